This design comes from an exercise in tuning on the open sky130 flow, not from production work.
The RTL was checked by simulation tests, not by an equivalence proof against the original design.
Runs are listed by start time; runs that overlapped did not see each other's results, and the first one shown may already differ from the original design.
The series may have gaps, and a smaller design here may also do less where the tests do not look.

===== design.v =====
module xoshiro256p_step (
    input  wire [63:0] s0_i,
    input  wire [63:0] s1_i,
    input  wire [63:0] s2_i,
    input  wire [63:0] s3_i,
    output wire [63:0] r_o,
    output wire [63:0] s0_o,
    output wire [63:0] s1_o,
    output wire [63:0] s2_o,
    output wire [63:0] s3_o
);
    wire [63:0] t    = s1_i << 17;
    wire [63:0] s2_a = s2_i ^ s0_i;
    wire [63:0] s3_a = s3_i ^ s1_i;
    assign r_o  = s0_i + s3_i;
    assign s1_o = s1_i ^ s2_a;
    assign s0_o = s0_i ^ s3_a;
    assign s2_o = s2_a ^ t;
    assign s3_o = {s3_a[18:0], s3_a[63:19]};    
endmodule
module lzc64 (
    input  wire [63:0] x_i,
    output reg  [6:0]  n_o
);
    integer i;
    always @(*) begin
        n_o = 7'd64;
        for (i = 0; i < 64; i = i + 1)
            if (x_i[i])
                n_o = 7'd63 - i[6:0];
    end
endmodule
module xoshiro_pow (
    input  wire        clk,
    input  wire        rst,       
    input  wire        req,
    input  wire        we,
    input  wire [7:0]  addr,      
    input  wire [1:0]  size,      
    input  wire [31:0] wdata,
    output reg         rvalid,
    output reg  [31:0] rdata,
    output reg         err,
    output wire        done_o
);
    localparam BUF_WORDS = 32;                        
    localparam [63:0] SEED_INIT = 64'h001ED8B55FAC9DEC;
    localparam [63:0] SEED_MULT = 64'h106689D45497FDB5;
    localparam [3:0] PH_IDLE   = 4'h0,
                     PH_SEED   = 4'h1,
                     PH_DERIVE = 4'h2,
                     PH_FILL   = 4'h3,
                     PH_BINIT  = 4'h4,
                     PH_BOUNCE = 4'h5,
                     PH_TEST   = 4'h6,
                     PH_INCR   = 4'h7,
                     PH_FOUND  = 4'h8;
    localparam [3:0] CMD_NOP = 4'h0, CMD_START = 4'h1, CMD_ABORT = 4'h2, CMD_CLRERR = 4'h3;
    localparam [3:0] E_NONE = 4'h0, E_BAD_CMD = 4'h1, E_BUSY_START = 4'h2,
                     E_BAD_BUF_LEN = 4'h3, E_BUS_ERR = 4'h4;
    reg [7:0]  diff_reg;
    reg [31:0] buflen_reg;
    reg [31:0] digest [0:7];
    reg [3:0]  err_reg;
    reg [3:0]  phase;
    reg [63:0] lh [0:3];
    reg [63:0] s0, s1, s2, s3;
    reg [63:0] seed;
    reg [31:0] nonce;
    reg [63:0] acc;
    reg [5:0]  fidx;
    reg [10:0] round;
    reg [7:0]  diff_l;
    reg [5:0]  n_l;
    reg [63:0] work_buf [0:BUF_WORDS-1];
    wire busy  = (phase >= PH_SEED) && (phase <= PH_INCR);
    wire found = (phase == PH_FOUND);
    assign done_o = found;
    wire [63:0] r, s0_n, s1_n, s2_n, s3_n;
    xoshiro256p_step u_prng (
        .s0_i(s0), .s1_i(s1), .s2_i(s2), .s3_i(s3),
        .r_o(r), .s0_o(s0_n), .s1_o(s1_n), .s2_o(s2_n), .s3_o(s3_n)
    );
    wire [30:0] idx_full = r[30:0] % {25'd0, n_l};
    wire [4:0]  idx      = idx_full[4:0];
    wire [6:0] lzc;
    lzc64 u_lzc (.x_i(acc), .n_o(lzc));
    wire        acc_ok  = (size == 2'd2) && (addr[1:0] == 2'b00);
    wire [5:0]  reg_idx = addr[7:2];
    wire [3:0]  cmd     = wdata[3:0];
    wire        wr_ctrl = req && we && acc_ok && (reg_idx == 6'h00);
    wire        buflen_ok = (buflen_reg != 32'd0) && (buflen_reg <= BUF_WORDS);
    wire        start_ok  = wr_ctrl && (cmd == CMD_START) && !busy && buflen_ok;
    reg [3:0]  raise;    
    always @(*) begin
        raise = E_NONE;
        if (req) begin
            if (!acc_ok)
                raise = E_BUS_ERR;
            else if (wr_ctrl) begin
                if (cmd >= 4'h4)
                    raise = E_BAD_CMD;
                else if (cmd == CMD_START) begin
                    if (busy)
                        raise = E_BUSY_START;
                    else if (!buflen_ok)
                        raise = E_BAD_BUF_LEN;
                end
            end
        end
    end
    reg [31:0] rd_val;
    always @(*) begin
        case (reg_idx)
            6'h01: rd_val = {20'd0, err_reg, phase, 2'b00, found, busy};
            6'h02: rd_val = {24'd0, diff_reg};
            6'h03: rd_val = buflen_reg;
            6'h04: rd_val = digest[0];
            6'h05: rd_val = digest[1];
            6'h06: rd_val = digest[2];
            6'h07: rd_val = digest[3];
            6'h08: rd_val = digest[4];
            6'h09: rd_val = digest[5];
            6'h0A: rd_val = digest[6];
            6'h0B: rd_val = digest[7];
            6'h0C: rd_val = nonce;
            6'h0D: rd_val = BUF_WORDS;
            6'h0E: rd_val = acc[31:0];
            6'h0F: rd_val = acc[63:32];
            6'h10: rd_val = seed[31:0];
            6'h11: rd_val = seed[63:32];
            default: rd_val = 32'd0;
        endcase
    end
    always @(posedge clk) begin
        if (rst) begin
            rvalid <= 1'b0;
            rdata  <= 32'd0;
            err    <= 1'b0;
        end else begin
            rvalid <= req;
            err    <= req && !acc_ok;
            rdata  <= (req && !we && acc_ok) ? rd_val : 32'd0;
        end
    end
    integer k;
    always @(posedge clk) begin
        if (rst) begin
            diff_reg   <= 8'd12;
            buflen_reg <= BUF_WORDS;
            for (k = 0; k < 8; k = k + 1)
                digest[k] <= 32'd0;
            err_reg    <= E_NONE;
        end else begin
            if (req && we && acc_ok) begin
                case (reg_idx)
                    6'h02: diff_reg   <= wdata[7:0];
                    6'h03: buflen_reg <= wdata;
                    6'h04: digest[0]  <= wdata;
                    6'h05: digest[1]  <= wdata;
                    6'h06: digest[2]  <= wdata;
                    6'h07: digest[3]  <= wdata;
                    6'h08: digest[4]  <= wdata;
                    6'h09: digest[5]  <= wdata;
                    6'h0A: digest[6]  <= wdata;
                    6'h0B: digest[7]  <= wdata;
                    default: ;
                endcase
            end
            if (wr_ctrl && cmd == CMD_CLRERR)
                err_reg <= E_NONE;
            else if (raise != E_NONE && err_reg == E_NONE)
                err_reg <= raise;
        end
    end
    always @(posedge clk) begin
        if (rst) begin
            phase  <= PH_IDLE;
            for (k = 0; k < 4; k = k + 1)
                lh[k] <= 64'd0;
            s0     <= 64'd0;
            s1     <= 64'd0;
            s2     <= 64'd0;
            s3     <= 64'd0;
            seed   <= SEED_INIT;
            nonce  <= 32'd0;
            acc    <= 64'd0;
            fidx   <= 6'd0;
            round  <= 11'd0;
            diff_l <= 8'd0;
            n_l    <= 6'd0;
        end else if (start_ok) begin
            lh[0]  <= {digest[0], digest[1]};
            lh[1]  <= {digest[2], digest[3]};
            lh[2]  <= {digest[4], digest[5]};
            lh[3]  <= {digest[6], digest[7]};
            diff_l <= diff_reg;
            n_l    <= buflen_reg[5:0];
            seed   <= SEED_INIT;
            nonce  <= 32'd0;
            phase  <= PH_SEED;
        end else if (wr_ctrl && cmd == CMD_ABORT) begin
            phase  <= PH_IDLE;
        end else begin
            case (phase)
                PH_SEED: begin
                    seed  <= seed * SEED_MULT;
                    phase <= PH_DERIVE;
                end
                PH_DERIVE: begin
                    s0    <= lh[0] ^ seed;
                    s1    <= lh[1] ^ seed;
                    s2    <= lh[2] ^ seed;
                    s3    <= lh[3] ^ seed;
                    fidx  <= 6'd0;
                    phase <= PH_FILL;
                end
                PH_FILL: begin
                    s0    <= s0_n;
                    s1    <= s1_n;
                    s2    <= s2_n;
                    s3    <= s3_n;
                    fidx  <= fidx + 6'd1;
                    if (fidx + 6'd1 == n_l)
                        phase <= PH_BINIT;
                end
                PH_BINIT: begin
                    acc   <= work_buf[0];
                    round <= 11'd0;
                    phase <= PH_BOUNCE;
                end
                PH_BOUNCE: begin
                    s0    <= s0_n;
                    s1    <= s1_n;
                    s2    <= s2_n;
                    s3    <= s3_n;
                    acc   <= acc ^ work_buf[idx];
                    round <= round + 11'd1;
                    if (round == 11'd1023)
                        phase <= PH_TEST;
                end
                PH_TEST: begin
                    if ({1'b0, lzc} >= diff_l)
                        phase <= PH_FOUND;
                    else
                        phase <= PH_INCR;
                end
                PH_INCR: begin
                    nonce <= nonce + 32'd1;
                    phase <= PH_SEED;
                end
                default: ;
            endcase
        end
    end
    always @(posedge clk) begin
        if (!rst && phase == PH_FILL && !(wr_ctrl && cmd == CMD_ABORT))
            work_buf[fidx[4:0]] <= r;
    end
endmodule

===== constraint.sdc =====
create_clock -name core_clock -period 75.0 [get_ports {clk}]
set_input_delay 15.0000 -clock core_clock [delete_from_list [all_inputs] [get_ports {clk}]]
set_output_delay 15.0000 -clock core_clock [all_outputs]
set_load 0.01 [all_outputs]

===== run.sh =====
#!/bin/bash
# synth_recipe.tcl (not shown) runs the flow's synth.tcl, then flattens the netlist and writes it again
# the make line also repeats each setting of config.mk as NAME=value (left out here)
make -C /OpenROAD-flow-scripts/flow DESIGN_CONFIG=/design/flow/config.mk WORK_HOME=/design/flow/orfs CLKGATE_MAP_FILE= SYNTH_SCRIPT=/design/flow/synth_recipe.tcl finish

===== config.mk =====
export PLATFORM = sky130hd
export DESIGN_NAME = xoshiro_pow
export DESIGN_NICKNAME = xoshiro_pow
export VERILOG_FILES = /design/flow/design.v
export SDC_FILE = /design/flow/constraint.sdc
export NUM_CORES = 4
export LEC_CHECK = 0
export CAP_MARGIN = 20
export CORE_MARGIN = 2
export CORE_UTILIZATION = 30
export PLACE_DENSITY = 0.55
export SETUP_SLACK_MARGIN = 3
export SLEW_MARGIN = 20

==> impl_metrics.csv, run 1 <==
group,metric,value,unit
timing,report.final.setup_viol,0,
synth,ys.flop_type,"edfxtp_1",
timing,period_needed,67.97,ns
clock_network,clockBufferDepth,4,
route,drtAntennaViolNets,0,
synth,synth_comb_area_leader,"adder cells",
timing,rsz0062_at_grt,"false",
timing,worst_pin_slew,1.28,ns
synth,synth_xor_area_frac,0.0427,
global_route,grt_pass1_wl,1010000,um
finish,largest_reg_flops,2048,
worst_hold_path,min_delay_path_depth,2,
placed_design,dpl.hpwl,464000,um
finish,fin_util,0.350,
placed_design,gp_congestion,0.974,
clock_network,cts_tree,"built",
synth,synth_warnings,4,
synth,synth_edf_count,2048,
worst_hold_path,hp-class,"flip-flop to flip-flop",
route,drc,0,
clock_network,clk_pin_slew,0.06,ns
finish,nFillCells,59403,
setup_path,r2r_cells,368,
global_route,antenna_found_initial,42,
setup_path,critPathKind,"flip-flop to flip-flop",
route,drt_iter0_markers,19159,
synth,yosysSeqAreaShare,0.456,
synth,synthArstFlopShare,0,
synth,synthSimpleGateAreaFrac,0.120,
finish,layout-drive-gt1-share,0.117,
clock_network,cts-htree-levels,5,
route,vias,145018,
clock_network,root_buffer,"clkbuf_16",
setup_path,crit_path_top_delay_cell,"or4_4",
finish,nets,19259,
global_route,overflow,0,
clock_network,insertion_delay,1.02,ns
floorplan,fp.dieArea,608000,um2
synth,syn_inst,17325,
synth,muxShareOfSynthArea,0.0209,
synth,synth.distinct_cells,144,
timing,hold_viol,0,
timing,relSlewSlack,0.142,
placed_design,portBuffers,80,
timing,hold-worst-slack,0.441,ns
synth,synth.avg_cell_area,10.4,um2
status,status,"complete, no violations",
setup_path,cp_common_cell,"o21a_1",
finish,layout_common_cells,"nand2_1 (2,647), edfxtp_1 (2,048), inv_1 (1,437)",
setup_path,cp-end-kind,"flip-flop",
floorplan,die_w,780,um
floorplan,initial_core_util,0.301,
timing,tns,0,ns
route,vias_per_cell,5.61,
setup_path,cp_max_fo,17,
floorplan,ios,81,
timing,fin_skew,0.121,ns
clock_network,numCtsBuffers,336,
clock_network,holdBufCountCts,0,
job,drv_cap,0,
timing,clock.fmax,14.7,MHz
setup_path,cp.arrival,68.89,ns
route,wl_per_cell,28.2,um
route,wirelength,729000,um
setup_path,r2r_start,"s0[29]",
floorplan,rows,284,
worst_hold_path,hold_start,"digest[4][22]",
setup_path,cpPeakStageDelay,0.60,ns
floorplan,core_area,599000,um2
route,first_pass_iters,9,
setup_path,startpoint,"s0[29]",
synth,ys_ff_latch,3084,
clock_network,cts_sinks,3084,
global_route,grt_pass1_vias,137155,
finish,final_common_cell,"nand2_1",
timing,maxSlewViolCount,0,
finish,design_area,210000,um2
timing,period_share,0.906,
floorplan,die_h,780,um
synth,synth_compound_area_frac,0.153,
finish,multi_input_area,91700,um2
synth,netlist_area,180000,um2
synth,synth_fa_ha_area_frac,0.154,
global_route,grt_use_total,0.227,
setup_path,cp-start-kind,"flip-flop",
finish,regArea,82300,um2
finish,area_growth,16.2,%
setup_path,worstPathRequired,75.92,ns
global_route,grt_max_degree,215,
placed_design,dpl-instance-area,194000,um2
==> Yosys cell counts, types with 45 or more instances <==
cell	number	area share
and2_1	55	0.0019
a21oi_1	1078	0.030
mux2_2	45	0.0028
nand2b_1	74	0.0026
a221oi_1	390	0.019
a31oi_1	739	0.026
a32oi_1	78	0.0038
xor2_1	368	0.018
clkbuf_1	868	0.018
dfxtp_1	1036	0.11
and3_1	79	0.0027
a21o_1	124	0.0052
buf_1	66	0.0014
mux2i_1	107	0.0059
nand4_1	56	0.0019
mux4_2	96	0.012
nor2_1	754	0.016
a211oi_1	126	0.0052
o21ai_1	63	0.0017
and4_1	58	0.0028
o31ai_1	61	0.0025
nand2_1	2666	0.055
buf_2	107	0.0030
o21a_1	151	0.0063
xnor2_1	505	0.025
inv_1	1438	0.030
a22oi_1	86	0.0036
nor4_1	138	0.0048
nor3_1	363	0.010
a21boi_0	75	0.0031
o21ai_0	369	0.010
nand3_1	215	0.0060
a222oi_1	55	0.0031
ha_1	769	0.053
o22ai_1	85	0.0029
edfxtp_1	2048	0.34
fa_1	909	0.10
or3_1	122	0.0042
o211ai_1	221	0.0092
==> layout make-up <==
| cell class | instances | area share |
|---|---|---|
| Inverter | 1440 | 0.0258 |
| Antenna cell | 14 | 0.000167 |
| Clock inverter | 163 | 0.00988 |
| Clock buffer | 459 | 0.0445 |
| Multi-Input combinational cell | 11790 | 0.437 |
| Sequential cell | 3084 | 0.392 |
| Timing Repair Buffer | 883 | 0.0419 |
| Tap cell | 8008 | 0.0478 |
==> timing repair <==
| action | in CTS | in global routing |
|---|---|---|
| endpoints found under the setup margin | 64 | 64 |
| gates cloned | 8 | 41 |
| pin swaps | 10 | 75 |
| gates resized for setup | 32 | 404 |
| setup buffers | 37 | 91 |
==> per-layer routing <==
metal | part of all wire | track usage | up-vias
met2 | 0.44 | 0.348 | 7975
li1 | - | - | 62450
met5 | 0.00020 | 0 | -
met4 | 0.059 | 0.110 | 22
met1 | 0.40 | 0.303 | 72967
met3 | 0.11 | 0.0498 | 1604
==> critical path: cells and delay by family, from the launching register on <==
kind	cells	cell delay (ns)
compound gates	169	29.11
flops	1	0.38
fa+ha+maj	32	9.67
buf+inv	35	4.35
mux	8	2.49
simple gates	124	21.68
==> logic make-up after synthesis <==
group,after synthesis
AO/OA/AOI/OAI,4097
XOR/XNOR,877
adder cells (fa/ha/maj),1679
buffers and inverters,2514
flip-flops,3084
multiplexers,251
other,2
AND/OR/NAND/NOR,4821
==> worst paths after layout <==
path / end / slack, ns
worst max-delay path: acc[39] / 7.03
worst min-delay path: lh[2][54] / 0.44
worst max register to register: acc[39] / 7.03
worst min register to register: lh[2][54] / 0.44
==> metrics by stage <==
step | setup slack (ns) | cells
2_1_floorplan | 3.09 | 17378
3_3_place_gp | 2.26 | 25023
3_5_place_dp | 2.39 | 25026
4_1_cts | 3.02 | 25693
5_1_grt | 2.65 | 25835
6_report | 7.03 | 25841
Power of run 1 is left out: the tool's default activity adds up to more than one toggle a clock period on the data nets, which glitch-free logic cannot reach.
==> run 2: changes to the inputs <==
==> design.v (replaced) <==
module xoshiro256p_step (
    input  wire [63:0] s0_i,
    input  wire [63:0] s1_i,
    input  wire [63:0] s2_i,
    input  wire [63:0] s3_i,
    output wire [63:0] s0_o,
    output wire [63:0] s1_o,
    output wire [63:0] s2_o,
    output wire [63:0] s3_o
);
    wire [63:0] t    = s1_i << 17;
    wire [63:0] s2_a = s2_i ^ s0_i;
    wire [63:0] s3_a = s3_i ^ s1_i;
    assign s1_o = s1_i ^ s2_a;
    assign s0_o = s0_i ^ s3_a;
    assign s2_o = s2_a ^ t;
    assign s3_o = {s3_a[18:0], s3_a[63:19]};    
endmodule
module resid_wtab (
    input  wire [5:0]   n_i,
    output reg  [154:0] w_o
);
    always @(*) begin
        case (n_i)
            6'd1: w_o = 155'h000000000000000000000000000000000000000;
            6'd2: w_o = 155'h000000000000000000000000000000000000001;
            6'd3: w_o = 155'h044110441104411044110441104411044110441;
            6'd4: w_o = 155'h000000000000000000000000000000000000041;
            6'd5: w_o = 155'h104119041190411904119041190411904119041;
            6'd6: w_o = 155'h104411044110441104411044110441104411041;
            6'd7: w_o = 155'h048209041208241048209041208241048209041;
            6'd8: w_o = 155'h000000000000000000000000000000000001041;
            6'd9: w_o = 155'h04a74104129d04104a74104129d04104a741041;
            6'd10: w_o = 155'h104641046410464104641046410464104641041;
            6'd11: w_o = 155'h04c33a5454104130ce951504104c33a54541041;
            6'd12: w_o = 155'h110441104411044110441104411044110441041;
            6'd13: w_o = 155'h30c3410413a8a95b0c3410413a8a95b0c341041;
            6'd14: w_o = 155'h208241048209041208241048209041208241041;
            6'd15: w_o = 155'h104141041410414104141041410414104141041;
            6'd16: w_o = 155'h000000000000000000000000000000000041041;
            6'd17: w_o = 155'h35f0410414b5f0410414b5f0410414b5f041041;
            6'd18: w_o = 155'h29d04104a74104129d04104a74104129d041041;
            6'd19: w_o = 155'h2df1925c76c104105456186b7c64971db041041;
            6'd20: w_o = 155'h119041190411904119041190411904119041041;
            6'd21: w_o = 155'h0570410415c10410570410415c1041057041041;
            6'd22: w_o = 155'h30ce951504104c33a5454104130ce9515041041;
            6'd23: w_o = 155'h0db24c104105861b649820820b0c36c93041041;
            6'd24: w_o = 155'h411044110441104411044110441104411041041;
            6'd25: w_o = 155'h61861b8f0410416cecb92635be1861b8f041041;
            6'd26: w_o = 155'h30d04104ea2a56c30d04104ea2a56c30d041041;
            6'd27: w_o = 155'h4ef9d368a2c104105c78d973be74da28b041041;
            6'd28: w_o = 155'h209041208241048209041208241048209041041;
            6'd29: w_o = 155'h10417d97451637d36b9df1c7926786187041041;
            6'd30: w_o = 155'h105041050410504105041050410504105041041;
            6'd31: w_o = 155'h06082083041041820820c104106082083041041;
            6'd32: w_o = 155'h000000000000000000000000000000001041041;
            default: w_o = 155'd0;
        endcase
    end
endmodule
module resid_sum (
    input  wire [30:0]  x_i,
    input  wire [154:0] w_i,
    output wire [9:0]   s_o
);
    wire [154:0] p;
    genvar g;
    generate
        for (g = 0; g < 31; g = g + 1) begin : g_pp
            assign p[g*5 +: 5] = x_i[g] ? w_i[g*5 +: 5] : 5'd0;
        end
    endgenerate
    wire c1 = p[0] ^ p[5] ^ p[10];
    wire c2 = (p[0] & p[5]) | (p[0] & p[10]) | (p[5] & p[10]);
    wire c3 = p[15] ^ p[20] ^ p[25];
    wire c4 = (p[15] & p[20]) | (p[15] & p[25]) | (p[20] & p[25]);
    wire c5 = p[30] ^ p[35] ^ p[40];
    wire c6 = (p[30] & p[35]) | (p[30] & p[40]) | (p[35] & p[40]);
    wire c7 = p[45] ^ p[50] ^ p[55];
    wire c8 = (p[45] & p[50]) | (p[45] & p[55]) | (p[50] & p[55]);
    wire c9 = p[60] ^ p[65] ^ p[70];
    wire c10 = (p[60] & p[65]) | (p[60] & p[70]) | (p[65] & p[70]);
    wire c11 = p[75] ^ p[80] ^ p[85];
    wire c12 = (p[75] & p[80]) | (p[75] & p[85]) | (p[80] & p[85]);
    wire c13 = p[90] ^ p[95] ^ p[100];
    wire c14 = (p[90] & p[95]) | (p[90] & p[100]) | (p[95] & p[100]);
    wire c15 = p[105] ^ p[110] ^ p[115];
    wire c16 = (p[105] & p[110]) | (p[105] & p[115]) | (p[110] & p[115]);
    wire c17 = p[120] ^ p[125] ^ p[130];
    wire c18 = (p[120] & p[125]) | (p[120] & p[130]) | (p[125] & p[130]);
    wire c19 = p[135] ^ p[140] ^ p[145];
    wire c20 = (p[135] & p[140]) | (p[135] & p[145]) | (p[140] & p[145]);
    wire c21 = p[150] ^ c1 ^ c3;
    wire c22 = (p[150] & c1) | (p[150] & c3) | (c1 & c3);
    wire c23 = c5 ^ c7 ^ c9;
    wire c24 = (c5 & c7) | (c5 & c9) | (c7 & c9);
    wire c25 = c11 ^ c13 ^ c15;
    wire c26 = (c11 & c13) | (c11 & c15) | (c13 & c15);
    wire c27 = c17 ^ c19 ^ c21;
    wire c28 = (c17 & c19) | (c17 & c21) | (c19 & c21);
    wire c29 = c23 ^ c25 ^ c27;
    wire c30 = (c23 & c25) | (c23 & c27) | (c25 & c27);
    wire c31 = p[1] ^ p[6] ^ p[11];
    wire c32 = (p[1] & p[6]) | (p[1] & p[11]) | (p[6] & p[11]);
    wire c33 = p[16] ^ p[21] ^ p[26];
    wire c34 = (p[16] & p[21]) | (p[16] & p[26]) | (p[21] & p[26]);
    wire c35 = p[31] ^ p[36] ^ p[41];
    wire c36 = (p[31] & p[36]) | (p[31] & p[41]) | (p[36] & p[41]);
    wire c37 = p[46] ^ p[51] ^ p[56];
    wire c38 = (p[46] & p[51]) | (p[46] & p[56]) | (p[51] & p[56]);
    wire c39 = p[61] ^ p[66] ^ p[71];
    wire c40 = (p[61] & p[66]) | (p[61] & p[71]) | (p[66] & p[71]);
    wire c41 = p[76] ^ p[81] ^ p[86];
    wire c42 = (p[76] & p[81]) | (p[76] & p[86]) | (p[81] & p[86]);
    wire c43 = p[91] ^ p[96] ^ p[101];
    wire c44 = (p[91] & p[96]) | (p[91] & p[101]) | (p[96] & p[101]);
    wire c45 = p[106] ^ p[111] ^ p[116];
    wire c46 = (p[106] & p[111]) | (p[106] & p[116]) | (p[111] & p[116]);
    wire c47 = p[121] ^ p[126] ^ p[131];
    wire c48 = (p[121] & p[126]) | (p[121] & p[131]) | (p[126] & p[131]);
    wire c49 = p[136] ^ p[141] ^ p[146];
    wire c50 = (p[136] & p[141]) | (p[136] & p[146]) | (p[141] & p[146]);
    wire c51 = p[151] ^ c2 ^ c4;
    wire c52 = (p[151] & c2) | (p[151] & c4) | (c2 & c4);
    wire c53 = c6 ^ c8 ^ c10;
    wire c54 = (c6 & c8) | (c6 & c10) | (c8 & c10);
    wire c55 = c12 ^ c14 ^ c16;
    wire c56 = (c12 & c14) | (c12 & c16) | (c14 & c16);
    wire c57 = c18 ^ c20 ^ c22;
    wire c58 = (c18 & c20) | (c18 & c22) | (c20 & c22);
    wire c59 = c24 ^ c26 ^ c28;
    wire c60 = (c24 & c26) | (c24 & c28) | (c26 & c28);
    wire c61 = c30 ^ c31 ^ c33;
    wire c62 = (c30 & c31) | (c30 & c33) | (c31 & c33);
    wire c63 = c35 ^ c37 ^ c39;
    wire c64 = (c35 & c37) | (c35 & c39) | (c37 & c39);
    wire c65 = c41 ^ c43 ^ c45;
    wire c66 = (c41 & c43) | (c41 & c45) | (c43 & c45);
    wire c67 = c47 ^ c49 ^ c51;
    wire c68 = (c47 & c49) | (c47 & c51) | (c49 & c51);
    wire c69 = c53 ^ c55 ^ c57;
    wire c70 = (c53 & c55) | (c53 & c57) | (c55 & c57);
    wire c71 = c59 ^ c61 ^ c63;
    wire c72 = (c59 & c61) | (c59 & c63) | (c61 & c63);
    wire c73 = c65 ^ c67 ^ c69;
    wire c74 = (c65 & c67) | (c65 & c69) | (c67 & c69);
    wire c75 = p[2] ^ p[7] ^ p[12];
    wire c76 = (p[2] & p[7]) | (p[2] & p[12]) | (p[7] & p[12]);
    wire c77 = p[17] ^ p[22] ^ p[27];
    wire c78 = (p[17] & p[22]) | (p[17] & p[27]) | (p[22] & p[27]);
    wire c79 = p[32] ^ p[37] ^ p[42];
    wire c80 = (p[32] & p[37]) | (p[32] & p[42]) | (p[37] & p[42]);
    wire c81 = p[47] ^ p[52] ^ p[57];
    wire c82 = (p[47] & p[52]) | (p[47] & p[57]) | (p[52] & p[57]);
    wire c83 = p[62] ^ p[67] ^ p[72];
    wire c84 = (p[62] & p[67]) | (p[62] & p[72]) | (p[67] & p[72]);
    wire c85 = p[77] ^ p[82] ^ p[87];
    wire c86 = (p[77] & p[82]) | (p[77] & p[87]) | (p[82] & p[87]);
    wire c87 = p[92] ^ p[97] ^ p[102];
    wire c88 = (p[92] & p[97]) | (p[92] & p[102]) | (p[97] & p[102]);
    wire c89 = p[107] ^ p[112] ^ p[117];
    wire c90 = (p[107] & p[112]) | (p[107] & p[117]) | (p[112] & p[117]);
    wire c91 = p[122] ^ p[127] ^ p[132];
    wire c92 = (p[122] & p[127]) | (p[122] & p[132]) | (p[127] & p[132]);
    wire c93 = p[137] ^ p[142] ^ p[147];
    wire c94 = (p[137] & p[142]) | (p[137] & p[147]) | (p[142] & p[147]);
    wire c95 = p[152] ^ c32 ^ c34;
    wire c96 = (p[152] & c32) | (p[152] & c34) | (c32 & c34);
    wire c97 = c36 ^ c38 ^ c40;
    wire c98 = (c36 & c38) | (c36 & c40) | (c38 & c40);
    wire c99 = c42 ^ c44 ^ c46;
    wire c100 = (c42 & c44) | (c42 & c46) | (c44 & c46);
    wire c101 = c48 ^ c50 ^ c52;
    wire c102 = (c48 & c50) | (c48 & c52) | (c50 & c52);
    wire c103 = c54 ^ c56 ^ c58;
    wire c104 = (c54 & c56) | (c54 & c58) | (c56 & c58);
    wire c105 = c60 ^ c62 ^ c64;
    wire c106 = (c60 & c62) | (c60 & c64) | (c62 & c64);
    wire c107 = c66 ^ c68 ^ c70;
    wire c108 = (c66 & c68) | (c66 & c70) | (c68 & c70);
    wire c109 = c72 ^ c74 ^ c75;
    wire c110 = (c72 & c74) | (c72 & c75) | (c74 & c75);
    wire c111 = c77 ^ c79 ^ c81;
    wire c112 = (c77 & c79) | (c77 & c81) | (c79 & c81);
    wire c113 = c83 ^ c85 ^ c87;
    wire c114 = (c83 & c85) | (c83 & c87) | (c85 & c87);
    wire c115 = c89 ^ c91 ^ c93;
    wire c116 = (c89 & c91) | (c89 & c93) | (c91 & c93);
    wire c117 = c95 ^ c97 ^ c99;
    wire c118 = (c95 & c97) | (c95 & c99) | (c97 & c99);
    wire c119 = c101 ^ c103 ^ c105;
    wire c120 = (c101 & c103) | (c101 & c105) | (c103 & c105);
    wire c121 = c107 ^ c109 ^ c111;
    wire c122 = (c107 & c109) | (c107 & c111) | (c109 & c111);
    wire c123 = c113 ^ c115 ^ c117;
    wire c124 = (c113 & c115) | (c113 & c117) | (c115 & c117);
    wire c125 = c119 ^ c121 ^ c123;
    wire c126 = (c119 & c121) | (c119 & c123) | (c121 & c123);
    wire c127 = p[3] ^ p[8] ^ p[13];
    wire c128 = (p[3] & p[8]) | (p[3] & p[13]) | (p[8] & p[13]);
    wire c129 = p[18] ^ p[23] ^ p[28];
    wire c130 = (p[18] & p[23]) | (p[18] & p[28]) | (p[23] & p[28]);
    wire c131 = p[33] ^ p[38] ^ p[43];
    wire c132 = (p[33] & p[38]) | (p[33] & p[43]) | (p[38] & p[43]);
    wire c133 = p[48] ^ p[53] ^ p[58];
    wire c134 = (p[48] & p[53]) | (p[48] & p[58]) | (p[53] & p[58]);
    wire c135 = p[63] ^ p[68] ^ p[73];
    wire c136 = (p[63] & p[68]) | (p[63] & p[73]) | (p[68] & p[73]);
    wire c137 = p[78] ^ p[83] ^ p[88];
    wire c138 = (p[78] & p[83]) | (p[78] & p[88]) | (p[83] & p[88]);
    wire c139 = p[93] ^ p[98] ^ p[103];
    wire c140 = (p[93] & p[98]) | (p[93] & p[103]) | (p[98] & p[103]);
    wire c141 = p[108] ^ p[113] ^ p[118];
    wire c142 = (p[108] & p[113]) | (p[108] & p[118]) | (p[113] & p[118]);
    wire c143 = p[123] ^ p[128] ^ p[133];
    wire c144 = (p[123] & p[128]) | (p[123] & p[133]) | (p[128] & p[133]);
    wire c145 = p[138] ^ p[143] ^ p[148];
    wire c146 = (p[138] & p[143]) | (p[138] & p[148]) | (p[143] & p[148]);
    wire c147 = p[153] ^ c76 ^ c78;
    wire c148 = (p[153] & c76) | (p[153] & c78) | (c76 & c78);
    wire c149 = c80 ^ c82 ^ c84;
    wire c150 = (c80 & c82) | (c80 & c84) | (c82 & c84);
    wire c151 = c86 ^ c88 ^ c90;
    wire c152 = (c86 & c88) | (c86 & c90) | (c88 & c90);
    wire c153 = c92 ^ c94 ^ c96;
    wire c154 = (c92 & c94) | (c92 & c96) | (c94 & c96);
    wire c155 = c98 ^ c100 ^ c102;
    wire c156 = (c98 & c100) | (c98 & c102) | (c100 & c102);
    wire c157 = c104 ^ c106 ^ c108;
    wire c158 = (c104 & c106) | (c104 & c108) | (c106 & c108);
    wire c159 = c110 ^ c112 ^ c114;
    wire c160 = (c110 & c112) | (c110 & c114) | (c112 & c114);
    wire c161 = c116 ^ c118 ^ c120;
    wire c162 = (c116 & c118) | (c116 & c120) | (c118 & c120);
    wire c163 = c122 ^ c124 ^ c126;
    wire c164 = (c122 & c124) | (c122 & c126) | (c124 & c126);
    wire c165 = c127 ^ c129 ^ c131;
    wire c166 = (c127 & c129) | (c127 & c131) | (c129 & c131);
    wire c167 = c133 ^ c135 ^ c137;
    wire c168 = (c133 & c135) | (c133 & c137) | (c135 & c137);
    wire c169 = c139 ^ c141 ^ c143;
    wire c170 = (c139 & c141) | (c139 & c143) | (c141 & c143);
    wire c171 = c145 ^ c147 ^ c149;
    wire c172 = (c145 & c147) | (c145 & c149) | (c147 & c149);
    wire c173 = c151 ^ c153 ^ c155;
    wire c174 = (c151 & c153) | (c151 & c155) | (c153 & c155);
    wire c175 = c157 ^ c159 ^ c161;
    wire c176 = (c157 & c159) | (c157 & c161) | (c159 & c161);
    wire c177 = c163 ^ c165 ^ c167;
    wire c178 = (c163 & c165) | (c163 & c167) | (c165 & c167);
    wire c179 = c169 ^ c171 ^ c173;
    wire c180 = (c169 & c171) | (c169 & c173) | (c171 & c173);
    wire c181 = c175 ^ c177 ^ c179;
    wire c182 = (c175 & c177) | (c175 & c179) | (c177 & c179);
    wire c183 = p[4] ^ p[9] ^ p[14];
    wire c184 = (p[4] & p[9]) | (p[4] & p[14]) | (p[9] & p[14]);
    wire c185 = p[19] ^ p[24] ^ p[29];
    wire c186 = (p[19] & p[24]) | (p[19] & p[29]) | (p[24] & p[29]);
    wire c187 = p[34] ^ p[39] ^ p[44];
    wire c188 = (p[34] & p[39]) | (p[34] & p[44]) | (p[39] & p[44]);
    wire c189 = p[49] ^ p[54] ^ p[59];
    wire c190 = (p[49] & p[54]) | (p[49] & p[59]) | (p[54] & p[59]);
    wire c191 = p[64] ^ p[69] ^ p[74];
    wire c192 = (p[64] & p[69]) | (p[64] & p[74]) | (p[69] & p[74]);
    wire c193 = p[79] ^ p[84] ^ p[89];
    wire c194 = (p[79] & p[84]) | (p[79] & p[89]) | (p[84] & p[89]);
    wire c195 = p[94] ^ p[99] ^ p[104];
    wire c196 = (p[94] & p[99]) | (p[94] & p[104]) | (p[99] & p[104]);
    wire c197 = p[109] ^ p[114] ^ p[119];
    wire c198 = (p[109] & p[114]) | (p[109] & p[119]) | (p[114] & p[119]);
    wire c199 = p[124] ^ p[129] ^ p[134];
    wire c200 = (p[124] & p[129]) | (p[124] & p[134]) | (p[129] & p[134]);
    wire c201 = p[139] ^ p[144] ^ p[149];
    wire c202 = (p[139] & p[144]) | (p[139] & p[149]) | (p[144] & p[149]);
    wire c203 = p[154] ^ c128 ^ c130;
    wire c204 = (p[154] & c128) | (p[154] & c130) | (c128 & c130);
    wire c205 = c132 ^ c134 ^ c136;
    wire c206 = (c132 & c134) | (c132 & c136) | (c134 & c136);
    wire c207 = c138 ^ c140 ^ c142;
    wire c208 = (c138 & c140) | (c138 & c142) | (c140 & c142);
    wire c209 = c144 ^ c146 ^ c148;
    wire c210 = (c144 & c146) | (c144 & c148) | (c146 & c148);
    wire c211 = c150 ^ c152 ^ c154;
    wire c212 = (c150 & c152) | (c150 & c154) | (c152 & c154);
    wire c213 = c156 ^ c158 ^ c160;
    wire c214 = (c156 & c158) | (c156 & c160) | (c158 & c160);
    wire c215 = c162 ^ c164 ^ c166;
    wire c216 = (c162 & c164) | (c162 & c166) | (c164 & c166);
    wire c217 = c168 ^ c170 ^ c172;
    wire c218 = (c168 & c170) | (c168 & c172) | (c170 & c172);
    wire c219 = c174 ^ c176 ^ c178;
    wire c220 = (c174 & c176) | (c174 & c178) | (c176 & c178);
    wire c221 = c180 ^ c182 ^ c183;
    wire c222 = (c180 & c182) | (c180 & c183) | (c182 & c183);
    wire c223 = c185 ^ c187 ^ c189;
    wire c224 = (c185 & c187) | (c185 & c189) | (c187 & c189);
    wire c225 = c191 ^ c193 ^ c195;
    wire c226 = (c191 & c193) | (c191 & c195) | (c193 & c195);
    wire c227 = c197 ^ c199 ^ c201;
    wire c228 = (c197 & c199) | (c197 & c201) | (c199 & c201);
    wire c229 = c203 ^ c205 ^ c207;
    wire c230 = (c203 & c205) | (c203 & c207) | (c205 & c207);
    wire c231 = c209 ^ c211 ^ c213;
    wire c232 = (c209 & c211) | (c209 & c213) | (c211 & c213);
    wire c233 = c215 ^ c217 ^ c219;
    wire c234 = (c215 & c217) | (c215 & c219) | (c217 & c219);
    wire c235 = c221 ^ c223 ^ c225;
    wire c236 = (c221 & c223) | (c221 & c225) | (c223 & c225);
    wire c237 = c227 ^ c229 ^ c231;
    wire c238 = (c227 & c229) | (c227 & c231) | (c229 & c231);
    wire c239 = c233 ^ c235 ^ c237;
    wire c240 = (c233 & c235) | (c233 & c237) | (c235 & c237);
    wire c241 = c184 ^ c186 ^ c188;
    wire c242 = (c184 & c186) | (c184 & c188) | (c186 & c188);
    wire c243 = c190 ^ c192 ^ c194;
    wire c244 = (c190 & c192) | (c190 & c194) | (c192 & c194);
    wire c245 = c196 ^ c198 ^ c200;
    wire c246 = (c196 & c198) | (c196 & c200) | (c198 & c200);
    wire c247 = c202 ^ c204 ^ c206;
    wire c248 = (c202 & c204) | (c202 & c206) | (c204 & c206);
    wire c249 = c208 ^ c210 ^ c212;
    wire c250 = (c208 & c210) | (c208 & c212) | (c210 & c212);
    wire c251 = c214 ^ c216 ^ c218;
    wire c252 = (c214 & c216) | (c214 & c218) | (c216 & c218);
    wire c253 = c220 ^ c222 ^ c224;
    wire c254 = (c220 & c222) | (c220 & c224) | (c222 & c224);
    wire c255 = c226 ^ c228 ^ c230;
    wire c256 = (c226 & c228) | (c226 & c230) | (c228 & c230);
    wire c257 = c232 ^ c234 ^ c236;
    wire c258 = (c232 & c234) | (c232 & c236) | (c234 & c236);
    wire c259 = c238 ^ c240 ^ c241;
    wire c260 = (c238 & c240) | (c238 & c241) | (c240 & c241);
    wire c261 = c243 ^ c245 ^ c247;
    wire c262 = (c243 & c245) | (c243 & c247) | (c245 & c247);
    wire c263 = c249 ^ c251 ^ c253;
    wire c264 = (c249 & c251) | (c249 & c253) | (c251 & c253);
    wire c265 = c255 ^ c257 ^ c259;
    wire c266 = (c255 & c257) | (c255 & c259) | (c257 & c259);
    wire c267 = c261 ^ c263 ^ c265;
    wire c268 = (c261 & c263) | (c261 & c265) | (c263 & c265);
    wire c269 = c242 ^ c244 ^ c246;
    wire c270 = (c242 & c244) | (c242 & c246) | (c244 & c246);
    wire c271 = c248 ^ c250 ^ c252;
    wire c272 = (c248 & c250) | (c248 & c252) | (c250 & c252);
    wire c273 = c254 ^ c256 ^ c258;
    wire c274 = (c254 & c256) | (c254 & c258) | (c256 & c258);
    wire c275 = c260 ^ c262 ^ c264;
    wire c276 = (c260 & c262) | (c260 & c264) | (c262 & c264);
    wire c277 = c266 ^ c268 ^ c269;
    wire c278 = (c266 & c268) | (c266 & c269) | (c268 & c269);
    wire c279 = c271 ^ c273 ^ c275;
    wire c280 = (c271 & c273) | (c271 & c275) | (c273 & c275);
    wire c281 = c270 ^ c272 ^ c274;
    wire c282 = (c270 & c272) | (c270 & c274) | (c272 & c274);
    wire c283 = c276 ^ c278 ^ c280;
    wire c284 = (c276 & c278) | (c276 & c280) | (c278 & c280);
    wire [9:0] sa = {1'b0, c282, c281, c277, c267, c239, c181, c125, c71, c29};
    wire [9:0] sb = {1'b0, c284, c283, c279, 1'b0, 1'b0, 1'b0, 1'b0, c73, 1'b0};
    assign s_o = sa + sb;
endmodule
module lzc64 (
    input  wire [63:0] x_i,
    output reg  [6:0]  n_o
);
    integer i;
    always @(*) begin
        n_o = 7'd64;
        for (i = 0; i < 64; i = i + 1)
            if (x_i[i])
                n_o = 7'd63 - i[6:0];
    end
endmodule
module xoshiro_pow (
    input  wire        clk,
    input  wire        rst,       
    input  wire        req,
    input  wire        we,
    input  wire [7:0]  addr,      
    input  wire [1:0]  size,      
    input  wire [31:0] wdata,
    output reg         rvalid,
    output reg  [31:0] rdata,
    output reg         err,
    output wire        done_o
);
    localparam BUF_WORDS = 32;                        
    localparam K  = 16;                               
    localparam LK = 4;                                
    localparam NB = 1024 / K;                         
    localparam [63:0] SEED_INIT = 64'h001ED8B55FAC9DEC;
    localparam [63:0] SEED_ONE  = 64'h2FD89DDCD351E3DC;   
    localparam [31:0] BD_NEG = 32'h05A8082C;
    localparam [31:0] BD_ONE = 32'h414EF42F;
    localparam [31:0] BD_TWO = 32'h0EB00A10;
    localparam [1:0] S_IDLE = 2'd0, S_PREP = 2'd1, S_RUN = 2'd2, S_FOUND = 2'd3;
    localparam [3:0] CMD_NOP = 4'h0, CMD_START = 4'h1, CMD_ABORT = 4'h2, CMD_CLRERR = 4'h3;
    localparam [3:0] E_NONE = 4'h0, E_BAD_CMD = 4'h1, E_BUSY_START = 4'h2,
                     E_BAD_BUF_LEN = 4'h3, E_BUS_ERR = 4'h4;
    reg [7:0]  diff_reg;
    reg [31:0] buflen_reg;
    reg [31:0] digest [0:7];
    reg [3:0]  err_reg;
    reg [1:0]  state;
    reg [63:0] lh [0:3];
    reg [7:0]  diff_l;
    reg [5:0]  n_l;
    reg [6:0]  cyc;           
    reg [63:0] s0, s1, s2, s3;    
    reg [63:0] seed_a;        
    reg [63:0] seed_b;        
    reg [63:0] prod;          
    reg [5:0]  mcnt;
    reg [31:0] nonce_b;       
    reg        ref_valid;     
    reg [31:0] par_main;      
    reg [31:0] par_ref;       
    reg [63:0] r0, r1, r2, r3;    
    reg [63:0] acc;           
    wire busy  = (state == S_PREP) || (state == S_RUN);
    wire found = (state == S_FOUND);
    wire run   = (state == S_RUN);
    assign done_o = found;
    wire        acc_ok  = (size == 2'd2) && (addr[1:0] == 2'b00);
    wire [5:0]  reg_idx = addr[7:2];
    wire [3:0]  cmd     = wdata[3:0];
    wire        wr_ctrl = req && we && acc_ok && (reg_idx == 6'h00);
    wire        buflen_ok = (buflen_reg != 32'd0) && (buflen_reg <= BUF_WORDS);
    wire        start_ok  = wr_ctrl && (cmd == CMD_START) && !busy && buflen_ok;
    wire        abort     = wr_ctrl && (cmd == CMD_ABORT);
    reg [3:0]  raise;    
    always @(*) begin
        raise = E_NONE;
        if (req) begin
            if (!acc_ok)
                raise = E_BUS_ERR;
            else if (wr_ctrl) begin
                if (cmd >= 4'h4)
                    raise = E_BAD_CMD;
                else if (cmd == CMD_START) begin
                    if (busy)
                        raise = E_BUSY_START;
                    else if (!buflen_ok)
                        raise = E_BAD_BUF_LEN;
                end
            end
        end
    end
    wire [3:0] phase_rd = found ? 4'h8 : (busy ? 4'h5 : 4'h0);
    reg [31:0] rd_val;
    always @(*) begin
        case (reg_idx)
            6'h01: rd_val = {20'd0, err_reg, phase_rd, 2'b00, found, busy};
            6'h02: rd_val = {24'd0, diff_reg};
            6'h03: rd_val = buflen_reg;
            6'h04: rd_val = digest[0];
            6'h05: rd_val = digest[1];
            6'h06: rd_val = digest[2];
            6'h07: rd_val = digest[3];
            6'h08: rd_val = digest[4];
            6'h09: rd_val = digest[5];
            6'h0A: rd_val = digest[6];
            6'h0B: rd_val = digest[7];
            6'h0C: rd_val = nonce_b;
            6'h0D: rd_val = BUF_WORDS;
            6'h0E: rd_val = acc[31:0];
            6'h0F: rd_val = acc[63:32];
            6'h10: rd_val = seed_b[31:0];
            6'h11: rd_val = seed_b[63:32];
            default: rd_val = 32'd0;
        endcase
    end
    always @(posedge clk) begin
        if (rst) begin
            rvalid <= 1'b0;
            rdata  <= 32'd0;
            err    <= 1'b0;
        end else begin
            rvalid <= req;
            err    <= req && !acc_ok;
            rdata  <= (req && !we && acc_ok) ? rd_val : 32'd0;
        end
    end
    integer k;
    always @(posedge clk) begin
        if (rst) begin
            diff_reg   <= 8'd12;
            buflen_reg <= BUF_WORDS;
            for (k = 0; k < 8; k = k + 1)
                digest[k] <= 32'd0;
            err_reg    <= E_NONE;
        end else begin
            if (req && we && acc_ok) begin
                case (reg_idx)
                    6'h02: diff_reg   <= wdata[7:0];
                    6'h03: buflen_reg <= wdata;
                    6'h04: digest[0]  <= wdata;
                    6'h05: digest[1]  <= wdata;
                    6'h06: digest[2]  <= wdata;
                    6'h07: digest[3]  <= wdata;
                    6'h08: digest[4]  <= wdata;
                    6'h09: digest[5]  <= wdata;
                    6'h0A: digest[6]  <= wdata;
                    6'h0B: digest[7]  <= wdata;
                    default: ;
                endcase
            end
            if (wr_ctrl && cmd == CMD_CLRERR)
                err_reg <= E_NONE;
            else if (raise != E_NONE && err_reg == E_NONE)
                err_reg <= raise;
        end
    end
    wire [63:0] c0 [0:K];
    wire [63:0] c1 [0:K];
    wire [63:0] c2 [0:K];
    wire [63:0] c3 [0:K];
    assign c0[0] = s0;
    assign c1[0] = s1;
    assign c2[0] = s2;
    assign c3[0] = s3;
    wire [154:0] wts;
    resid_wtab u_wtab (.n_i(n_l), .w_o(wts));
    wire [1:0]  blk0 = n_l[5:LK];         
    wire [3:0]  offs = n_l[LK-1:0];       
    wire        cyc_first = (cyc == {5'd0, blk0});
    wire        cyc_mid   = (cyc > {5'd0, blk0}) && (cyc < {5'd0, blk0} + NB);
    wire        cyc_tail  = (cyc == {5'd0, blk0} + NB);
    wire        last      = (offs == 4'd0) ? (cyc == {5'd0, blk0} + NB - 1) : cyc_tail;
    reg [9:0]  sA [0:K-1];
    reg [K-1:0] vA;
    genvar p;
    generate
        for (p = 0; p < K; p = p + 1) begin : g_pos
            xoshiro256p_step u_step (
                .s0_i(c0[p]), .s1_i(c1[p]), .s2_i(c2[p]), .s3_i(c3[p]),
                .s0_o(c0[p+1]), .s1_o(c1[p+1]), .s2_o(c2[p+1]), .s3_o(c3[p+1])
            );
            wire [30:0] x = c0[p][30:0] + c3[p][30:0];
            wire [9:0]  s;
            resid_sum u_sum (.x_i(x), .w_i(wts), .s_o(s));
            wire v = run && (cyc_mid || (cyc_first && (p >= offs)) || (cyc_tail && (p < offs)));
            always @(posedge clk) begin
                sA[p]    <= s;
                vA[p]    <= v;
            end
        end
    endgenerate
    function [4:0] reduce;
        input [9:0] s;
        input [5:0] n;
        reg   [9:0] t;
        begin
            t = s;
            if (t >= {n, 4'b0}) t = t - {n, 4'b0};
            if (t >= {1'b0, n, 3'b0}) t = t - {1'b0, n, 3'b0};
            if (t >= {2'b0, n, 2'b0}) t = t - {2'b0, n, 2'b0};
            if (t >= {3'b0, n, 1'b0}) t = t - {3'b0, n, 1'b0};
            if (t >= {4'b0, n}) t = t - {4'b0, n};
            reduce = t[4:0];
        end
    endfunction
    reg [31:0] picks;
    integer q;
    always @(*) begin
        picks = 32'd0;
        for (q = 0; q < K; q = q + 1)
            if (vA[q])
                picks = picks ^ (32'd1 << reduce(sA[q], n_l));
    end
    wire [63:0] r0_n, r1_n, r2_n, r3_n;
    xoshiro256p_step u_ref (
        .s0_i(r0), .s1_i(r1), .s2_i(r2), .s3_i(r3),
        .s0_o(r0_n), .s1_o(r1_n), .s2_o(r2_n), .s3_o(r3_n)
    );
    wire [63:0] ref_r    = r0 + r3;
    wire        ref_act  = run && ref_valid && (cyc != 7'd0) && (cyc <= {1'b0, n_l});
    wire        ref_last = ref_act && (cyc == {1'b0, n_l});
    wire [63:0] acc_n    = acc ^ (par_ref[0] ? ref_r : 64'd0);
    wire [63:0] dmask = ~(64'hFFFF_FFFF_FFFF_FFFF >> diff_l[6:0]);
    wire        pass  = (diff_l <= 8'd64) && ((acc_n & dmask) == 64'd0);
    wire        hit   = ref_last && pass;
    wire [4:0]  dig  = 5'd31 - mcnt[4:0];
    wire [63:0] mop  = (BD_ONE[dig] ? seed_a : 64'd0) | (BD_TWO[dig] ? {seed_a[62:0], 1'b0} : 64'd0);
    wire [63:0] prod_n = {prod[61:0], 2'b00} + (BD_NEG[dig] ? ~mop : mop) + {63'd0, BD_NEG[dig]};
    wire bnd = (state == S_PREP) || (run && last);    
    always @(posedge clk) begin
        if (rst) begin
            state   <= S_IDLE;
            seed_b  <= SEED_INIT;
            nonce_b <= 32'd0;
            acc     <= 64'd0;
        end else if (start_ok) begin
            lh[0]     <= {digest[0], digest[1]};
            lh[1]     <= {digest[2], digest[3]};
            lh[2]     <= {digest[4], digest[5]};
            lh[3]     <= {digest[6], digest[7]};
            diff_l    <= diff_reg;
            n_l       <= buflen_reg[5:0];
            prod      <= SEED_ONE;
            nonce_b   <= 32'd0;
            ref_valid <= 1'b0;
            state     <= S_PREP;
        end else if (abort) begin
            state     <= S_IDLE;
        end else if (busy) begin
            if (hit) begin
                state <= S_FOUND;
                acc   <= acc_n;
            end else begin
                if (bnd) begin
                    s0      <= lh[0] ^ prod;
                    s1      <= lh[1] ^ prod;
                    s2      <= lh[2] ^ prod;
                    s3      <= lh[3] ^ prod;
                    seed_a  <= prod;
                    seed_b  <= seed_a;
                    prod    <= 64'd0;
                    mcnt    <= 6'd0;
                    cyc     <= 7'd0;
                    if (run && ref_valid)
                        nonce_b <= nonce_b + 32'd1;
                    ref_valid <= run;
                    state   <= S_RUN;
                end else begin
                    s0      <= c0[K];
                    s1      <= c1[K];
                    s2      <= c2[K];
                    s3      <= c3[K];
                    cyc     <= cyc + 7'd1;
                    if (!mcnt[5]) begin
                        prod <= prod_n;
                        mcnt <= mcnt + 6'd1;
                    end
                end
                if (run && cyc == 7'd0) begin
                    par_ref  <= par_main ^ picks;
                    par_main <= 32'd1;            
                    r0       <= lh[0] ^ seed_b;
                    r1       <= lh[1] ^ seed_b;
                    r2       <= lh[2] ^ seed_b;
                    r3       <= lh[3] ^ seed_b;
                    acc      <= 64'd0;
                end else begin
                    par_main <= par_main ^ picks;
                    if (ref_act) begin
                        par_ref <= {1'b0, par_ref[31:1]};
                        r0      <= r0_n;
                        r1      <= r1_n;
                        r2      <= r2_n;
                        r3      <= r3_n;
                        acc     <= acc_n;
                    end
                end
            end
        end
    end
endmodule
==> run 2 against run 1 <==
Compared with the run above:
- the flow now stops in synthesis (1_2_yosys)
==> impl_metrics.csv, run 2 <==
group,metric,value,unit
synth,synth_warnings,8,
status,status,"stopped before the end",
status,error_line,"ERROR: TCL interpreter returned an error: Source files actually used in the design:",
status,haltStage,"synthesis (1_2_yosys)",
==> run 3: changes to the inputs <==
==> design.v (replaced) <==
module xoshiro256p_step (
    input  wire [63:0] s0_i,
    input  wire [63:0] s1_i,
    input  wire [63:0] s2_i,
    input  wire [63:0] s3_i,
    output wire [63:0] s0_o,
    output wire [63:0] s1_o,
    output wire [63:0] s2_o,
    output wire [63:0] s3_o
);
    wire [63:0] t    = s1_i << 17;
    wire [63:0] s2_a = s2_i ^ s0_i;
    wire [63:0] s3_a = s3_i ^ s1_i;
    assign s1_o = s1_i ^ s2_a;
    assign s0_o = s0_i ^ s3_a;
    assign s2_o = s2_a ^ t;
    assign s3_o = {s3_a[18:0], s3_a[63:19]};    
endmodule
module bidx_tab (
    input  wire [5:0]   n_i,
    output reg  [239:0] pt_o,
    output reg  [79:0]  hi_o,
    output reg  [63:0]  tap_o
);
    always @(*) begin
        case (n_i)
            6'd1: begin pt_o = 240'h000000000000000000000000000000000000000000000000000000000000; hi_o = 80'h00000000000000000000; tap_o = 64'hffffffffffffffff; end
            6'd2: begin pt_o = 240'h000000000000000000000000000000000000000000000000000000000401; hi_o = 80'h00000000000000000000; tap_o = 64'h5555555555555555; end
            6'd3: begin pt_o = 240'h008201040208041008201040208041008201040208041008201040208041; hi_o = 80'h00440088011002200440; tap_o = 64'h9249249249249249; end
            6'd4: begin pt_o = 240'h000000000000000000000000000000000000000000000000000000000c41; hi_o = 80'h00000000000000000000; tap_o = 64'h1111111111111111; end
            6'd5: begin pt_o = 240'h10c831044320c4110c831044320c4110c831044320c4110c831044320c41; hi_o = 80'h00c24100612080309040; tap_o = 64'h1084210842108421; end
            6'd6: begin pt_o = 240'h008801100220044008801100220044008801100220044008801100220c41; hi_o = 80'h01040208041008201040; tap_o = 64'h1041041041041041; end
            6'd7: begin pt_o = 240'h18826208a120c4131045090620988228483104c41142418826208a120c41; hi_o = 80'h200661142400cc228480; tap_o = 64'h8102040810204081; end
            6'd8: begin pt_o = 240'h000000000000000000000000000000000000000000000000000008020c41; hi_o = 80'h00000000000000000000; tap_o = 64'h0101010101010101; end
            6'd9: begin pt_o = 240'h1882329c6820c41194e34106208ca71a0831046538d041882329c6820c41; hi_o = 80'h19c460940440ce2304a0; tap_o = 64'h8040201008040201; end
            6'd10: begin pt_o = 240'h120881184822046120881184822046120881184822046120881184820c41; hi_o = 80'h020c4101062080831040; tap_o = 64'h1004010040100401; end
            6'd11: begin pt_o = 240'h1882930ca7491450a08310526194e9228a1410620a4c329d245142820c41; hi_o = 80'h3a12a00443214c742540; tap_o = 64'h0080100200400801; end
            6'd12: begin pt_o = 240'h020804100820104020804100820104020804100820104020804100820c41; hi_o = 80'h01100220044008801100; tap_o = 64'h1001001001001001; end
            6'd13: begin pt_o = 240'h52d8930d8820c4121d412a54b624c36208310487504a952d8930d8820c41; hi_o = 80'h618070a0491a88b2b0c0; tap_o = 64'h0010008004002001; end
            6'd14: begin pt_o = 240'h5090620988228483104c41142418826208a120c413104509062098820c41; hi_o = 80'h2014613104028c262080; tap_o = 64'h0100040010004001; end
            6'd15: begin pt_o = 240'h620831058820c41620831058820c41620831058820c41620831058820c41; hi_o = 80'h03569394617314831040; tap_o = 64'h1000200040008001; end
            6'd16: begin pt_o = 240'h000000000000000000000000000000000000000000000000000018820c41; hi_o = 80'h00000000000000000000; tap_o = 64'h0001000100010001; end
            6'd17: begin pt_o = 240'h2a5ae7c18820c412a5ae7c18820c412a5ae7c18820c412a5ae7c18820c41; hi_o = 80'h2190a63a01194e95b5e0; tap_o = 64'h0008000400020001; end
            6'd18: begin pt_o = 240'h6094c741882304a63a0c41182531d06208c1298e831046094c7418820c41; hi_o = 80'h640465380443202329c0; tap_o = 64'h0040001000040001; end
            6'd19: begin pt_o = 240'h70d6d7c512489c75360c410620bd45930ce1adaf8a249138ea6c18820c41; hi_o = 80'h2ae24540697890e09da0; tap_o = 64'h0200004000080001; end
            6'd20: begin pt_o = 240'h620886418822190620886418822190620886418822190620886418820c41; hi_o = 80'h02204601102300881180; tap_o = 64'h1000010000100001; end
            6'd21: begin pt_o = 240'h188265c18820c4132e0c410620997062083104cb83104188265c18820c41; hi_o = 80'h91e26815e470da260560; tap_o = 64'h8000040000200001; end
            6'd22: begin pt_o = 240'h7099433a12a11506208e132867425422a0c411c2650ce84a845418820c41; hi_o = 80'h9228a0304e240d245140; tap_o = 64'h0000100000400001; end
            6'd23: begin pt_o = 240'h498686c849831041883261a03692490c106209a1624c3436424c18820c41; hi_o = 80'ha2c503d5838a2cd24920; tap_o = 64'h0000400000800001; end
            6'd24: begin pt_o = 240'h022004400880110022004400880110022004400880110022004418820c41; hi_o = 80'h04100820104020804100; tap_o = 64'h0001000001000001; end
            6'd25: begin pt_o = 240'hb5f1261a2375cf062083104ed9a2cb1492d8d6d7c498688dd73c18820c41; hi_o = 80'h2de09151a6c4543ab8e0; tap_o = 64'h0004000002000001; end
            6'd26: begin pt_o = 240'h56196341882404e2514e95958658d0620901389453a56561963418820c41; hi_o = 80'h618147205682898930c0; tap_o = 64'h0010000004000001; end
            6'd27: begin pt_o = 240'h1ae75be59a68e8aa960c410620d5c7646c35ceb7cb34d1d1552c18820c41; hi_o = 80'hac1660de4d40f347a8a0; tap_o = 64'h0040000008000001; end
            6'd28: begin pt_o = 240'hc41142418826208a120c4131045090620988228483104c41142418820c41; hi_o = 80'h20314831040629062080; tap_o = 64'h0100000010000001; end
            6'd29: begin pt_o = 240'h620831050fb09747a8ab8dd5a6c6b9d6f9571f724ba78930d31c18820c41; hi_o = 80'h8354720778ac9ec49860; tap_o = 64'h0400000020000001; end
            6'd30: begin pt_o = 240'h620921418824850620921418824850620921418824850620921418820c41; hi_o = 80'h07358b52507314831040; tap_o = 64'h1000000040000001; end
            6'd31: begin pt_o = 240'h18838820c4144306208310710418828860c410620e208310510c18820c41; hi_o = 80'h7b9ac5a928398a418820; tap_o = 64'h4000000080000001; end
            6'd32: begin pt_o = 240'h000000000000000000000000000000000000000000000000100418820c41; hi_o = 80'h00000000000000000000; tap_o = 64'h0000000100000001; end
            default: begin pt_o = 240'd0; hi_o = 80'd0; tap_o = 64'd0; end
        endcase
    end
endmodule
module bidx_sum (
    input  wire [30:0]  x_i,
    input  wire [239:0] pt_i,
    output wire [8:0]   s_o
);
    wire [31:0] xx = {1'b0, x_i};
    wire [79:0] t;
    genvar g;
    generate
        for (g = 0; g < 16; g = g + 1) begin : g_dig
            wire [1:0] d = xx[2*g +: 2];
            assign t[g*5 +: 5] = (d == 2'd1) ? pt_i[(3*g)*5 +: 5] :
                                 (d == 2'd2) ? pt_i[(3*g+1)*5 +: 5] :
                                 (d == 2'd3) ? pt_i[(3*g+2)*5 +: 5] : 5'd0;
        end
    endgenerate
    wire c1 = t[0] ^ t[5] ^ t[10];
    wire c2 = (t[0] & t[5]) | (t[0] & t[10]) | (t[5] & t[10]);
    wire c3 = t[15] ^ t[20] ^ t[25];
    wire c4 = (t[15] & t[20]) | (t[15] & t[25]) | (t[20] & t[25]);
    wire c5 = t[30] ^ t[35] ^ t[40];
    wire c6 = (t[30] & t[35]) | (t[30] & t[40]) | (t[35] & t[40]);
    wire c7 = t[45] ^ t[50] ^ t[55];
    wire c8 = (t[45] & t[50]) | (t[45] & t[55]) | (t[50] & t[55]);
    wire c9 = t[60] ^ t[65] ^ t[70];
    wire c10 = (t[60] & t[65]) | (t[60] & t[70]) | (t[65] & t[70]);
    wire c11 = t[75] ^ c1 ^ c3;
    wire c12 = (t[75] & c1) | (t[75] & c3) | (c1 & c3);
    wire c13 = c5 ^ c7 ^ c9;
    wire c14 = (c5 & c7) | (c5 & c9) | (c7 & c9);
    wire c15 = t[1] ^ t[6] ^ t[11];
    wire c16 = (t[1] & t[6]) | (t[1] & t[11]) | (t[6] & t[11]);
    wire c17 = t[16] ^ t[21] ^ t[26];
    wire c18 = (t[16] & t[21]) | (t[16] & t[26]) | (t[21] & t[26]);
    wire c19 = t[31] ^ t[36] ^ t[41];
    wire c20 = (t[31] & t[36]) | (t[31] & t[41]) | (t[36] & t[41]);
    wire c21 = t[46] ^ t[51] ^ t[56];
    wire c22 = (t[46] & t[51]) | (t[46] & t[56]) | (t[51] & t[56]);
    wire c23 = t[61] ^ t[66] ^ t[71];
    wire c24 = (t[61] & t[66]) | (t[61] & t[71]) | (t[66] & t[71]);
    wire c25 = t[76] ^ c2 ^ c4;
    wire c26 = (t[76] & c2) | (t[76] & c4) | (c2 & c4);
    wire c27 = c6 ^ c8 ^ c10;
    wire c28 = (c6 & c8) | (c6 & c10) | (c8 & c10);
    wire c29 = c12 ^ c14 ^ c15;
    wire c30 = (c12 & c14) | (c12 & c15) | (c14 & c15);
    wire c31 = c17 ^ c19 ^ c21;
    wire c32 = (c17 & c19) | (c17 & c21) | (c19 & c21);
    wire c33 = c23 ^ c25 ^ c27;
    wire c34 = (c23 & c25) | (c23 & c27) | (c25 & c27);
    wire c35 = c29 ^ c31 ^ c33;
    wire c36 = (c29 & c31) | (c29 & c33) | (c31 & c33);
    wire c37 = t[2] ^ t[7] ^ t[12];
    wire c38 = (t[2] & t[7]) | (t[2] & t[12]) | (t[7] & t[12]);
    wire c39 = t[17] ^ t[22] ^ t[27];
    wire c40 = (t[17] & t[22]) | (t[17] & t[27]) | (t[22] & t[27]);
    wire c41 = t[32] ^ t[37] ^ t[42];
    wire c42 = (t[32] & t[37]) | (t[32] & t[42]) | (t[37] & t[42]);
    wire c43 = t[47] ^ t[52] ^ t[57];
    wire c44 = (t[47] & t[52]) | (t[47] & t[57]) | (t[52] & t[57]);
    wire c45 = t[62] ^ t[67] ^ t[72];
    wire c46 = (t[62] & t[67]) | (t[62] & t[72]) | (t[67] & t[72]);
    wire c47 = t[77] ^ c16 ^ c18;
    wire c48 = (t[77] & c16) | (t[77] & c18) | (c16 & c18);
    wire c49 = c20 ^ c22 ^ c24;
    wire c50 = (c20 & c22) | (c20 & c24) | (c22 & c24);
    wire c51 = c26 ^ c28 ^ c30;
    wire c52 = (c26 & c28) | (c26 & c30) | (c28 & c30);
    wire c53 = c32 ^ c34 ^ c36;
    wire c54 = (c32 & c34) | (c32 & c36) | (c34 & c36);
    wire c55 = c37 ^ c39 ^ c41;
    wire c56 = (c37 & c39) | (c37 & c41) | (c39 & c41);
    wire c57 = c43 ^ c45 ^ c47;
    wire c58 = (c43 & c45) | (c43 & c47) | (c45 & c47);
    wire c59 = c49 ^ c51 ^ c53;
    wire c60 = (c49 & c51) | (c49 & c53) | (c51 & c53);
    wire c61 = c55 ^ c57 ^ c59;
    wire c62 = (c55 & c57) | (c55 & c59) | (c57 & c59);
    wire c63 = t[3] ^ t[8] ^ t[13];
    wire c64 = (t[3] & t[8]) | (t[3] & t[13]) | (t[8] & t[13]);
    wire c65 = t[18] ^ t[23] ^ t[28];
    wire c66 = (t[18] & t[23]) | (t[18] & t[28]) | (t[23] & t[28]);
    wire c67 = t[33] ^ t[38] ^ t[43];
    wire c68 = (t[33] & t[38]) | (t[33] & t[43]) | (t[38] & t[43]);
    wire c69 = t[48] ^ t[53] ^ t[58];
    wire c70 = (t[48] & t[53]) | (t[48] & t[58]) | (t[53] & t[58]);
    wire c71 = t[63] ^ t[68] ^ t[73];
    wire c72 = (t[63] & t[68]) | (t[63] & t[73]) | (t[68] & t[73]);
    wire c73 = t[78] ^ c38 ^ c40;
    wire c74 = (t[78] & c38) | (t[78] & c40) | (c38 & c40);
    wire c75 = c42 ^ c44 ^ c46;
    wire c76 = (c42 & c44) | (c42 & c46) | (c44 & c46);
    wire c77 = c48 ^ c50 ^ c52;
    wire c78 = (c48 & c50) | (c48 & c52) | (c50 & c52);
    wire c79 = c54 ^ c56 ^ c58;
    wire c80 = (c54 & c56) | (c54 & c58) | (c56 & c58);
    wire c81 = c60 ^ c62 ^ c63;
    wire c82 = (c60 & c62) | (c60 & c63) | (c62 & c63);
    wire c83 = c65 ^ c67 ^ c69;
    wire c84 = (c65 & c67) | (c65 & c69) | (c67 & c69);
    wire c85 = c71 ^ c73 ^ c75;
    wire c86 = (c71 & c73) | (c71 & c75) | (c73 & c75);
    wire c87 = c77 ^ c79 ^ c81;
    wire c88 = (c77 & c79) | (c77 & c81) | (c79 & c81);
    wire c89 = c83 ^ c85 ^ c87;
    wire c90 = (c83 & c85) | (c83 & c87) | (c85 & c87);
    wire c91 = t[4] ^ t[9] ^ t[14];
    wire c92 = (t[4] & t[9]) | (t[4] & t[14]) | (t[9] & t[14]);
    wire c93 = t[19] ^ t[24] ^ t[29];
    wire c94 = (t[19] & t[24]) | (t[19] & t[29]) | (t[24] & t[29]);
    wire c95 = t[34] ^ t[39] ^ t[44];
    wire c96 = (t[34] & t[39]) | (t[34] & t[44]) | (t[39] & t[44]);
    wire c97 = t[49] ^ t[54] ^ t[59];
    wire c98 = (t[49] & t[54]) | (t[49] & t[59]) | (t[54] & t[59]);
    wire c99 = t[64] ^ t[69] ^ t[74];
    wire c100 = (t[64] & t[69]) | (t[64] & t[74]) | (t[69] & t[74]);
    wire c101 = t[79] ^ c64 ^ c66;
    wire c102 = (t[79] & c64) | (t[79] & c66) | (c64 & c66);
    wire c103 = c68 ^ c70 ^ c72;
    wire c104 = (c68 & c70) | (c68 & c72) | (c70 & c72);
    wire c105 = c74 ^ c76 ^ c78;
    wire c106 = (c74 & c76) | (c74 & c78) | (c76 & c78);
    wire c107 = c80 ^ c82 ^ c84;
    wire c108 = (c80 & c82) | (c80 & c84) | (c82 & c84);
    wire c109 = c86 ^ c88 ^ c90;
    wire c110 = (c86 & c88) | (c86 & c90) | (c88 & c90);
    wire c111 = c91 ^ c93 ^ c95;
    wire c112 = (c91 & c93) | (c91 & c95) | (c93 & c95);
    wire c113 = c97 ^ c99 ^ c101;
    wire c114 = (c97 & c99) | (c97 & c101) | (c99 & c101);
    wire c115 = c103 ^ c105 ^ c107;
    wire c116 = (c103 & c105) | (c103 & c107) | (c105 & c107);
    wire c117 = c109 ^ c111 ^ c113;
    wire c118 = (c109 & c111) | (c109 & c113) | (c111 & c113);
    wire c119 = c92 ^ c94 ^ c96;
    wire c120 = (c92 & c94) | (c92 & c96) | (c94 & c96);
    wire c121 = c98 ^ c100 ^ c102;
    wire c122 = (c98 & c100) | (c98 & c102) | (c100 & c102);
    wire c123 = c104 ^ c106 ^ c108;
    wire c124 = (c104 & c106) | (c104 & c108) | (c106 & c108);
    wire c125 = c110 ^ c112 ^ c114;
    wire c126 = (c110 & c112) | (c110 & c114) | (c112 & c114);
    wire c127 = c116 ^ c118 ^ c119;
    wire c128 = (c116 & c118) | (c116 & c119) | (c118 & c119);
    wire c129 = c121 ^ c123 ^ c125;
    wire c130 = (c121 & c123) | (c121 & c125) | (c123 & c125);
    wire c131 = c120 ^ c122 ^ c124;
    wire c132 = (c120 & c122) | (c120 & c124) | (c122 & c124);
    wire c133 = c126 ^ c128 ^ c130;
    wire c134 = (c126 & c128) | (c126 & c130) | (c128 & c130);
    wire [8:0] sa = {1'b0, c132, c131, c127, c115, c89, c61, c35, c11};
    wire [8:0] sb = {1'b0, c134, c133, c129, c117, 1'b0, 1'b0, 1'b0, c13};
    assign s_o = sa + sb;
endmodule
module bidx_fold (
    input  wire [8:0]  s_i,
    input  wire [79:0] hi_i,
    output wire [5:0]  y_o
);
    wire [4:0] h = hi_i[s_i[8:5]*5 +: 5];
    assign y_o = {1'b0, s_i[4:0]} + {1'b0, h};
endmodule
module lzc64 (
    input  wire [63:0] x_i,
    output reg  [6:0]  n_o
);
    integer i;
    always @(*) begin
        n_o = 7'd64;
        for (i = 0; i < 64; i = i + 1)
            if (x_i[i])
                n_o = 7'd63 - i[6:0];
    end
endmodule
module xoshiro_pow (
    input  wire        clk,
    input  wire        rst,       
    input  wire        req,
    input  wire        we,
    input  wire [7:0]  addr,      
    input  wire [1:0]  size,      
    input  wire [31:0] wdata,
    output reg         rvalid,
    output reg  [31:0] rdata,
    output reg         err,
    output wire        done_o
);
    localparam BUF_WORDS = 32;                        
    localparam K  = 16;                               
    localparam LK = 4;                                
    localparam NB = 1024 / K;                         
    localparam [63:0] SEED_INIT = 64'h001ED8B55FAC9DEC;
    localparam [63:0] SEED_ONE  = 64'h2FD89DDCD351E3DC;   
    localparam [31:0] BD_NEG = 32'h05A8082C;
    localparam [31:0] BD_ONE = 32'h414EF42F;
    localparam [31:0] BD_TWO = 32'h0EB00A10;
    localparam [1:0] S_IDLE = 2'd0, S_PREP = 2'd1, S_RUN = 2'd2, S_FOUND = 2'd3;
    localparam [3:0] CMD_NOP = 4'h0, CMD_START = 4'h1, CMD_ABORT = 4'h2, CMD_CLRERR = 4'h3;
    localparam [3:0] E_NONE = 4'h0, E_BAD_CMD = 4'h1, E_BUSY_START = 4'h2,
                     E_BAD_BUF_LEN = 4'h3, E_BUS_ERR = 4'h4;
    reg [7:0]  diff_reg;
    reg [31:0] buflen_reg;
    reg [31:0] digest [0:7];
    reg [3:0]  err_reg;
    reg [1:0]  state;
    reg [63:0] lh [0:3];
    reg [7:0]  diff_l;
    reg [5:0]  n_l;
    reg [6:0]  cyc;           
    reg [63:0] s0, s1, s2, s3;    
    reg [63:0] seed_a;        
    reg [63:0] seed_b;        
    reg [63:0] prod;          
    reg [5:0]  mcnt;
    reg [31:0] nonce_b;       
    reg        ref_valid;     
    reg [63:0] par_main;      
    reg [63:0] par_ref;       
    reg [63:0] r0, r1, r2, r3;    
    reg [63:0] acc;           
    wire busy  = (state == S_PREP) || (state == S_RUN);
    wire found = (state == S_FOUND);
    wire run   = (state == S_RUN);
    assign done_o = found;
    wire        acc_ok  = (size == 2'd2) && (addr[1:0] == 2'b00);
    wire [5:0]  reg_idx = addr[7:2];
    wire [3:0]  cmd     = wdata[3:0];
    wire        wr_ctrl = req && we && acc_ok && (reg_idx == 6'h00);
    wire        buflen_ok = (buflen_reg != 32'd0) && (buflen_reg <= BUF_WORDS);
    wire        start_ok  = wr_ctrl && (cmd == CMD_START) && !busy && buflen_ok;
    wire        abort     = wr_ctrl && (cmd == CMD_ABORT);
    reg [3:0]  raise;    
    always @(*) begin
        raise = E_NONE;
        if (req) begin
            if (!acc_ok)
                raise = E_BUS_ERR;
            else if (wr_ctrl) begin
                if (cmd >= 4'h4)
                    raise = E_BAD_CMD;
                else if (cmd == CMD_START) begin
                    if (busy)
                        raise = E_BUSY_START;
                    else if (!buflen_ok)
                        raise = E_BAD_BUF_LEN;
                end
            end
        end
    end
    wire [3:0] phase_rd = found ? 4'h8 : (busy ? 4'h5 : 4'h0);
    reg [31:0] rd_val;
    always @(*) begin
        case (reg_idx)
            6'h01: rd_val = {20'd0, err_reg, phase_rd, 2'b00, found, busy};
            6'h02: rd_val = {24'd0, diff_reg};
            6'h03: rd_val = buflen_reg;
            6'h04: rd_val = digest[0];
            6'h05: rd_val = digest[1];
            6'h06: rd_val = digest[2];
            6'h07: rd_val = digest[3];
            6'h08: rd_val = digest[4];
            6'h09: rd_val = digest[5];
            6'h0A: rd_val = digest[6];
            6'h0B: rd_val = digest[7];
            6'h0C: rd_val = nonce_b;
            6'h0D: rd_val = BUF_WORDS;
            6'h0E: rd_val = acc[31:0];
            6'h0F: rd_val = acc[63:32];
            6'h10: rd_val = seed_b[31:0];
            6'h11: rd_val = seed_b[63:32];
            default: rd_val = 32'd0;
        endcase
    end
    always @(posedge clk) begin
        if (rst) begin
            rvalid <= 1'b0;
            rdata  <= 32'd0;
            err    <= 1'b0;
        end else begin
            rvalid <= req;
            err    <= req && !acc_ok;
            rdata  <= (req && !we && acc_ok) ? rd_val : 32'd0;
        end
    end
    integer k;
    always @(posedge clk) begin
        if (rst) begin
            diff_reg   <= 8'd12;
            buflen_reg <= BUF_WORDS;
            for (k = 0; k < 8; k = k + 1)
                digest[k] <= 32'd0;
            err_reg    <= E_NONE;
        end else begin
            if (req && we && acc_ok) begin
                case (reg_idx)
                    6'h02: diff_reg   <= wdata[7:0];
                    6'h03: buflen_reg <= wdata;
                    6'h04: digest[0]  <= wdata;
                    6'h05: digest[1]  <= wdata;
                    6'h06: digest[2]  <= wdata;
                    6'h07: digest[3]  <= wdata;
                    6'h08: digest[4]  <= wdata;
                    6'h09: digest[5]  <= wdata;
                    6'h0A: digest[6]  <= wdata;
                    6'h0B: digest[7]  <= wdata;
                    default: ;
                endcase
            end
            if (wr_ctrl && cmd == CMD_CLRERR)
                err_reg <= E_NONE;
            else if (raise != E_NONE && err_reg == E_NONE)
                err_reg <= raise;
        end
    end
    wire [64*K+63:0] c0, c1, c2, c3;
    assign c0[63:0] = s0;
    assign c1[63:0] = s1;
    assign c2[63:0] = s2;
    assign c3[63:0] = s3;
    wire [239:0] pt;
    wire [79:0]  hit_tab;
    wire [63:0]  taps;
    bidx_tab u_tab (.n_i(n_l), .pt_o(pt), .hi_o(hit_tab), .tap_o(taps));
    wire [1:0]  blk0 = n_l[5:LK];         
    wire [3:0]  offs = n_l[LK-1:0];       
    wire        cyc_first = (cyc == {5'd0, blk0});
    wire        cyc_mid   = (cyc > {5'd0, blk0}) && (cyc < {5'd0, blk0} + NB);
    wire        cyc_tail  = (cyc == {5'd0, blk0} + NB);
    wire        last      = (offs == 4'd0) ? (cyc == {5'd0, blk0} + NB - 1) : cyc_tail;
    reg [9*K-1:0] sA;
    reg [K-1:0] vA;
    wire [6*K-1:0] yB;
    genvar p;
    generate
        for (p = 0; p < K; p = p + 1) begin : g_pos
            xoshiro256p_step u_step (
                .s0_i(c0[64*p +: 64]), .s1_i(c1[64*p +: 64]), .s2_i(c2[64*p +: 64]), .s3_i(c3[64*p +: 64]),
                .s0_o(c0[64*p+64 +: 64]), .s1_o(c1[64*p+64 +: 64]), .s2_o(c2[64*p+64 +: 64]), .s3_o(c3[64*p+64 +: 64])
            );
            wire [30:0] x = c0[64*p +: 31] + c3[64*p +: 31];
            wire [8:0]  s;
            bidx_sum u_sum (.x_i(x), .pt_i(pt), .s_o(s));
            wire [5:0]  y;
            bidx_fold u_fold (.s_i(sA[9*p +: 9]), .hi_i(hit_tab), .y_o(y));
            assign yB[p*6 +: 6] = y;
            wire v = run && (cyc_mid || (cyc_first && (p >= offs)) || (cyc_tail && (p < offs)));
            always @(posedge clk) begin
                sA[9*p +: 9] <= s;
                vA[p]    <= v;
            end
        end
    endgenerate
    reg [63:0] picks;
    integer q;
    always @(*) begin
        picks = 64'd0;
        for (q = 0; q < K; q = q + 1)
            if (vA[q])
                picks = picks ^ (64'd1 << yB[q*6 +: 6]);
    end
    wire [63:0] r0_n, r1_n, r2_n, r3_n;
    xoshiro256p_step u_ref (
        .s0_i(r0), .s1_i(r1), .s2_i(r2), .s3_i(r3),
        .s0_o(r0_n), .s1_o(r1_n), .s2_o(r2_n), .s3_o(r3_n)
    );
    wire [63:0] ref_r    = r0 + r3;
    wire        ref_act  = run && ref_valid && (cyc != 7'd0) && (cyc <= {1'b0, n_l});
    wire        ref_last = ref_act && (cyc == {1'b0, n_l});
    wire        ref_pick = ^(par_ref & taps);      
    wire [63:0] acc_n    = acc ^ (ref_pick ? ref_r : 64'd0);
    wire [63:0] dmask = ~(64'hFFFF_FFFF_FFFF_FFFF >> diff_l[6:0]);
    wire        pass  = (diff_l <= 8'd64) && ((acc_n & dmask) == 64'd0);
    wire        hit   = ref_last && pass;
    wire [4:0]  dig  = 5'd31 - mcnt[4:0];
    wire [63:0] mop  = (BD_ONE[dig] ? seed_a : 64'd0) | (BD_TWO[dig] ? {seed_a[62:0], 1'b0} : 64'd0);
    wire [63:0] prod_n = {prod[61:0], 2'b00} + (BD_NEG[dig] ? ~mop : mop) + {63'd0, BD_NEG[dig]};
    wire bnd = (state == S_PREP) || (run && last);    
    always @(posedge clk) begin
        if (rst) begin
            state   <= S_IDLE;
            seed_b  <= SEED_INIT;
            nonce_b <= 32'd0;
            acc     <= 64'd0;
        end else if (start_ok) begin
            lh[0]     <= {digest[0], digest[1]};
            lh[1]     <= {digest[2], digest[3]};
            lh[2]     <= {digest[4], digest[5]};
            lh[3]     <= {digest[6], digest[7]};
            diff_l    <= diff_reg;
            n_l       <= buflen_reg[5:0];
            prod      <= SEED_ONE;
            nonce_b   <= 32'd0;
            ref_valid <= 1'b0;
            state     <= S_PREP;
        end else if (abort) begin
            state     <= S_IDLE;
        end else if (busy) begin
            if (hit) begin
                state <= S_FOUND;
                acc   <= acc_n;
            end else begin
                if (bnd) begin
                    s0      <= lh[0] ^ prod;
                    s1      <= lh[1] ^ prod;
                    s2      <= lh[2] ^ prod;
                    s3      <= lh[3] ^ prod;
                    seed_a  <= prod;
                    seed_b  <= seed_a;
                    prod    <= 64'd0;
                    mcnt    <= 6'd0;
                    cyc     <= 7'd0;
                    if (run && ref_valid)
                        nonce_b <= nonce_b + 32'd1;
                    ref_valid <= run;
                    state   <= S_RUN;
                end else begin
                    s0      <= c0[64*K +: 64];
                    s1      <= c1[64*K +: 64];
                    s2      <= c2[64*K +: 64];
                    s3      <= c3[64*K +: 64];
                    cyc     <= cyc + 7'd1;
                    if (!mcnt[5]) begin
                        prod <= prod_n;
                        mcnt <= mcnt + 6'd1;
                    end
                end
                if (run && cyc == 7'd0) begin
                    par_ref  <= par_main ^ picks;
                    par_main <= 64'd1;            
                    r0       <= lh[0] ^ seed_b;
                    r1       <= lh[1] ^ seed_b;
                    r2       <= lh[2] ^ seed_b;
                    r3       <= lh[3] ^ seed_b;
                    acc      <= 64'd0;
                end else begin
                    par_main <= par_main ^ picks;
                    if (ref_act) begin
                        par_ref <= {1'b0, par_ref[63:1]};
                        r0      <= r0_n;
                        r1      <= r1_n;
                        r2      <= r2_n;
                        r3      <= r3_n;
                        acc     <= acc_n;
                    end
                end
            end
        end
    end
endmodule
==> run 3 against run 2 <==
Compared with the run above:
- the run again fails in synthesis (1_2_yosys)
==> impl_metrics.csv, run 3 <==
group,metric,value,unit
status,status,"stopped before the end",
synth,synth_warnings,4,
status,haltStage,"synthesis (1_2_yosys)",
status,error_line,"ERROR: TCL interpreter returned an error: Source files actually used in the design:",
==> run 4: changes to the inputs <==
==> design.v (replaced) <==
module xoshiro256p_step (
    input  wire [63:0] s0_i,
    input  wire [63:0] s1_i,
    input  wire [63:0] s2_i,
    input  wire [63:0] s3_i,
    output wire [63:0] s0_o,
    output wire [63:0] s1_o,
    output wire [63:0] s2_o,
    output wire [63:0] s3_o
);
    wire [63:0] t    = s1_i << 17;
    wire [63:0] s2_a = s2_i ^ s0_i;
    wire [63:0] s3_a = s3_i ^ s1_i;
    assign s1_o = s1_i ^ s2_a;
    assign s0_o = s0_i ^ s3_a;
    assign s2_o = s2_a ^ t;
    assign s3_o = {s3_a[18:0], s3_a[63:19]};    
endmodule
module padd #(parameter W = 31, parameter L = 5) (
    input  wire [W-1:0] a_i,
    input  wire [W-1:0] b_i,
    input  wire         c_i,
    output wire [W-1:0] s_o
);
    localparam N = W + 1;                     
    wire [N*(L+1)-1:0] G, P;
    assign G[N-1:0] = {a_i & b_i, c_i};
    assign P[N-1:0] = {a_i ^ b_i, 1'b0};
    genvar l, i;
    generate
        for (l = 0; l < L; l = l + 1) begin : g_lv
            for (i = 0; i < N; i = i + 1) begin : g_bit
                if ((i >> l) & 1) begin : g_op
                    localparam integer J = ((i >> l) << l) - 1;
                    assign G[N*(l+1)+i] = G[N*l+i] | (P[N*l+i] & G[N*l+J]);
                    assign P[N*(l+1)+i] = P[N*l+i] & P[N*l+J];
                end else begin : g_pass
                    assign G[N*(l+1)+i] = G[N*l+i];
                    assign P[N*(l+1)+i] = P[N*l+i];
                end
            end
        end
    endgenerate
    assign s_o = P[W:1] ^ G[N*L +: W];
endmodule
module bidx_tab (
    input  wire [5:0]   n_i,
    output wire [239:0] pt_o,
    output wire [79:0]  hi_o,
    output wire [63:0]  tap_o
);
    assign pt_o =
        ({240{n_i == 6'd1}} & 240'h000000000000000000000000000000000000000000000000000000000000) |
        ({240{n_i == 6'd2}} & 240'h000000000000000000000000000000000000000000000000000000000401) |
        ({240{n_i == 6'd3}} & 240'h008201040208041008201040208041008201040208041008201040208041) |
        ({240{n_i == 6'd4}} & 240'h000000000000000000000000000000000000000000000000000000000c41) |
        ({240{n_i == 6'd5}} & 240'h10c831044320c4110c831044320c4110c831044320c4110c831044320c41) |
        ({240{n_i == 6'd6}} & 240'h008801100220044008801100220044008801100220044008801100220c41) |
        ({240{n_i == 6'd7}} & 240'h18826208a120c4131045090620988228483104c41142418826208a120c41) |
        ({240{n_i == 6'd8}} & 240'h000000000000000000000000000000000000000000000000000008020c41) |
        ({240{n_i == 6'd9}} & 240'h1882329c6820c41194e34106208ca71a0831046538d041882329c6820c41) |
        ({240{n_i == 6'd10}} & 240'h120881184822046120881184822046120881184822046120881184820c41) |
        ({240{n_i == 6'd11}} & 240'h1882930ca7491450a08310526194e9228a1410620a4c329d245142820c41) |
        ({240{n_i == 6'd12}} & 240'h020804100820104020804100820104020804100820104020804100820c41) |
        ({240{n_i == 6'd13}} & 240'h52d8930d8820c4121d412a54b624c36208310487504a952d8930d8820c41) |
        ({240{n_i == 6'd14}} & 240'h5090620988228483104c41142418826208a120c413104509062098820c41) |
        ({240{n_i == 6'd15}} & 240'h620831058820c41620831058820c41620831058820c41620831058820c41) |
        ({240{n_i == 6'd16}} & 240'h000000000000000000000000000000000000000000000000000018820c41) |
        ({240{n_i == 6'd17}} & 240'h2a5ae7c18820c412a5ae7c18820c412a5ae7c18820c412a5ae7c18820c41) |
        ({240{n_i == 6'd18}} & 240'h6094c741882304a63a0c41182531d06208c1298e831046094c7418820c41) |
        ({240{n_i == 6'd19}} & 240'h70d6d7c512489c75360c410620bd45930ce1adaf8a249138ea6c18820c41) |
        ({240{n_i == 6'd20}} & 240'h620886418822190620886418822190620886418822190620886418820c41) |
        ({240{n_i == 6'd21}} & 240'h188265c18820c4132e0c410620997062083104cb83104188265c18820c41) |
        ({240{n_i == 6'd22}} & 240'h7099433a12a11506208e132867425422a0c411c2650ce84a845418820c41) |
        ({240{n_i == 6'd23}} & 240'h498686c849831041883261a03692490c106209a1624c3436424c18820c41) |
        ({240{n_i == 6'd24}} & 240'h022004400880110022004400880110022004400880110022004418820c41) |
        ({240{n_i == 6'd25}} & 240'hb5f1261a2375cf062083104ed9a2cb1492d8d6d7c498688dd73c18820c41) |
        ({240{n_i == 6'd26}} & 240'h56196341882404e2514e95958658d0620901389453a56561963418820c41) |
        ({240{n_i == 6'd27}} & 240'h1ae75be59a68e8aa960c410620d5c7646c35ceb7cb34d1d1552c18820c41) |
        ({240{n_i == 6'd28}} & 240'hc41142418826208a120c4131045090620988228483104c41142418820c41) |
        ({240{n_i == 6'd29}} & 240'h620831050fb09747a8ab8dd5a6c6b9d6f9571f724ba78930d31c18820c41) |
        ({240{n_i == 6'd30}} & 240'h620921418824850620921418824850620921418824850620921418820c41) |
        ({240{n_i == 6'd31}} & 240'h18838820c4144306208310710418828860c410620e208310510c18820c41) |
        ({240{n_i == 6'd32}} & 240'h000000000000000000000000000000000000000000000000100418820c41);
    assign hi_o =
        ({80{n_i == 6'd1}} & 80'h00000000000000000000) |
        ({80{n_i == 6'd2}} & 80'h00000000000000000000) |
        ({80{n_i == 6'd3}} & 80'h00440088011002200440) |
        ({80{n_i == 6'd4}} & 80'h00000000000000000000) |
        ({80{n_i == 6'd5}} & 80'h00c24100612080309040) |
        ({80{n_i == 6'd6}} & 80'h01040208041008201040) |
        ({80{n_i == 6'd7}} & 80'h200661142400cc228480) |
        ({80{n_i == 6'd8}} & 80'h00000000000000000000) |
        ({80{n_i == 6'd9}} & 80'h19c460940440ce2304a0) |
        ({80{n_i == 6'd10}} & 80'h020c4101062080831040) |
        ({80{n_i == 6'd11}} & 80'h3a12a00443214c742540) |
        ({80{n_i == 6'd12}} & 80'h01100220044008801100) |
        ({80{n_i == 6'd13}} & 80'h618070a0491a88b2b0c0) |
        ({80{n_i == 6'd14}} & 80'h2014613104028c262080) |
        ({80{n_i == 6'd15}} & 80'h03569394617314831040) |
        ({80{n_i == 6'd16}} & 80'h00000000000000000000) |
        ({80{n_i == 6'd17}} & 80'h2190a63a01194e95b5e0) |
        ({80{n_i == 6'd18}} & 80'h640465380443202329c0) |
        ({80{n_i == 6'd19}} & 80'h2ae24540697890e09da0) |
        ({80{n_i == 6'd20}} & 80'h02204601102300881180) |
        ({80{n_i == 6'd21}} & 80'h91e26815e470da260560) |
        ({80{n_i == 6'd22}} & 80'h9228a0304e240d245140) |
        ({80{n_i == 6'd23}} & 80'ha2c503d5838a2cd24920) |
        ({80{n_i == 6'd24}} & 80'h04100820104020804100) |
        ({80{n_i == 6'd25}} & 80'h2de09151a6c4543ab8e0) |
        ({80{n_i == 6'd26}} & 80'h618147205682898930c0) |
        ({80{n_i == 6'd27}} & 80'hac1660de4d40f347a8a0) |
        ({80{n_i == 6'd28}} & 80'h20314831040629062080) |
        ({80{n_i == 6'd29}} & 80'h8354720778ac9ec49860) |
        ({80{n_i == 6'd30}} & 80'h07358b52507314831040) |
        ({80{n_i == 6'd31}} & 80'h7b9ac5a928398a418820) |
        ({80{n_i == 6'd32}} & 80'h00000000000000000000);
    assign tap_o =
        ({64{n_i == 6'd1}} & 64'hffffffffffffffff) |
        ({64{n_i == 6'd2}} & 64'h5555555555555555) |
        ({64{n_i == 6'd3}} & 64'h9249249249249249) |
        ({64{n_i == 6'd4}} & 64'h1111111111111111) |
        ({64{n_i == 6'd5}} & 64'h1084210842108421) |
        ({64{n_i == 6'd6}} & 64'h1041041041041041) |
        ({64{n_i == 6'd7}} & 64'h8102040810204081) |
        ({64{n_i == 6'd8}} & 64'h0101010101010101) |
        ({64{n_i == 6'd9}} & 64'h8040201008040201) |
        ({64{n_i == 6'd10}} & 64'h1004010040100401) |
        ({64{n_i == 6'd11}} & 64'h0080100200400801) |
        ({64{n_i == 6'd12}} & 64'h1001001001001001) |
        ({64{n_i == 6'd13}} & 64'h0010008004002001) |
        ({64{n_i == 6'd14}} & 64'h0100040010004001) |
        ({64{n_i == 6'd15}} & 64'h1000200040008001) |
        ({64{n_i == 6'd16}} & 64'h0001000100010001) |
        ({64{n_i == 6'd17}} & 64'h0008000400020001) |
        ({64{n_i == 6'd18}} & 64'h0040001000040001) |
        ({64{n_i == 6'd19}} & 64'h0200004000080001) |
        ({64{n_i == 6'd20}} & 64'h1000010000100001) |
        ({64{n_i == 6'd21}} & 64'h8000040000200001) |
        ({64{n_i == 6'd22}} & 64'h0000100000400001) |
        ({64{n_i == 6'd23}} & 64'h0000400000800001) |
        ({64{n_i == 6'd24}} & 64'h0001000001000001) |
        ({64{n_i == 6'd25}} & 64'h0004000002000001) |
        ({64{n_i == 6'd26}} & 64'h0010000004000001) |
        ({64{n_i == 6'd27}} & 64'h0040000008000001) |
        ({64{n_i == 6'd28}} & 64'h0100000010000001) |
        ({64{n_i == 6'd29}} & 64'h0400000020000001) |
        ({64{n_i == 6'd30}} & 64'h1000000040000001) |
        ({64{n_i == 6'd31}} & 64'h4000000080000001) |
        ({64{n_i == 6'd32}} & 64'h0000000100000001);
endmodule
module sched_tab (
    input  wire [5:0] n_i,
    output wire [6:0] fc_o,
    output wire [5:0] fo_o,
    output wire [6:0] lc_o,
    output wire [5:0] lo_o
);
    assign fc_o =
        ({7{n_i == 6'd1}} & 7'd0) |
        ({7{n_i == 6'd2}} & 7'd0) |
        ({7{n_i == 6'd3}} & 7'd0) |
        ({7{n_i == 6'd4}} & 7'd0) |
        ({7{n_i == 6'd5}} & 7'd0) |
        ({7{n_i == 6'd6}} & 7'd0) |
        ({7{n_i == 6'd7}} & 7'd0) |
        ({7{n_i == 6'd8}} & 7'd0) |
        ({7{n_i == 6'd9}} & 7'd0) |
        ({7{n_i == 6'd10}} & 7'd0) |
        ({7{n_i == 6'd11}} & 7'd0) |
        ({7{n_i == 6'd12}} & 7'd0) |
        ({7{n_i == 6'd13}} & 7'd0) |
        ({7{n_i == 6'd14}} & 7'd0) |
        ({7{n_i == 6'd15}} & 7'd0) |
        ({7{n_i == 6'd16}} & 7'd0) |
        ({7{n_i == 6'd17}} & 7'd0) |
        ({7{n_i == 6'd18}} & 7'd0) |
        ({7{n_i == 6'd19}} & 7'd0) |
        ({7{n_i == 6'd20}} & 7'd1) |
        ({7{n_i == 6'd21}} & 7'd1) |
        ({7{n_i == 6'd22}} & 7'd1) |
        ({7{n_i == 6'd23}} & 7'd1) |
        ({7{n_i == 6'd24}} & 7'd1) |
        ({7{n_i == 6'd25}} & 7'd1) |
        ({7{n_i == 6'd26}} & 7'd1) |
        ({7{n_i == 6'd27}} & 7'd1) |
        ({7{n_i == 6'd28}} & 7'd1) |
        ({7{n_i == 6'd29}} & 7'd1) |
        ({7{n_i == 6'd30}} & 7'd1) |
        ({7{n_i == 6'd31}} & 7'd1) |
        ({7{n_i == 6'd32}} & 7'd1);
    assign fo_o =
        ({6{n_i == 6'd1}} & 6'd1) |
        ({6{n_i == 6'd2}} & 6'd2) |
        ({6{n_i == 6'd3}} & 6'd3) |
        ({6{n_i == 6'd4}} & 6'd4) |
        ({6{n_i == 6'd5}} & 6'd5) |
        ({6{n_i == 6'd6}} & 6'd6) |
        ({6{n_i == 6'd7}} & 6'd7) |
        ({6{n_i == 6'd8}} & 6'd8) |
        ({6{n_i == 6'd9}} & 6'd9) |
        ({6{n_i == 6'd10}} & 6'd10) |
        ({6{n_i == 6'd11}} & 6'd11) |
        ({6{n_i == 6'd12}} & 6'd12) |
        ({6{n_i == 6'd13}} & 6'd13) |
        ({6{n_i == 6'd14}} & 6'd14) |
        ({6{n_i == 6'd15}} & 6'd15) |
        ({6{n_i == 6'd16}} & 6'd16) |
        ({6{n_i == 6'd17}} & 6'd17) |
        ({6{n_i == 6'd18}} & 6'd18) |
        ({6{n_i == 6'd19}} & 6'd19) |
        ({6{n_i == 6'd20}} & 6'd0) |
        ({6{n_i == 6'd21}} & 6'd1) |
        ({6{n_i == 6'd22}} & 6'd2) |
        ({6{n_i == 6'd23}} & 6'd3) |
        ({6{n_i == 6'd24}} & 6'd4) |
        ({6{n_i == 6'd25}} & 6'd5) |
        ({6{n_i == 6'd26}} & 6'd6) |
        ({6{n_i == 6'd27}} & 6'd7) |
        ({6{n_i == 6'd28}} & 6'd8) |
        ({6{n_i == 6'd29}} & 6'd9) |
        ({6{n_i == 6'd30}} & 6'd10) |
        ({6{n_i == 6'd31}} & 6'd11) |
        ({6{n_i == 6'd32}} & 6'd12);
    assign lc_o =
        ({7{n_i == 6'd1}} & 7'd51) |
        ({7{n_i == 6'd2}} & 7'd51) |
        ({7{n_i == 6'd3}} & 7'd51) |
        ({7{n_i == 6'd4}} & 7'd51) |
        ({7{n_i == 6'd5}} & 7'd51) |
        ({7{n_i == 6'd6}} & 7'd51) |
        ({7{n_i == 6'd7}} & 7'd51) |
        ({7{n_i == 6'd8}} & 7'd51) |
        ({7{n_i == 6'd9}} & 7'd51) |
        ({7{n_i == 6'd10}} & 7'd51) |
        ({7{n_i == 6'd11}} & 7'd51) |
        ({7{n_i == 6'd12}} & 7'd51) |
        ({7{n_i == 6'd13}} & 7'd51) |
        ({7{n_i == 6'd14}} & 7'd51) |
        ({7{n_i == 6'd15}} & 7'd51) |
        ({7{n_i == 6'd16}} & 7'd51) |
        ({7{n_i == 6'd17}} & 7'd52) |
        ({7{n_i == 6'd18}} & 7'd52) |
        ({7{n_i == 6'd19}} & 7'd52) |
        ({7{n_i == 6'd20}} & 7'd52) |
        ({7{n_i == 6'd21}} & 7'd52) |
        ({7{n_i == 6'd22}} & 7'd52) |
        ({7{n_i == 6'd23}} & 7'd52) |
        ({7{n_i == 6'd24}} & 7'd52) |
        ({7{n_i == 6'd25}} & 7'd52) |
        ({7{n_i == 6'd26}} & 7'd52) |
        ({7{n_i == 6'd27}} & 7'd52) |
        ({7{n_i == 6'd28}} & 7'd52) |
        ({7{n_i == 6'd29}} & 7'd52) |
        ({7{n_i == 6'd30}} & 7'd52) |
        ({7{n_i == 6'd31}} & 7'd52) |
        ({7{n_i == 6'd32}} & 7'd52);
    assign lo_o =
        ({6{n_i == 6'd1}} & 6'd4) |
        ({6{n_i == 6'd2}} & 6'd5) |
        ({6{n_i == 6'd3}} & 6'd6) |
        ({6{n_i == 6'd4}} & 6'd7) |
        ({6{n_i == 6'd5}} & 6'd8) |
        ({6{n_i == 6'd6}} & 6'd9) |
        ({6{n_i == 6'd7}} & 6'd10) |
        ({6{n_i == 6'd8}} & 6'd11) |
        ({6{n_i == 6'd9}} & 6'd12) |
        ({6{n_i == 6'd10}} & 6'd13) |
        ({6{n_i == 6'd11}} & 6'd14) |
        ({6{n_i == 6'd12}} & 6'd15) |
        ({6{n_i == 6'd13}} & 6'd16) |
        ({6{n_i == 6'd14}} & 6'd17) |
        ({6{n_i == 6'd15}} & 6'd18) |
        ({6{n_i == 6'd16}} & 6'd19) |
        ({6{n_i == 6'd17}} & 6'd0) |
        ({6{n_i == 6'd18}} & 6'd1) |
        ({6{n_i == 6'd19}} & 6'd2) |
        ({6{n_i == 6'd20}} & 6'd3) |
        ({6{n_i == 6'd21}} & 6'd4) |
        ({6{n_i == 6'd22}} & 6'd5) |
        ({6{n_i == 6'd23}} & 6'd6) |
        ({6{n_i == 6'd24}} & 6'd7) |
        ({6{n_i == 6'd25}} & 6'd8) |
        ({6{n_i == 6'd26}} & 6'd9) |
        ({6{n_i == 6'd27}} & 6'd10) |
        ({6{n_i == 6'd28}} & 6'd11) |
        ({6{n_i == 6'd29}} & 6'd12) |
        ({6{n_i == 6'd30}} & 6'd13) |
        ({6{n_i == 6'd31}} & 6'd14) |
        ({6{n_i == 6'd32}} & 6'd15);
endmodule
module bidx_sum (
    input  wire [30:0]  x_i,
    input  wire [239:0] pt_i,
    output wire [8:0]   s_o
);
    wire [31:0] xx = {1'b0, x_i};
    wire [79:0] t;
    genvar g;
    generate
        for (g = 0; g < 16; g = g + 1) begin : g_dig
            wire [1:0] d = xx[2*g +: 2];
            assign t[g*5 +: 5] = (d == 2'd1) ? pt_i[(3*g)*5 +: 5] :
                                 (d == 2'd2) ? pt_i[(3*g+1)*5 +: 5] :
                                 (d == 2'd3) ? pt_i[(3*g+2)*5 +: 5] : 5'd0;
        end
    endgenerate
    wire c1 = t[0] ^ t[5] ^ t[10];
    wire c2 = (t[0] & t[5]) | (t[0] & t[10]) | (t[5] & t[10]);
    wire c3 = t[15] ^ t[20] ^ t[25];
    wire c4 = (t[15] & t[20]) | (t[15] & t[25]) | (t[20] & t[25]);
    wire c5 = t[30] ^ t[35] ^ t[40];
    wire c6 = (t[30] & t[35]) | (t[30] & t[40]) | (t[35] & t[40]);
    wire c7 = t[45] ^ t[50] ^ t[55];
    wire c8 = (t[45] & t[50]) | (t[45] & t[55]) | (t[50] & t[55]);
    wire c9 = t[60] ^ t[65] ^ t[70];
    wire c10 = (t[60] & t[65]) | (t[60] & t[70]) | (t[65] & t[70]);
    wire c11 = t[1] ^ t[6] ^ t[11];
    wire c12 = (t[1] & t[6]) | (t[1] & t[11]) | (t[6] & t[11]);
    wire c13 = t[16] ^ t[21] ^ t[26];
    wire c14 = (t[16] & t[21]) | (t[16] & t[26]) | (t[21] & t[26]);
    wire c15 = t[31] ^ t[36] ^ t[41];
    wire c16 = (t[31] & t[36]) | (t[31] & t[41]) | (t[36] & t[41]);
    wire c17 = t[46] ^ t[51] ^ t[56];
    wire c18 = (t[46] & t[51]) | (t[46] & t[56]) | (t[51] & t[56]);
    wire c19 = t[61] ^ t[66] ^ t[71];
    wire c20 = (t[61] & t[66]) | (t[61] & t[71]) | (t[66] & t[71]);
    wire c21 = t[2] ^ t[7] ^ t[12];
    wire c22 = (t[2] & t[7]) | (t[2] & t[12]) | (t[7] & t[12]);
    wire c23 = t[17] ^ t[22] ^ t[27];
    wire c24 = (t[17] & t[22]) | (t[17] & t[27]) | (t[22] & t[27]);
    wire c25 = t[32] ^ t[37] ^ t[42];
    wire c26 = (t[32] & t[37]) | (t[32] & t[42]) | (t[37] & t[42]);
    wire c27 = t[47] ^ t[52] ^ t[57];
    wire c28 = (t[47] & t[52]) | (t[47] & t[57]) | (t[52] & t[57]);
    wire c29 = t[62] ^ t[67] ^ t[72];
    wire c30 = (t[62] & t[67]) | (t[62] & t[72]) | (t[67] & t[72]);
    wire c31 = t[3] ^ t[8] ^ t[13];
    wire c32 = (t[3] & t[8]) | (t[3] & t[13]) | (t[8] & t[13]);
    wire c33 = t[18] ^ t[23] ^ t[28];
    wire c34 = (t[18] & t[23]) | (t[18] & t[28]) | (t[23] & t[28]);
    wire c35 = t[33] ^ t[38] ^ t[43];
    wire c36 = (t[33] & t[38]) | (t[33] & t[43]) | (t[38] & t[43]);
    wire c37 = t[48] ^ t[53] ^ t[58];
    wire c38 = (t[48] & t[53]) | (t[48] & t[58]) | (t[53] & t[58]);
    wire c39 = t[63] ^ t[68] ^ t[73];
    wire c40 = (t[63] & t[68]) | (t[63] & t[73]) | (t[68] & t[73]);
    wire c41 = t[4] ^ t[9] ^ t[14];
    wire c42 = (t[4] & t[9]) | (t[4] & t[14]) | (t[9] & t[14]);
    wire c43 = t[19] ^ t[24] ^ t[29];
    wire c44 = (t[19] & t[24]) | (t[19] & t[29]) | (t[24] & t[29]);
    wire c45 = t[34] ^ t[39] ^ t[44];
    wire c46 = (t[34] & t[39]) | (t[34] & t[44]) | (t[39] & t[44]);
    wire c47 = t[49] ^ t[54] ^ t[59];
    wire c48 = (t[49] & t[54]) | (t[49] & t[59]) | (t[54] & t[59]);
    wire c49 = t[64] ^ t[69] ^ t[74];
    wire c50 = (t[64] & t[69]) | (t[64] & t[74]) | (t[69] & t[74]);
    wire c51 = c1 ^ c3 ^ c5;
    wire c52 = (c1 & c3) | (c1 & c5) | (c3 & c5);
    wire c53 = c7 ^ c9 ^ t[75];
    wire c54 = (c7 & c9) | (c7 & t[75]) | (c9 & t[75]);
    wire c55 = c2 ^ c4 ^ c6;
    wire c56 = (c2 & c4) | (c2 & c6) | (c4 & c6);
    wire c57 = c8 ^ c10 ^ c11;
    wire c58 = (c8 & c10) | (c8 & c11) | (c10 & c11);
    wire c59 = c13 ^ c15 ^ c17;
    wire c60 = (c13 & c15) | (c13 & c17) | (c15 & c17);
    wire c61 = c12 ^ c14 ^ c16;
    wire c62 = (c12 & c14) | (c12 & c16) | (c14 & c16);
    wire c63 = c18 ^ c20 ^ c21;
    wire c64 = (c18 & c20) | (c18 & c21) | (c20 & c21);
    wire c65 = c23 ^ c25 ^ c27;
    wire c66 = (c23 & c25) | (c23 & c27) | (c25 & c27);
    wire c67 = c22 ^ c24 ^ c26;
    wire c68 = (c22 & c24) | (c22 & c26) | (c24 & c26);
    wire c69 = c28 ^ c30 ^ c31;
    wire c70 = (c28 & c30) | (c28 & c31) | (c30 & c31);
    wire c71 = c33 ^ c35 ^ c37;
    wire c72 = (c33 & c35) | (c33 & c37) | (c35 & c37);
    wire c73 = c32 ^ c34 ^ c36;
    wire c74 = (c32 & c34) | (c32 & c36) | (c34 & c36);
    wire c75 = c38 ^ c40 ^ c41;
    wire c76 = (c38 & c40) | (c38 & c41) | (c40 & c41);
    wire c77 = c43 ^ c45 ^ c47;
    wire c78 = (c43 & c45) | (c43 & c47) | (c45 & c47);
    wire c79 = c42 ^ c44 ^ c46;
    wire c80 = (c42 & c44) | (c42 & c46) | (c44 & c46);
    wire c81 = c52 ^ c54 ^ c55;
    wire c82 = (c52 & c54) | (c52 & c55) | (c54 & c55);
    wire c83 = c57 ^ c59 ^ c19;
    wire c84 = (c57 & c59) | (c57 & c19) | (c59 & c19);
    wire c85 = c56 ^ c58 ^ c60;
    wire c86 = (c56 & c58) | (c56 & c60) | (c58 & c60);
    wire c87 = c61 ^ c63 ^ c65;
    wire c88 = (c61 & c63) | (c61 & c65) | (c63 & c65);
    wire c89 = c62 ^ c64 ^ c66;
    wire c90 = (c62 & c64) | (c62 & c66) | (c64 & c66);
    wire c91 = c67 ^ c69 ^ c71;
    wire c92 = (c67 & c69) | (c67 & c71) | (c69 & c71);
    wire c93 = c68 ^ c70 ^ c72;
    wire c94 = (c68 & c70) | (c68 & c72) | (c70 & c72);
    wire c95 = c73 ^ c75 ^ c77;
    wire c96 = (c73 & c75) | (c73 & c77) | (c75 & c77);
    wire c97 = c74 ^ c76 ^ c78;
    wire c98 = (c74 & c76) | (c74 & c78) | (c76 & c78);
    wire c99 = c79 ^ c48 ^ c50;
    wire c100 = (c79 & c48) | (c79 & c50) | (c48 & c50);
    wire c101 = c81 ^ c83 ^ t[76];
    wire c102 = (c81 & c83) | (c81 & t[76]) | (c83 & t[76]);
    wire c103 = c82 ^ c84 ^ c85;
    wire c104 = (c82 & c84) | (c82 & c85) | (c84 & c85);
    wire c105 = c87 ^ c29 ^ t[77];
    wire c106 = (c87 & c29) | (c87 & t[77]) | (c29 & t[77]);
    wire c107 = c86 ^ c88 ^ c89;
    wire c108 = (c86 & c88) | (c86 & c89) | (c88 & c89);
    wire c109 = c91 ^ c39 ^ t[78];
    wire c110 = (c91 & c39) | (c91 & t[78]) | (c39 & t[78]);
    wire c111 = c90 ^ c92 ^ c93;
    wire c112 = (c90 & c92) | (c90 & c93) | (c92 & c93);
    wire c113 = c95 ^ c49 ^ t[79];
    wire c114 = (c95 & c49) | (c95 & t[79]) | (c49 & t[79]);
    wire c115 = c94 ^ c96 ^ c97;
    wire c116 = (c94 & c96) | (c94 & c97) | (c96 & c97);
    wire c117 = c98 ^ c100 ^ c80;
    wire c118 = (c98 & c100) | (c98 & c80) | (c100 & c80);
    wire c119 = c102 ^ c103 ^ c105;
    wire c120 = (c102 & c103) | (c102 & c105) | (c103 & c105);
    wire c121 = c104 ^ c106 ^ c107;
    wire c122 = (c104 & c106) | (c104 & c107) | (c106 & c107);
    wire c123 = c108 ^ c110 ^ c111;
    wire c124 = (c108 & c110) | (c108 & c111) | (c110 & c111);
    wire c125 = c112 ^ c114 ^ c115;
    wire c126 = (c112 & c114) | (c112 & c115) | (c114 & c115);
    wire c127 = c120 ^ c121 ^ c109;
    wire c128 = (c120 & c121) | (c120 & c109) | (c121 & c109);
    wire c129 = c122 ^ c123 ^ c113;
    wire c130 = (c122 & c123) | (c122 & c113) | (c123 & c113);
    wire c131 = c124 ^ c125 ^ c99;
    wire c132 = (c124 & c125) | (c124 & c99) | (c125 & c99);
    wire c133 = c126 ^ c116 ^ c117;
    wire c134 = (c126 & c116) | (c126 & c117) | (c116 & c117);
    wire [8:0] sa = {1'b0, c134, c132, c130, c128, c127, c119, c101, c51};
    wire [8:0] sb = {1'b0, c118, c133, c131, c129, 1'b0, 1'b0, 1'b0, c53};
    padd #(.W(9), .L(4)) u_add (.a_i(sa), .b_i(sb), .c_i(1'b0), .s_o(s_o));
endmodule
module bidx_fold (
    input  wire [8:0]  s_i,
    input  wire [79:0] hi_i,
    output wire [5:0]  y_o
);
    wire [4:0] h = hi_i[s_i[8:5]*5 +: 5];
    assign y_o = {1'b0, s_i[4:0]} + {1'b0, h};
endmodule
module lzc64 (
    input  wire [63:0] x_i,
    output reg  [6:0]  n_o
);
    integer i;
    always @(*) begin
        n_o = 7'd64;
        for (i = 0; i < 64; i = i + 1)
            if (x_i[i])
                n_o = 7'd63 - i[6:0];
    end
endmodule
module xoshiro_pow (
    input  wire        clk,
    input  wire        rst,       
    input  wire        req,
    input  wire        we,
    input  wire [7:0]  addr,      
    input  wire [1:0]  size,      
    input  wire [31:0] wdata,
    output reg         rvalid,
    output reg  [31:0] rdata,
    output reg         err,
    output wire        done_o
);
    localparam BUF_WORDS = 32;                        
    localparam K  = 20;                               
    localparam [63:0] SEED_INIT = 64'h001ED8B55FAC9DEC;
    localparam [63:0] SEED_ONE  = 64'h2FD89DDCD351E3DC;   
    localparam [31:0] BD_NEG = 32'h05A8082C;
    localparam [31:0] BD_ONE = 32'h414EF42F;
    localparam [31:0] BD_TWO = 32'h0EB00A10;
    localparam [1:0] S_IDLE = 2'd0, S_PREP = 2'd1, S_RUN = 2'd2, S_FOUND = 2'd3;
    localparam [3:0] CMD_NOP = 4'h0, CMD_START = 4'h1, CMD_ABORT = 4'h2, CMD_CLRERR = 4'h3;
    localparam [3:0] E_NONE = 4'h0, E_BAD_CMD = 4'h1, E_BUSY_START = 4'h2,
                     E_BAD_BUF_LEN = 4'h3, E_BUS_ERR = 4'h4;
    reg [7:0]  diff_reg;
    reg [31:0] buflen_reg;
    reg [31:0] digest [0:7];
    reg [3:0]  err_reg;
    reg [1:0]  state;
    reg [63:0] lh [0:3];
    reg [7:0]  diff_l;
    reg [5:0]  n_l;
    reg [6:0]  cyc;           
    reg [63:0] s0, s1, s2, s3;    
    reg [63:0] seed_a;        
    reg [63:0] seed_b;        
    reg [63:0] prod;          
    reg [5:0]  mcnt;
    reg [31:0] nonce_b;       
    reg        ref_valid;     
    reg [63:0] par_main;      
    reg [63:0] par_ref;       
    reg [63:0] r0, r1, r2, r3;    
    reg [63:0] acc;           
    wire busy  = (state == S_PREP) || (state == S_RUN);
    wire found = (state == S_FOUND);
    wire run   = (state == S_RUN);
    assign done_o = found;
    wire        acc_ok  = (size == 2'd2) && (addr[1:0] == 2'b00);
    wire [5:0]  reg_idx = addr[7:2];
    wire [3:0]  cmd     = wdata[3:0];
    wire        wr_ctrl = req && we && acc_ok && (reg_idx == 6'h00);
    wire        buflen_ok = (buflen_reg != 32'd0) && (buflen_reg <= BUF_WORDS);
    wire        start_ok  = wr_ctrl && (cmd == CMD_START) && !busy && buflen_ok;
    wire        abort     = wr_ctrl && (cmd == CMD_ABORT);
    reg [3:0]  raise;    
    always @(*) begin
        raise = E_NONE;
        if (req) begin
            if (!acc_ok)
                raise = E_BUS_ERR;
            else if (wr_ctrl) begin
                if (cmd >= 4'h4)
                    raise = E_BAD_CMD;
                else if (cmd == CMD_START) begin
                    if (busy)
                        raise = E_BUSY_START;
                    else if (!buflen_ok)
                        raise = E_BAD_BUF_LEN;
                end
            end
        end
    end
    wire [3:0] phase_rd = found ? 4'h8 : (busy ? 4'h5 : 4'h0);
    reg [31:0] rd_val;
    always @(*) begin
        case (reg_idx)
            6'h01: rd_val = {20'd0, err_reg, phase_rd, 2'b00, found, busy};
            6'h02: rd_val = {24'd0, diff_reg};
            6'h03: rd_val = buflen_reg;
            6'h04: rd_val = digest[0];
            6'h05: rd_val = digest[1];
            6'h06: rd_val = digest[2];
            6'h07: rd_val = digest[3];
            6'h08: rd_val = digest[4];
            6'h09: rd_val = digest[5];
            6'h0A: rd_val = digest[6];
            6'h0B: rd_val = digest[7];
            6'h0C: rd_val = nonce_b;
            6'h0D: rd_val = BUF_WORDS;
            6'h0E: rd_val = acc[31:0];
            6'h0F: rd_val = acc[63:32];
            6'h10: rd_val = seed_b[31:0];
            6'h11: rd_val = seed_b[63:32];
            default: rd_val = 32'd0;
        endcase
    end
    always @(posedge clk) begin
        if (rst) begin
            rvalid <= 1'b0;
            rdata  <= 32'd0;
            err    <= 1'b0;
        end else begin
            rvalid <= req;
            err    <= req && !acc_ok;
            rdata  <= (req && !we && acc_ok) ? rd_val : 32'd0;
        end
    end
    integer k;
    always @(posedge clk) begin
        if (rst) begin
            diff_reg   <= 8'd12;
            buflen_reg <= BUF_WORDS;
            for (k = 0; k < 8; k = k + 1)
                digest[k] <= 32'd0;
            err_reg    <= E_NONE;
        end else begin
            if (req && we && acc_ok) begin
                case (reg_idx)
                    6'h02: diff_reg   <= wdata[7:0];
                    6'h03: buflen_reg <= wdata;
                    6'h04: digest[0]  <= wdata;
                    6'h05: digest[1]  <= wdata;
                    6'h06: digest[2]  <= wdata;
                    6'h07: digest[3]  <= wdata;
                    6'h08: digest[4]  <= wdata;
                    6'h09: digest[5]  <= wdata;
                    6'h0A: digest[6]  <= wdata;
                    6'h0B: digest[7]  <= wdata;
                    default: ;
                endcase
            end
            if (wr_ctrl && cmd == CMD_CLRERR)
                err_reg <= E_NONE;
            else if (raise != E_NONE && err_reg == E_NONE)
                err_reg <= raise;
        end
    end
    wire [64*K+63:0] c0, c1, c2, c3;
    assign c0[63:0] = s0;
    assign c1[63:0] = s1;
    assign c2[63:0] = s2;
    assign c3[63:0] = s3;
    wire [239:0] pt;
    wire [79:0]  hit_tab;
    wire [63:0]  taps;
    bidx_tab u_tab (.n_i(n_l), .pt_o(pt), .hi_o(hit_tab), .tap_o(taps));
    wire [6:0]  fc, lc;
    wire [5:0]  fo, lo;
    sched_tab u_sched (.n_i(n_l), .fc_o(fc), .fo_o(fo), .lc_o(lc), .lo_o(lo));
    wire        cyc_first = (cyc == fc);
    wire        cyc_lastc = (cyc == lc);
    wire        cyc_in    = (cyc > fc) && (cyc < lc);
    wire        last      = cyc_lastc;
    reg [31*K-1:0] xA;
    reg [K-1:0] vA;
    wire [6*K-1:0] yB;
    genvar p;
    generate
        for (p = 0; p < K; p = p + 1) begin : g_pos
            xoshiro256p_step u_step (
                .s0_i(c0[64*p +: 64]), .s1_i(c1[64*p +: 64]), .s2_i(c2[64*p +: 64]), .s3_i(c3[64*p +: 64]),
                .s0_o(c0[64*p+64 +: 64]), .s1_o(c1[64*p+64 +: 64]), .s2_o(c2[64*p+64 +: 64]), .s3_o(c3[64*p+64 +: 64])
            );
            wire [30:0] x;
            padd #(.W(31), .L(5)) u_add (.a_i(c0[64*p +: 31]), .b_i(c3[64*p +: 31]), .c_i(1'b0), .s_o(x));
            wire [8:0]  s;
            bidx_sum u_sum (.x_i(xA[31*p +: 31]), .pt_i(pt), .s_o(s));
            wire [5:0]  y;
            bidx_fold u_fold (.s_i(s), .hi_i(hit_tab), .y_o(y));
            assign yB[p*6 +: 6] = y;
            wire v = run && (cyc_in || (cyc_first && !cyc_lastc && (p >= fo)) ||
                             (cyc_lastc && !cyc_first && (p <= lo)) ||
                             (cyc_first && cyc_lastc && (p >= fo) && (p <= lo)));
            always @(posedge clk) begin
                xA[31*p +: 31] <= x;
                vA[p]    <= v;
            end
        end
    endgenerate
    reg [63:0] picks;
    integer q;
    always @(*) begin
        picks = 64'd0;
        for (q = 0; q < K; q = q + 1)
            if (vA[q])
                picks = picks ^ (64'd1 << yB[q*6 +: 6]);
    end
    wire [63:0] r0_n, r1_n, r2_n, r3_n;
    xoshiro256p_step u_ref (
        .s0_i(r0), .s1_i(r1), .s2_i(r2), .s3_i(r3),
        .s0_o(r0_n), .s1_o(r1_n), .s2_o(r2_n), .s3_o(r3_n)
    );
    wire [63:0] ref_r;
    padd #(.W(64), .L(7)) u_radd (.a_i(r0), .b_i(r3), .c_i(1'b0), .s_o(ref_r));
    wire        ref_act  = run && ref_valid && (cyc != 7'd0) && (cyc <= {1'b0, n_l});
    wire        ref_last = ref_act && (cyc == {1'b0, n_l});
    wire        ref_pick = ^(par_ref & taps);      
    wire [63:0] acc_n    = acc ^ (ref_pick ? ref_r : 64'd0);
    wire [63:0] dmask = ~(64'hFFFF_FFFF_FFFF_FFFF >> diff_l[6:0]);
    wire        pass  = (diff_l <= 8'd64) && ((acc_n & dmask) == 64'd0);
    wire        hit   = ref_last && pass;
    wire [4:0]  dig  = 5'd31 - mcnt[4:0];
    wire [63:0] mop  = (BD_ONE[dig] ? seed_a : 64'd0) | (BD_TWO[dig] ? {seed_a[62:0], 1'b0} : 64'd0);
    wire [63:0] prod_n;
    padd #(.W(64), .L(7)) u_madd (.a_i({prod[61:0], 2'b00}), .b_i(BD_NEG[dig] ? ~mop : mop),
                                  .c_i(BD_NEG[dig]), .s_o(prod_n));
    wire bnd      = (state == S_PREP) || (run && last);    
    always @(posedge clk) begin
        if (rst)
            state <= S_IDLE;
        else if (start_ok)
            state <= S_PREP;
        else if (abort)
            state <= S_IDLE;
        else if (hit)
            state <= S_FOUND;
        else if (state == S_PREP)
            state <= S_RUN;
    end
    always @(posedge clk) begin
        if (!busy) begin
            lh[0]  <= {digest[0], digest[1]};
            lh[1]  <= {digest[2], digest[3]};
            lh[2]  <= {digest[4], digest[5]};
            lh[3]  <= {digest[6], digest[7]};
            diff_l <= diff_reg;
            n_l    <= buflen_reg[5:0];
        end
    end
    always @(posedge clk) begin
        if (!busy) begin
            prod <= SEED_ONE;                  
        end else if (bnd) begin
            s0     <= lh[0] ^ prod;
            s1     <= lh[1] ^ prod;
            s2     <= lh[2] ^ prod;
            s3     <= lh[3] ^ prod;
            seed_a <= prod;
            prod   <= 64'd0;
            mcnt   <= 6'd0;
            cyc    <= 7'd0;
            ref_valid <= run;
        end else begin
            s0  <= c0[64*K +: 64];
            s1  <= c1[64*K +: 64];
            s2  <= c2[64*K +: 64];
            s3  <= c3[64*K +: 64];
            cyc <= cyc + 7'd1;
            if (!mcnt[5]) begin
                prod <= prod_n;
                mcnt <= mcnt + 6'd1;
            end
        end
    end
    always @(posedge clk) begin
        if (rst) begin
            seed_b  <= SEED_INIT;
            nonce_b <= 32'd0;
        end else if (busy && !hit) begin
            if (state == S_PREP) begin
                nonce_b <= 32'd0;
            end else if (bnd) begin
                seed_b <= seed_a;
                if (ref_valid)
                    nonce_b <= nonce_b + 32'd1;
            end
        end
    end
    wire ref_load = run && (cyc == 7'd0);
    always @(posedge clk) begin
        if (busy) begin
            if (ref_load) begin
                par_ref  <= par_main ^ picks;
                par_main <= 64'd1;            
                r0       <= lh[0] ^ seed_b;
                r1       <= lh[1] ^ seed_b;
                r2       <= lh[2] ^ seed_b;
                r3       <= lh[3] ^ seed_b;
            end else begin
                par_main <= par_main ^ picks;
                if (ref_act) begin
                    par_ref <= {1'b0, par_ref[63:1]};
                    r0      <= r0_n;
                    r1      <= r1_n;
                    r2      <= r2_n;
                    r3      <= r3_n;
                end
            end
        end
    end
    always @(posedge clk) begin
        if (rst)
            acc <= 64'd0;
        else if (ref_load)
            acc <= 64'd0;
        else if (ref_act)
            acc <= acc_n;
    end
endmodule
--- a/config.mk
+++ b/config.mk
@@ -7,7 +7,8 @@
 export LEC_CHECK = 0
 export CAP_MARGIN = 20
 export CORE_MARGIN = 2
-export CORE_UTILIZATION = 30
-export PLACE_DENSITY = 0.55
+export CORE_UTILIZATION = 28
+export MIN_ROUTING_LAYER = met2
+export PLACE_DENSITY = 0.42
 export SETUP_SLACK_MARGIN = 3
 export SLEW_MARGIN = 20
==> run 4 against run 3 <==
Compared with the run above:
- the run fails in global routing (5_1_grt)
==> impl_metrics.csv, run 4 <==
group,metric,value,unit
status,status,"stopped before the end",
clock_network,holdBufCountCts,0,
synth,synth_most_common_cell,"xnor2_1",
global_route,grt_pass1_wl,4090000,um
synth,synth_area_leaders,"xnor2_1 (17%), edfxtp_1 (11%), fa_1 (10%), dfxtp_1 (8.8%), xor2_1 (7.4%)",
global_route,grt_use_total,0.911,
synth,synth.distinct_cells,93,
placed_design,dpl.hpwl,2080000,um
clock_network,cts_setup_buffers,0,
clock_network,cts_resized,0,
status,error_line,"[ERROR GRT-0116] Global routing finished with congestion. Check the congestion regions in the DRC Viewer.",
placed_design,gp_congestion,1.46,
synth,netlist_area,273000,um2
synth,yosysTopAreaCell,"xnor2_1",
synth,ys_ff_latch,2187,
synth,synth_top_area_share,0.175,
global_route,grt_max_degree,162,
synth,synth_common_cells,"xnor2_1 (5,452), nand2_1 (3,720), nor2_1 (2,364), xor2_1 (2,310), o21ai_0 (2,301)",
global_route,overflow,17669,
synth,synth_warnings,3,
synth,synthArstFlopShare,0,
floorplan,ios,81,
synth,synth_edf_count,988,
clock_network,cts-htree-levels,5,
status,haltStage,"global routing (5_1_grt)",
clock_network,numCtsBuffers,331,
global_route,grt_pass1_vias,454774,
synth,ys.flop_type,"dfxtp_1",
floorplan,die_w,992,um
clock_network,root_buffer,"clkbuf_16",
synth,syn_inst,31231,
placed_design,portBuffers,80,
synth,yosysSeqAreaShare,0.196,
floorplan,initial_core_util,0.281,
floorplan,rows,362,
clock_network,cts_sinks,2187,
floorplan,die_h,992,um
clock_network,clockBufferDepth,5,
synth,synth.avg_cell_area,8.75,um2
run 4: worst max-delay path by stage:
| stage | from | to | slack, ns | cells past startpoint |
|---|---|---|---|---|
| 3_3_place_gp | addr[4] | rdata[23] | 54.34 | 7 |
| 2_1_floorplan | state[0] | par_ref[0] | 53.81 | 5 |
| 3_5_place_dp | addr[6] | rdata[21] | 55.67 | 9 |
| 4_1_cts | s3[16] | xA[526] | 55.87 | 50 |
run 4: routing by layer:
| layer | global-route usage | overflow |
|---|---|---|
| met5 | 0.840 | 1493 |
| met4 | 0.769 | 972 |
| met3 | 1.00 | 13416 |
| met2 | 0.914 | 1788 |
| met1 | - | - |
run 4: cells by family after synthesis:
logic type / count (synthesis) / synth area share
adders and majority gates: 2418 / 0.149
DFF: 2187 / 0.196
xor gates and xnor gates: 8719 / 0.316
and+or+nand+nor: 7506 / 0.115
buffers and inverters: 3750 / 0.0520
muxes: 589 / 0.0373
AOI/OAI and AO/OA: 6062 / 0.135
run 4: stage by stage:
| stage | utilization | area (um2) | instances | hold slack [ns] | worst slack, ns |
|---|---|---|---|---|---|
| after CTS | 0.323 | 314000 | 44772 | 0.431 | 55.87 |
| after detailed placement | 0.312 | 303000 | 44186 | 0.442 | 55.67 |
| after global placement | 0.310 | 301000 | 44140 | 0.443 | 54.34 |
| after floorplan | - | 273000 | 31231 | 0.406 | 53.81 |
==> run 5: changes to the inputs <==
--- a/design.v
+++ b/design.v
@@ -172,10 +172,10 @@
         ({7{n_i == 6'd13}} & 7'd0) |
         ({7{n_i == 6'd14}} & 7'd0) |
         ({7{n_i == 6'd15}} & 7'd0) |
-        ({7{n_i == 6'd16}} & 7'd0) |
-        ({7{n_i == 6'd17}} & 7'd0) |
-        ({7{n_i == 6'd18}} & 7'd0) |
-        ({7{n_i == 6'd19}} & 7'd0) |
+        ({7{n_i == 6'd16}} & 7'd1) |
+        ({7{n_i == 6'd17}} & 7'd1) |
+        ({7{n_i == 6'd18}} & 7'd1) |
+        ({7{n_i == 6'd19}} & 7'd1) |
         ({7{n_i == 6'd20}} & 7'd1) |
         ({7{n_i == 6'd21}} & 7'd1) |
         ({7{n_i == 6'd22}} & 7'd1) |
@@ -188,7 +188,7 @@
         ({7{n_i == 6'd29}} & 7'd1) |
         ({7{n_i == 6'd30}} & 7'd1) |
         ({7{n_i == 6'd31}} & 7'd1) |
-        ({7{n_i == 6'd32}} & 7'd1);
+        ({7{n_i == 6'd32}} & 7'd2);
     assign fo_o =
         ({6{n_i == 6'd1}} & 6'd1) |
         ({6{n_i == 6'd2}} & 6'd2) |
@@ -205,73 +205,73 @@
         ({6{n_i == 6'd13}} & 6'd13) |
         ({6{n_i == 6'd14}} & 6'd14) |
         ({6{n_i == 6'd15}} & 6'd15) |
-        ({6{n_i == 6'd16}} & 6'd16) |
-        ({6{n_i == 6'd17}} & 6'd17) |
-        ({6{n_i == 6'd18}} & 6'd18) |
-        ({6{n_i == 6'd19}} & 6'd19) |
-        ({6{n_i == 6'd20}} & 6'd0) |
-        ({6{n_i == 6'd21}} & 6'd1) |
-        ({6{n_i == 6'd22}} & 6'd2) |
-        ({6{n_i == 6'd23}} & 6'd3) |
-        ({6{n_i == 6'd24}} & 6'd4) |
-        ({6{n_i == 6'd25}} & 6'd5) |
-        ({6{n_i == 6'd26}} & 6'd6) |
-        ({6{n_i == 6'd27}} & 6'd7) |
-        ({6{n_i == 6'd28}} & 6'd8) |
-        ({6{n_i == 6'd29}} & 6'd9) |
-        ({6{n_i == 6'd30}} & 6'd10) |
-        ({6{n_i == 6'd31}} & 6'd11) |
-        ({6{n_i == 6'd32}} & 6'd12);
+        ({6{n_i == 6'd16}} & 6'd0) |
+        ({6{n_i == 6'd17}} & 6'd1) |
+        ({6{n_i == 6'd18}} & 6'd2) |
+        ({6{n_i == 6'd19}} & 6'd3) |
+        ({6{n_i == 6'd20}} & 6'd4) |
+        ({6{n_i == 6'd21}} & 6'd5) |
+        ({6{n_i == 6'd22}} & 6'd6) |
+        ({6{n_i == 6'd23}} & 6'd7) |
+        ({6{n_i == 6'd24}} & 6'd8) |
+        ({6{n_i == 6'd25}} & 6'd9) |
+        ({6{n_i == 6'd26}} & 6'd10) |
+        ({6{n_i == 6'd27}} & 6'd11) |
+        ({6{n_i == 6'd28}} & 6'd12) |
+        ({6{n_i == 6'd29}} & 6'd13) |
+        ({6{n_i == 6'd30}} & 6'd14) |
+        ({6{n_i == 6'd31}} & 6'd15) |
+        ({6{n_i == 6'd32}} & 6'd0);
     assign lc_o =
-        ({7{n_i == 6'd1}} & 7'd51) |
-        ({7{n_i == 6'd2}} & 7'd51) |
-        ({7{n_i == 6'd3}} & 7'd51) |
-        ({7{n_i == 6'd4}} & 7'd51) |
-        ({7{n_i == 6'd5}} & 7'd51) |
-        ({7{n_i == 6'd6}} & 7'd51) |
-        ({7{n_i == 6'd7}} & 7'd51) |
-        ({7{n_i == 6'd8}} & 7'd51) |
-        ({7{n_i == 6'd9}} & 7'd51) |
-        ({7{n_i == 6'd10}} & 7'd51) |
-        ({7{n_i == 6'd11}} & 7'd51) |
-        ({7{n_i == 6'd12}} & 7'd51) |
-        ({7{n_i == 6'd13}} & 7'd51) |
-        ({7{n_i == 6'd14}} & 7'd51) |
-        ({7{n_i == 6'd15}} & 7'd51) |
-        ({7{n_i == 6'd16}} & 7'd51) |
-        ({7{n_i == 6'd17}} & 7'd52) |
-        ({7{n_i == 6'd18}} & 7'd52) |
-        ({7{n_i == 6'd19}} & 7'd52) |
-        ({7{n_i == 6'd20}} & 7'd52) |
-        ({7{n_i == 6'd21}} & 7'd52) |
-        ({7{n_i == 6'd22}} & 7'd52) |
-        ({7{n_i == 6'd23}} & 7'd52) |
-        ({7{n_i == 6'd24}} & 7'd52) |
-        ({7{n_i == 6'd25}} & 7'd52) |
-        ({7{n_i == 6'd26}} & 7'd52) |
-        ({7{n_i == 6'd27}} & 7'd52) |
-        ({7{n_i == 6'd28}} & 7'd52) |
-        ({7{n_i == 6'd29}} & 7'd52) |
-        ({7{n_i == 6'd30}} & 7'd52) |
-        ({7{n_i == 6'd31}} & 7'd52) |
-        ({7{n_i == 6'd32}} & 7'd52);
+        ({7{n_i == 6'd1}} & 7'd64) |
+        ({7{n_i == 6'd2}} & 7'd64) |
+        ({7{n_i == 6'd3}} & 7'd64) |
+        ({7{n_i == 6'd4}} & 7'd64) |
+        ({7{n_i == 6'd5}} & 7'd64) |
+        ({7{n_i == 6'd6}} & 7'd64) |
+        ({7{n_i == 6'd7}} & 7'd64) |
+        ({7{n_i == 6'd8}} & 7'd64) |
+        ({7{n_i == 6'd9}} & 7'd64) |
+        ({7{n_i == 6'd10}} & 7'd64) |
+        ({7{n_i == 6'd11}} & 7'd64) |
+        ({7{n_i == 6'd12}} & 7'd64) |
+        ({7{n_i == 6'd13}} & 7'd64) |
+        ({7{n_i == 6'd14}} & 7'd64) |
+        ({7{n_i == 6'd15}} & 7'd64) |
+        ({7{n_i == 6'd16}} & 7'd64) |
+        ({7{n_i == 6'd17}} & 7'd65) |
+        ({7{n_i == 6'd18}} & 7'd65) |
+        ({7{n_i == 6'd19}} & 7'd65) |
+        ({7{n_i == 6'd20}} & 7'd65) |
+        ({7{n_i == 6'd21}} & 7'd65) |
+        ({7{n_i == 6'd22}} & 7'd65) |
+        ({7{n_i == 6'd23}} & 7'd65) |
+        ({7{n_i == 6'd24}} & 7'd65) |
+        ({7{n_i == 6'd25}} & 7'd65) |
+        ({7{n_i == 6'd26}} & 7'd65) |
+        ({7{n_i == 6'd27}} & 7'd65) |
+        ({7{n_i == 6'd28}} & 7'd65) |
+        ({7{n_i == 6'd29}} & 7'd65) |
+        ({7{n_i == 6'd30}} & 7'd65) |
+        ({7{n_i == 6'd31}} & 7'd65) |
+        ({7{n_i == 6'd32}} & 7'd65);
     assign lo_o =
-        ({6{n_i == 6'd1}} & 6'd4) |
-        ({6{n_i == 6'd2}} & 6'd5) |
-        ({6{n_i == 6'd3}} & 6'd6) |
-        ({6{n_i == 6'd4}} & 6'd7) |
-        ({6{n_i == 6'd5}} & 6'd8) |
-        ({6{n_i == 6'd6}} & 6'd9) |
-        ({6{n_i == 6'd7}} & 6'd10) |
-        ({6{n_i == 6'd8}} & 6'd11) |
-        ({6{n_i == 6'd9}} & 6'd12) |
-        ({6{n_i == 6'd10}} & 6'd13) |
-        ({6{n_i == 6'd11}} & 6'd14) |
-        ({6{n_i == 6'd12}} & 6'd15) |
-        ({6{n_i == 6'd13}} & 6'd16) |
-        ({6{n_i == 6'd14}} & 6'd17) |
-        ({6{n_i == 6'd15}} & 6'd18) |
-        ({6{n_i == 6'd16}} & 6'd19) |
+        ({6{n_i == 6'd1}} & 6'd0) |
+        ({6{n_i == 6'd2}} & 6'd1) |
+        ({6{n_i == 6'd3}} & 6'd2) |
+        ({6{n_i == 6'd4}} & 6'd3) |
+        ({6{n_i == 6'd5}} & 6'd4) |
+        ({6{n_i == 6'd6}} & 6'd5) |
+        ({6{n_i == 6'd7}} & 6'd6) |
+        ({6{n_i == 6'd8}} & 6'd7) |
+        ({6{n_i == 6'd9}} & 6'd8) |
+        ({6{n_i == 6'd10}} & 6'd9) |
+        ({6{n_i == 6'd11}} & 6'd10) |
+        ({6{n_i == 6'd12}} & 6'd11) |
+        ({6{n_i == 6'd13}} & 6'd12) |
+        ({6{n_i == 6'd14}} & 6'd13) |
+        ({6{n_i == 6'd15}} & 6'd14) |
+        ({6{n_i == 6'd16}} & 6'd15) |
         ({6{n_i == 6'd17}} & 6'd0) |
         ({6{n_i == 6'd18}} & 6'd1) |
         ({6{n_i == 6'd19}} & 6'd2) |
@@ -477,7 +477,7 @@
     output wire        done_o
 );
     localparam BUF_WORDS = 32;                        
-    localparam K  = 20;                               
+    localparam K  = 16;                               
     localparam [63:0] SEED_INIT = 64'h001ED8B55FAC9DEC;
     localparam [63:0] SEED_ONE  = 64'h2FD89DDCD351E3DC;   
     localparam [31:0] BD_NEG = 32'h05A8082C;
@@ -498,7 +498,6 @@
     reg [6:0]  cyc;           
     reg [63:0] s0, s1, s2, s3;    
     reg [63:0] seed_a;        
-    reg [63:0] seed_b;        
     reg [63:0] prod;          
     reg [5:0]  mcnt;
     reg [31:0] nonce_b;       
@@ -555,8 +554,8 @@
             6'h0D: rd_val = BUF_WORDS;
             6'h0E: rd_val = acc[31:0];
             6'h0F: rd_val = acc[63:32];
-            6'h10: rd_val = seed_b[31:0];
-            6'h11: rd_val = seed_b[63:32];
+            6'h10: rd_val = seed_a[31:0];
+            6'h11: rd_val = seed_a[63:32];
             default: rd_val = 32'd0;
         endcase
     end
@@ -671,6 +670,7 @@
     padd #(.W(64), .L(7)) u_madd (.a_i({prod[61:0], 2'b00}), .b_i(BD_NEG[dig] ? ~mop : mop),
                                   .c_i(BD_NEG[dig]), .s_o(prod_n));
     wire bnd      = (state == S_PREP) || (run && last);    
+    wire ref_done = ref_last && !pass;                     
     always @(posedge clk) begin
         if (rst)
             state <= S_IDLE;
@@ -697,14 +697,15 @@
         if (!busy) begin
             prod <= SEED_ONE;                  
         end else if (bnd) begin
-            s0     <= lh[0] ^ prod;
-            s1     <= lh[1] ^ prod;
-            s2     <= lh[2] ^ prod;
-            s3     <= lh[3] ^ prod;
-            seed_a <= prod;
-            prod   <= 64'd0;
-            mcnt   <= 6'd0;
-            cyc    <= 7'd0;
+            s0  <= lh[0] ^ prod;
+            s1  <= lh[1] ^ prod;
+            s2  <= lh[2] ^ prod;
+            s3  <= lh[3] ^ prod;
+            cyc <= 7'd0;
+            if (state == S_PREP) begin
+                prod <= 64'd0;
+                mcnt <= 6'd0;
+            end
             ref_valid <= run;
         end else begin
             s0  <= c0[64*K +: 64];
@@ -712,7 +713,10 @@
             s2  <= c2[64*K +: 64];
             s3  <= c3[64*K +: 64];
             cyc <= cyc + 7'd1;
-            if (!mcnt[5]) begin
+            if (ref_done) begin
+                prod <= 64'd0;
+                mcnt <= 6'd0;
+            end else if (!mcnt[5]) begin
                 prod <= prod_n;
                 mcnt <= mcnt + 6'd1;
             end
@@ -720,14 +724,16 @@
     end
     always @(posedge clk) begin
         if (rst) begin
-            seed_b  <= SEED_INIT;
+            seed_a  <= SEED_INIT;
             nonce_b <= 32'd0;
-        end else if (busy && !hit) begin
+        end else if (busy) begin
             if (state == S_PREP) begin
+                seed_a  <= prod;
                 nonce_b <= 32'd0;
-            end else if (bnd) begin
-                seed_b <= seed_a;
-                if (ref_valid)
+            end else begin
+                if (ref_done)
+                    seed_a <= prod;
+                if (bnd && ref_valid && !hit)
                     nonce_b <= nonce_b + 32'd1;
             end
         end
@@ -738,10 +744,10 @@
             if (ref_load) begin
                 par_ref  <= par_main ^ picks;
                 par_main <= 64'd1;            
-                r0       <= lh[0] ^ seed_b;
-                r1       <= lh[1] ^ seed_b;
-                r2       <= lh[2] ^ seed_b;
-                r3       <= lh[3] ^ seed_b;
+                r0       <= lh[0] ^ seed_a;
+                r1       <= lh[1] ^ seed_a;
+                r2       <= lh[2] ^ seed_a;
+                r3       <= lh[3] ^ seed_a;
             end else begin
                 par_main <= par_main ^ picks;
                 if (ref_act) begin
--- a/config.mk
+++ b/config.mk
@@ -7,8 +7,8 @@
 export LEC_CHECK = 0
 export CAP_MARGIN = 20
 export CORE_MARGIN = 2
-export CORE_UTILIZATION = 28
+export CORE_UTILIZATION = 25
 export MIN_ROUTING_LAYER = met2
-export PLACE_DENSITY = 0.42
+export PLACE_DENSITY = 0.4
 export SETUP_SLACK_MARGIN = 3
 export SLEW_MARGIN = 20
==> run 5 against run 4 <==
Compared with the run above:
- the flow again stops in global routing (5_1_grt)
- synthesized cell count decreased by 16%
- synthesized area decreased by 16%
==> impl_metrics.csv, run 5 <==
group,metric,value,unit
clock_network,cts_setup_buffers,0,
clock_network,clockBufferDepth,4,
clock_network,cts-htree-levels,5,
status,error_line,"[ERROR GRT-0116] Global routing finished with congestion. Check the congestion regions in the DRC Viewer.",
synth,netlist_area,229000,um2
global_route,grt_use_total,0.849,
placed_design,portBuffers,80,
synth,synth_common_cells,"xnor2_1 (4,394), nand2_1 (2,961), nor2_1 (2,182), xor2_1 (2,033), o21ai_0 (1,754)",
synth,synthArstFlopShare,0,
status,haltStage,"global routing (5_1_grt)",
synth,yosysTopAreaCell,"xnor2_1",
clock_network,holdBufCountCts,0,
floorplan,die_w,961,um
status,status,"stopped before the end",
synth,synth.distinct_cells,87,
floorplan,die_h,961,um
global_route,grt_pass1_wl,3580000,um
clock_network,cts_resized,0,
synth,synth.avg_cell_area,8.75,um2
placed_design,dpl.hpwl,1820000,um
synth,syn_inst,26161,
global_route,overflow,9678,
synth,ys.flop_type,"dfxtp_1",
synth,synth_most_common_cell,"xnor2_1",
synth,synth_warnings,3,
global_route,grt_pass1_vias,387656,
synth,yosysSeqAreaShare,0.215,
floorplan,rows,351,
synth,synth_edf_count,924,
clock_network,cts_sinks,1995,
floorplan,initial_core_util,0.251,
global_route,grt_max_degree,164,
synth,synth_area_leaders,"xnor2_1 (17%), edfxtp_1 (12%), fa_1 (9.7%), dfxtp_1 (9.4%), xor2_1 (7.8%)",
clock_network,root_buffer,"clkbuf_16",
placed_design,gp_congestion,1.36,
clock_network,numCtsBuffers,299,
synth,synth_top_area_share,0.168,
floorplan,ios,81,
synth,ys_ff_latch,1995,
==> run 5: layer usage <==
metal,global-route usage,GRT overflow
met1,-,-
met3,0.944,7739
met4,0.656,429
met5,0.779,979
met2,0.875,531
==> run 5: worst max path at each step <==
stage | from | to
after floorplan | state[0] | par_ref[0]
after global placement | addr[0] | digest[7][26]
after detailed placement | addr[2] | digest[3][7]
after CTS | addr[2] | digest[3][7]
==> run 5: per-stage QoR <==
| stage | util | cells | setup slack, ns | area (um2) |
|---|---|---|---|---|
| 3_5_place_dp | 0.280 | 38539 | 56.18 | 256000 |
| 4_1_cts | 0.291 | 39088 | 57.27 | 266000 |
| 3_3_place_gp | 0.279 | 38528 | 55.97 | 255000 |
| 2_1_floorplan | - | 26161 | 53.82 | 229000 |
==> run 5: cell families after synthesis <==
| kind of cell | Yosys count | share of synthesized area |
|---|---|---|
| xor gates and xnor gates | 7082 | 0.296 |
| and+or+nand+nor | 6456 | 0.118 |
| AOI/OAI and AO/OA | 5172 | 0.141 |
| buffers and inverters | 2996 | 0.0494 |
| DFF | 1995 | 0.215 |
| adders and majority gates | 1964 | 0.144 |
| muxes | 496 | 0.0371 |
==> run 6: changes to the inputs <==
--- a/design.v
+++ b/design.v
@@ -151,44 +151,44 @@
 endmodule
 module sched_tab (
     input  wire [5:0] n_i,
-    output wire [6:0] fc_o,
+    output wire [7:0] fc_o,
     output wire [5:0] fo_o,
-    output wire [6:0] lc_o,
+    output wire [7:0] lc_o,
     output wire [5:0] lo_o
 );
     assign fc_o =
-        ({7{n_i == 6'd1}} & 7'd0) |
-        ({7{n_i == 6'd2}} & 7'd0) |
-        ({7{n_i == 6'd3}} & 7'd0) |
-        ({7{n_i == 6'd4}} & 7'd0) |
-        ({7{n_i == 6'd5}} & 7'd0) |
-        ({7{n_i == 6'd6}} & 7'd0) |
-        ({7{n_i == 6'd7}} & 7'd0) |
-        ({7{n_i == 6'd8}} & 7'd0) |
-        ({7{n_i == 6'd9}} & 7'd0) |
-        ({7{n_i == 6'd10}} & 7'd0) |
-        ({7{n_i == 6'd11}} & 7'd0) |
-        ({7{n_i == 6'd12}} & 7'd0) |
-        ({7{n_i == 6'd13}} & 7'd0) |
-        ({7{n_i == 6'd14}} & 7'd0) |
-        ({7{n_i == 6'd15}} & 7'd0) |
-        ({7{n_i == 6'd16}} & 7'd1) |
-        ({7{n_i == 6'd17}} & 7'd1) |
-        ({7{n_i == 6'd18}} & 7'd1) |
-        ({7{n_i == 6'd19}} & 7'd1) |
-        ({7{n_i == 6'd20}} & 7'd1) |
-        ({7{n_i == 6'd21}} & 7'd1) |
-        ({7{n_i == 6'd22}} & 7'd1) |
-        ({7{n_i == 6'd23}} & 7'd1) |
-        ({7{n_i == 6'd24}} & 7'd1) |
-        ({7{n_i == 6'd25}} & 7'd1) |
-        ({7{n_i == 6'd26}} & 7'd1) |
-        ({7{n_i == 6'd27}} & 7'd1) |
-        ({7{n_i == 6'd28}} & 7'd1) |
-        ({7{n_i == 6'd29}} & 7'd1) |
-        ({7{n_i == 6'd30}} & 7'd1) |
-        ({7{n_i == 6'd31}} & 7'd1) |
-        ({7{n_i == 6'd32}} & 7'd2);
+        ({8{n_i == 6'd1}} & 8'd0) |
+        ({8{n_i == 6'd2}} & 8'd0) |
+        ({8{n_i == 6'd3}} & 8'd0) |
+        ({8{n_i == 6'd4}} & 8'd0) |
+        ({8{n_i == 6'd5}} & 8'd0) |
+        ({8{n_i == 6'd6}} & 8'd0) |
+        ({8{n_i == 6'd7}} & 8'd0) |
+        ({8{n_i == 6'd8}} & 8'd1) |
+        ({8{n_i == 6'd9}} & 8'd1) |
+        ({8{n_i == 6'd10}} & 8'd1) |
+        ({8{n_i == 6'd11}} & 8'd1) |
+        ({8{n_i == 6'd12}} & 8'd1) |
+        ({8{n_i == 6'd13}} & 8'd1) |
+        ({8{n_i == 6'd14}} & 8'd1) |
+        ({8{n_i == 6'd15}} & 8'd1) |
+        ({8{n_i == 6'd16}} & 8'd2) |
+        ({8{n_i == 6'd17}} & 8'd2) |
+        ({8{n_i == 6'd18}} & 8'd2) |
+        ({8{n_i == 6'd19}} & 8'd2) |
+        ({8{n_i == 6'd20}} & 8'd2) |
+        ({8{n_i == 6'd21}} & 8'd2) |
+        ({8{n_i == 6'd22}} & 8'd2) |
+        ({8{n_i == 6'd23}} & 8'd2) |
+        ({8{n_i == 6'd24}} & 8'd3) |
+        ({8{n_i == 6'd25}} & 8'd3) |
+        ({8{n_i == 6'd26}} & 8'd3) |
+        ({8{n_i == 6'd27}} & 8'd3) |
+        ({8{n_i == 6'd28}} & 8'd3) |
+        ({8{n_i == 6'd29}} & 8'd3) |
+        ({8{n_i == 6'd30}} & 8'd3) |
+        ({8{n_i == 6'd31}} & 8'd3) |
+        ({8{n_i == 6'd32}} & 8'd4);
     assign fo_o =
         ({6{n_i == 6'd1}} & 6'd1) |
         ({6{n_i == 6'd2}} & 6'd2) |
@@ -197,14 +197,14 @@
         ({6{n_i == 6'd5}} & 6'd5) |
         ({6{n_i == 6'd6}} & 6'd6) |
         ({6{n_i == 6'd7}} & 6'd7) |
-        ({6{n_i == 6'd8}} & 6'd8) |
-        ({6{n_i == 6'd9}} & 6'd9) |
-        ({6{n_i == 6'd10}} & 6'd10) |
-        ({6{n_i == 6'd11}} & 6'd11) |
-        ({6{n_i == 6'd12}} & 6'd12) |
-        ({6{n_i == 6'd13}} & 6'd13) |
-        ({6{n_i == 6'd14}} & 6'd14) |
-        ({6{n_i == 6'd15}} & 6'd15) |
+        ({6{n_i == 6'd8}} & 6'd0) |
+        ({6{n_i == 6'd9}} & 6'd1) |
+        ({6{n_i == 6'd10}} & 6'd2) |
+        ({6{n_i == 6'd11}} & 6'd3) |
+        ({6{n_i == 6'd12}} & 6'd4) |
+        ({6{n_i == 6'd13}} & 6'd5) |
+        ({6{n_i == 6'd14}} & 6'd6) |
+        ({6{n_i == 6'd15}} & 6'd7) |
         ({6{n_i == 6'd16}} & 6'd0) |
         ({6{n_i == 6'd17}} & 6'd1) |
         ({6{n_i == 6'd18}} & 6'd2) |
@@ -213,48 +213,48 @@
         ({6{n_i == 6'd21}} & 6'd5) |
         ({6{n_i == 6'd22}} & 6'd6) |
         ({6{n_i == 6'd23}} & 6'd7) |
-        ({6{n_i == 6'd24}} & 6'd8) |
-        ({6{n_i == 6'd25}} & 6'd9) |
-        ({6{n_i == 6'd26}} & 6'd10) |
-        ({6{n_i == 6'd27}} & 6'd11) |
-        ({6{n_i == 6'd28}} & 6'd12) |
-        ({6{n_i == 6'd29}} & 6'd13) |
-        ({6{n_i == 6'd30}} & 6'd14) |
-        ({6{n_i == 6'd31}} & 6'd15) |
+        ({6{n_i == 6'd24}} & 6'd0) |
+        ({6{n_i == 6'd25}} & 6'd1) |
+        ({6{n_i == 6'd26}} & 6'd2) |
+        ({6{n_i == 6'd27}} & 6'd3) |
+        ({6{n_i == 6'd28}} & 6'd4) |
+        ({6{n_i == 6'd29}} & 6'd5) |
+        ({6{n_i == 6'd30}} & 6'd6) |
+        ({6{n_i == 6'd31}} & 6'd7) |
         ({6{n_i == 6'd32}} & 6'd0);
     assign lc_o =
-        ({7{n_i == 6'd1}} & 7'd64) |
-        ({7{n_i == 6'd2}} & 7'd64) |
-        ({7{n_i == 6'd3}} & 7'd64) |
-        ({7{n_i == 6'd4}} & 7'd64) |
-        ({7{n_i == 6'd5}} & 7'd64) |
-        ({7{n_i == 6'd6}} & 7'd64) |
-        ({7{n_i == 6'd7}} & 7'd64) |
-        ({7{n_i == 6'd8}} & 7'd64) |
-        ({7{n_i == 6'd9}} & 7'd64) |
-        ({7{n_i == 6'd10}} & 7'd64) |
-        ({7{n_i == 6'd11}} & 7'd64) |
-        ({7{n_i == 6'd12}} & 7'd64) |
-        ({7{n_i == 6'd13}} & 7'd64) |
-        ({7{n_i == 6'd14}} & 7'd64) |
-        ({7{n_i == 6'd15}} & 7'd64) |
-        ({7{n_i == 6'd16}} & 7'd64) |
-        ({7{n_i == 6'd17}} & 7'd65) |
-        ({7{n_i == 6'd18}} & 7'd65) |
-        ({7{n_i == 6'd19}} & 7'd65) |
-        ({7{n_i == 6'd20}} & 7'd65) |
-        ({7{n_i == 6'd21}} & 7'd65) |
-        ({7{n_i == 6'd22}} & 7'd65) |
-        ({7{n_i == 6'd23}} & 7'd65) |
-        ({7{n_i == 6'd24}} & 7'd65) |
-        ({7{n_i == 6'd25}} & 7'd65) |
-        ({7{n_i == 6'd26}} & 7'd65) |
-        ({7{n_i == 6'd27}} & 7'd65) |
-        ({7{n_i == 6'd28}} & 7'd65) |
-        ({7{n_i == 6'd29}} & 7'd65) |
-        ({7{n_i == 6'd30}} & 7'd65) |
-        ({7{n_i == 6'd31}} & 7'd65) |
-        ({7{n_i == 6'd32}} & 7'd65);
+        ({8{n_i == 6'd1}} & 8'd128) |
+        ({8{n_i == 6'd2}} & 8'd128) |
+        ({8{n_i == 6'd3}} & 8'd128) |
+        ({8{n_i == 6'd4}} & 8'd128) |
+        ({8{n_i == 6'd5}} & 8'd128) |
+        ({8{n_i == 6'd6}} & 8'd128) |
+        ({8{n_i == 6'd7}} & 8'd128) |
+        ({8{n_i == 6'd8}} & 8'd128) |
+        ({8{n_i == 6'd9}} & 8'd129) |
+        ({8{n_i == 6'd10}} & 8'd129) |
+        ({8{n_i == 6'd11}} & 8'd129) |
+        ({8{n_i == 6'd12}} & 8'd129) |
+        ({8{n_i == 6'd13}} & 8'd129) |
+        ({8{n_i == 6'd14}} & 8'd129) |
+        ({8{n_i == 6'd15}} & 8'd129) |
+        ({8{n_i == 6'd16}} & 8'd129) |
+        ({8{n_i == 6'd17}} & 8'd130) |
+        ({8{n_i == 6'd18}} & 8'd130) |
+        ({8{n_i == 6'd19}} & 8'd130) |
+        ({8{n_i == 6'd20}} & 8'd130) |
+        ({8{n_i == 6'd21}} & 8'd130) |
+        ({8{n_i == 6'd22}} & 8'd130) |
+        ({8{n_i == 6'd23}} & 8'd130) |
+        ({8{n_i == 6'd24}} & 8'd130) |
+        ({8{n_i == 6'd25}} & 8'd131) |
+        ({8{n_i == 6'd26}} & 8'd131) |
+        ({8{n_i == 6'd27}} & 8'd131) |
+        ({8{n_i == 6'd28}} & 8'd131) |
+        ({8{n_i == 6'd29}} & 8'd131) |
+        ({8{n_i == 6'd30}} & 8'd131) |
+        ({8{n_i == 6'd31}} & 8'd131) |
+        ({8{n_i == 6'd32}} & 8'd131);
     assign lo_o =
         ({6{n_i == 6'd1}} & 6'd0) |
         ({6{n_i == 6'd2}} & 6'd1) |
@@ -264,14 +264,14 @@
         ({6{n_i == 6'd6}} & 6'd5) |
         ({6{n_i == 6'd7}} & 6'd6) |
         ({6{n_i == 6'd8}} & 6'd7) |
-        ({6{n_i == 6'd9}} & 6'd8) |
-        ({6{n_i == 6'd10}} & 6'd9) |
-        ({6{n_i == 6'd11}} & 6'd10) |
-        ({6{n_i == 6'd12}} & 6'd11) |
-        ({6{n_i == 6'd13}} & 6'd12) |
-        ({6{n_i == 6'd14}} & 6'd13) |
-        ({6{n_i == 6'd15}} & 6'd14) |
-        ({6{n_i == 6'd16}} & 6'd15) |
+        ({6{n_i == 6'd9}} & 6'd0) |
+        ({6{n_i == 6'd10}} & 6'd1) |
+        ({6{n_i == 6'd11}} & 6'd2) |
+        ({6{n_i == 6'd12}} & 6'd3) |
+        ({6{n_i == 6'd13}} & 6'd4) |
+        ({6{n_i == 6'd14}} & 6'd5) |
+        ({6{n_i == 6'd15}} & 6'd6) |
+        ({6{n_i == 6'd16}} & 6'd7) |
         ({6{n_i == 6'd17}} & 6'd0) |
         ({6{n_i == 6'd18}} & 6'd1) |
         ({6{n_i == 6'd19}} & 6'd2) |
@@ -280,14 +280,14 @@
         ({6{n_i == 6'd22}} & 6'd5) |
         ({6{n_i == 6'd23}} & 6'd6) |
         ({6{n_i == 6'd24}} & 6'd7) |
-        ({6{n_i == 6'd25}} & 6'd8) |
-        ({6{n_i == 6'd26}} & 6'd9) |
-        ({6{n_i == 6'd27}} & 6'd10) |
-        ({6{n_i == 6'd28}} & 6'd11) |
-        ({6{n_i == 6'd29}} & 6'd12) |
-        ({6{n_i == 6'd30}} & 6'd13) |
-        ({6{n_i == 6'd31}} & 6'd14) |
-        ({6{n_i == 6'd32}} & 6'd15);
+        ({6{n_i == 6'd25}} & 6'd0) |
+        ({6{n_i == 6'd26}} & 6'd1) |
+        ({6{n_i == 6'd27}} & 6'd2) |
+        ({6{n_i == 6'd28}} & 6'd3) |
+        ({6{n_i == 6'd29}} & 6'd4) |
+        ({6{n_i == 6'd30}} & 6'd5) |
+        ({6{n_i == 6'd31}} & 6'd6) |
+        ({6{n_i == 6'd32}} & 6'd7);
 endmodule
 module bidx_sum (
     input  wire [30:0]  x_i,
@@ -477,7 +477,7 @@
     output wire        done_o
 );
     localparam BUF_WORDS = 32;                        
-    localparam K  = 16;                               
+    localparam K  = 8;                               
     localparam [63:0] SEED_INIT = 64'h001ED8B55FAC9DEC;
     localparam [63:0] SEED_ONE  = 64'h2FD89DDCD351E3DC;   
     localparam [31:0] BD_NEG = 32'h05A8082C;
@@ -495,7 +495,7 @@
     reg [63:0] lh [0:3];
     reg [7:0]  diff_l;
     reg [5:0]  n_l;
-    reg [6:0]  cyc;           
+    reg [7:0]  cyc;           
     reg [63:0] s0, s1, s2, s3;    
     reg [63:0] seed_a;        
     reg [63:0] prod;          
@@ -609,7 +609,7 @@
     wire [79:0]  hit_tab;
     wire [63:0]  taps;
     bidx_tab u_tab (.n_i(n_l), .pt_o(pt), .hi_o(hit_tab), .tap_o(taps));
-    wire [6:0]  fc, lc;
+    wire [7:0]  fc, lc;
     wire [5:0]  fo, lo;
     sched_tab u_sched (.n_i(n_l), .fc_o(fc), .fo_o(fo), .lc_o(lc), .lo_o(lo));
     wire        cyc_first = (cyc == fc);
@@ -657,8 +657,8 @@
     );
     wire [63:0] ref_r;
     padd #(.W(64), .L(7)) u_radd (.a_i(r0), .b_i(r3), .c_i(1'b0), .s_o(ref_r));
-    wire        ref_act  = run && ref_valid && (cyc != 7'd0) && (cyc <= {1'b0, n_l});
-    wire        ref_last = ref_act && (cyc == {1'b0, n_l});
+    wire        ref_act  = run && ref_valid && (cyc != 8'd0) && (cyc <= {2'b0, n_l});
+    wire        ref_last = ref_act && (cyc == {2'b0, n_l});
     wire        ref_pick = ^(par_ref & taps);      
     wire [63:0] acc_n    = acc ^ (ref_pick ? ref_r : 64'd0);
     wire [63:0] dmask = ~(64'hFFFF_FFFF_FFFF_FFFF >> diff_l[6:0]);
@@ -701,7 +701,7 @@
             s1  <= lh[1] ^ prod;
             s2  <= lh[2] ^ prod;
             s3  <= lh[3] ^ prod;
-            cyc <= 7'd0;
+            cyc <= 8'd0;
             if (state == S_PREP) begin
                 prod <= 64'd0;
                 mcnt <= 6'd0;
@@ -712,7 +712,7 @@
             s1  <= c1[64*K +: 64];
             s2  <= c2[64*K +: 64];
             s3  <= c3[64*K +: 64];
-            cyc <= cyc + 7'd1;
+            cyc <= cyc + 8'd1;
             if (ref_done) begin
                 prod <= 64'd0;
                 mcnt <= 6'd0;
@@ -738,7 +738,7 @@
             end
         end
     end
-    wire ref_load = run && (cyc == 7'd0);
+    wire ref_load = run && (cyc == 8'd0);
     always @(posedge clk) begin
         if (busy) begin
             if (ref_load) begin
--- a/config.mk
+++ b/config.mk
@@ -8,7 +8,6 @@
 export CAP_MARGIN = 20
 export CORE_MARGIN = 2
 export CORE_UTILIZATION = 25
-export MIN_ROUTING_LAYER = met2
 export PLACE_DENSITY = 0.4
 export SETUP_SLACK_MARGIN = 3
 export SLEW_MARGIN = 20
==> run 6 against run 5 <==
Compared with the run above:
- now clean on timing, DRC and antenna
- synthesized area decreased by 33%
- synthesized cell count decreased by 33%
==> impl_metrics.csv, run 6 <==
group,metric,value,unit
floorplan,rows,287,
clock_network,holdBufCountCts,0,
synth,synth_compound_area_frac,0.148,
placed_design,portBuffers,80,
synth,synth_xor_area_frac,0.235,
finish,nets,18649,
route,first_pass_iters,7,
route,wl_per_cell,39.8,um
timing,clock.fmax,55.0,MHz
placed_design,dpl.hpwl,851000,um
setup_path,worst_r2r_endpoint,"par_ref[39]",
route,drc,0,
clock_network,cts_resized,0,
synth,synth_edf_count,925,
floorplan,fp.dieArea,620000,um2
finish,area_growth,13.7,%
timing,fin_skew,0.198,ns
synth,synth_top_area_share,0.181,
route,vias_per_cell,5.46,
clock_network,clockBufferDepth,4,
finish,final_common_cell,"xnor2_1",
synth,synth_most_common_cell,"xnor2_1",
placed_design,gp_congestion,1.06,
clock_network,root_buffer,"clkbuf_16",
setup_path,cp-start-kind,"input pin",
timing,period_needed,18.19,ns
floorplan,die_w,787,um
synth,yosysTopAreaCell,"edfxtp_1",
setup_path,critPathKind,"input pin to flip-flop",
clock_network,cts_sinks,1740,
global_route,antenna_found_initial,157,
global_route,grt_pass1_vias,129667,
synth,ys_ff_latch,1740,
setup_path,regToRegSetupSlack,59.97,ns
timing,setup_ws,56.81,ns
timing,worst_pin_slew,1.30,ns
clock_network,insertion_delay,1.06,ns
synth,netlist_area,153000,um2
global_route,grt_pass1_wl,1320000,um
setup_path,r2r_start,"n_l[3]",
worst_hold_path,hold_end,"lh[3][33]",
synth,ys.flop_type,"edfxtp_1",
setup_path,r2r_cells,46,
clock_network,clk_pin_slew,0.06,ns
worst_hold_path,min_delay_path_depth,0,
synth,synth_fa_ha_area_frac,0.114,
timing,tns,0,ns
synth,synth_common_cells,"xnor2_1 (2,693), nand2_1 (2,351), xor2_1 (1,388), nor2_1 (1,372), o21ai_0 (1,224)",
synth,yosysSeqAreaShare,0.287,
floorplan,initial_core_util,0.251,
floorplan,ios,81,
timing,hold_viol,0,
synth,synthSimpleGateAreaFrac,0.135,
worst_hold_path,hold_start,"digest[6][1]",
timing,report.final.setup_viol,0,
global_route,grt_use_total,0.318,
clock_network,cts-htree-levels,4,
synth,synth_warnings,3,
global_route,grt_max_degree,195,
synth,muxShareOfSynthArea,0.0361,
finish,layout-drive-gt1-share,0.0823,
floorplan,core_area,611000,um2
worst_hold_path,hp-class,"flip-flop to flip-flop",
timing,hold-worst-slack,0.442,ns
route,drt_iter0_markers,21489,
timing,rsz0062_at_grt,"false",
global_route,overflow,0,
clock_network,cts_tree,"built",
timing,maxSlewViolCount,0,
status,status,"complete, no violations",
timing,relSlewSlack,0.124,
synth,synth_comb_area_leader,"XOR/XNOR gates",
setup_path,crit_path_top_delay_cell,"clkdlybuf4s50_1",
synth,syn_inst,17579,
setup_path,crit_buf_inv,3,
clock_network,cts_setup_buffers,0,
route,wirelength,1030000,um
setup_path,crit_chain,"clkdlybuf4s50_1 > nand3_1 > nor2_4 > buf_4 > nand2_1 > buf_4 > nand2_1 > a21oi_1",
route,vias,141326,
synth,synth.distinct_cells,105,
setup_path,cp.arrival,19.06,ns
setup_path,cp_max_fo,29,
finish,layout_common_cells,"xnor2_1 (2,647), nand2_1 (2,344), xor2_1 (1,368)",
clock_network,numCtsBuffers,224,
placed_design,preCtsSetupSlack,55.82,ns
timing,period_share,0.243,
setup_path,cp-end-kind,"flip-flop",
setup_path,cp_top_family,"buffers and inverters",
job,drv_cap,0,
route,drtAntennaViolNets,0,
setup_path,cpPeakStageDelay,1.10,ns
setup_path,worstPathRequired,75.86,ns
floorplan,die_h,787,um
synth,synth_area_leaders,"edfxtp_1 (18%), xnor2_1 (15%), dfxtp_1 (11%), xor2_1 (7.9%), fa_1 (7.3%)",
synth,synth.avg_cell_area,8.73,um2
synth,synthArstFlopShare,0,
-- run 6: cell count changes after synthesis, sizes merged, moves of 224 or more --
cell | before | now
a21oi | 1258 | 1034
ha | 851 | 501
fa | 1113 | 561
o21ai | 1839 | 1243
inv | 1579 | 801
dfxtp | 1071 | 815
clkbuf | 1319 | 846
a22o | 596 | 203
nor2 | 2182 | 1374
xor2 | 2186 | 1390
xnor2 | 4890 | 2696
nand2 | 2961 | 2353
-- run 6: worst register-to-register path, delay by kind of cell (launching register included) --
kind	cells	cell delay [ns]
compound gates	12	2.73
xor+xnor	5	1.75
fa+ha+maj	10	4.37
buf+inv	10	2.55
flops	1	0.74
mux	1	0.11
simple gates	8	2.53
-- run 6: kinds of logic after synthesis --
family,count (synthesis)
AND/OR/NAND/NOR,4842
flip-flops,1740
buffers and inverters,1773
multiplexers,387
adder cells (fa/ha/maj),1062
AO/OA/AOI/OAI,3678
XOR/XNOR,4097
-- run 6: area by class of cell --
class | count | area (um2)
fill | 65668 | 437000
timing repair buffer | 706 | 5630
inverter | 803 | 3020
sequential | 1740 | 44100
clock inverter | 118 | 1200
tap | 8092 | 10100
clock buffer | 299 | 6310
multi-input combinational | 14066 | 104000
antenna | 62 | 155
-- run 6: worst max path at each step --
stage	from	slack (ns)	depth (start not counted)	to
2_1_floorplan	state[0]	56.04	5	par_ref[0]
6_report	addr[2]	56.81	8	digest[7][13]
4_1_cts	addr[2]	56.94	8	digest[7][13]
3_5_place_dp	addr[2]	55.82	8	digest[7][13]
5_1_grt	addr[2]	56.76	8	digest[7][13]
3_3_place_gp	addr[2]	55.85	8	digest[7][27]
-- run 6: per-layer routing --
metal	part of all wire	global-route usage
met1	0.43	0.442
met2	0.41	0.461
met3	0.097	0.0780
met4	0.057	0.147
met5	0.00039	0
-- run 6: metrics by stage --
step / instances / cell area, um2 / utilization
2_1_floorplan: 17579 / 153000 / -
3_3_place_gp: 25405 / 167000 / 0.273
3_5_place_dp: 25406 / 167000 / 0.273
4_1_cts: 25823 / 174000 / 0.285
5_1_grt: 25844 / 174000 / 0.285
6_report: 25886 / 174000 / 0.285
Power of run 6 is not shown: the default activity estimate is doubtful for this run.
==> run 7: changes to the inputs <==
==> design.v: back to that of run 5 <==
--- a/config.mk
+++ b/config.mk
@@ -7,7 +7,7 @@
 export LEC_CHECK = 0
 export CAP_MARGIN = 20
 export CORE_MARGIN = 2
-export CORE_UTILIZATION = 25
-export PLACE_DENSITY = 0.4
+export CORE_UTILIZATION = 18
+export PLACE_DENSITY = 0.3
 export SETUP_SLACK_MARGIN = 3
 export SLEW_MARGIN = 20
==> run 7 against run 6 <==
Compared with the run above:
- the layout now fails its checks (antenna rules)
- global-route usage fell by 3.4 points
- non-clock buffer count rose by 588
- die area rose by 110%
- sequential share of layout area fell by 7.0 points
- synthesized cell count rose by 49%
- final area rose by 54%
- clock-buffer cell count rose by 91
- first-iteration DRC count rose by 46%
- synthesized area rose by 49%
- utilization fell by 7.4 points
- clock skew fell by 0.044 ns
- critical path depth fell by 6
- largest cell class unchanged
- highest routed layer unchanged
==> impl_metrics.csv, run 7 <==
group,metric,value,unit
status,status,"complete, but fails checks",
status,violations,"antenna rules",
clock_network,cts_setup_buffers,0,
placed_design,gp_congestion,1.03,
synth,yosysSeqAreaShare,0.215,
clock_network,numCtsBuffers,298,
route,first_pass_iters,7,
setup_path,cp_max_fo,4,
clock_network,cts_resized,0,
timing,hold_viol,0,
setup_path,startpoint,"state[1]",
floorplan,ios,81,
floorplan,die_w,1130,um
timing,period_share,0.234,
synth,synthArstFlopShare,0,
floorplan,die_h,1130,um
finish,multi_input_area,171000,um2
route,vias_per_cell,4.89,
global_route,grt_pass1_wl,2340000,um
finish,largest_reg_flops,496,
setup_path,worstPathRequired,60.00,ns
route,drc,0,
timing,rsz0062_at_grt,"false",
clock_network,cts-htree-levels,5,
global_route,grt_max_degree,193,
synth,synth_top_area_share,0.168,
route,drt_iter0_markers,31362,
timing,relSlewSlack,0.0584,
synth,synth_edf_count,924,
synth,synth.distinct_cells,87,
job,drv_cap,0,
floorplan,initial_core_util,0.180,
placed_design,dpl.hpwl,1590000,um
setup_path,crit_chain,"ha_1 > clkdlybuf4s50_1",
floorplan,fp.dieArea,1280000,um2
timing,setup_ws,57.47,ns
global_route,antenna_found_initial,344,
finish,layout-drive-gt1-share,0.115,
clock_network,insertion_delay,1.13,ns
route,vias,215160,
timing,maxSlewViolCount,0,
setup_path,cp-end-kind,"primary output",
floorplan,rows,414,
finish,area_growth,17.3,%
synth,netlist_area,229000,um2
clock_network,clk_pin_slew,0.06,ns
synth,synth_area_leaders,"xnor2_1 (17%), edfxtp_1 (12%), fa_1 (9.7%), dfxtp_1 (9.4%), xor2_1 (7.8%)",
finish,nFillCells,140067,
route,wl_per_cell,43.2,um
finish,nets,28350,
worst_hold_path,hp-class,"flip-flop to flip-flop",
finish,final_common_cell,"xnor2_1",
global_route,overflow,0,
global_route,grt_use_total,0.284,
synth,syn_inst,26161,
setup_path,cp-start-kind,"flip-flop",
clock_network,holdBufCountCts,0,
timing,worst_pin_slew,1.41,ns
timing,report.final.setup_viol,0,
setup_path,crit_path_top_delay_cell,"clkdlybuf4s50_1",
clock_network,cts_tree,"built",
setup_path,cp.arrival,2.53,ns
timing,period_needed,17.53,ns
floorplan,core_area,1270000,um2
finish,layout_common_cells,"xnor2_1 (4,250), nand2_1 (2,940), nor2_1 (2,130)",
finish,regArea,49200,um2
synth,ys.flop_type,"dfxtp_1",
global_route,grt_pass1_vias,199442,
synth,synth_warnings,3,
setup_path,critPathKind,"flip-flop to primary output",
route,wirelength,1900000,um
route,drtAntennaViolNets,1,
timing,fin_skew,0.154,ns
synth,synth_common_cells,"xnor2_1 (4,394), nand2_1 (2,961), nor2_1 (2,182), xor2_1 (2,033), o21ai_0 (1,754)",
synth,synth_most_common_cell,"xnor2_1",
worst_hold_path,hold_start,"digest[0][16]",
timing,tns,0,ns
setup_path,crit_buf_inv,1,
placed_design,portBuffers,80,
setup_path,cpPeakStageDelay,0.67,ns
clock_network,root_buffer,"clkbuf_16",
timing,clock.fmax,57.1,MHz
clock_network,clockBufferDepth,5,
synth,yosysTopAreaCell,"xnor2_1",
clock_network,cts_sinks,1995,
setup_path,cp_top_family,"buffers and inverters",
setup_path,r2r_start,"n_l[2]",
synth,synth.avg_cell_area,8.75,um2
placed_design,preCtsSetupSlack,56.53,ns
synth,ys_ff_latch,1995,
## run 7: changes by cell type after synthesis, moves of 256 or more
cell      delta
xnor2_1   +1701
nor2_1     +810
inv_1      +770
xor2_1     +645
nand2_1    +610
fa_1       +552
o21ai_0    +530
clkbuf_1   +473
xnor2_2    +441
a22o_1     +393
ha_1       +350
dfxtp_1    +256
## run 7: cell families (layout without fill, tap and decap cells)
logic type	count (synthesis)	count (layout)	synth area share
xor+xnor	7082	7082	0.296
simple gates	6456	6456	0.118
compound gates	5172	5172	0.141
buf+inv	2996	3405	0.0494
flops	1995	1995	0.215
fa+ha+maj	1964	1964	0.144
mux	496	496	0.0371
other cells	0	543	0
## run 7: cell type report
type,instances,share of cell area
Multi-Input combinational cell,21170,0.637
Sequential cell,1995,0.183
Tap cell,16848,0.0785
Timing Repair Buffer,1294,0.0375
Clock buffer,390,0.0308
Inverter,1581,0.0221
Clock inverter,140,0.00550
Antenna cell,543,0.00506
## run 7: per-layer routing
layer / global-route usage / routed length (um)
met1: 0.355 / 765000
met2: 0.432 / 814000
met3: 0.0559 / 144000
met4: 0.218 / 176000
met5: 0 / 811
## run 7: worst paths after layout
check | cells past startpoint | to | slack, ns
max | 2 | done_o | 57.47
min | 0 | lh[0][48] | 0.52
max reg2reg | 42 | par_ref[31] | 58.37
min reg2reg | 0 | lh[0][48] | 0.52
## run 7: worst reg2reg max path, delay by kind of cell (launching register included)
kind / cells / cell delay [ns]
adder cells (fa/ha/maj): 10 / 4.78
buffers and inverters: 10 / 2.84
AO/OA/AOI/OAI: 10 / 2.76
AND/OR/NAND/NOR: 4 / 2.27
XOR/XNOR: 6 / 2.04
multiplexers: 2 / 1.15
flip-flops: 1 / 0.45
## run 7: metrics by stage
step	area, um2	utilization	hold slack (ns)	cells
5_1_grt	268000	0.211	0.538	43602
6_report	269000	0.212	0.521	43961
4_1_cts	267000	0.210	0.513	43412
3_3_place_gp	257000	0.202	0.531	42870
3_5_place_dp	257000	0.203	0.524	42882
2_1_floorplan	229000	-	0.426	26161
Power of run 7 is left out: the tool's default activity adds up to more than one toggle a clock period on the data nets, which glitch-free logic cannot reach.

## static timing again, ports no longer ideal
The results above use ideal ports. As a check the final layouts listed here were re-extracted and re-timed, cells and wires unchanged. Step 1 sets driving cells, clkbuf_16 on the clock port and buf_2 on the other inputs (assumed; they add their load-dependent delay and slew). Step 2 also shifts input and output timing later by t, the mid clock arrival at the registers, as if the neighbouring blocks saw the same clock. a / b / c = ideal / step 1 / step 2; a / b = the first two.
| run | shift t [ns] | setup slack, ns | worst setup path after step 2 | slew at the worst register clock pin (ns) | pins driven straight from the clock port |
|---|---|---|---|---|---|
| run 1 | 1.087 | 7.029 / 7.029 / 7.029 | register to register | 0.07 / 0.07 | 1 |
| run 6 | 1.091 | 56.806 / 56.915 / 55.824 | input to register | 0.09 / 0.09 | 1 |
| run 7 | 1.218 | 57.474 / 57.307 / 56.458 | input to register | 0.09 / 0.09 | 1 |
For run 7, which loses most, drivers alone change the setup slack by -0.167 ns; drivers and shift together by -1.016 ns.
